Source: an optimization exercise on an open RTL-to-GDS flow (aim: small area, a short achievable clock period and few clock cycles). Production flows keep margins and buffers that such runs may drop. Where RTL was checked, it was by simulation tests only, not by an equivalence proof against the original. Runs are listed by start time; runs that overlapped did not see each other's results, and the first one shown may already differ from the original design. Some runs may be left out. An edit can pass the tests and still lose a function that they never use. No functional check of the RTL was part of run 1.

--- design/flow/design.v ---
module pipe_engine (
    input  wire         clk,
    input  wire         rst,           
    input  wire [1:0]   cfg_policy,    
    input  wire         cfg_exe_fwd,   
    input  wire         cfg_mem_fwd,   
    input  wire         cmd_valid,
    output wire         cmd_ready,
    input  wire [69:0]  cmd,
    input  wire [3:0]   tr_status,     
    input  wire [195:0] tr_rec,        
    output reg          rsp_valid,
    output reg          rsp_ok,
    output reg  [63:0]  rsp_val,
    output reg  [1:0]   rsp_pulls      
);
    localparam L = 2;
    localparam [3:0] OP_STEP    = 4'h1;
    localparam [3:0] OP_PREDICT = 4'h2;
    localparam [3:0] OP_UPDATE  = 4'h3;
    localparam [3:0] OP_RD_STAT = 4'hC;
    localparam [1:0] POL_PERFECT = 2'd1;
    localparam R_OP    = 64;    
    localparam R_S1    = 67;    
    localparam R_S1N   = 75;
    localparam R_S2    = 76;    
    localparam R_S2N   = 84;
    localparam R_D     = 85;    
    localparam R_DN    = 93;
    localparam R_CCR   = 94;
    localparam R_CCW   = 95;
    localparam R_MEM   = 96;
    localparam R_BR    = 97;
    localparam SW      = 165;
    localparam S_VALID = 0;
    localparam S_STALL = 1;
    localparam S_MISP  = 2;
    localparam S_ID    = 3;     
    localparam S_REC   = 67;    
    reg [1:0]    policy;
    reg          exe_fwd, mem_fwd;
    reg [SW-1:0] fe [0:L-1];
    reg [SW-1:0] id [0:L-1];
    reg [SW-1:0] ex [0:L-1];
    reg [SW-1:0] ma [0:L-1];
    reg [63:0]   op_count;
    reg          halt, fetch_stall, trace_error, trace_done;
    reg          halt_id_valid;
    reg [63:0]   halt_id;
    reg [63:0]   stat_cycles, stat_retired, stat_branches, stat_mispred;
    reg [63:0]   stat_cat [0:4];
    reg          busy;
    reg          exec_now;
    reg [69:0]   cmd_q;
    reg [3:0]    trs_q;
    reg [195:0]  trr_q;
    assign cmd_ready = ~busy;
    function automatic qualifies(input [SW-1:0] p);
        qualifies = p[S_REC + R_DN] & (p[S_REC + R_MEM] | p[S_REC + R_CCW]);
    endfunction
    function automatic depends(input [SW-1:0] c, input [SW-1:0] p);
        reg cc_dep, reg_dep;
        begin
            cc_dep  = c[S_REC + R_CCR] & p[S_REC + R_CCW];
            reg_dep = qualifies(p) &
                      ((c[S_REC + R_S1N] & (c[S_REC + R_S1 +: 8] == p[S_REC + R_D +: 8])) |
                       (c[S_REC + R_S2N] & (c[S_REC + R_S2 +: 8] == p[S_REC + R_D +: 8])));
            depends = cc_dep | reg_dep;
        end
    endfunction
    function automatic blocks(input [SW-1:0] c, input [SW-1:0] p, input [1:0] stage,
                              input efwd, input mfwd);
        reg satisfied;
        begin
            satisfied = (stage == 2'd1 && efwd && p[S_REC + R_OP +: 3] != 3'd1) ||
                        (stage == 2'd2 && mfwd);
            blocks = p[S_VALID] && (p[S_ID +: 64] < c[S_ID +: 64]) &&
                     depends(c, p) && !satisfied;
        end
    endfunction
    reg [SW-1:0] n_fe [0:L-1];
    reg [SW-1:0] n_id [0:L-1];
    reg [SW-1:0] n_ex [0:L-1];
    reg [SW-1:0] n_ma [0:L-1];
    reg [63:0]   n_op_count;
    reg          n_halt, n_fetch_stall, n_trace_error, n_trace_done, n_halt_id_valid;
    reg [63:0]   n_halt_id;
    reg [63:0]   n_cycles, n_retired, n_branches, n_mispred;
    reg [63:0]   n_cat [0:4];
    reg [1:0]    n_pulls;
    reg [L-1:0]  direct;
    reg [1:0]    st;
    reg [97:0]   r;
    integer      i, j, c;
    always @* begin
        for (i = 0; i < L; i = i + 1) begin
            n_fe[i] = fe[i];
            n_id[i] = id[i];
            n_ex[i] = ex[i];
            n_ma[i] = ma[i];
        end
        n_op_count      = op_count;
        n_halt          = halt;
        n_fetch_stall   = fetch_stall;
        n_trace_error   = trace_error;
        n_trace_done    = trace_done;
        n_halt_id_valid = halt_id_valid;
        n_halt_id       = halt_id;
        n_cycles        = stat_cycles;
        n_retired       = stat_retired;
        n_branches      = stat_branches;
        n_mispred       = stat_mispred;
        for (c = 0; c < 5; c = c + 1) n_cat[c] = stat_cat[c];
        n_pulls = 2'd0;
        direct  = {L{1'b0}};
        st      = 2'd0;
        r       = 98'd0;
        if (!halt) begin
            n_cycles = stat_cycles + 1'b1;
            for (i = 0; i < L; i = i + 1) begin
                if (ma[i][S_VALID]) begin
                    n_retired = n_retired + 1'b1;
                    for (c = 0; c < 5; c = c + 1)
                        if ({29'd0, ma[i][S_REC + R_OP +: 3]} == c) n_cat[c] = n_cat[c] + 1'b1;
                    if (ma[i][S_MISP])
                        n_fetch_stall = 1'b0;
                    if (halt_id_valid && ma[i][S_ID +: 64] >= halt_id)
                        n_halt = 1'b1;
                end
            end
            for (i = 0; i < L; i = i + 1) begin
                n_ma[i] = (ex[i][S_VALID] && !ex[i][S_STALL]) ? ex[i] : {SW{1'b0}};
                n_ex[i] = (id[i][S_VALID] && !id[i][S_STALL]) ? id[i] : {SW{1'b0}};
            end
            for (i = 0; i < L; i = i + 1) begin
                n_id[i] = fe[i][S_VALID] ? fe[i] : {SW{1'b0}};
                n_id[i][S_STALL] = 1'b0;
            end
            for (i = 0; i < L; i = i + 1) begin
                if (n_id[i][S_VALID]) begin
                    for (j = 0; j < L; j = j + 1) begin
                        if (j != i && blocks(n_id[i], n_id[j], 2'd0, exe_fwd, mem_fwd)) direct[i] = 1'b1;
                        if (blocks(n_id[i], n_ex[j], 2'd1, exe_fwd, mem_fwd)) direct[i] = 1'b1;
                        if (blocks(n_id[i], n_ma[j], 2'd2, exe_fwd, mem_fwd)) direct[i] = 1'b1;
                    end
                end
            end
            for (i = 0; i < L; i = i + 1) begin
                if (n_id[i][S_VALID]) begin
                    n_id[i][S_STALL] = direct[i];
                    for (j = 0; j < L; j = j + 1)
                        if (j != i && n_id[j][S_VALID] && direct[j] &&
                            n_id[j][S_ID +: 64] < n_id[i][S_ID +: 64])
                            n_id[i][S_STALL] = 1'b1;
                end
            end
            for (i = 0; i < L; i = i + 1) begin
                if (n_id[i][S_VALID] && n_id[i][S_STALL]) begin
                end else if (n_fetch_stall) begin
                    n_fe[i] = {SW{1'b0}};
                end else begin
                    if (n_trace_done) begin
                        st = 2'd1;                       
                    end else begin
                        st = trs_q[2*n_pulls +: 2];
                        r  = trr_q[98*n_pulls +: 98];
                        n_pulls = n_pulls + 1'b1;
                    end
                    if (st == 2'd0 && r[R_OP +: 3] <= 3'd4) begin
                        n_op_count = n_op_count + 1'b1;
                        n_fe[i] = {r, n_op_count, 1'b0, 1'b0, 1'b1};
                        if (policy != POL_PERFECT && r[R_OP +: 3] == 3'd3) begin
                            n_branches = n_branches + 1'b1;
                            if (!r[R_BR]) begin
                                n_mispred = n_mispred + 1'b1;
                                n_fe[i][S_MISP] = 1'b1;
                                n_fetch_stall = 1'b1;
                            end
                        end
                    end else begin
                        n_fe[i] = {SW{1'b0}};
                        n_trace_done = 1'b1;
                        if (st != 2'd1) n_trace_error = 1'b1;
                        n_halt_id = n_op_count;
                        n_halt_id_valid = 1'b1;
                        if (n_retired == n_op_count) n_halt = 1'b1;
                    end
                end
            end
        end
    end
    reg [63:0] csr_val;
    reg        csr_ok;
    always @* begin
        csr_ok  = 1'b1;
        csr_val = 64'd0;
        case (cmd_q[11:4])
            8'h00: csr_val = L;
            8'h01: csr_val = {62'd0, policy};
            8'h02: csr_val = {63'd0, exe_fwd};
            8'h03: csr_val = {63'd0, mem_fwd};
            8'h10: csr_val = stat_cycles;
            8'h11: csr_val = stat_retired;
            8'h12: csr_val = stat_branches;
            8'h13: csr_val = stat_mispred;
            8'h14: csr_val = stat_cat[0];
            8'h15: csr_val = stat_cat[1];
            8'h16: csr_val = stat_cat[2];
            8'h17: csr_val = stat_cat[3];
            8'h18: csr_val = stat_cat[4];
            8'h20: csr_val = {58'd0, 1'b0, halt_id_valid, trace_done, trace_error, fetch_stall, halt};
            8'h21: csr_val = op_count;
            8'h22: csr_val = halt_id;
            8'h23: csr_val = 64'd0;    
            8'h24: csr_val = 64'd0;    
            default: csr_ok = 1'b0;
        endcase
    end
    always @(posedge clk) begin
        if (rst) begin
            policy  <= cfg_policy;
            exe_fwd <= cfg_exe_fwd;
            mem_fwd <= cfg_mem_fwd;
            for (i = 0; i < L; i = i + 1) begin
                fe[i] <= {SW{1'b0}};
                id[i] <= {SW{1'b0}};
                ex[i] <= {SW{1'b0}};
                ma[i] <= {SW{1'b0}};
            end
            op_count      <= 64'd0;
            halt          <= 1'b0;
            fetch_stall   <= 1'b0;
            trace_error   <= 1'b0;
            trace_done    <= 1'b0;
            halt_id_valid <= 1'b0;
            halt_id       <= 64'd0;
            stat_cycles   <= 64'd0;
            stat_retired  <= 64'd0;
            stat_branches <= 64'd0;
            stat_mispred  <= 64'd0;
            for (c = 0; c < 5; c = c + 1) stat_cat[c] <= 64'd0;
            busy      <= 1'b0;
            exec_now  <= 1'b0;
            rsp_valid <= 1'b0;
            rsp_ok    <= 1'b0;
            rsp_val   <= 64'd0;
            rsp_pulls <= 2'd0;
        end else begin
            rsp_valid <= 1'b0;
            if (cmd_valid && cmd_ready) begin
                cmd_q    <= cmd;
                trs_q    <= tr_status;
                trr_q    <= tr_rec;
                busy     <= 1'b1;
                exec_now <= 1'b1;
            end
            if (exec_now) begin
                exec_now  <= 1'b0;
                busy      <= 1'b0;
                rsp_valid <= 1'b1;
                rsp_ok    <= 1'b1;
                rsp_val   <= 64'd0;
                rsp_pulls <= 2'd0;
                case (cmd_q[3:0])
                    OP_STEP: begin
                        for (i = 0; i < L; i = i + 1) begin
                            fe[i] <= n_fe[i];
                            id[i] <= n_id[i];
                            ex[i] <= n_ex[i];
                            ma[i] <= n_ma[i];
                        end
                        op_count      <= n_op_count;
                        halt          <= n_halt;
                        fetch_stall   <= n_fetch_stall;
                        trace_error   <= n_trace_error;
                        trace_done    <= n_trace_done;
                        halt_id_valid <= n_halt_id_valid;
                        halt_id       <= n_halt_id;
                        stat_cycles   <= n_cycles;
                        stat_retired  <= n_retired;
                        stat_branches <= n_branches;
                        stat_mispred  <= n_mispred;
                        for (c = 0; c < 5; c = c + 1) stat_cat[c] <= n_cat[c];
                        rsp_val[0] <= n_halt;
                        rsp_pulls  <= n_pulls;
                    end
                    OP_PREDICT: begin
                        if (policy == POL_PERFECT) rsp_ok <= 1'b0;
                        else                       rsp_val[0] <= 1'b1;
                    end
                    OP_UPDATE: begin
                        stat_branches <= stat_branches + 1'b1;
                        if (cmd_q[68] != cmd_q[69])
                            stat_mispred <= stat_mispred + 1'b1;
                    end
                    OP_RD_STAT: begin
                        rsp_ok  <= csr_ok;
                        rsp_val <= csr_val;
                    end
                    default: begin
                        rsp_ok <= 1'b0;
                    end
                endcase
            end
        end
    end
endmodule
--- design/flow/run.sh ---
#!/bin/bash
# synth_recipe.tcl (not shown) runs the flow's synth.tcl, then flattens the netlist and writes it again
# the make line also repeats each setting of config.mk as NAME=value (left out here)
make -C /OpenROAD-flow-scripts/flow DESIGN_CONFIG=/design/flow/config.mk WORK_HOME=/design/flow/orfs CLKGATE_MAP_FILE= SYNTH_SCRIPT=/design/flow/synth_recipe.tcl finish
--- design/flow/config.mk ---
export PLATFORM = sky130hd
export DESIGN_NAME = pipe_engine
export DESIGN_NICKNAME = pipe_engine
export VERILOG_FILES = /design/flow/design.v
export SDC_FILE = /design/flow/constraint.sdc
export NUM_CORES = 4
export LEC_CHECK = 0
export CAP_MARGIN = 20
export CORE_MARGIN = 2
export CORE_UTILIZATION = 40
export PLACE_DENSITY = 0.6
export SLEW_MARGIN = 20
--- design/flow/constraint.sdc ---
create_clock -name core_clock -period 12.0 [get_ports {clk}]
set_input_delay 2.4000 -clock core_clock [delete_from_list [all_inputs] [get_ports {clk}]]
set_output_delay 2.4000 -clock core_clock [all_outputs]
set_load 0.01 [all_outputs]
==> summary.md, run 1 <==
| Metric | Value |
|---|---|
| Outcome | `finished clean` |
| Fmax | `101 MHz` |
| Antenna viol nets, final | `0` |
| Hold Vio Cnt, Final | `0` |
| Post-Syn Area | `111,000 µm²` |
| Syn Inst Count | `14.6k` |
| Reg-to-Reg Start | `ex[0][0]$_SDFFE_PP0P_` |
| Vias in the first global route | `103k` |
| Register area share after synthesis | `28.4%` |
| Initial core utilization | `40.1%` |
| Synth-to-layout area growth | `10.2%` |
| Most frequent cells after synthesis | `nand2_1 (1,659), dfxtp_1 (1,439), nor2_1 (1,364), a21oi_1 (1,062), clkbuf_1 (943)` |
| Clock Skews | `80.0 ps` |
| Top-area cell type share of the netlist area | `26.0%` |
| Grt ovf | `0` |
| CP Cell Sequence | `nor2b_4, and2_1, ha_1, nand4_1, nor4_1, nand3_1, a211oi_1, o31ai_1, nand4_1, nand3_1, or3_1, buf_4, a211oi_4, buf_4, nand4_1, a31o_2, or3_1, nor4_1, nand3_1, xnor2_1, a21oi_1` |
| Slew margin rel. | `11.0%` |
| CP max stage cell | `nor4_1` |
| Clk sink count | `1,529` |
| Clk slew on worst S/H paths | `60 ps` |
| Post-synth top flop | `dfxtp_1` |
| CP required | `12,730 ps` |
| Routed Wire Length | `498,000 µm` |
| Syn nets | `15.6k` |
| Die Area | `281,000 µm²` |
| Area of the multi-input gates | `74,300 µm²` |
| Hold_sp | `rsp_val[40]$_SDFFE_PP0P_` |
| Die H | `530 µm` |
| CP Class | `reg -> reg` |
| Pin count of the biggest net entering global routing | `208` |
| DRC Markers | `0` |
| Sequential cell area | `31,500 µm²` |
| CP Capture Type | `register` |
| Clk buf depth | `4` |
| Clk latency of the worst-skew pair | `940 ps` |
| Mapped Avg Cell Area | `7.59 µm²` |
| Hold endpoint | `rsp_val[40]$_SDFFE_PP0P_` |
| # IOs | `346` |
| Hold_buf cts | `0` |
| Core Box Area | `276,000 µm²` |
| Total CTS buffers | `189` |
| Initial antenna violation count | `31` |
| Crit-path max cell delay | `1000 ps` |
| Critical-path maximum fanout | `19` |
| Async S/R FF share, synth | `0%` |
| H-tree levels | `4` |
| Layout fillers | `28.1k` |
| DRT Pass-1 Iters | `8` |
| Routed vias | `113k` |
| IO buf count | `161` |
| RR Endpoint | `stat_branches[45]$_SDFFE_PP0P_` |
| Synth area leader | `dfxtp_1` |
| Global-route wire length before repair | `722,000 µm` |
| Final period utilization | `82.3%` |
| Top post-synthesis cells by area | `dfxtp_1 (26%), ha_1 (8.1%), nand2_1 (5.6%)` |
| Total track usage | `34.1%` |
| Layout Nets | `15.1k` |
| Row count | `193` |
| HPWL after DPL | `376,000 µm` |
| RSZ-0062 raised after global routing | `no` |
| Setup Fix Bufs, Post-CTS | `0` |
| Gates resized, CTS repair | `0` |
| Die width | `530 µm` |
| Setup Total Neg Slack | `0 ps` |
| Most frequent cell after synthesis | `nand2_1` |
| Synth warn | `11` |
| Share of layout cells above drive strength 1 | `5.81%` |
| Slew @ Worst Pin | `1330 ps` |
| HP Class | `reg -> reg` |
| EDFF count, synth | `90` |
| Buffers & Inverters on Critical Path | `2` |
| Routed WL per cell | `27.6 µm` |
| Crit start category | `register` |
| Worst R2R Path Depth | `21` |
| Routability-driven placement congestion ratio | `1.02` |
| Synth unique cells | `110` |
| Crit-path leading delay family | `simple AND/OR/NAND/NOR gates` |
| MaxCap Viol Count | `0` |
| Synth Register Bits | `1,529` |
| Arrival time at the worst endpoint | `10,600 ps` |
| Reg2reg setup slack | `2130 ps` |
| CTS tree | `built` |
| Initial DRC Count | `13.4k` |
| Tmin final | `9870 ps` |
| Max-slew violations | `0` |
| Root buffer cell | `clkbuf_16` |
| Hold Crit Depth | `2` |
| Final setup violation count | `0` |
| Via/cell ratio | `6.28` |
==> worst min-delay path, delay by kind of cell (launching register included) <==
| family | cells | cell delay [ps] |
|---|---|---|
| AO/OA/AOI/OAI | 1 | 50 |
| flip-flops | 1 | 320 |
| AND/OR/NAND/NOR | 1 | 50 |
==> registers in the layout, indices dropped and copies added, names as in the netlist, 2 cells and up <==
| name | flops |
|---|---|
| rsp_pulls | 2 |
| cmd_q | 14 |
| stat_retired | 64 |
| op_count | 64 |
| stat_cycles | 64 |
| policy | 2 |
| stat_mispred | 64 |
| ex | 162 |
| rsp_val | 64 |
| halt_id | 64 |
| stat_cat | 320 |
| trr_q | 68 |
| fe | 198 |
| stat_branches | 64 |
| id | 162 |
| ma | 138 |
| trs_q | 4 |
==> worst max-delay path by stage <==
stage                               start                             end  slack [ps]  depth (start not counted)
floorplan           fe[0][0]$_SDFFE_PP0P_  stat_branches[26]$_SDFFE_PP0P_        4320                         35
global placement    ex[0][0]$_SDFFE_PP0P_  stat_branches[45]$_SDFFE_PP0P_        2430                         21
detailed placement  ex[0][0]$_SDFFE_PP0P_  stat_branches[45]$_SDFFE_PP0P_        2540                         21
CTS                 ex[0][0]$_SDFFE_PP0P_  stat_branches[45]$_SDFFE_PP0P_        2430                         21
global route        ex[0][0]$_SDFFE_PP0P_  stat_branches[58]$_SDFFE_PP0P_        2050                         23
finish              ex[0][0]$_SDFFE_PP0P_  stat_branches[45]$_SDFFE_PP0P_        2130                         21
==> cells by family after synthesis <==
kind of cell,after synthesis,synth area share [%]
simple gates,5984,26.7
fa+ha+maj,714,8.06
buf+inv,1400,4.81
mux,111,1.24
xor+xnor,1097,8.76
flops,1529,28.4
compound gates,3773,22.0
==> layer usage <==
metal	track usage, %	share of wire (%)	wire [µm]
met1	44.4	41	204000
met2	52.4	43	216000
met3	5.58	8.3	41500
met4	21.7	7.2	35900
met5	0	0.037	185
==> cells in the final DEF, fill, tap and decap left out, types with 44 or more instances in the layout <==
cell,count
clkbuf_16,192
nor3b_1,50
a221oi_1,113
nand4_1,364
o2111ai_1,44
o22ai_1,100
a22o_1,383
mux2i_1,51
a21oi_1,1060
buf_4,255
clkdlybuf4s50_1,160
edfxtp_1,90
a211oi_1,86
nand3b_1,65
nor4_1,197
or2_2,50
or4_1,57
nor2b_1,107
a21o_1,139
o21ai_0,902
xnor2_1,625
and3_1,201
dfxtp_1,1436
or3_1,185
nor2_1,1339
nand3_1,662
and4_1,57
ha_1,714
xor2_1,465
and2_1,345
nand2b_1,93
o211ai_1,103
a31oi_1,162
nand2_1,1654
inv_1,309
nor3_1,338
nand4b_1,46
a22oi_1,191
==> cell type report <==
cell class / count / area share, %
Sequential cell: 1529 / 25.8
Multi-Input combinational cell: 11700 / 60.9
Timing Repair Buffer: 430 / 3.03
Clock buffer: 253 / 4.41
Inverter: 317 / 0.977
Clock inverter: 91 / 1.07
Tap cell: 3705 / 3.80
Antenna cell: 20 / 0.0410
==> metrics by stage <==
stage | std cells | hold WS [ps] | setup slack [ps] | instance area, µm² | utilization [%]
3_5_place_dp | 17700 | 439 | 2540 | 115000 | 41.8
4_1_cts | 18000 | 455 | 2430 | 122000 | 44.2
6_report | 18000 | 453 | 2130 | 122000 | 44.2
3_3_place_gp | 17700 | 434 | 2430 | 115000 | 41.8
2_1_floorplan | 14600 | 425 | 4320 | 111000 | -
5_1_grt | 18000 | 470 | 2050 | 122000 | 44.2
Power of run 1 is not shown: the default activity estimate is doubtful for this run.
==> run 2: changes to the inputs <==
==> design/flow/design.v (replaced) <==
module pipe_engine (
    input  wire         clk,
    input  wire         rst,           
    input  wire [1:0]   cfg_policy,    
    input  wire         cfg_exe_fwd,   
    input  wire         cfg_mem_fwd,   
    input  wire         cmd_valid,
    output wire         cmd_ready,
    input  wire [69:0]  cmd,
    input  wire [3:0]   tr_status,     
    input  wire [195:0] tr_rec,        
    output wire         rsp_valid,
    output reg          rsp_ok,
    output reg  [63:0]  rsp_val,
    output reg  [1:0]   rsp_pulls      
);
    localparam R_OP    = 64;    
    localparam R_S1    = 67;    
    localparam R_S1N   = 75;
    localparam R_S2    = 76;    
    localparam R_S2N   = 84;
    localparam R_D     = 85;    
    localparam R_DN    = 93;
    localparam R_CCR   = 94;
    localparam R_CCW   = 95;
    localparam R_MEM   = 96;
    localparam R_BR    = 97;
    reg [1:0]  policy;
    reg        exe_fwd, mem_fwd;
    reg        fe_v   [0:1];
    reg        fe_m   [0:1];
    reg [2:0]  fe_op  [0:1];
    reg [7:0]  fe_d   [0:1];
    reg        fe_q   [0:1];
    reg        fe_ccw [0:1];
    reg        fe_dO  [0:1];
    reg [1:0]  fe_dI  [0:1];
    reg [1:0]  fe_dE  [0:1];
    reg        fe_o1;               
    reg        id_v   [0:1];
    reg        id_st  [0:1];
    reg        id_m   [0:1];
    reg [2:0]  id_op  [0:1];
    reg [7:0]  id_d   [0:1];
    reg        id_q   [0:1];
    reg        id_ccw [0:1];
    reg        ex_v   [0:1];
    reg        ex_m   [0:1];
    reg [2:0]  ex_op  [0:1];
    reg        ma_v   [0:1];
    reg        ma_m   [0:1];
    reg [2:0]  ma_op  [0:1];
    reg [3:0]  inflight;
    reg        halt, fetch_stall, trace_error, trace_done;
    localparam NC = 9;
    localparam LB = 10;                  
    reg [LB-1:0]    cnt_lo [0:NC-1];
    reg [63:LB]     cnt_hi [0:NC-1];
    reg [NC-1:0]    pend;                
    wire            busy = |pend;
    wire [63:0] stat_cycles   = {cnt_hi[0], cnt_lo[0]};
    wire [63:0] stat_branches = {cnt_hi[1], cnt_lo[1]};
    wire [63:0] stat_mispred  = {cnt_hi[2], cnt_lo[2]};
    wire [63:0] op_count      = {cnt_hi[8], cnt_lo[8]};
    assign cmd_ready = !busy;
    assign rsp_valid = cmd_valid && !busy;
    wire [3:0] opc     = cmd[3:0];
    wire       perfect = (policy == 2'd1);
    wire       at      = !perfect;             
    wire       acc     = cmd_valid && !busy;   
    wire       do_step = acc && opc == 4'h1 && !halt;
    wire       do_upd  = acc && opc == 4'h3;
    integer    i, j, c;
    reg  [1:0] blk_i, blk_e;       
    reg  [1:0] direct;
    reg  [1:0] stall;
    always @* begin
        for (j = 0; j < 2; j = j + 1) begin
            blk_i[j] = id_v[j] && !id_st[j] && !(exe_fwd && id_op[j] != 3'd1);
            blk_e[j] = ex_v[j] && !mem_fwd;
        end
        direct[0] = (fe_dO[0] && fe_v[1] &&  fe_o1) || |(fe_dI[0] & blk_i) || |(fe_dE[0] & blk_e);
        direct[1] = (fe_dO[1] && fe_v[0] && !fe_o1) || |(fe_dI[1] & blk_i) || |(fe_dE[1] & blk_e);
        stall[0]  = fe_v[0] && (direct[0] || (fe_v[1] &&  fe_o1 && direct[1]));
        stall[1]  = fe_v[1] && (direct[1] || (fe_v[0] && !fe_o1 && direct[0]));
    end
    wire rest_empty = !(ex_v[0] | ex_v[1] | id_v[0] | id_v[1] | fe_v[0] | fe_v[1]);
    wire wb_any     = ma_v[0] | ma_v[1];
    wire halt_wb    = trace_done & wb_any & rest_empty;
    wire fs         = fetch_stall & !((ma_v[0] & ma_m[0]) | (ma_v[1] & ma_m[1]));
    wire [1:0]  st0  = tr_status[1:0];
    wire [1:0]  st1  = tr_status[3:2];
    wire [97:0] rec0 = tr_rec[97:0];
    wire [97:0] rec1 = tr_rec[195:98];
    wire hold0  = stall[0];
    wire act0   = !hold0 && !fs;                  
    wire take0  = act0 && !trace_done;            
    wire good0  = take0 && st0 == 2'd0 && rec0[R_OP +: 3] <= 3'd4;
    wire br0    = good0 && at && rec0[R_OP +: 3] == 3'd3;
    wire mis0   = br0 && !rec0[R_BR];
    wire end0   = act0 && !good0;
    wire err0   = take0 && !good0 && st0 != 2'd1;
    wire [1:0]  sts  = take0 ? st1 : st0;
    wire [97:0] recs = take0 ? rec1 : rec0;
    wire hold1  = stall[1];
    wire act1   = !hold1 && !fs && !mis0;
    wire take1  = act1 && !trace_done && !end0;
    wire good1  = take1 && sts == 2'd0 && recs[R_OP +: 3] <= 3'd4;
    wire br1    = good1 && at && recs[R_OP +: 3] == 3'd3;
    wire mis1   = br1 && !recs[R_BR];
    wire end1   = act1 && !good1;
    wire err1   = take1 && !good1 && sts != 2'd1;
    wire n_halt = halt_wb | (end0 & rest_empty) | (end1 & rest_empty & !good0);
    function automatic dep(input [97:0] r, input pq, input pccw, input [7:0] pd);
        dep = (r[R_CCR] & pccw) |
              (pq & ((r[R_S1N] & (r[R_S1 +: 8] == pd)) | (r[R_S2N] & (r[R_S2 +: 8] == pd))));
    endfunction
    reg [1:0] nI0, nE0, nI1, nE1;
    reg       nO1;
    always @* begin
        for (j = 0; j < 2; j = j + 1) begin
            nI0[j] = dep(rec0, fe_q[j], fe_ccw[j], fe_d[j]);
            nE0[j] = dep(rec0, id_q[j], id_ccw[j], id_d[j]);
            nI1[j] = dep(recs, fe_q[j], fe_ccw[j], fe_d[j]);
            nE1[j] = dep(recs, id_q[j], id_ccw[j], id_d[j]);
        end
        nO1 = take0 ? dep(rec1, rec0[R_DN] & (rec0[R_MEM] | rec0[R_CCW]), rec0[R_CCW], rec0[R_D +: 8])
                    : nI1[0];
    end
    wire [63:0] stat_retired = op_count - inflight;
    reg [NC-1:0] wsel;
    always @* begin
        wsel = {NC{1'b0}};
        for (c = NC - 1; c >= 0; c = c - 1)
            if (pend[c]) wsel = {{NC-1{1'b0}}, 1'b1} << c;
    end
    wire [7:0] csr   = cmd[11:4];
    wire       is_rd = (opc == 4'hC) && !busy;
    wire s_cyc = (is_rd && csr == 8'h10) || wsel[0];
    wire s_ret =  is_rd && csr == 8'h11;
    wire s_br  = (is_rd && csr == 8'h12) || wsel[1];
    wire s_mis = (is_rd && csr == 8'h13) || wsel[2];
    wire s_c0  = (is_rd && csr == 8'h14) || wsel[3];
    wire s_c1  = (is_rd && csr == 8'h15) || wsel[4];
    wire s_c2  = (is_rd && csr == 8'h16) || wsel[5];
    wire s_c3  = (is_rd && csr == 8'h17) || wsel[6];
    wire s_c4  = (is_rd && csr == 8'h18) || wsel[7];
    wire s_opc = (is_rd && (csr == 8'h21 || (csr == 8'h22 && trace_done))) || wsel[8];
    wire [63:0] mux = ({64{s_cyc}} & stat_cycles)   | ({64{s_ret}} & stat_retired) |
                      ({64{s_br}}  & stat_branches) | ({64{s_mis}} & stat_mispred) |
                      ({64{s_c0}}  & {cnt_hi[3], cnt_lo[3]}) | ({64{s_c1}} & {cnt_hi[4], cnt_lo[4]}) |
                      ({64{s_c2}}  & {cnt_hi[5], cnt_lo[5]}) | ({64{s_c3}} & {cnt_hi[6], cnt_lo[6]}) |
                      ({64{s_c4}}  & {cnt_hi[7], cnt_lo[7]}) | ({64{s_opc}} & op_count);
    wire [63:LB] hi_inc = mux[63:LB] + 1'b1;
    always @* begin
        rsp_ok    = 1'b1;
        rsp_val   = mux;
        rsp_pulls = 2'd0;
        case (opc)
            4'h1: begin
                rsp_val[0] = halt | n_halt;
                if (!halt) rsp_pulls = {1'b0, take0} + {1'b0, take1};
            end
            4'h2: begin
                rsp_ok     = !perfect;
                rsp_val[0] = !perfect;
            end
            4'h3: ;
            4'hC: begin
                case (csr)
                    8'h00: rsp_val[1:0] = 2'd2;
                    8'h01: rsp_val[1:0] = policy;
                    8'h02: rsp_val[0]   = exe_fwd;
                    8'h03: rsp_val[0]   = mem_fwd;
                    8'h10, 8'h11, 8'h12, 8'h13, 8'h14, 8'h15, 8'h16, 8'h17, 8'h18: ;
                    8'h20: rsp_val[4:0] = {trace_done, trace_done, trace_error, fetch_stall, halt};
                    8'h21, 8'h22, 8'h23, 8'h24: ;
                    default: rsp_ok = 1'b0;
                endcase
            end
            default: rsp_ok = 1'b0;
        endcase
    end
    wire [1:0] ret_cat [0:4];
    genvar g;
    generate
        for (g = 0; g < 5; g = g + 1) begin : g_cat
            assign ret_cat[g] = {1'b0, ma_v[0] && ma_op[0] == g} + {1'b0, ma_v[1] && ma_op[1] == g};
        end
    endgenerate
    wire [1:0] n_good = {1'b0, good0} + {1'b0, good1};
    reg  [1:0] cinc [0:NC-1];            
    wire [1:0] n_wb   = {1'b0, ma_v[0]} + {1'b0, ma_v[1]};
    wire [1:0] n_br   = do_step ? {1'b0, br0} + {1'b0, br1} : {1'b0, do_upd};
    wire       n_mis  = do_step ? (mis0 | mis1) : (do_upd && cmd[68] != cmd[69]);
    always @* begin
        cinc[0] = {1'b0, do_step};
        cinc[1] = n_br;
        cinc[2] = {1'b0, n_mis};
        for (c = 0; c < 5; c = c + 1) cinc[3 + c] = do_step ? ret_cat[c] : 2'd0;
        cinc[8] = do_step ? n_good : 2'd0;
    end
    reg [LB:0] lo_sum [0:NC-1];          
    always @* begin
        for (c = 0; c < NC; c = c + 1) lo_sum[c] = {1'b0, cnt_lo[c]} + cinc[c];
    end
    wire [63:LB] hi_d = rst ? {64-LB{1'b0}} : hi_inc;
    always @(posedge clk) begin
        for (c = 0; c < NC; c = c + 1)
            if (rst || wsel[c]) cnt_hi[c] <= hi_d;
    end
    always @(posedge clk) begin
        if (rst) begin
            policy  <= cfg_policy;
            exe_fwd <= cfg_exe_fwd;
            mem_fwd <= cfg_mem_fwd;
            for (i = 0; i < 2; i = i + 1) begin
                fe_v[i]  <= 1'b0;
                id_v[i]  <= 1'b0;
                id_st[i] <= 1'b0;
                ex_v[i]  <= 1'b0;
                ma_v[i]  <= 1'b0;
            end
            fe_o1         <= 1'b0;
            inflight      <= 4'd0;
            halt          <= 1'b0;
            fetch_stall   <= 1'b0;
            trace_error   <= 1'b0;
            trace_done    <= 1'b0;
            for (c = 0; c < NC; c = c + 1) cnt_lo[c] <= {LB{1'b0}};
            pend <= {NC{1'b0}};
        end else begin
            for (c = 0; c < NC; c = c + 1) begin
                cnt_lo[c] <= lo_sum[c][LB-1:0];
                if (lo_sum[c][LB]) pend[c] <= 1'b1;
                if (wsel[c]) pend[c] <= 1'b0;
            end
            if (do_step) begin
                inflight    <= inflight + n_good - n_wb;
                halt        <= n_halt;
                fetch_stall <= fs | mis0 | mis1;
                trace_error <= trace_error | err0 | err1;
                trace_done  <= trace_done | end0 | end1;
                for (i = 0; i < 2; i = i + 1) begin
                    ma_v[i]   <= ex_v[i];
                    ma_m[i]   <= ex_m[i];
                    ma_op[i]  <= ex_op[i];
                    ex_v[i]   <= id_v[i] & !id_st[i];
                    ex_m[i]   <= id_m[i];
                    ex_op[i]  <= id_op[i];
                    id_v[i]   <= fe_v[i];
                    id_st[i]  <= stall[i];
                    id_m[i]   <= fe_m[i];
                    id_op[i]  <= fe_op[i];
                    id_d[i]   <= fe_d[i];
                    id_q[i]   <= fe_q[i];
                    id_ccw[i] <= fe_ccw[i];
                end
                fe_o1 <= hold1 & (!hold0 | fe_o1);
                if (hold0) begin
                    fe_dE[0] <= fe_dI[0];
                    fe_dI[0] <= {fe_dO[0], 1'b0};
                end else begin
                    fe_v[0]   <= good0;
                    fe_m[0]   <= mis0;
                    fe_op[0]  <= rec0[R_OP +: 3];
                    fe_d[0]   <= rec0[R_D +: 8];
                    fe_q[0]   <= rec0[R_DN] & (rec0[R_MEM] | rec0[R_CCW]);
                    fe_ccw[0] <= rec0[R_CCW];
                    fe_dO[0]  <= nI0[1];
                    fe_dI[0]  <= nI0;
                    fe_dE[0]  <= nE0;
                end
                if (hold1) begin
                    fe_dE[1] <= fe_dI[1];
                    fe_dI[1] <= {1'b0, fe_dO[1]};
                end else begin
                    fe_v[1]   <= good1;
                    fe_m[1]   <= mis1;
                    fe_op[1]  <= recs[R_OP +: 3];
                    fe_d[1]   <= recs[R_D +: 8];
                    fe_q[1]   <= recs[R_DN] & (recs[R_MEM] | recs[R_CCW]);
                    fe_ccw[1] <= recs[R_CCW];
                    fe_dO[1]  <= nO1;
                    fe_dI[1]  <= nI1;
                    fe_dE[1]  <= nE1;
                end
            end
        end
    end
endmodule
--- a/design/flow/config.mk
+++ b/design/flow/config.mk
@@ -9,4 +9,8 @@
 export CORE_MARGIN = 2
 export CORE_UTILIZATION = 40
+export CTS_BUF_LIST = sky130_fd_sc_hd__clkbuf_16
+export CTS_CLUSTER_DIAMETER = 80
+export CTS_CLUSTER_SIZE = 24
 export PLACE_DENSITY = 0.6
+export SETUP_SLACK_MARGIN = 5
 export SLEW_MARGIN = 20
==> run 2 against run 1 <==
Against the previous run:
- still clean on timing, DRC and antenna
- first-iteration DRC count down 69%
- synthesized cell count down 80%
- utilization up 6.7 points
- wire length down 71%
==> summary.md, run 2 <==
| Metric | Value |
|---|---|
| Fmax | `139 MHz (was 101 MHz)` |
| Slew margin rel. | `26.6% (was 11.0%)` |
| Layout Nets | `3,723 (was 15.1k)` |
| RR Endpoint | `cnt_hi[7][58]$_DFFE_PP_ (was stat_branches[45]$_SDFFE_PP0P_)` |
| Critical Path End | `rsp_val[42] (was stat_branches[45]$_SDFFE_PP0P_)` |
| Pin count of the biggest net entering global routing | `104 (was 208)` |
| H-tree levels | `2 (was 4)` |
| Clk buf depth | `3 (was 4)` |
| Via/cell ratio | `6.56 (was 6.28)` |
| IO buf count | `161 (unchanged)` |
| Largest family of logic cells by synthesized area | `simple AND/OR/NAND/NOR gates (unchanged)` |
| Top post-synthesis cells by area | `edfxtp_1 (50%), dfxtp_1 (6.8%), xor2_1 (3.9%) (was dfxtp_1 (26%), ha_1 (8.1%), nand2_1 (5.6%))` |
| Tmin final | `7180 ps (was 9870 ps)` |
| Crit-path leading delay family | `buffers and inverters (was simple AND/OR/NAND/NOR gates)` |
| Async S/R FF share, synth | `0% (unchanged)` |
| RSZ-0062 raised after global routing | `yes (was no)` |
| Commonest non-fill, non-tap cell in the layout | `edfxtp_1 (was nand2_1)` |
| Most frequent cell after synthesis | `edfxtp_1 (was nand2_1)` |
| Slew @ Worst Pin | `1090 ps (was 1330 ps)` |
| Met3 routed WL | `17,200 µm (was 41,500 µm)` |
| Clk latency of the worst-skew pair | `630 ps (was 940 ps)` |
| CP Capture Type | `primary output (was register)` |
| Critical path depth in cells | `13 (was 21)` |
| Syn nets | `3,303 (was 15.6k)` |
| CP required | `9600 ps (was 12,730 ps)` |
| HP Class | `reg -> reg (unchanged)` |
| Global-route wire length before repair | `201,000 µm (was 722,000 µm)` |
| Multiplexer area fraction after synthesis | `1.26% (was 1.24%)` |
| Setup Total Neg Slack | `0 ps (unchanged)` |
| Share of layout cells above drive strength 1 | `23.0% (was 5.81%)` |
| Mapped Avg Cell Area | `11.6 µm² (was 7.59 µm²)` |
| Post-Syn Area | `34,600 µm² (was 111,000 µm²)` |
| Crit path top cell by count | `buf_12` |
| Initial antenna violation count | `8 (was 31)` |
| Reg-to-Reg Start | `pend[0]$_SDFFE_PP0P_ (was ex[0][0]$_SDFFE_PP0P_)` |
| Total CTS buffers | `38 (was 189)` |
| Synth-to-layout area growth | `25.7% (was 10.2%)` |
| CP max stage cell | `nor3_4 (was nor4_1)` |
| Sequential cell area | `19,500 µm² (was 31,500 µm²)` |
| DRC Markers | `0 (unchanged)` |
| Clk sink count | `690 (was 1,529)` |
| Max reg flops | `486 (was 320)` |
| Core Box Area | `85,400 µm² (was 276,000 µm²)` |
| Fin util | `50.9% (was 44.2%)` |
| Synth area leader | `edfxtp_1 (was dfxtp_1)` |
| Synth warn | `27 (was 11)` |
| Vias in the first global route | `28.6k (was 103k)` |
| Xor-xnor portion of the synthesized cell area | `6.66% (was 8.76%)` |
| Simple-Gate Fraction of Synth Area | `16.7% (was 26.7%)` |
| Routed WL per cell | `31.3 µm (was 27.6 µm)` |
| Final period utilization | `59.8% (was 82.3%)` |
| Synth unique cells | `98 (was 110)` |
| Adder-Cell Fraction of Synth Area | `1.94% (was 8.06%)` |
| Max-slew violations | `0 (unchanged)` |
| Outcome | `finished clean (unchanged)` |
| Die Area | `88,900 µm² (was 281,000 µm²)` |
| Commonest non-fill, non-tap cells in the layout | `edfxtp_1 (572), buf_4 (281), nor2_1 (193) (was nand2_1 (1,654), dfxtp_1 (1,436), nor2_1 (1,339))` |
| Reg with most FFs | `cnt_hi (was stat_cat)` |
| Root buffer cell | `clkbuf_16 (unchanged)` |
| CP Class | `in -> out (was reg -> reg)` |
| CP Cell Sequence | `buf_12, nor4_4, buf_4, nand4_4, buf_12, nor3_4, buf_12, buf_12, buf_4, a22o_1, a2111oi_4, o211ai_2, buf_2 (was nor2b_4, and2_1, ha_1, nand4_1, nor4_1, nand3_1, a211oi_1, o31ai_1, nand4_1, nand3_1, or3_1, buf_4, a211oi_4, buf_4, nand4_1, a31o_2, or3_1, nor4_1, nand3_1, xnor2_1, a21oi_1)` |
| Area of the multi-input gates | `15,400 µm² (was 74,300 µm²)` |
| Top flop regs | `cnt_hi x486, cnt_lo x90 (was stat_cat x320, fe x198)` |
| Hold Vio Cnt, Final | `0 (unchanged)` |
| MaxCap Viol Count | `0 (unchanged)` |
| Crit start category | `input pin (was register)` |
| Grt ovf | `0 (unchanged)` |
| Most frequent cells after synthesis | `edfxtp_1 (572), nand2_1 (202), nor2_1 (201), xor2_1 (155), a22oi_1 (127) (was nand2_1 (1,659), dfxtp_1 (1,439), nor2_1 (1,364), a21oi_1 (1,062), clkbuf_1 (943))` |
| Top-area cell type share of the netlist area | `49.6% (was 26.0%)` |
| Final setup violation count | `0 (unchanged)` |
| Die H | `298 µm (was 530 µm)` |
| Row count | `107 (was 193)` |
| DR WL met2 | `62,700 µm (was 216,000 µm)` |
| Layout fillers | `7,412 (was 28.1k)` |
| DR top layer | `met5 (unchanged)` |
| Antenna viol nets, final | `0 (unchanged)` |
| Initial DRC Count | `4,191 (was 13.4k)` |
| Routed Wire Length | `143,000 µm (was 498,000 µm)` |
| Clock Skews | `42.1 ps (was 80.0 ps)` |
| HPWL after DPL | `84,400 µm (was 376,000 µm)` |
| Critical-path maximum fanout | `8 (was 19)` |
| EDFF count, synth | `572 (was 90)` |
| Crit-path max cell delay | `360 ps (was 1000 ps)` |
| Routability-driven placement congestion ratio | `0.960 (was 1.02)` |
| Die width | `298 µm (was 530 µm)` |
| Clk slew on worst S/H paths | `90 ps (was 60 ps)` |
| DRT Pass-1 Iters | `8 (unchanged)` |
| Syn Inst Count | `2,979 (was 14.6k)` |
| Arrival time at the worst endpoint | `4780 ps (was 10,600 ps)` |
| Wl on met1 | `53,500 µm (was 204,000 µm)` |
| Worst R2R Path Depth | `16 (was 21)` |
| CTS tree | `built (unchanged)` |
| Routed vias | `30.0k (was 113k)` |
| Synth Register Bits | `690 (was 1,529)` |
| Worst setup startpoint | `cmd[0] (was ex[0][0]$_SDFFE_PP0P_)` |
| Total track usage | `30.9% (was 34.1%)` |
| # IOs | `346 (unchanged)` |
| Initial core utilization | `40.5% (was 40.1%)` |
| Buffers & Inverters on Critical Path | `7 (was 2)` |
| Reg2reg setup slack | `5450 ps (was 2130 ps)` |
| Post-synth top flop | `edfxtp_1 (was dfxtp_1)` |
| Compound-Gate Fraction of Synth Area | `14.0% (was 22.0%)` |
| Register area share after synthesis | `56.5% (was 28.4%)` |
[run 2: cells by family (layout without fill, tap and decap cells)]
family,count (synthesis),after routing
AND/OR/NAND/NOR,1044,1046
flip-flops,690,690
AO/OA/AOI/OAI,654,658
XOR/XNOR,263,263
buffers and inverters,240,676
adder cells (fa/ha/maj),47,47
multiplexers,41,41
other,0,6
[run 2: layout make-up]
class	instances	share of cell area [%]
Tap cell	1144	3.29
Antenna cell	6	0.0345
Timing Repair Buffer	551	13.1
Inverter	63	0.544
Multi-Input combinational cell	2055	35.4
Sequential cell	690	44.9
Clock buffer	41	2.36
Clock inverter	21	0.360
[run 2: worst min path at each step]
stage,from,end,cells after the start
global placement,ex_m[0]$_DFFE_PP_,ma_m[0]$_DFFE_PP_,0
finish,ex_op[1][2]$_DFFE_PP_,ma_op[1][2]$_DFFE_PP_,0
CTS,ex_m[0]$_DFFE_PP_,ma_m[0]$_DFFE_PP_,0
floorplan,id_m[0]$_DFFE_PP_,ex_m[0]$_DFFE_PP_,0
detailed placement,ex_op[1][1]$_DFFE_PP_,ma_op[1][1]$_DFFE_PP_,0
global route,fe_op[0][2]$_DFFE_PP_,id_op[0][2]$_DFFE_PP_,0
[run 2: metrics by stage]
step / hold slack, ps / setup slack, ps / area, µm² / std cells
finish: 419 / 4820 / 43500 / 4571
global route: 433 / 4770 / 43500 / 4566
CTS: 424 / 4890 / 42200 / 4478
detailed placement: 405 / 2750 / 37600 / 4183
global placement: 401 / 2760 / 37600 / 4183
floorplan: 400 / 4940 / 34800 / 2979
[run 2: worst register-to-register path, stage by stage (launching register included)]
cell and delay (ps):
dfxtp_2 320, buf_4 290, or4_1 910, nor2_4 240, buf_4 620, and3_4 520, bufbuf_16 310, a22oi_1 60
nand3_1 80, a211o_1 150, buf_4 130, buf_4 110, nand4_1 330, nor4bb_1 870, nor2b_2 690, nand4b_1 200
mux2_1 460
[run 2: layer usage]
| metal | vias to the layer above | global-route usage, % |
|---|---|---|
| li1 | 12400 | - |
| met1 | 14800 | 39.6 |
| met2 | 2267 | 47.4 |
| met3 | 563 | 8.25 |
| met4 | 8 | 17.5 |
| met5 | - | 0 |
[run 2: what timing repair did]
item,4_1_cts,5_1_grt
hold buffers,0,0
pin swaps,121,88
resized for setup,564,148
setup buffers,210,82
endpoints found under the setup margin,520,92
gates cloned,23,5
Testbench counts for the RTL of run 2, summed over its fixed seeds: cycles 12,018.
Power of run 2 is not shown: the default activity estimate is doubtful for this run.
==> run 3: changes to the inputs <==
==> design/flow/flow/run.sh (new file) <==
#!/bin/bash
# Standard layout (standard.sh), with one change: ORFS's synthesis runs a
# copy of the ORFS scripts folder whose ABC mapping script is
# flow/abc_speed.script (area-recovering mapping, no ABC buffering/sizing;
# OpenROAD's repair steps size and buffer afterwards). Registers, their
# names and cell types are those of the standard synthesis: ABC maps only
# the combinational logic.
set -euo pipefail
cd "$(dirname "$0")/.."
rm -rf scripts_mod
cp -r "$FLOW_HOME/scripts" scripts_mod
cp flow/abc_speed.script scripts_mod/abc_speed.script
bash standard.sh SCRIPTS_DIR="$PWD/scripts_mod" finish > make_finish.log 2>&1
==> design/flow/flow/abc_speed.script (new file) <==
&get -n
&st
&syn2
&dch
&nf -R 30
&put
==> design/flow/standard.sh (new file) <==
#!/bin/bash
# synth_recipe.tcl (not shown) runs the flow's synth.tcl, then flattens the netlist and writes it again
# the make line also repeats each setting of config.mk as NAME=value (left out here)
make -C /OpenROAD-flow-scripts/flow DESIGN_CONFIG=/design/flow/config.mk WORK_HOME=/design/flow/orfs CLKGATE_MAP_FILE= SYNTH_SCRIPT=/design/flow/synth_recipe.tcl "${@:-finish}"
removed: design/flow/run.sh
==> run 3 against run 2 <==
Against the previous run:
- synthesized cell count fell by 21%
- highest routed layer unchanged
- fmax fell by 3.8%
- non-clock buffer count fell by 44
==> summary.md, run 3 <==
| Metric | Value |
|---|---|
| Routed Wire Length | `108,000 µm (was 143,000 µm)` |
| Synth warn | `27 (unchanged)` |
| Setup Total Neg Slack | `0 ps (unchanged)` |
| Syn nets | `2,686 (was 3,303)` |
| Design area | `40,400 µm² (was 43,500 µm²)` |
| Max-slew violations | `0 (unchanged)` |
| Crit start category | `input pin (unchanged)` |
| Hold_buf cts | `0 (unchanged)` |
| Top flop regs | `cnt_hi x486, cnt_lo x90 (unchanged)` |
| Root buffer cell | `clkbuf_16 (unchanged)` |
| Slew @ Worst Pin | `1140 ps (was 1090 ps)` |
| Fmax | `134 MHz (was 139 MHz)` |
| Pin count of the biggest net entering global routing | `75 (was 104)` |
| Clock Skews | `38.0 ps (was 42.1 ps)` |
| Final setup violation count | `0 (unchanged)` |
| Tmin final | `7460 ps (was 7180 ps)` |
| Routability-driven placement congestion ratio | `0.903 (was 0.960)` |
| Via/cell ratio | `6.15 (was 6.56)` |
| Routed WL per cell | `27.5 µm (was 31.3 µm)` |
| Layout Nets | `3,240 (was 3,723)` |
| Core Box Area | `75,800 µm² (was 85,400 µm²)` |
| Initial core utilization | `40.3% (was 40.5%)` |
| Outcome | `finished clean (unchanged)` |
| Arrival time at the worst endpoint | `5060 ps (was 4780 ps)` |
| Initial antenna violation count | `1 (was 8)` |
| Async S/R FF share, synth | `0% (unchanged)` |
| Commonest non-fill, non-tap cells in the layout | `edfxtp_1 (572), buf_4 (189), nand2_1 (165) (was edfxtp_1 (572), buf_4 (281), nor2_1 (193))` |
| Global-route wire length before repair | `155,000 µm (was 201,000 µm)` |
| CP Capture Type | `primary output (unchanged)` |
| Routed vias | `24.1k (was 30.0k)` |
| Area after DPL | `34,300 µm² (was 37,600 µm²)` |
| Commonest non-fill, non-tap cell in the layout | `edfxtp_1 (unchanged)` |
| CP required | `9600 ps (about the same)` |
| Fin util | `53.3% (was 50.9%)` |
| Clk slew on worst S/H paths | `90 ps (about the same)` |
| Mapped Avg Cell Area | `12.9 µm² (was 11.6 µm²)` |
| DRC Markers | `0 (unchanged)` |
| HPWL after DPL | `58,200 µm (was 84,400 µm)` |
| Layout fillers | `6,258 (was 7,412)` |
| Syn Inst Count | `2,362 (was 2,979)` |
| Hold Vio Cnt, Final | `0 (unchanged)` |
| Fin cells | `3,922 (was 4,571)` |
| Synth-to-layout area growth | `32.4% (was 25.7%)` |
| CTS tree | `built (unchanged)` |
| Critical-path maximum fanout | `4 (was 8)` |
| Final period utilization | `62.2% (was 59.8%)` |
| Met1 usage in global routing | `36.7% (was 39.6%)` |
| Post-Syn Area | `30,500 µm² (was 34,600 µm²)` |
| Reg with most FFs | `cnt_hi (unchanged)` |
| Top post-synthesis cells by area | `edfxtp_1 (56%), dfxtp_1 (7.7%), a222oi_1 (4.1%) (was edfxtp_1 (50%), dfxtp_1 (6.8%), xor2_1 (3.9%))` |
| RSZ-0062 raised after global routing | `yes (unchanged)` |
| Most frequent cell after synthesis | `edfxtp_1 (unchanged)` |
| Max reg flops | `486 (unchanged)` |
| Register area share after synthesis | `64.0% (was 56.5%)` |
| Post-synth top flop | `edfxtp_1 (unchanged)` |
| Total CTS buffers | `40 (was 38)` |
| HP Class | `reg -> reg (unchanged)` |
| Die H | `280 µm (was 298 µm)` |
| Clk sink count | `690 (unchanged)` |
| Global route hottest layer | `met2 (unchanged)` |
| GR Layer Usage met2 | `42.2% (was 47.4%)` |
| CP Class | `in -> out (unchanged)` |
| Share of layout cells above drive strength 1 | `25.8% (was 23.0%)` |
| EDFF count, synth | `572 (unchanged)` |
| DRT Pass-1 Iters | `7 (was 8)` |
| Synth Register Bits | `690 (unchanged)` |
| Antenna viol nets, final | `0 (unchanged)` |
| Initial DRC Count | `3,120 (was 4,191)` |
| Synth unique cells | `58 (was 98)` |
| H-tree levels | `2 (unchanged)` |
| Clk buf depth | `3 (unchanged)` |
| Clk latency of the worst-skew pair | `610 ps (was 630 ps)` |
| IO buf count | `161 (unchanged)` |
| Die Area | `78,600 µm² (was 88,900 µm²)` |
| GR Layer Usage met3 | `5.07% (was 8.25%)` |
| Top-area cell type share of the netlist area | `56.2% (was 49.6%)` |
| Synth area leader | `edfxtp_1 (unchanged)` |
| Die width | `280 µm (was 298 µm)` |
| Vias in the first global route | `23.5k (was 28.6k)` |
| Total track usage | `26.8% (was 30.9%)` |
| Slew margin rel. | `23.8% (was 26.6%)` |
| Row count | `101 (was 107)` |
| Most frequent cells after synthesis | `edfxtp_1 (572), nor2_1 (199), nand2_1 (179), xor2_1 (137), a222oi_1 (126) (was edfxtp_1 (572), nand2_1 (202), nor2_1 (201), xor2_1 (155), a22oi_1 (127))` |
| MaxCap Viol Count | `0 (unchanged)` |
| Grt ovf | `0 (unchanged)` |
| Dpl cells | `3,535 (was 4,183)` |
| # IOs | `346 (unchanged)` |
-- run 3: cell count changes after synthesis, moves of 42 or more --
cell	before	now
clkbuf_1	102	0
a222oi_1	40	126
a22oi_1	127	47
clkinv_1	1	65
inv_1	62	0
nand4_1	86	27
buf_2	42	0
-- run 3: kinds of logic (layout without fill, tap and decap cells) --
logic type / count (synthesis) / in the layout / synth area share [%]
flops: 690 / 690 / 64.0
buf+inv: 65 / 640 / 0.799
simple gates: 846 / 851 / 13.8
other cells: 0 / 2 / 0
compound gates: 442 / 442 / 11.3
xor+xnor: 250 / 250 / 7.17
mux: 22 / 22 / 0.725
fa+ha+maj: 47 / 47 / 2.20
-- run 3: area by class of cell --
type / instances / area, µm² / share of cell area (%)
Antenna cell: 2 / 5.00 / 0.0124
Clock buffer: 42 / 1050 / 2.60
Clock inverter: 26 / 253 / 0.625
Inverter: 65 / 282 / 0.696
Multi-Input combinational cell: 1612 / 12400 / 30.6
Sequential cell: 690 / 19500 / 48.3
Tap cell: 978 / 1220 / 3.03
Timing Repair Buffer: 507 / 5690 / 14.1
-- run 3: critical path, cell delays in order --
cell       delay (ps)
buf_6              90
or4b_4            210
nand3b_1          120
buf_6             140
o31ai_4            60
buf_6             140
buf_6             120
a222oi_1          770
o2111ai_4         280
nor3_2            200
o22ai_1           110
nor3_2            200
a21oi_1            70
buf_2             160
-- run 3: what timing repair did --
| action | in CTS | in global routing |
|---|---|---|
| cloned | 32 | 4 |
| setup buffers | 192 | 87 |
| endpoints found under the setup margin | 508 | 201 |
| resized for setup | 590 | 181 |
| pin swaps | 99 | 103 |
-- run 3: stage by stage --
stage	hold WS, ps	worst slack (ps)
finish	422	4540
global route	418	4480
CTS	419	4590
detailed placement	405	2090
global placement	404	2150
floorplan	400	3490
-- run 3: worst paths after layout --
path	cells past startpoint	to	slack (ps)	from
max	14	rsp_val[0]	4540	cmd[8]
min	0	id_op[1][1]$_DFFE_PP_	420	fe_op[1][1]$_DFFE_PP_
max reg2reg	26	cnt_hi[4][61]$_DFFE_PP_	5350	pend[1]$_SDFFE_PP0P_
min reg2reg	0	id_op[1][1]$_DFFE_PP_	420	fe_op[1][1]$_DFFE_PP_
-- run 3: metal layers --
metal / part of all wire, % / up-vias
li1: - / 10400
met4: 4.3 / 2
met1: 41 / 12100
met2: 45 / 1344
met3: 10 / 237
met5: 0.011 / -
Power of run 3 is not shown: the default activity estimate is doubtful for this run.
==> run 4: changes to the inputs <==
--- a/design/flow/design.v
+++ b/design/flow/design.v
@@ -54,13 +54,20 @@
     reg        halt, fetch_stall, trace_error, trace_done;
     localparam NC = 9;
-    localparam LB = 10;                  
+    localparam LB = 11;                  
     reg [LB-1:0]    cnt_lo [0:NC-1];
-    reg [63:LB]     cnt_hi [0:NC-1];
+    reg [63:LB]     cnt_hi [0:NC-1];     
+    reg [NC-1:0]    cnt_z;               
     reg [NC-1:0]    pend;                
-    wire            busy = |pend;
-    wire [63:0] stat_cycles   = {cnt_hi[0], cnt_lo[0]};
-    wire [63:0] stat_branches = {cnt_hi[1], cnt_lo[1]};
-    wire [63:0] stat_mispred  = {cnt_hi[2], cnt_lo[2]};
-    wire [63:0] op_count      = {cnt_hi[8], cnt_lo[8]};
+    reg [3:0]       rot;                 
+    wire            busy = (rot != 4'd0) || (|pend);
+    reg [63:0] cval [0:NC-1];
+    always @* begin
+        for (c = 0; c < NC; c = c + 1)
+            cval[c] = {cnt_z[c] ? {64-LB{1'b0}} : cnt_hi[c], cnt_lo[c]};
+    end
+    wire [63:0] stat_cycles   = cval[0];
+    wire [63:0] stat_branches = cval[1];
+    wire [63:0] stat_mispred  = cval[2];
+    wire [63:0] op_count      = cval[8];
     assign cmd_ready = !busy;
     assign rsp_valid = cmd_valid && !busy;
@@ -129,31 +136,7 @@
     end
     wire [63:0] stat_retired = op_count - inflight;
-    reg [NC-1:0] wsel;
-    always @* begin
-        wsel = {NC{1'b0}};
-        for (c = NC - 1; c >= 0; c = c - 1)
-            if (pend[c]) wsel = {{NC-1{1'b0}}, 1'b1} << c;
-    end
-    wire [7:0] csr   = cmd[11:4];
-    wire       is_rd = (opc == 4'hC) && !busy;
-    wire s_cyc = (is_rd && csr == 8'h10) || wsel[0];
-    wire s_ret =  is_rd && csr == 8'h11;
-    wire s_br  = (is_rd && csr == 8'h12) || wsel[1];
-    wire s_mis = (is_rd && csr == 8'h13) || wsel[2];
-    wire s_c0  = (is_rd && csr == 8'h14) || wsel[3];
-    wire s_c1  = (is_rd && csr == 8'h15) || wsel[4];
-    wire s_c2  = (is_rd && csr == 8'h16) || wsel[5];
-    wire s_c3  = (is_rd && csr == 8'h17) || wsel[6];
-    wire s_c4  = (is_rd && csr == 8'h18) || wsel[7];
-    wire s_opc = (is_rd && (csr == 8'h21 || (csr == 8'h22 && trace_done))) || wsel[8];
-    wire [63:0] mux = ({64{s_cyc}} & stat_cycles)   | ({64{s_ret}} & stat_retired) |
-                      ({64{s_br}}  & stat_branches) | ({64{s_mis}} & stat_mispred) |
-                      ({64{s_c0}}  & {cnt_hi[3], cnt_lo[3]}) | ({64{s_c1}} & {cnt_hi[4], cnt_lo[4]}) |
-                      ({64{s_c2}}  & {cnt_hi[5], cnt_lo[5]}) | ({64{s_c3}} & {cnt_hi[6], cnt_lo[6]}) |
-                      ({64{s_c4}}  & {cnt_hi[7], cnt_lo[7]}) | ({64{s_opc}} & op_count);
-    wire [63:LB] hi_inc = mux[63:LB] + 1'b1;
     always @* begin
         rsp_ok    = 1'b1;
-        rsp_val   = mux;
+        rsp_val   = 64'd0;
         rsp_pulls = 2'd0;
         case (opc)
@@ -168,12 +151,23 @@
             4'h3: ;
             4'hC: begin
-                case (csr)
-                    8'h00: rsp_val[1:0] = 2'd2;
-                    8'h01: rsp_val[1:0] = policy;
-                    8'h02: rsp_val[0]   = exe_fwd;
-                    8'h03: rsp_val[0]   = mem_fwd;
-                    8'h10, 8'h11, 8'h12, 8'h13, 8'h14, 8'h15, 8'h16, 8'h17, 8'h18: ;
-                    8'h20: rsp_val[4:0] = {trace_done, trace_done, trace_error, fetch_stall, halt};
-                    8'h21, 8'h22, 8'h23, 8'h24: ;
+                case (cmd[11:4])
+                    8'h00: rsp_val = 64'd2;
+                    8'h01: rsp_val = {62'd0, policy};
+                    8'h02: rsp_val = {63'd0, exe_fwd};
+                    8'h03: rsp_val = {63'd0, mem_fwd};
+                    8'h10: rsp_val = stat_cycles;
+                    8'h11: rsp_val = stat_retired;
+                    8'h12: rsp_val = stat_branches;
+                    8'h13: rsp_val = stat_mispred;
+                    8'h14: rsp_val = cval[3];
+                    8'h15: rsp_val = cval[4];
+                    8'h16: rsp_val = cval[5];
+                    8'h17: rsp_val = cval[6];
+                    8'h18: rsp_val = cval[7];
+                    8'h20: rsp_val = {59'd0, trace_done, trace_done, trace_error, fetch_stall, halt};
+                    8'h21: rsp_val = op_count;
+                    8'h22: rsp_val = trace_done ? op_count : 64'd0;
+                    8'h23: ;
+                    8'h24: ;
                     default: rsp_ok = 1'b0;
                 endcase
@@ -190,8 +184,9 @@
     endgenerate
     wire [1:0] n_good = {1'b0, good0} + {1'b0, good1};
-    reg  [1:0] cinc [0:NC-1];            
     wire [1:0] n_wb   = {1'b0, ma_v[0]} + {1'b0, ma_v[1]};
     wire [1:0] n_br   = do_step ? {1'b0, br0} + {1'b0, br1} : {1'b0, do_upd};
     wire       n_mis  = do_step ? (mis0 | mis1) : (do_upd && cmd[68] != cmd[69]);
+    reg  [1:0] cinc [0:NC-1];            
+    reg [LB:0] lo_sum [0:NC-1];          
     always @* begin
         cinc[0] = {1'b0, do_step};
@@ -200,13 +195,12 @@
         for (c = 0; c < 5; c = c + 1) cinc[3 + c] = do_step ? ret_cat[c] : 2'd0;
         cinc[8] = do_step ? n_good : 2'd0;
-    end
-    reg [LB:0] lo_sum [0:NC-1];          
-    always @* begin
         for (c = 0; c < NC; c = c + 1) lo_sum[c] = {1'b0, cnt_lo[c]} + cinc[c];
     end
-    wire [63:LB] hi_d = rst ? {64-LB{1'b0}} : hi_inc;
+    wire [63:LB] ring_in = (cnt_z[NC-1] ? {64-LB{1'b0}} : cnt_hi[NC-1]) + pend[NC-1];
     always @(posedge clk) begin
-        for (c = 0; c < NC; c = c + 1)
-            if (rst || wsel[c]) cnt_hi[c] <= hi_d;
+        if (busy) begin
+            cnt_hi[0] <= ring_in;
+            for (c = 1; c < NC; c = c + 1) cnt_hi[c] <= cnt_hi[c-1];
+        end
     end
     always @(posedge clk) begin
@@ -229,10 +223,17 @@
             trace_done    <= 1'b0;
             for (c = 0; c < NC; c = c + 1) cnt_lo[c] <= {LB{1'b0}};
-            pend <= {NC{1'b0}};
+            cnt_z <= {NC{1'b1}};
+            pend  <= {NC{1'b0}};
+            rot   <= 4'd0;
         end else begin
-            for (c = 0; c < NC; c = c + 1) begin
-                cnt_lo[c] <= lo_sum[c][LB-1:0];
-                if (lo_sum[c][LB]) pend[c] <= 1'b1;
-                if (wsel[c]) pend[c] <= 1'b0;
+            if (busy) begin
+                cnt_z <= {cnt_z[NC-2:0], cnt_z[NC-1] & !pend[NC-1]};
+                pend  <= {pend[NC-2:0], 1'b0};
+                rot   <= (rot == NC - 1) ? 4'd0 : rot + 4'd1;
+            end else begin
+                for (c = 0; c < NC; c = c + 1) begin
+                    cnt_lo[c] <= lo_sum[c][LB-1:0];
+                    if (lo_sum[c][LB]) pend[c] <= 1'b1;
+                end
             end
             if (do_step) begin
==> design/flow/run.sh (new file) <==
#!/bin/bash
# synth_recipe.tcl (not shown) runs the flow's synth.tcl, then flattens the netlist and writes it again
# the make line also repeats each setting of config.mk as NAME=value (left out here)
make -C /OpenROAD-flow-scripts/flow DESIGN_CONFIG=/design/flow/config.mk WORK_HOME=/design/flow/orfs CLKGATE_MAP_FILE= SYNTH_SCRIPT=/design/flow/synth_recipe.tcl finish
removed: design/flow/flow/run.sh
removed: design/flow/flow/abc_speed.script
removed: design/flow/standard.sh
==> run 4 against run 3 <==
Against the previous run:
- still clean on timing, DRC and antenna
- clock-buffer cell count decreased by 2
- synthesized area increased by 7.6%
- cell count is 3.7% higher
- clock skew barely moved
- utilization fell by 6.1 points
- critical path type unchanged
==> summary.md, run 4 <==
| Metric | Value |
|---|---|
| Outcome | `finished clean (unchanged)` |
| Core Box Area | `81,700 µm² (was 75,800 µm²)` |
| CP Cell Sequence | `buf_8, nand2b_4, nor3_4, buf_6, nand3b_1, buf_6, buf_8, buf_4, nor2_4, buf_4, a22o_1, a221oi_1, a31oi_1, dlygate4sd2_1 (was buf_6, or4b_4, nand3b_1, buf_6, o31ai_4, buf_6, buf_6, a222oi_1, o2111ai_4, nor3_2, o22ai_1, nor3_2, a21oi_1, buf_2)` |
| # IOs | `346 (unchanged)` |
| Die width | `291 µm (was 280 µm)` |
| Pin count of the biggest net entering global routing | `104 (was 75)` |
| Routed vias | `24.3k (was 24.1k)` |
| Max reg flops | `477 (was 486)` |
| Root buffer cell | `clkbuf_16 (unchanged)` |
| Clk buf depth | `3 (unchanged)` |
| Synth unique cells | `85 (was 58)` |
| Tmin final | `7030 ps (was 7460 ps)` |
| DRC Markers | `0 (unchanged)` |
| Clk latency of the worst-skew pair | `630 ps (was 610 ps)` |
| Commonest non-fill, non-tap cells in the layout | `edfxtp_1 (563), nor2_1 (252), nand2_1 (244) (was edfxtp_1 (572), buf_4 (189), nand2_1 (165))` |
| HPWL after DPL | `60,800 µm (was 58,200 µm)` |
| RSZ-0062 raised after global routing | `yes (unchanged)` |
| Synth Register Bits | `703 (was 690)` |
| Syn nets | `3,113 (was 2,686)` |
| EDFF count, synth | `563 (was 572)` |
| Initial core utilization | `40.2% (was 40.3%)` |
| H-tree levels | `2 (unchanged)` |
| Die Area | `84,400 µm² (was 78,600 µm²)` |
| Most frequent cell after synthesis | `edfxtp_1 (unchanged)` |
| Hold Vio Cnt, Final | `0 (unchanged)` |
| Routability-driven placement congestion ratio | `0.903 (about the same)` |
| Crit start category | `input pin (unchanged)` |
| Final setup violation count | `0 (unchanged)` |
| Layout fillers | `7,296 (was 6,258)` |
| Crit-path max cell delay | `320 ps (was 770 ps)` |
| Final period utilization | `58.6% (was 62.2%)` |
| Vias in the first global route | `23.5k (about the same)` |
| Initial antenna violation count | `3 (was 1)` |
| Crit-path leading delay family | `buffers and inverters (was compound AO/OA/AOI/OAI gates)` |
| Critical-path maximum fanout | `5 (was 4)` |
| IO buf count | `161 (unchanged)` |
| Reg with most FFs | `cnt_hi (unchanged)` |
| MaxCap Viol Count | `0 (unchanged)` |
| Top flop regs | `cnt_hi x477, cnt_lo x99 (was cnt_hi x486, cnt_lo x90)` |
| Via/cell ratio | `5.97 (was 6.15)` |
| Share of layout cells above drive strength 1 | `12.8% (was 25.8%)` |
| Antenna cells | `0 (was 2)` |
| Register area share after synthesis | `60.0% (was 64.0%)` |
| Routed Wire Length | `99,400 µm (was 108,000 µm)` |
| Top post-synthesis cells by area | `edfxtp_1 (51%), dfxtp_1 (8.5%), xor2_1 (5.1%) (was edfxtp_1 (56%), dfxtp_1 (7.7%), a222oi_1 (4.1%))` |
| Antenna viol nets, final | `0 (unchanged)` |
| CTS tree | `built (unchanged)` |
| Slew @ Worst Pin | `1100 ps (was 1140 ps)` |
| Arrival time at the worst endpoint | `4630 ps (was 5060 ps)` |
| Fmax | `142 MHz (was 134 MHz)` |
| Clk sink count | `703 (was 690)` |
| Commonest non-fill, non-tap cell in the layout | `edfxtp_1 (unchanged)` |
| Slew margin rel. | `26.5% (was 23.8%)` |
| DRT Pass-1 Iters | `9 (was 7)` |
| CP Class | `in -> out (unchanged)` |
| Mapped Avg Cell Area | `11.8 µm² (was 12.9 µm²)` |
| Max-slew violations | `0 (unchanged)` |
| CP Capture Type | `primary output (unchanged)` |
| CP max stage cell | `dlygate4sd2_1 (was a222oi_1)` |
| Clk slew on worst S/H paths | `100 ps (was 90 ps)` |
| Clock Skews | `38.4 ps (was 38.0 ps)` |
| Initial DRC Count | `2,749 (was 3,120)` |
| Synth area leader | `edfxtp_1 (unchanged)` |
| Total track usage | `22.7% (was 26.8%)` |
| Grt ovf | `0 (unchanged)` |
| Syn Inst Count | `2,786 (was 2,362)` |
| Post-synth top flop | `edfxtp_1 (unchanged)` |
| Global-route wire length before repair | `148,000 µm (was 155,000 µm)` |
| CP required | `9600 ps (about the same)` |
| Synth warn | `28 (was 27)` |
| Async S/R FF share, synth | `0% (unchanged)` |
| Row count | `105 (was 101)` |
| Post-Syn Area | `32,900 µm² (was 30,500 µm²)` |
| Setup Total Neg Slack | `0 ps (unchanged)` |
| Total CTS buffers | `40 (unchanged)` |
| Most frequent cells after synthesis | `edfxtp_1 (563), nor2_1 (267), nand2_1 (246), xor2_1 (192), dfxtp_1 (140) (was edfxtp_1 (572), nor2_1 (199), nand2_1 (179), xor2_1 (137), a222oi_1 (126))` |
| Synth-to-layout area growth | `17.3% (was 32.4%)` |
| HP Class | `reg -> reg (unchanged)` |
| Top-area cell type share of the netlist area | `51.5% (was 56.2%)` |
| Buffers & Inverters on Critical Path | `7 (was 5)` |
| Die H | `291 µm (was 280 µm)` |
| Layout Nets | `3,302 (was 3,240)` |
| Routed WL per cell | `24.4 µm (was 27.5 µm)` |
==> run 4: changes by cell type in the layout (fill, tap and decap cells not counted), moves of 29 or more <==
cell,before,now
a22oi_1,38,107
nand2_1,165,244
nand4_1,27,56
buf_6,112,19
nor2_1,151,252
a222oi_1,126,32
clkinv_1,50,4
inv_1,8,63
a221oi_1,18,51
nor2_2,35,4
a21oi_1,65,113
buf_4,189,74
xor2_1,135,192
==> run 4: layout make-up <==
class | count | area [µm²] | share of cell area [%]
sequential | 703 | 19700 | 51.1
tap | 1070 | 1340 | 3.47
multi-input combinational | 1876 | 13000 | 33.6
inverter | 61 | 236 | 0.613
timing repair buffer | 293 | 3040 | 7.90
clock buffer | 40 | 1000 | 2.60
clock inverter | 25 | 264 | 0.685
==> run 4: worst paths after layout <==
kind	start	slack (ps)	cells past startpoint	endpoint
worst min register to register	ex_m[1]$_DFFE_PP_	420	0	ma_m[1]$_DFFE_PP_
worst max register to register	id_op[0][1]$_DFFE_PP_	6900	19	cnt_lo[1][8]$_SDFFE_PP0P_
worst min-delay path	ex_m[1]$_DFFE_PP_	420	0	ma_m[1]$_DFFE_PP_
worst max-delay path	cmd[9]	4970	14	rsp_val[2]
==> run 4: kinds of logic (layout without fill, tap and decap cells) <==
logic type,count (synthesis),in the layout,synth area share [%]
DFF,703,703,60.0
buffers and inverters,209,419,2.53
AOI/OAI and AO/OA,558,558,12.2
adders and majority gates,50,50,2.16
xor gates and xnor gates,307,307,8.18
muxes,32,32,1.36
and+or+nand+nor,927,929,13.6
==> run 4: repair_timing <==
| item | CTS | global route |
|---|---|---|
| hold buffers | 0 | 0 |
| endpoints found under the hold margin | 0 | 0 |
| pin swaps | 74 | 39 |
| gates resized for setup | 404 | 76 |
| cloned | 15 | 2 |
| setup buffers | 61 | 20 |
| endpoints found under the setup margin | 67 | 63 |
==> run 4: metal layers <==
layer | GRT usage, % | up-vias | wire, µm
li1 | - | 10800 | -
met1 | 32.6 | 12100 | 43000
met2 | 35.3 | 1167 | 44900
met3 | 4.23 | 167 | 8800
met4 | 6.32 | 4 | 2720
met5 | 0 | - | 21
==> run 4: per-stage QoR <==
stage | instances | worst slack [ps] | hold WS [ps] | area, µm² | utilization (%)
after floorplan | 2786 | 5020 | 400 | 32900 | -
after global placement | 3905 | 2470 | 404 | 35600 | 43.6
after detailed placement | 3905 | 2470 | 405 | 35600 | 43.6
after CTS | 4046 | 4900 | 419 | 38200 | 46.8
after global routing | 4068 | 4920 | 425 | 38500 | 47.2
final | 4068 | 4970 | 421 | 38500 | 47.2
Testbench counts for the RTL of run 4, summed over its fixed seeds: cycles 12,018.
Power of run 4 is not shown: the default activity estimate is doubtful for this run.
==> run 5: changes to the inputs <==
==> design/flow/flow/run.sh (new file) <==
#!/bin/bash
# Standard layout (standard.sh), with one change: ORFS's synthesis runs a
# copy of the ORFS scripts folder whose ABC mapping script is
# flow/abc_speed.script (area-recovering mapping, no ABC buffering/sizing;
# OpenROAD's repair steps size and buffer afterwards). Registers, their
# names and cell types are those of the standard synthesis: ABC maps only
# the combinational logic.
set -euo pipefail
cd "$(dirname "$0")/.."
rm -rf scripts_mod
cp -r "$FLOW_HOME/scripts" scripts_mod
cp flow/abc_speed.script scripts_mod/abc_speed.script
bash standard.sh SCRIPTS_DIR="$PWD/scripts_mod" finish > make_finish.log 2>&1
==> design/flow/flow/abc_speed.script (new file) <==
&get -n
&st
&syn2
&dch
&nf -R 30
&put
==> design/flow/standard.sh (new file) <==
#!/bin/bash
# synth_recipe.tcl (not shown) runs the flow's synth.tcl, then flattens the netlist and writes it again
# the make line also repeats each setting of config.mk as NAME=value (left out here)
make -C /OpenROAD-flow-scripts/flow DESIGN_CONFIG=/design/flow/config.mk WORK_HOME=/design/flow/orfs CLKGATE_MAP_FILE= SYNTH_SCRIPT=/design/flow/synth_recipe.tcl "${@:-finish}"
removed: design/flow/run.sh
==> run 5 against run 4 <==
Against the previous run:
- worst hold slack worse by 3.3 ps
- die area down 2.7%
- worst setup slack worse by 160 ps
- via count up 4.8%
- highest routed layer unchanged
- clock-buffer cell count up 4
- cell count up 2.0%
- clock skew down 5.1 ps
- synthesized cell count down 5.3%
- first-iteration DRC count up 15%
- synthesized area down 2.8%
==> summary.md, run 5 <==
| Metric | Value |
|---|---|
| Syn nets | `2,965 (was 3,113)` |
| Max-slew violations | `0 (unchanged)` |
| Buffers & Inverters on Critical Path | `8 (was 7)` |
| Via/cell ratio | `6.13 (was 5.97)` |
| Die H | `287 µm (was 291 µm)` |
| Slew margin rel. | `19.3% (was 26.5%)` |
| Routed Wire Length | `107,000 µm (was 99,400 µm)` |
| Synth Register Bits | `703 (unchanged)` |
| Slew @ Worst Pin | `1210 ps (was 1100 ps)` |
| Async S/R FF share, synth | `0% (unchanged)` |
| GR Layer Usage met3 | `3.58% (was 4.23%)` |
| Grt ovf | `0 (unchanged)` |
| IO buf count | `161 (unchanged)` |
| Hold Vio Cnt, Final | `0 (unchanged)` |
| Core Box Area | `79,000 µm² (was 81,700 µm²)` |
| Setup Total Neg Slack | `0 ps (unchanged)` |
| CP required | `9600 ps (about the same)` |
| CTS tree | `built (unchanged)` |
| Synth-to-layout area growth | `25.8% (was 17.3%)` |
| Synth warn | `28 (unchanged)` |
| Antenna cells | `0 (unchanged)` |
| Layout Nets | `3,398 (was 3,302)` |
| Critical Path End | `rsp_val[52] (was rsp_val[2])` |
| Arrival time at the worst endpoint | `4790 ps (was 4630 ps)` |
| CP Class | `in -> out (unchanged)` |
| Critical path depth in cells | `16 (was 14)` |
| Fin worst setup slack | `4810 ps (was 4970 ps)` |
| DRT Pass-1 Iters | `9 (unchanged)` |
| Top flop regs | `cnt_hi x477, cnt_lo x99 (unchanged)` |
| Total CTS buffers | `41 (was 40)` |
| Global-route wire length before repair | `158,000 µm (was 148,000 µm)` |
| Syn Inst Count | `2,638 (was 2,786)` |
| Reg2reg setup slack | `6220 ps (was 6900 ps)` |
| CP max stage cell | `nor3_4 (was dlygate4sd2_1)` |
| Crit path top cell by count | `buf_12` |
| Share of layout cells above drive strength 1 | `18.8% (was 12.8%)` |
| Tmin final | `7190 ps (was 7030 ps)` |
| Layout fillers | `6,779 (was 7,296)` |
| Total track usage | `25.3% (was 22.7%)` |
| Clk slew on worst S/H paths | `100 ps (about the same)` |
| Global route hottest layer | `met2 (unchanged)` |
| Outcome | `finished clean (unchanged)` |
| Initial antenna violation count | `3 (unchanged)` |
| Reg-to-Reg Start | `exe_fwd$_DFFE_PP_ (was id_op[0][1]$_DFFE_PP_)` |
| HPWL after DPL | `63,300 µm (was 60,800 µm)` |
| Fmax | `139 MHz (was 142 MHz)` |
| Final setup violation count | `0 (unchanged)` |
| Post-synth top flop | `edfxtp_1 (unchanged)` |
| MaxCap Viol Count | `0 (unchanged)` |
| Post-Place Worst Slack | `2140 ps (was 2470 ps)` |
| Post-Syn Area | `31,900 µm² (was 32,900 µm²)` |
| Commonest non-fill, non-tap cell in the layout | `edfxtp_1 (unchanged)` |
| Mapped Avg Cell Area | `12.1 µm² (was 11.8 µm²)` |
| Top post-synthesis cells by area | `edfxtp_1 (53%), dfxtp_1 (8.8%), xor2_1 (4.0%) (was edfxtp_1 (51%), dfxtp_1 (8.5%), xor2_1 (5.1%))` |
| Register area share after synthesis | `61.7% (was 60.0%)` |
| Root buffer cell | `clkbuf_16 (unchanged)` |
| Synth unique cells | `52 (was 85)` |
| Most frequent cells after synthesis | `edfxtp_1 (563), nor2_1 (231), nand2_1 (215), a21oi_1 (146), xor2_1 (146) (was edfxtp_1 (563), nor2_1 (267), nand2_1 (246), xor2_1 (192), dfxtp_1 (140))` |
| # IOs | `346 (unchanged)` |
| Routability-driven placement congestion ratio | `0.914 (was 0.903)` |
| Initial core utilization | `40.4% (was 40.2%)` |
| Crit-path max cell delay | `250 ps (was 320 ps)` |
| Die width | `287 µm (was 291 µm)` |
| CP Capture Type | `primary output (unchanged)` |
| Row count | `103 (was 105)` |
| GR Layer Usage met2 | `40.5% (was 35.3%)` |
| EDFF count, synth | `563 (unchanged)` |
| HP Class | `reg -> reg (unchanged)` |
| Max reg flops | `477 (unchanged)` |
| Top-area cell type share of the netlist area | `52.9% (was 51.5%)` |
| Clk sink count | `703 (unchanged)` |
| Clock Skews | `33.3 ps (was 38.4 ps)` |
| Final period utilization | `59.9% (was 58.6%)` |
| Critical-path maximum fanout | `7 (was 5)` |
| Vias in the first global route | `24.8k (was 23.5k)` |
| RSZ-0062 raised after global routing | `yes (unchanged)` |
| Clk latency of the worst-skew pair | `630 ps (about the same)` |
| Initial DRC Count | `3,163 (was 2,749)` |
| Clk buf depth | `3 (unchanged)` |
| Worst hold-check slack | `418 ps (was 421 ps)` |
| Routed vias | `25.4k (was 24.3k)` |
| Worst setup startpoint | `cmd[10] (was cmd[9])` |
| Crit-path leading delay family | `buffers and inverters (unchanged)` |
| Dpl cells | `3,895 (was 3,905)` |
| Reg with most FFs | `cnt_hi (unchanged)` |
| DRC Markers | `0 (unchanged)` |
| Routed WL per cell | `25.9 µm (was 24.4 µm)` |
| Hold_sp | `ex_m[0]$_DFFE_PP_ (was ex_m[1]$_DFFE_PP_)` |
| Met1 usage in global routing | `35.5% (was 32.6%)` |
| Fin cells | `4,150 (was 4,068)` |
| Commonest non-fill, non-tap cells in the layout | `edfxtp_1 (563), nand2_1 (204), nor2_1 (199) (was edfxtp_1 (563), nor2_1 (252), nand2_1 (244))` |
| CP Cell Sequence | `buf_8, nor3_4, nand2_4, or2_0, buf_6, buf_4, buf_12, nor3_4, buf_12, buf_12, buf_16, a22o_1, a221oi_2, and3_1, a21oi_2, buf_2 (was buf_8, nand2b_4, nor3_4, buf_6, nand3b_1, buf_6, buf_8, buf_4, nor2_4, buf_4, a22o_1, a221oi_1, a31oi_1, dlygate4sd2_1)` |
| H-tree levels | `2 (unchanged)` |
| Most frequent cell after synthesis | `edfxtp_1 (unchanged)` |
| RR Endpoint | `cnt_lo[1][10]$_SDFFE_PP0P_ (was cnt_lo[1][8]$_SDFFE_PP0P_)` |
| Crit start category | `input pin (unchanged)` |
| Pin count of the biggest net entering global routing | `225 (was 104)` |
| Worst R2R Path Depth | `25 (was 19)` |
| Antenna viol nets, final | `0 (unchanged)` |
| Synth area leader | `edfxtp_1 (unchanged)` |
| Die Area | `82,100 µm² (was 84,400 µm²)` |
## run 5: cell types whose count changed in the layout (fill, tap and decap cells not counted), sizes merged, moves of 30 or more
cell    delta
nand2     -31
xor2      -46
nor3      +33
a222oi    +35
inv       -55
buf      +110
nor2      -36
nor2b     +30
clkinv    +53
## run 5: how the worst min path moves through the flow
| stage | cells past startpoint | endpoint | slack, ps |
|---|---|---|---|
| 2_1_floorplan | 0 | ex_m[0]$_DFFE_PP_ | 400 |
| 3_3_place_gp | 0 | id_op[1][1]$_DFFE_PP_ | 400 |
| 3_5_place_dp | 0 | id_op[0][0]$_DFFE_PP_ | 400 |
| 4_1_cts | 0 | ma_m[0]$_DFFE_PP_ | 420 |
| 5_1_grt | 0 | ma_m[0]$_DFFE_PP_ | 430 |
| 6_report | 0 | ma_m[0]$_DFFE_PP_ | 420 |
## run 5: stage by stage
stage	util (%)	cell area, µm²
floorplan	-	32000
global placement	44.8	35400
detailed placement	44.8	35400
CTS	49.8	39300
global route	50.9	40200
finish	50.9	40200
## run 5: repair_timing
item	CTS	global route
hold buffers	0	0
endpoints found under the setup margin	66	63
setup buffers	125	29
resized for setup	554	130
gates cloned	22	6
pin swaps	126	75
## run 5: per-layer routing
metal	part of all wire [%]	routed length (µm)	up-vias
met1	42	44700	12700
li1	-	-	11200
met3	8.7	9340	212
met5	0.012	13	-
met4	3.2	3410	2
met2	46	49900	1335
## run 5: cell families (layout without fill, tap and decap cells)
family                     after synthesis  count (layout)  share of synthesized area (%)
AOI/OAI and AO/OA                      575             575                           12.6
xor gates and xnor gates               257             257                           7.05
adders and majority gates               50              50                           2.22
buffers and inverters                   55             515                          0.646
DFF                                    703             703                           61.7
muxes                                   23              23                          0.732
and+or+nand+nor                        975             977                           15.1
## run 5: final cells by class
class | count | area (µm²) | share of cell area, %
clock inverter | 28 | 297 | 0.738
timing repair buffer | 388 | 4210 | 10.5
multi-input combinational | 1882 | 13300 | 33.2
tap | 1050 | 1310 | 3.27
inverter | 55 | 214 | 0.533
sequential | 703 | 19700 | 49.1
clock buffer | 44 | 1100 | 2.74
Power of run 5 is not shown: the default activity estimate is doubtful for this run.
==> run 6: changes to the inputs <==
--- a/design/flow/design.v
+++ b/design/flow/design.v
@@ -51,23 +51,14 @@
     reg        ma_m   [0:1];
     reg [2:0]  ma_op  [0:1];
-    reg [3:0]  inflight;
     reg        halt, fetch_stall, trace_error, trace_done;
-    localparam NC = 9;
+    localparam NC = 10;
     localparam LB = 11;                  
-    reg [LB-1:0]    cnt_lo [0:NC-1];
-    reg [63:LB]     cnt_hi [0:NC-1];     
-    reg [NC-1:0]    cnt_z;               
+    reg [LB-1:0]    cnt_lo [0:NC-1];     
     reg [NC-1:0]    pend;                
-    reg [3:0]       rot;                 
-    wire            busy = (rot != 4'd0) || (|pend);
-    reg [63:0] cval [0:NC-1];
-    always @* begin
-        for (c = 0; c < NC; c = c + 1)
-            cval[c] = {cnt_z[c] ? {64-LB{1'b0}} : cnt_hi[c], cnt_lo[c]};
-    end
-    wire [63:0] stat_cycles   = cval[0];
-    wire [63:0] stat_branches = cval[1];
-    wire [63:0] stat_mispred  = cval[2];
-    wire [63:0] op_count      = cval[8];
+    reg [63:LB]     r_hi  [0:NC-1];      
+    reg [3:0]       r_id  [0:NC-1];      
+    reg [NC-1:0]    r_z;                 
+    wire            busy = |pend;
+    localparam LAST = NC - 1;
     assign cmd_ready = !busy;
     assign rsp_valid = cmd_valid && !busy;
@@ -135,8 +126,23 @@
                     : nI1[0];
     end
-    wire [63:0] stat_retired = op_count - inflight;
+    wire [7:0] csr  = cmd[11:4];
+    wire       is_rd = (opc == 4'hC);
+    wire       g1   = is_rd && csr[7:4] == 4'h1;
+    wire       g2op = is_rd && (csr == 8'h21 || (csr == 8'h22 && trace_done));
+    reg [LB-1:0] rd_lo;
+    reg [63:LB]  rd_hi;
+    always @* begin
+        rd_lo = {LB{1'b0}};
+        for (c = 0; c < NC - 1; c = c + 1)
+            if (g1 && csr[3:0] == c) rd_lo = rd_lo | cnt_lo[c];
+        if (g2op) rd_lo = rd_lo | cnt_lo[NC-1];
+        rd_hi = {64-LB{1'b0}};
+        for (c = 0; c < NC; c = c + 1)
+            if (!r_z[c] && (r_id[c] == NC - 1 ? g2op : (g1 && csr[3:0] == r_id[c])))
+                rd_hi = rd_hi | r_hi[c];
+    end
     always @* begin
         rsp_ok    = 1'b1;
-        rsp_val   = 64'd0;
+        rsp_val   = {rd_hi, rd_lo};
         rsp_pulls = 2'd0;
         case (opc)
@@ -151,23 +157,12 @@
             4'h3: ;
             4'hC: begin
-                case (cmd[11:4])
-                    8'h00: rsp_val = 64'd2;
-                    8'h01: rsp_val = {62'd0, policy};
-                    8'h02: rsp_val = {63'd0, exe_fwd};
-                    8'h03: rsp_val = {63'd0, mem_fwd};
-                    8'h10: rsp_val = stat_cycles;
-                    8'h11: rsp_val = stat_retired;
-                    8'h12: rsp_val = stat_branches;
-                    8'h13: rsp_val = stat_mispred;
-                    8'h14: rsp_val = cval[3];
-                    8'h15: rsp_val = cval[4];
-                    8'h16: rsp_val = cval[5];
-                    8'h17: rsp_val = cval[6];
-                    8'h18: rsp_val = cval[7];
-                    8'h20: rsp_val = {59'd0, trace_done, trace_done, trace_error, fetch_stall, halt};
-                    8'h21: rsp_val = op_count;
-                    8'h22: rsp_val = trace_done ? op_count : 64'd0;
-                    8'h23: ;
-                    8'h24: ;
+                case (csr)
+                    8'h00: rsp_val[1:0] = 2'd2;
+                    8'h01: rsp_val[1:0] = policy;
+                    8'h02: rsp_val[0]   = exe_fwd;
+                    8'h03: rsp_val[0]   = mem_fwd;
+                    8'h10, 8'h11, 8'h12, 8'h13, 8'h14, 8'h15, 8'h16, 8'h17, 8'h18: ;
+                    8'h20: rsp_val[4:0] = {trace_done, trace_done, trace_error, fetch_stall, halt};
+                    8'h21, 8'h22, 8'h23, 8'h24: ;
                     default: rsp_ok = 1'b0;
                 endcase
@@ -191,16 +186,16 @@
     always @* begin
         cinc[0] = {1'b0, do_step};
-        cinc[1] = n_br;
-        cinc[2] = {1'b0, n_mis};
-        for (c = 0; c < 5; c = c + 1) cinc[3 + c] = do_step ? ret_cat[c] : 2'd0;
-        cinc[8] = do_step ? n_good : 2'd0;
+        cinc[1] = do_step ? n_wb : 2'd0;
+        cinc[2] = n_br;
+        cinc[3] = {1'b0, n_mis};
+        for (c = 0; c < 5; c = c + 1) cinc[4 + c] = do_step ? ret_cat[c] : 2'd0;
+        cinc[9] = do_step ? n_good : 2'd0;
         for (c = 0; c < NC; c = c + 1) lo_sum[c] = {1'b0, cnt_lo[c]} + cinc[c];
     end
-    wire [63:LB] ring_in = (cnt_z[NC-1] ? {64-LB{1'b0}} : cnt_hi[NC-1]) + pend[NC-1];
+    wire         last_p  = pend[r_id[LAST]];
+    wire [63:LB] ring_in = (r_z[LAST] ? {64-LB{1'b0}} : r_hi[LAST]) + last_p;
     always @(posedge clk) begin
-        if (busy) begin
-            cnt_hi[0] <= ring_in;
-            for (c = 1; c < NC; c = c + 1) cnt_hi[c] <= cnt_hi[c-1];
-        end
+        r_hi[0] <= ring_in;
+        for (c = 1; c < NC; c = c + 1) r_hi[c] <= r_hi[c-1];
     end
     always @(posedge clk) begin
@@ -217,5 +212,4 @@
             end
             fe_o1         <= 1'b0;
-            inflight      <= 4'd0;
             halt          <= 1'b0;
             fetch_stall   <= 1'b0;
@@ -223,12 +217,13 @@
             trace_done    <= 1'b0;
             for (c = 0; c < NC; c = c + 1) cnt_lo[c] <= {LB{1'b0}};
-            cnt_z <= {NC{1'b1}};
-            pend  <= {NC{1'b0}};
-            rot   <= 4'd0;
+            for (c = 0; c < NC; c = c + 1) r_id[c] <= c;
+            r_z  <= {NC{1'b1}};
+            pend <= {NC{1'b0}};
         end else begin
+            r_id[0] <= r_id[LAST];
+            for (c = 1; c < NC; c = c + 1) r_id[c] <= r_id[c-1];
+            r_z <= {r_z[NC-2:0], r_z[LAST] & !last_p};
             if (busy) begin
-                cnt_z <= {cnt_z[NC-2:0], cnt_z[NC-1] & !pend[NC-1]};
-                pend  <= {pend[NC-2:0], 1'b0};
-                rot   <= (rot == NC - 1) ? 4'd0 : rot + 4'd1;
+                pend[r_id[LAST]] <= 1'b0;
             end else begin
                 for (c = 0; c < NC; c = c + 1) begin
@@ -238,5 +233,4 @@
             end
             if (do_step) begin
-                inflight    <= inflight + n_good - n_wb;
                 halt        <= n_halt;
                 fetch_stall <= fs | mis0 | mis1;
==> design/flow/run.sh (new file) <==
#!/bin/bash
# synth_recipe.tcl (not shown) runs the flow's synth.tcl, then flattens the netlist and writes it again
# the make line also repeats each setting of config.mk as NAME=value (left out here)
make -C /OpenROAD-flow-scripts/flow DESIGN_CONFIG=/design/flow/config.mk WORK_HOME=/design/flow/orfs CLKGATE_MAP_FILE= SYNTH_SCRIPT=/design/flow/synth_recipe.tcl finish
removed: design/flow/flow/run.sh
removed: design/flow/flow/abc_speed.script
removed: design/flow/standard.sh
==> run 6 against run 5 <==
Against the previous run:
- register-to-register slack improved by 690 ps
- critical endpoint is now rsp_val[12]
- die area is 9.0% lower
- first-iteration DRC count decreased by 47%
- sequential cell count increased by 98
==> summary.md, run 6 <==
| Metric | Value |
|---|---|
| Register area share after synthesis | `58.2% (was 61.7%)` |
| HPWL after DPL | `52,900 µm (was 63,300 µm)` |
| Root buffer cell | `clkbuf_16 (unchanged)` |
| GR Layer Usage met3 | `3.12% (was 3.58%)` |
| Via/cell ratio | `5.57 (was 6.13)` |
| Crit start category | `input pin (unchanged)` |
| Arrival time at the worst endpoint | `4760 ps (was 4790 ps)` |
| Tmin final | `7160 ps (was 7190 ps)` |
| Routability-driven placement congestion ratio | `0.888 (was 0.914)` |
| IO buf count | `161 (unchanged)` |
| Routed vias | `22.2k (was 25.4k)` |
| Row count | `98 (was 103)` |
| MaxCap Viol Count | `0 (unchanged)` |
| CP Class | `in -> out (unchanged)` |
| CTS tree | `built (unchanged)` |
| Initial core utilization | `40.5% (was 40.4%)` |
| Core Box Area | `71,700 µm² (was 79,000 µm²)` |
| Fin cells | `3,975 (was 4,150)` |
| Clock Skews | `56.1 ps (was 33.3 ps)` |
| Hold_buf cts | `0 (unchanged)` |
| Die H | `273 µm (was 287 µm)` |
| # IOs | `346 (unchanged)` |
| Commonest non-fill, non-tap cells in the layout | `dfxtp_1 (714), nor2_1 (202), xor2_1 (200) (was edfxtp_1 (563), nand2_1 (204), nor2_1 (199))` |
| Final period utilization | `59.7% (was 59.9%)` |
| Most frequent cells after synthesis | `dfxtp_1 (715), nor2_1 (222), nand2_1 (205), xor2_1 (200), a22oi_1 (178) (was edfxtp_1 (563), nor2_1 (231), nand2_1 (215), a21oi_1 (146), xor2_1 (146))` |
| Die width | `273 µm (was 287 µm)` |
| RSZ-0062 raised after global routing | `yes (unchanged)` |
| Mapped Avg Cell Area | `10.8 µm² (was 12.1 µm²)` |
| Hold Vio Cnt, Final | `0 (unchanged)` |
| Clk buf depth | `3 (unchanged)` |
| Initial DRC Count | `1,674 (was 3,163)` |
| Total CTS buffers | `44 (was 41)` |
| Total track usage | `23.3% (was 25.3%)` |
| Slew margin rel. | `35.8% (was 19.3%)` |
| Outcome | `finished clean (unchanged)` |
| H-tree levels | `2 (unchanged)` |
| Worst hold-check slack | `301 ps (was 418 ps)` |
| Routed Wire Length | `89,700 µm (was 107,000 µm)` |
| Dpl cells | `3,687 (was 3,895)` |
| DRT Pass-1 Iters | `7 (was 9)` |
| Clk slew on worst S/H paths | `90 ps (was 100 ps)` |
| GR Layer Usage met2 | `40.3% (was 40.5%)` |
| Synth area leader | `dfxtp_1 (was edfxtp_1)` |
| Share of layout cells above drive strength 1 | `19.6% (was 18.8%)` |
| Top flop regs | `r_hi x530, cnt_lo x110, r_id x40 (was cnt_hi x477, cnt_lo x99)` |
| Global-route wire length before repair | `135,000 µm (was 158,000 µm)` |
| Die Area | `74,800 µm² (was 82,100 µm²)` |
| Top-area cell type share of the netlist area | `49.3% (was 52.9%)` |
| Clk latency of the worst-skew pair | `640 ps (was 630 ps)` |
| Max-slew violations | `0 (unchanged)` |
| Pin count of the biggest net entering global routing | `91 (was 225)` |
| Syn Inst Count | `2,680 (was 2,638)` |
| Antenna viol nets, final | `0 (unchanged)` |
| Slew @ Worst Pin | `950 ps (was 1210 ps)` |
| Commonest non-fill, non-tap cell in the layout | `dfxtp_1 (was edfxtp_1)` |
| Synth warn | `28 (unchanged)` |
| Met1 usage in global routing | `29.3% (was 35.5%)` |
| Vias in the first global route | `22.3k (was 24.8k)` |
| Post-synth top flop | `dfxtp_1 (was edfxtp_1)` |
| Clk sink count | `801 (was 703)` |
| Global route hottest layer | `met2 (unchanged)` |
| Synth Register Bits | `801 (was 703)` |
| Initial antenna violation count | `0 (was 3)` |
| Routed WL per cell | `22.6 µm (was 25.9 µm)` |
| Critical-path maximum fanout | `6 (was 7)` |
| Fmax | `140 MHz (was 139 MHz)` |
| Final setup violation count | `0 (unchanged)` |
| EDFF count, synth | `86 (was 563)` |
| Antenna cells | `0 (unchanged)` |
| Reg with most FFs | `r_hi (was cnt_hi)` |
| Layout Nets | `3,330 (was 3,398)` |
| Sequential cell area | `16,900 µm² (was 19,700 µm²)` |
| Max reg flops | `530 (was 477)` |
| Synth-to-layout area growth | `27.6% (was 25.8%)` |
| Synth unique cells | `70 (was 52)` |
| Syn nets | `3,002 (was 2,965)` |
| CP required | `9600 ps (about the same)` |
| Area of the multi-input gates | `12,600 µm² (was 13,300 µm²)` |
| Setup Total Neg Slack | `0 ps (unchanged)` |
| Grt ovf | `0 (unchanged)` |
| Most frequent cell after synthesis | `dfxtp_1 (was edfxtp_1)` |
| Top post-synthesis cells by area | `dfxtp_1 (49%), edfxtp_1 (8.9%), xor2_1 (6.0%) (was edfxtp_1 (53%), dfxtp_1 (8.8%), xor2_1 (4.0%))` |
| Async S/R FF share, synth | `0% (unchanged)` |
| DRC Markers | `0 (unchanged)` |
| Fin util | `51.6% (was 50.9%)` |
| CP Capture Type | `primary output (unchanged)` |
| Post-Syn Area | `29,000 µm² (was 31,900 µm²)` |
| HP Class | `reg -> reg (unchanged)` |
| Layout fillers | `6,150 (was 6,779)` |
[run 6: cell types whose count changed after synthesis, sizes merged, moves of 55 or more]
cell	change
clkbuf	+105
dfxtp	+575
a21oi	-62
nor3	-63
edfxtp	-477
a22oi	+60
nand4	+61
clkinv	-55
[run 6: through the flow]
step,instance area (µm²),worst slack (ps)
floorplan,29100,5010
global placement,31700,1680
detailed placement,31700,1680
CTS,36100,4780
global route,37000,4780
finish,37000,4840
[run 6: metal layers]
metal  vias up  part of all wire [%]  wire [µm]
met2       658                    49      43900
li1      10300                     -          -
met4         0                   4.4       3940
met1     11000                    42      37500
met5         -                     0          0
met3       195                   4.9       4380
[run 6: what timing repair did]
item	4_1_cts	5_1_grt
setup buffers	154	32
endpoints found under the setup margin	67	66
pin swaps	114	101
gates resized for setup	589	115
cloned	34	5
hold endpoints to repair	0	0
[run 6: cells by family (layout without fill, tap and decap cells)]
group	count (synthesis)	in the layout	share of synthesized area [%]
and+or+nand+nor	838	848	14.3
DFF	801	801	58.2
AOI/OAI and AO/OA	490	490	12.5
xor gates and xnor gates	313	313	9.44
buffers and inverters	168	503	2.25
adders and majority gates	45	45	2.15
muxes	25	25	1.19
[run 6: final timing paths]
path	from	endpoint	slack [ps]	cells after the start
worst max-delay path	cmd[5]	rsp_val[12]	4840	16
worst min-delay path	r_hi[5][22]$_DFF_P_	r_hi[6][22]$_DFF_P_	300	0
worst max register to register	r_id[9][0]$_SDFF_PP1_	r_hi[0][63]$_DFF_P_	6910	15
worst min register to register	r_hi[5][22]$_DFF_P_	r_hi[6][22]$_DFF_P_	300	0
[run 6: area by class of cell]
| class | count | area share [%] |
|---|---|---|
| multi-input combinational | 1721 | 33.9 |
| sequential | 801 | 45.6 |
| tap | 950 | 3.21 |
| clock inverter | 18 | 0.662 |
| inverter | 32 | 0.338 |
| timing repair buffer | 408 | 13.2 |
| clock buffer | 45 | 3.04 |
[run 6: critical path, cell delays in order]
cell	delay, ps
buf_6	110
buf_12	120
nor2b_2	150
nand2_1	80
nand2_2	90
and3_4	270
a21oi_4	230
nor2_4	80
buf_6	130
buf_6	120
buf_12	120
buf_16	130
a22o_1	230
a221oi_2	170
nand4_1	120
buf_4	180
Testbench counts for the RTL of run 6, summed over its fixed seeds: cycles 12,016.
Power of run 6 is not shown: the default activity estimate is doubtful for this run.
==> run 7: changes to the inputs <==
--- a/design/flow/config.mk
+++ b/design/flow/config.mk
@@ -10,6 +10,6 @@
 export CORE_UTILIZATION = 40
 export CTS_BUF_LIST = sky130_fd_sc_hd__clkbuf_16
-export CTS_CLUSTER_DIAMETER = 80
-export CTS_CLUSTER_SIZE = 24
+export CTS_CLUSTER_DIAMETER = 100
+export CTS_CLUSTER_SIZE = 32
 export PLACE_DENSITY = 0.6
 export SETUP_SLACK_MARGIN = 5
==> run 7 against run 6 <==
Against the previous run:
- worst setup slack got worse by 70 ps
- still clean
- via count is 0.28% lower
- clock-buffer cell count decreased by 10
- global-route usage shrank 0.26 points
- wire length rose by 0.30%
- worst hold slack improved by 22 ps
- clock skew down 21 ps
==> summary.md, run 7 <==
| Metric | Value |
|---|---|
| Global-route wire length before repair | `133,000 µm (was 135,000 µm)` |
| Tmin final | `7230 ps (was 7160 ps)` |
| Slew margin rel. | `35.3% (was 35.8%)` |
| Hold endpoint | `r_hi[9][34]$_DFF_P_ (was r_hi[6][22]$_DFF_P_)` |
| Top-area cell type share of the netlist area | `49.3% (unchanged)` |
| Crit-path max cell delay | `230 ps (was 270 ps)` |
| Synth warn | `28 (unchanged)` |
| Mapped Avg Cell Area | `10.8 µm² (unchanged)` |
| Commonest non-fill, non-tap cells in the layout | `dfxtp_1 (714), nor2_1 (202), xor2_1 (200) (unchanged)` |
| Fmax | `138 MHz (was 140 MHz)` |
| Synth area leader | `dfxtp_1 (unchanged)` |
| Wl on met1 | `37,400 µm (was 37,500 µm)` |
| Final setup violation count | `0 (unchanged)` |
| Clk buf depth | `3 (unchanged)` |
| Routability-driven placement congestion ratio | `0.888 (unchanged)` |
| Post-Syn Area | `29,000 µm² (unchanged)` |
| Outcome | `finished clean (unchanged)` |
| Synth unique cells | `70 (unchanged)` |
| Routed Wire Length | `90,000 µm (was 89,700 µm)` |
| Hold Vio Cnt, Final | `0 (unchanged)` |
| Vias in the first global route | `22.0k (was 22.3k)` |
| Clk slew on worst S/H paths | `120 ps (was 90 ps)` |
| Top flop regs | `r_hi x530, cnt_lo x110, r_id x40 (unchanged)` |
| Antenna viol nets, final | `0 (unchanged)` |
| Reg2reg setup slack | `6850 ps (was 6910 ps)` |
| Via/cell ratio | `5.56 (was 5.57)` |
| Initial antenna violation count | `1 (was 0)` |
| Crit-path leading delay family | `buffers and inverters (unchanged)` |
| Max-slew violations | `0 (unchanged)` |
| DRC Markers | `0 (unchanged)` |
| Top post-synthesis cells by area | `dfxtp_1 (49%), edfxtp_1 (8.9%), xor2_1 (6.0%) (unchanged)` |
| Arrival time at the worst endpoint | `4830 ps (was 4760 ps)` |
| DR WL met2 | `44,000 µm (was 43,900 µm)` |
| Max reg flops | `530 (unchanged)` |
| Fin worst setup slack | `4770 ps (was 4840 ps)` |
| Synth-to-layout area growth | `26.3% (was 27.6%)` |
| Layout Nets | `3,333 (was 3,330)` |
| Met3 routed WL | `4880 µm (was 4380 µm)` |
| Antenna cells | `0 (unchanged)` |
| Initial core utilization | `40.5% (unchanged)` |
| HP Class | `reg -> reg (unchanged)` |
| MaxCap Viol Count | `0 (unchanged)` |
| Routed vias | `22.1k (was 22.2k)` |
| RR Endpoint | `r_hi[0][63]$_DFF_P_ (unchanged)` |
| Syn Inst Count | `2,680 (unchanged)` |
| Post-Place Worst Slack | `1680 ps (unchanged)` |
| Worst hold-check slack | `323 ps (was 301 ps)` |
| Setup Total Neg Slack | `0 ps (unchanged)` |
| Syn nets | `3,002 (unchanged)` |
| Core Box Area | `71,700 µm² (unchanged)` |
| Die width | `273 µm (unchanged)` |
| RSZ-0062 raised after global routing | `yes (unchanged)` |
| Buffers & Inverters on Critical Path | `8 (was 7)` |
| Most frequent cells after synthesis | `dfxtp_1 (715), nor2_1 (222), nand2_1 (205), xor2_1 (200), a22oi_1 (178) (unchanged)` |
| Clk sink count | `801 (unchanged)` |
| EDFF count, synth | `86 (unchanged)` |
| Slew @ Worst Pin | `958 ps (was 950 ps)` |
| CP max stage cell | `a22o_1 (was and3_4)` |
| Die Area | `74,800 µm² (unchanged)` |
| HPWL after DPL | `52,900 µm (unchanged)` |
| Clock Skews | `35.4 ps (was 56.1 ps)` |
| Synth Register Bits | `801 (unchanged)` |
| Critical-path maximum fanout | `7 (was 6)` |
| Register area share after synthesis | `58.2% (unchanged)` |
| Async S/R FF share, synth | `0% (unchanged)` |
| Post-synth top flop | `dfxtp_1 (unchanged)` |
| Row count | `98 (unchanged)` |
| Hold_sp | `r_hi[8][34]$_DFF_P_ (was r_hi[5][22]$_DFF_P_)` |
| Hold_buf cts | `0 (unchanged)` |
| Crit start category | `input pin (unchanged)` |
| Commonest non-fill, non-tap cell in the layout | `dfxtp_1 (unchanged)` |
| CP required | `9600 ps (about the same)` |
| DR top layer | `met5 (was met4)` |
| Crit path top cell by count | `buf_6 (unchanged)` |
| Grt ovf | `0 (unchanged)` |
| Total track usage | `23.0% (was 23.3%)` |
| # IOs | `346 (unchanged)` |
| Worst R2R Path Depth | `15 (unchanged)` |
| H-tree levels | `2 (unchanged)` |
| Share of layout cells above drive strength 1 | `19.0% (was 19.6%)` |
| Hold Crit Depth | `0 (unchanged)` |
| Pin count of the biggest net entering global routing | `91 (unchanged)` |
| Final period utilization | `60.3% (was 59.7%)` |
| Reg-to-Reg Start | `r_id[9][0]$_SDFF_PP1_ (unchanged)` |
| Initial DRC Count | `1,625 (was 1,674)` |
| Clk latency of the worst-skew pair | `620 ps (was 640 ps)` |
| Die H | `273 µm (unchanged)` |
| Reg with most FFs | `r_hi (unchanged)` |
| Total CTS buffers | `35 (was 44)` |
| CP Cell Sequence | `buf_6, buf_12, nor2b_4, nand2_2, nand2_2, and3_4, buf_12, buf_6, a21oi_4, nor2_4, buf_6, buf_12, buf_8, a22o_1, a221oi_2, nand4_1, buf_6 (was buf_6, buf_12, nor2b_2, nand2_1, nand2_2, and3_4, a21oi_4, nor2_4, buf_6, buf_6, buf_12, buf_16, a22o_1, a221oi_2, nand4_1, buf_4)` |
| Root buffer cell | `clkbuf_16 (unchanged)` |
| Routed WL per cell | `22.6 µm (about the same)` |
| DRT Pass-1 Iters | `7 (unchanged)` |
| Most frequent cell after synthesis | `dfxtp_1 (unchanged)` |
| CP Class | `in -> out (unchanged)` |
| CTS tree | `built (unchanged)` |
| IO buf count | `161 (unchanged)` |
| CP Capture Type | `primary output (unchanged)` |
run 7: cell types whose count changed in the layout (fill, tap and decap cells not counted), sizes merged, moves of 2 or more:
cell,previous run,this run
clkbuf,51,42
clkinv,8,2
clkinvlp,2,0
dlygate4sd2,3,5
inv,40,46
buf,317,328
run 7: kinds of logic after synthesis:
family	count (synthesis)	synth area share [%]
compound gates	490	12.5
xor+xnor	313	9.44
fa+ha+maj	45	2.15
buf+inv	168	2.25
flops	801	58.2
mux	25	1.19
simple gates	838	14.3
run 7: repair_timing:
item                       4_1_cts  5_1_grt
gates cloned                    31        8
setup buffers                  144       54
pin swaps                      125       92
setup endpoints to repair       67       66
gates resized for setup        592       78
run 7: stage by stage:
step                      area (µm²)  util, %  cells
final                          36700     51.1   3975
after global routing           36700     51.1   3975
after CTS                      35800     49.9   3913
after detailed placement       31700     44.2   3687
after global placement         31700     44.1   3686
after floorplan                29100        -   2680
run 7: how the worst max path moves through the flow:
stage / cells past startpoint / slack, ps / start / end
floorplan: 12 / 5010 / cmd[1] / rsp_val[25]
global placement: 10 / 1680 / cmd[7] / rsp_val[52]
detailed placement: 11 / 1680 / cmd[7] / rsp_val[27]
CTS: 12 / 4750 / cmd[10] / rsp_val[2]
global route: 15 / 4700 / cmd[1] / rsp_val[13]
finish: 17 / 4770 / cmd[5] / rsp_val[39]
run 7: area by class of cell:
class                   count  area, µm²
inverters                  32        125
well taps                 950       1190
flip-flops and latches    801      16900
fillers                  6204      35100
clock inverters            16        224
multi-input cells        1720      12500
clock buffers              35        876
repair buffers            421       4880
run 7: routing by layer:
| layer | global-route usage (%) | vias up |
|---|---|---|
| met5 | 0 | - |
| met4 | 8.38 | 2 |
| met3 | 3.14 | 191 |
| met2 | 40.2 | 691 |
| met1 | 28.9 | 10900 |
| li1 | - | 10300 |
run 7: worst reg2reg max path: cells and delay by family (launching register included):
kind,cells,cell delay (ps)
AO/OA/AOI/OAI,2,550
XOR/XNOR,1,180
adder cells (fa/ha/maj),2,550
flip-flops,1,670
multiplexers,1,320
AND/OR/NAND/NOR,9,2740
Power of run 7 is not shown: the default activity estimate is doubtful for this run.
==> run 8: changes to the inputs <==
--- a/design/flow/config.mk
+++ b/design/flow/config.mk
@@ -10,7 +10,7 @@
 export CORE_UTILIZATION = 40
 export CTS_BUF_LIST = sky130_fd_sc_hd__clkbuf_16
-export CTS_CLUSTER_DIAMETER = 100
-export CTS_CLUSTER_SIZE = 32
+export CTS_CLUSTER_DIAMETER = 80
+export CTS_CLUSTER_SIZE = 24
 export PLACE_DENSITY = 0.6
-export SETUP_SLACK_MARGIN = 5
+export SETUP_SLACK_MARGIN = 4.75
 export SLEW_MARGIN = 20
==> run 8 against run 7 <==
Against the previous run:
- still clean on timing, DRC and antenna
- worst hold slack got worse by 4.2 ps
- cell area is 4.3% lower
- global-route usage down 0.86 points
- clock-buffer cell count increased by 10
- clock skew is 14 ps higher
- wire length down 4.7%
- via count decreased by 2.2%
- synthesized cell count did not move
- utilization down 2.2 points
- worst setup slack got worse by 42 ps
- critical path depth fell by 5
- cell count is 2.1% lower
- critical endpoint is now rsp_val[2]
- largest cell class unchanged
==> summary.md, run 8 <==
| Metric | Value |
|---|---|
| Initial core utilization | `40.5% (unchanged)` |
| Total track usage | `22.2% (was 23.0%)` |
| HPWL after DPL | `51,400 µm (was 52,900 µm)` |
| Crit start category | `input pin (unchanged)` |
| Top-area cell type share of the netlist area | `49.3% (unchanged)` |
| IO buf count | `161 (unchanged)` |
| DRT Pass-1 Iters | `5 (was 7)` |
| Die H | `273 µm (unchanged)` |
| Register area share after synthesis | `58.2% (unchanged)` |
| Syn Inst Count | `2,680 (unchanged)` |
| Buffers & Inverters on Critical Path | `3 (was 8)` |
| Crit-path leading delay family | `simple AND/OR/NAND/NOR gates (was buffers and inverters)` |
| Antenna viol nets, final | `0 (unchanged)` |
| Top flop regs | `r_hi x530, cnt_lo x110, r_id x40 (unchanged)` |
| EDFF count, synth | `86 (unchanged)` |
| Clk slew on worst S/H paths | `90 ps (was 120 ps)` |
| Clk sink count | `801 (unchanged)` |
| Top post-synthesis cells by area | `dfxtp_1 (49%), edfxtp_1 (8.9%), xor2_1 (6.0%) (unchanged)` |
| Adder-Cell Fraction of Synth Area | `2.15% (unchanged)` |
| Async S/R FF share, synth | `0% (unchanged)` |
| Final period utilization | `60.6% (was 60.3%)` |
| Antenna cells | `0 (unchanged)` |
| Synth warn | `28 (unchanged)` |
| Largest family of logic cells by synthesized area | `simple AND/OR/NAND/NOR gates (unchanged)` |
| Hold_buf cts | `0 (unchanged)` |
| Commonest non-fill, non-tap cell in the layout | `dfxtp_1 (unchanged)` |
| MaxCap Viol Count | `0 (unchanged)` |
| # IOs | `346 (unchanged)` |
| Mapped Avg Cell Area | `10.8 µm² (unchanged)` |
| Routed Wire Length | `85,800 µm (was 90,000 µm)` |
| Synth unique cells | `70 (unchanged)` |
| CP Class | `in -> out (unchanged)` |
| Routed WL per cell | `22.0 µm (was 22.6 µm)` |
| Multiplexer area fraction after synthesis | `1.19% (unchanged)` |
| H-tree levels | `2 (unchanged)` |
| Row count | `98 (unchanged)` |
| Slew margin rel. | `37.8% (was 35.3%)` |
| CTS tree | `built (unchanged)` |
| Clock Skews | `49.6 ps (was 35.4 ps)` |
| Clk buf depth | `3 (unchanged)` |
| Via/cell ratio | `5.55 (was 5.56)` |
| Routability-driven placement congestion ratio | `0.886 (was 0.888)` |
| HP Class | `reg -> reg (unchanged)` |
| Most frequent cells after synthesis | `dfxtp_1 (715), nor2_1 (222), nand2_1 (205), xor2_1 (200), a22oi_1 (178) (unchanged)` |
| Die Area | `74,800 µm² (unchanged)` |
| Pin count of the biggest net entering global routing | `77 (was 91)` |
| Syn nets | `3,002 (unchanged)` |
| CP Capture Type | `primary output (unchanged)` |
| CP Cell Sequence | `buf_6, nor2_4, nand4_1, or3b_4, or3_4, nor3_4, buf_4, a22o_1, a221oi_2, and3_1, a21oi_2, buf_2 (was buf_6, buf_12, nor2b_4, nand2_2, nand2_2, and3_4, buf_12, buf_6, a21oi_4, nor2_4, buf_6, buf_12, buf_8, a22o_1, a221oi_2, nand4_1, buf_6)` |
| Synth area leader | `dfxtp_1 (unchanged)` |
| Max-slew violations | `0 (unchanged)` |
| Arrival time at the worst endpoint | `4870 ps (was 4830 ps)` |
| Total CTS buffers | `44 (was 35)` |
| Grt ovf | `0 (unchanged)` |
| Commonest non-fill, non-tap cells in the layout | `dfxtp_1 (714), nand2_1 (203), nor2_1 (202) (was dfxtp_1 (714), nor2_1 (202), xor2_1 (200))` |
| Max reg flops | `530 (unchanged)` |
| RSZ-0062 raised after global routing | `yes (unchanged)` |
| Most frequent cell after synthesis | `dfxtp_1 (unchanged)` |
| Reg with most FFs | `r_hi (unchanged)` |
| Outcome | `finished clean (unchanged)` |
| Initial antenna violation count | `2 (was 1)` |
| Vias in the first global route | `21.6k (was 22.0k)` |
| Die width | `273 µm (unchanged)` |
| Core Box Area | `71,700 µm² (unchanged)` |
| Compound-Gate Fraction of Synth Area | `12.5% (unchanged)` |
| Share of layout cells above drive strength 1 | `14.2% (was 19.0%)` |
| Clk latency of the worst-skew pair | `640 ps (was 620 ps)` |
| Worst hold-check slack | `318 ps (was 323 ps)` |
| Post-Syn Area | `29,000 µm² (unchanged)` |
| Simple-Gate Fraction of Synth Area | `14.3% (unchanged)` |
| Post-synth top flop | `dfxtp_1 (unchanged)` |
| Layout Nets | `3,248 (was 3,333)` |
| Final setup violation count | `0 (unchanged)` |
| DRC Markers | `0 (unchanged)` |
| Synth Register Bits | `801 (unchanged)` |
| Tmin final | `7270 ps (was 7230 ps)` |
| Fin util | `48.9% (was 51.1%)` |
| Setup Total Neg Slack | `0 ps (unchanged)` |
| Root buffer cell | `clkbuf_16 (unchanged)` |
| Crit-path max cell delay | `450 ps (was 230 ps)` |
| Initial DRC Count | `1,562 (was 1,625)` |
| Xor-xnor portion of the synthesized cell area | `9.44% (unchanged)` |
| CP required | `9600 ps (about the same)` |
| Synth-to-layout area growth | `20.9% (was 26.3%)` |
| Critical-path maximum fanout | `6 (was 7)` |
| Global-route wire length before repair | `128,000 µm (was 133,000 µm)` |
| Routed vias | `21.6k (was 22.1k)` |
| Fmax | `137 MHz (was 138 MHz)` |
| Slew @ Worst Pin | `920 ps (was 958 ps)` |
| CP max stage cell | `or3b_4 (was a22o_1)` |
| Hold Vio Cnt, Final | `0 (unchanged)` |
[run 8: cell families after synthesis]
family	Yosys count
mux	25
fa+ha+maj	45
compound gates	490
buf+inv	168
flops	801
xor+xnor	313
simple gates	838
[run 8: layer usage]
| layer | GRT usage (%) | vias up | share of wire, % |
|---|---|---|---|
| met1 | 28.9 | 10600 | 43 |
| met2 | 37.1 | 699 | 47 |
| met5 | 0 | - | 0.015 |
| met3 | 3.51 | 153 | 6.2 |
| met4 | 7.98 | 2 | 3.6 |
| li1 | - | 10100 | - |
[run 8: layout make-up]
type	instances	area, µm²
fill	6448	36600
sequential	801	16900
multi-input combinational	1718	12000
timing repair buffer	329	3500
tap	950	1190
clock buffer	45	1130
clock inverter	18	246
inverter	32	123
[run 8: path summary, 6_finish.rpt]
path	startpoint	to	slack [ps]	depth (start not counted)
min	r_hi[8][54]$_DFF_P_	r_hi[9][54]$_DFF_P_	320	0
min reg2reg	r_hi[8][54]$_DFF_P_	r_hi[9][54]$_DFF_P_	320	0
max	cmd[11]	rsp_val[2]	4730	12
max reg2reg	id_op[0][0]$_DFFE_PP_	cnt_lo[2][9]$_SDFFE_PP0P_	6980	18
[run 8: worst register-to-register path, stage by stage (launching register included)]
cell and delay (ps):
edfxtp_1 380, or3b_1 270, a21oi_1 120, o31ai_1 570, o211ai_4 440, inv_4 680, mux2i_1 410, nor2_1 80
nand4_1 150, inv_1 70, ha_1 280, a21oi_1 60, nor2_1 90, ha_1 200, a21oi_1 120, nor3_1 570
nand3_1 170, xor2_1 170, nor2_1 50
[run 8: what timing repair did]
| action | CTS | global route |
|---|---|---|
| resized for setup | 383 | 61 |
| cloned | 23 | 2 |
| pin swaps | 62 | 45 |
| setup endpoints to repair | 67 | 64 |
| setup buffers | 102 | 17 |
[run 8: stage by stage]
step	cell area (µm²)	worst slack, ps	std cells
after detailed placement	31700	2520	3686
final	35100	4730	3893
after global placement	31700	2550	3686
after global routing	35100	4660	3893
after floorplan	29000	4830	2680
after CTS	35000	4680	3874
Power of run 8 is not shown: the default activity estimate is doubtful for this run.
==> run 9: changes to the inputs <==
--- a/design/flow/design.v
+++ b/design/flow/design.v
@@ -57,5 +57,10 @@
     reg [NC-1:0]    pend;                
     reg [63:LB]     r_hi  [0:NC-1];      
+    reg [3:0]       rot;                 
     reg [3:0]       r_id  [0:NC-1];      
+    always @* begin
+        for (c = 0; c < NC; c = c + 1)
+            r_id[c] = (c >= rot) ? c - rot : c + NC - rot;
+    end
     reg [NC-1:0]    r_z;                 
     wire            busy = |pend;
@@ -217,10 +222,9 @@
             trace_done    <= 1'b0;
             for (c = 0; c < NC; c = c + 1) cnt_lo[c] <= {LB{1'b0}};
-            for (c = 0; c < NC; c = c + 1) r_id[c] <= c;
+            rot  <= 4'd0;
             r_z  <= {NC{1'b1}};
             pend <= {NC{1'b0}};
         end else begin
-            r_id[0] <= r_id[LAST];
-            for (c = 1; c < NC; c = c + 1) r_id[c] <= r_id[c-1];
+            rot <= (rot == NC - 1) ? 4'd0 : rot + 4'd1;
             r_z <= {r_z[NC-2:0], r_z[LAST] & !last_p};
             if (busy) begin
==> run 9 against run 8 <==
Against the previous run:
- via count grew 7.5%
- clock skew down 8.7 ps
- first-iteration DRC count is 6.8% higher
- synthesized cell count grew 12%
- synthesized area increased by 4.5%
- still clean on timing, DRC and antenna
- largest cell class unchanged
- fmax is 0.63% higher
- sequential cell count is 36 lower
- clock-buffer cell count is 2 lower
- cell area grew 4.1%
==> summary.md, run 9 <==
| Metric | Value |
|---|---|
| Outcome | `finished clean (unchanged)` |
| Crit path top cell by count | `buf_12` |
| DRT Pass-1 Iters | `7 (was 5)` |
| Area of the multi-input gates | `14,000 µm² (was 12,000 µm²)` |
| CP Cell Sequence | `buf_8, buf_12, nor2b_4, a21o_1, and3_4, nand3_2, o31a_4, buf_4, buf_12, nor3b_2, a221o_1, a221oi_2, o2111ai_4, buf_2 (was buf_6, nor2_4, nand4_1, or3b_4, or3_4, nor3_4, buf_4, a22o_1, a221oi_2, and3_1, a21oi_2, buf_2)` |
| Synth Register Bits | `765 (was 801)` |
| RR Endpoint | `r_hi[0][60]$_DFF_P_ (was cnt_lo[2][9]$_SDFFE_PP0P_)` |
| Post-Syn Area | `30,300 µm² (was 29,000 µm²)` |
| Antenna cells | `0 (unchanged)` |
| HP Class | `reg -> reg (unchanged)` |
| Core Box Area | `74,700 µm² (was 71,700 µm²)` |
| Commonest non-fill, non-tap cell in the layout | `dfxtp_1 (unchanged)` |
| Die width | `279 µm (was 273 µm)` |
| Synth area leader | `dfxtp_1 (unchanged)` |
| RSZ-0062 raised after global routing | `yes (unchanged)` |
| EDFF count, synth | `86 (unchanged)` |
| Synth warn | `28 (unchanged)` |
| Top-area cell type share of the netlist area | `44.8% (was 49.3%)` |
| Syn nets | `3,343 (was 3,002)` |
| Async S/R FF share, synth | `0% (unchanged)` |
| Commonest non-fill, non-tap cells in the layout | `dfxtp_1 (675), nand2_1 (337), nor2_1 (220) (was dfxtp_1 (714), nand2_1 (203), nor2_1 (202))` |
| # IOs | `346 (unchanged)` |
| Routed WL per cell | `21.9 µm (was 22.0 µm)` |
| Global-route wire length before repair | `138,000 µm (was 128,000 µm)` |
| Grt ovf | `0 (unchanged)` |
| DRC Markers | `0 (unchanged)` |
| H-tree levels | `2 (unchanged)` |
| Syn Inst Count | `3,010 (was 2,680)` |
| Routability-driven placement congestion ratio | `0.907 (was 0.886)` |
| Fin cells | `4,159 (was 3,893)` |
| CP Capture Type | `primary output (unchanged)` |
| Tmin final | `7230 ps (was 7270 ps)` |
| CP Class | `in -> out (unchanged)` |
| Hold_sp | `r_hi[5][58]$_DFF_P_ (was r_hi[8][54]$_DFF_P_)` |
| Pin count of the biggest net entering global routing | `108 (was 77)` |
| Clk buf depth | `3 (unchanged)` |
| IO buf count | `161 (unchanged)` |
| Register area share after synthesis | `53.3% (was 58.2%)` |
| Antenna viol nets, final | `0 (unchanged)` |
| Dpl cells | `4,016 (was 3,686)` |
| Critical-path maximum fanout | `7 (was 6)` |
| Top flop regs | `r_hi x530, cnt_lo x110 (was r_hi x530, cnt_lo x110, r_id x40)` |
| MaxCap Viol Count | `0 (unchanged)` |
| Initial DRC Count | `1,668 (was 1,562)` |
| Reg2reg setup slack | `5520 ps (was 6980 ps)` |
| Row count | `100 (was 98)` |
| Hold Crit Depth | `0 (unchanged)` |
| CP max stage cell | `a221o_1 (was or3b_4)` |
| Max-slew violations | `0 (unchanged)` |
| CTS tree | `built (unchanged)` |
| Synth unique cells | `89 (was 70)` |
| Initial antenna violation count | `1 (was 2)` |
| Setup Total Neg Slack | `0 ps (unchanged)` |
| Post-synth top flop | `dfxtp_1 (unchanged)` |
| Sequential cell area | `16,200 µm² (was 16,900 µm²)` |
| Worst R2R Path Depth | `18 (unchanged)` |
| Most frequent cells after synthesis | `dfxtp_1 (679), nand2_1 (339), nor2_1 (223), inv_1 (199), xor2_1 (182) (was dfxtp_1 (715), nor2_1 (222), nand2_1 (205), xor2_1 (200), a22oi_1 (178))` |
| Synth-to-layout area growth | `20.5% (was 20.9%)` |
| Clk slew on worst S/H paths | `90 ps (about the same)` |
| Slew @ Worst Pin | `1050 ps (was 920 ps)` |
| Layout fillers | `6,697 (was 6,448)` |
| Most frequent cell after synthesis | `dfxtp_1 (unchanged)` |
| Crit start category | `input pin (unchanged)` |
| Hold endpoint | `r_hi[6][58]$_DFF_P_ (was r_hi[9][54]$_DFF_P_)` |
| Top post-synthesis cells by area | `dfxtp_1 (45%), edfxtp_1 (8.5%), xor2_1 (5.3%) (was dfxtp_1 (49%), edfxtp_1 (8.9%), xor2_1 (6.0%))` |
| Mapped Avg Cell Area | `10.1 µm² (was 10.8 µm²)` |
| Crit-path max cell delay | `310 ps (was 450 ps)` |
| Reg-to-Reg Start | `rot[2]$_SDFF_PP0_ (was id_op[0][0]$_DFFE_PP_)` |
| Initial core utilization | `40.6% (was 40.5%)` |
| Via/cell ratio | `5.59 (was 5.55)` |
| Root buffer cell | `clkbuf_16 (unchanged)` |
| Final setup violation count | `0 (unchanged)` |
| Final period utilization | `60.2% (was 60.6%)` |
| Die Area | `78,000 µm² (was 74,800 µm²)` |
| Total track usage | `22.6% (was 22.2%)` |
| Clk sink count | `765 (was 801)` |
| Max reg flops | `530 (unchanged)` |
| Total CTS buffers | `43 (was 44)` |
| HPWL after DPL | `55,500 µm (was 51,400 µm)` |
| Fmax | `138 MHz (was 137 MHz)` |
| Die H | `279 µm (was 273 µm)` |
| Vias in the first global route | `23.6k (was 21.6k)` |
| Hold Vio Cnt, Final | `0 (unchanged)` |
| Clock Skews | `40.9 ps (was 49.6 ps)` |
| Layout Nets | `3,504 (was 3,248)` |
| Reg with most FFs | `r_hi (unchanged)` |
| Share of layout cells above drive strength 1 | `15.3% (was 14.2%)` |
| Clk latency of the worst-skew pair | `620 ps (was 640 ps)` |
| Arrival time at the worst endpoint | `4830 ps (was 4870 ps)` |
| CP required | `9600 ps (about the same)` |
| Routed vias | `23.2k (was 21.6k)` |
| Slew margin rel. | `29.6% (was 37.8%)` |
| Routed Wire Length | `91,100 µm (was 85,800 µm)` |
[run 9: area by class of cell]
class                      instances  area share [%]
tap                              969            3.32
clock inverter                    21           0.675
multi-input combinational       1887            38.4
inverter                         202            2.11
timing repair buffer             272            8.28
clock buffer                      43            2.95
sequential                       765            44.3
[run 9: kinds of logic (layout without fill, tap and decap cells)]
logic type	count (synthesis)	in the layout	share of synthesized area (%)
AND/OR/NAND/NOR	991	991	16.0
multiplexers	47	47	1.99
adder cells (fa/ha/maj)	56	56	2.51
XOR/XNOR	294	294	8.49
flip-flops	765	765	53.3
AO/OA/AOI/OAI	497	499	13.1
buffers and inverters	360	538	4.56
[run 9: routing by layer]
layer | track usage (%) | routed length, µm
met5 | 0 | 13
met4 | 6.44 | 2510
met3 | 3.22 | 5190
met2 | 38.3 | 43200
met1 | 30.0 | 40200
[run 9: worst max path at each step]
stage	cells past startpoint	slack [ps]	to	from
finish	14	4770	rsp_val[41]	cmd[4]
global route	14	4680	rsp_val[44]	cmd[4]
CTS	14	4750	rsp_val[24]	cmd[7]
detailed placement	11	2560	rsp_val[58]	cmd[5]
global placement	11	2590	rsp_val[27]	cmd[5]
floorplan	13	5000	rsp_val[14]	cmd[7]
[run 9: through the flow]
stage	instance area, µm²	util (%)	hold WS [ps]	setup WS, ps
6_report	36500	48.9	328	4770
5_1_grt	36500	48.9	337	4680
4_1_cts	36000	48.2	335	4750
3_5_place_dp	32900	44.1	329	2560
3_3_place_gp	32900	44.1	328	2590
2_1_floorplan	30300	-	323	5000
[run 9: timing repair]
item                                    4_1_cts  5_1_grt
gates resized for setup                     460       81
hold buffers                                  0        0
cloned                                       19        5
setup buffers                                41       14
endpoints found under the setup margin       65       55
pin swaps                                    64       26
[run 9: worst max-delay path, delay by kind of cell]
kind,cells,cell delay (ps)
and+or+nand+nor,4,480
AOI/OAI and AO/OA,5,1200
buffers and inverters,5,710
Testbench counts for the RTL of run 9, summed over its fixed seeds: cycles 12,016.
Power of run 9 is not shown: the default activity estimate is doubtful for this run.
==> run 10: changes to the inputs <==
--- a/design/flow/design.v
+++ b/design/flow/design.v
@@ -57,10 +57,5 @@
     reg [NC-1:0]    pend;                
     reg [63:LB]     r_hi  [0:NC-1];      
-    reg [3:0]       rot;                 
     reg [3:0]       r_id  [0:NC-1];      
-    always @* begin
-        for (c = 0; c < NC; c = c + 1)
-            r_id[c] = (c >= rot) ? c - rot : c + NC - rot;
-    end
     reg [NC-1:0]    r_z;                 
     wire            busy = |pend;
@@ -222,9 +217,10 @@
             trace_done    <= 1'b0;
             for (c = 0; c < NC; c = c + 1) cnt_lo[c] <= {LB{1'b0}};
-            rot  <= 4'd0;
+            for (c = 0; c < NC; c = c + 1) r_id[c] <= c;
             r_z  <= {NC{1'b1}};
             pend <= {NC{1'b0}};
         end else begin
-            rot <= (rot == NC - 1) ? 4'd0 : rot + 4'd1;
+            r_id[0] <= r_id[LAST];
+            for (c = 1; c < NC; c = c + 1) r_id[c] <= r_id[c-1];
             r_z <= {r_z[NC-2:0], r_z[LAST] & !last_p};
             if (busy) begin
--- a/design/flow/config.mk
+++ b/design/flow/config.mk
@@ -13,4 +13,4 @@
 export CTS_CLUSTER_SIZE = 24
 export PLACE_DENSITY = 0.6
-export SETUP_SLACK_MARGIN = 4.75
+export SETUP_SLACK_MARGIN = 4.5
 export SLEW_MARGIN = 20
==> run 10 against run 9 <==
Against the previous run:
- worst hold slack worse by 5.0 ps
- fmax is 2.6% lower
- via count is 7.6% lower
- sequential cell count is 36 higher
- worst setup slack worse by 190 ps
- non-clock buffer count is 27 higher
- critical path depth is 1 lower
- cell count is 7.1% lower
- clock skew is 7.5 ps higher
==> summary.md, run 10 <==
| Metric | Value |
|---|---|
| Most frequent cells after synthesis | `dfxtp_1 (715), nor2_1 (222), nand2_1 (205), xor2_1 (200), a22oi_1 (178) (was dfxtp_1 (679), nand2_1 (339), nor2_1 (223), inv_1 (199), xor2_1 (182))` |
| Synth unique cells | `70 (was 89)` |
| Slew margin rel. | `39.4% (was 29.6%)` |
| Critical-path maximum fanout | `7 (unchanged)` |
| Worst hold-check slack | `323 ps (was 328 ps)` |
| Initial antenna violation count | `2 (was 1)` |
| Async S/R FF share, synth | `0% (unchanged)` |
| Register area share after synthesis | `58.2% (was 53.3%)` |
| Die Area | `74,800 µm² (was 78,000 µm²)` |
| Initial core utilization | `40.5% (was 40.6%)` |
| Top-area cell type share of the netlist area | `49.3% (was 44.8%)` |
| Initial DRC Count | `1,600 (was 1,668)` |
| Final period utilization | `61.8% (was 60.2%)` |
| Met3 routed WL | `4730 µm (was 5190 µm)` |
| Via/cell ratio | `5.56 (was 5.59)` |
| RSZ-0062 raised after global routing | `no (was yes)` |
| Arrival time at the worst endpoint | `5020 ps (was 4830 ps)` |
| Wl on met1 | `36,700 µm (was 40,200 µm)` |
| H-tree levels | `2 (unchanged)` |
| Commonest non-fill, non-tap cell in the layout | `dfxtp_1 (unchanged)` |
| Sequential cell area | `16,900 µm² (was 16,200 µm²)` |
| HP Class | `reg -> reg (unchanged)` |
| EDFF count, synth | `86 (unchanged)` |
| # IOs | `346 (unchanged)` |
| Commonest non-fill, non-tap cells in the layout | `dfxtp_1 (714), nand2_1 (204), nor2_1 (203) (was dfxtp_1 (675), nand2_1 (337), nor2_1 (220))` |
| Syn Inst Count | `2,680 (was 3,010)` |
| MaxCap Viol Count | `0 (unchanged)` |
| Syn nets | `3,002 (was 3,343)` |
| HPWL after DPL | `51,400 µm (was 55,500 µm)` |
| Share of layout cells above drive strength 1 | `12.0% (was 15.3%)` |
| CTS tree | `built (unchanged)` |
| Synth warn | `28 (unchanged)` |
| Tmin final | `7420 ps (was 7230 ps)` |
| Clk latency of the worst-skew pair | `640 ps (was 620 ps)` |
| CP Capture Type | `primary output (unchanged)` |
| DR WL met2 | `39,500 µm (was 43,200 µm)` |
| Mapped Avg Cell Area | `10.8 µm² (was 10.1 µm²)` |
| Max-slew violations | `0 (unchanged)` |
| Die width | `273 µm (was 279 µm)` |
| Clk buf depth | `3 (unchanged)` |
| Synth-to-layout area growth | `19.5% (was 20.5%)` |
| Synth Register Bits | `801 (was 765)` |
| Total track usage | `21.9% (was 22.6%)` |
| IO buf count | `161 (unchanged)` |
| Crit start category | `input pin (unchanged)` |
| Routability-driven placement congestion ratio | `0.886 (was 0.907)` |
| DRC Markers | `0 (unchanged)` |
| Setup Total Neg Slack | `0 ps (unchanged)` |
| Fmax | `135 MHz (was 138 MHz)` |
| Pin count of the biggest net entering global routing | `77 (was 108)` |
| CP required | `9600 ps (about the same)` |
| Post-Syn Area | `29,000 µm² (was 30,300 µm²)` |
| Hold Vio Cnt, Final | `0 (unchanged)` |
| Post-Place Worst Slack | `2520 ps (was 2560 ps)` |
| Layout Nets | `3,218 (was 3,504)` |
| Root buffer cell | `clkbuf_16 (unchanged)` |
| Max reg flops | `530 (unchanged)` |
| Top post-synthesis cells by area | `dfxtp_1 (49%), edfxtp_1 (8.9%), xor2_1 (6.0%) (was dfxtp_1 (45%), edfxtp_1 (8.5%), xor2_1 (5.3%))` |
| Top flop regs | `r_hi x530, cnt_lo x110, r_id x40 (was r_hi x530, cnt_lo x110)` |
| Global-route wire length before repair | `127,000 µm (was 138,000 µm)` |
| Post-synth top flop | `dfxtp_1 (unchanged)` |
| Clk sink count | `801 (was 765)` |
| Total CTS buffers | `44 (was 43)` |
| Die H | `273 µm (was 279 µm)` |
| Outcome | `finished clean (unchanged)` |
| Most frequent cell after synthesis | `dfxtp_1 (unchanged)` |
| DR top layer | `met5 (unchanged)` |
| Row count | `98 (was 100)` |
| Layout fillers | `6,504 (was 6,697)` |
| Antenna viol nets, final | `0 (unchanged)` |
| Reg with most FFs | `r_hi (unchanged)` |
| Vias in the first global route | `21.5k (was 23.6k)` |
| Core Box Area | `71,700 µm² (was 74,700 µm²)` |
| DRT Pass-1 Iters | `8 (was 7)` |
| Final setup violation count | `0 (unchanged)` |
| Area of the multi-input gates | `11,900 µm² (was 14,000 µm²)` |
| Fin worst setup slack | `4580 ps (was 4770 ps)` |
| Clk slew on worst S/H paths | `90 ps (about the same)` |
| Routed WL per cell | `21.8 µm (was 21.9 µm)` |
| Hold_buf cts | `0 (unchanged)` |
| Routed Wire Length | `84,100 µm (was 91,100 µm)` |
| Fin util | `48.4% (was 48.9%)` |
| Slew @ Worst Pin | `897 ps (was 1050 ps)` |
| Synth area leader | `dfxtp_1 (unchanged)` |
| Clock Skews | `48.5 ps (was 40.9 ps)` |
| CP Class | `in -> out (unchanged)` |
| Antenna cells | `0 (unchanged)` |
| Grt ovf | `0 (unchanged)` |
| Routed vias | `21.5k (was 23.2k)` |
## run 10: cell count changes in the layout (fill, tap and decap cells not counted), sizes merged, moves of 25 or more
| cell | previous run | this run |
|---|---|---|
| nor3b | 69 | 6 |
| a22oi | 16 | 178 |
| o221a | 53 | 0 |
| a221o | 53 | 0 |
| dlygate4sd2 | 1 | 26 |
| inv | 213 | 41 |
| dfxtp | 679 | 715 |
| nand4 | 60 | 114 |
| nand2 | 339 | 205 |
| a22o | 3 | 61 |
| o2111ai | 55 | 0 |
## run 10: metal layers
layer	vias to the layer above	track usage [%]
met5	-	0
met1	10600	28.5
met3	148	3.42
li1	10000	-
met4	2	8.14
met2	669	36.5
## run 10: final cells by class
class / count / share of cell area [%]
clock inverters: 18 / 0.710
flip-flops and latches: 801 / 48.7
clock buffers: 45 / 3.24
multi-input cells: 1718 / 34.4
repair buffers: 299 / 9.16
inverters: 32 / 0.353
well taps: 950 / 3.43
## run 10: kinds of logic after synthesis
group | share of synthesized area (%)
AOI/OAI and AO/OA | 12.5
xor gates and xnor gates | 9.44
adders and majority gates | 2.15
buffers and inverters | 2.25
DFF | 58.2
muxes | 1.19
and+or+nand+nor | 14.3
## run 10: repair_timing
action                                  CTS  global route
gates resized for setup                 281            38
endpoints found under the hold margin     0             0
pin swaps                                46            22
gates cloned                             18             1
endpoints found under the setup margin   65            57
setup buffers                            90             5
## run 10: path summary, 6_finish.rpt
check             cells after the start  slack (ps)                  start             endpoint
hold reg to reg                       0         320    r_hi[8][54]$_DFF_P_  r_hi[9][54]$_DFF_P_
setup reg to reg                     15        6970  r_id[9][0]$_SDFF_PP1_  r_hi[0][63]$_DFF_P_
setup / recovery                     13        4580                 cmd[0]           rsp_val[3]
hold / removal                        0         320    r_hi[8][54]$_DFF_P_  r_hi[9][54]$_DFF_P_
## run 10: worst max-delay path, stage by stage
cell and delay [ps]:
buf_2 170, nor2_2 150, nand4_1 140, or3b_4 470, or3_4 460, buf_4 160, nor2_4 120, buf_4 160
a22o_1 140, a221oi_1 60, and3_1 210, a21oi_2 200, buf_2 170
## run 10: stage by stage
stage	area, µm²	std cells
after global routing	34700	3863
after global placement	31700	3686
after floorplan	29000	2680
after CTS	34600	3857
final	34700	3863
after detailed placement	31700	3686
Testbench counts for the RTL of run 10, summed over its fixed seeds: cycles 12,016.
Power of run 10 is not shown: the default activity estimate is doubtful for this run.
==> run 11: changes to the inputs <==
--- a/design/flow/config.mk
+++ b/design/flow/config.mk
@@ -8,9 +8,9 @@
 export CAP_MARGIN = 20
 export CORE_MARGIN = 2
-export CORE_UTILIZATION = 40
+export CORE_UTILIZATION = 50
 export CTS_BUF_LIST = sky130_fd_sc_hd__clkbuf_16
 export CTS_CLUSTER_DIAMETER = 80
 export CTS_CLUSTER_SIZE = 24
-export PLACE_DENSITY = 0.6
-export SETUP_SLACK_MARGIN = 4.5
+export PLACE_DENSITY = 0.7
+export SETUP_SLACK_MARGIN = 4.75
 export SLEW_MARGIN = 20
==> run 11 against run 10 <==
Against the previous run:
- cell count shrank 4.5%
- synthesized area unchanged
- non-clock buffer count is 14 higher
- sequential share of layout area is 0.068 points lower
- worst setup slack gained 150 ps
- global-route usage up 4.6 points
- via count grew 0.72%
- worst hold slack gained 27 ps
- clock-buffer cell count is 2 lower
- critical path depth increased by 2
- wire length shrank 2.2%
- highest routed layer is now met4
- critical endpoint is now rsp_val[63]
==> summary.md, run 11 <==
| Metric | Value |
|---|---|
| Outcome | `finished clean (unchanged)` |
| Post-synth top flop | `dfxtp_1 (unchanged)` |
| Area after DPL | `31,500 µm² (was 31,700 µm²)` |
| Clk slew on worst S/H paths | `90 ps (about the same)` |
| Tmin final | `7260 ps (was 7420 ps)` |
| Synth Register Bits | `801 (unchanged)` |
| Routed vias | `21.6k (was 21.5k)` |
| Antenna viol nets, final | `0 (unchanged)` |
| Routed WL per cell | `22.3 µm (was 21.8 µm)` |
| IO buf count | `161 (unchanged)` |
| CTS tree | `built (unchanged)` |
| MaxCap Viol Count | `0 (unchanged)` |
| DRC Markers | `0 (unchanged)` |
| Die Area | `60,000 µm² (was 74,800 µm²)` |
| Max-slew violations | `0 (unchanged)` |
| Slew margin rel. | `36.6% (was 39.4%)` |
| Final setup violation count | `0 (unchanged)` |
| Setup Total Neg Slack | `0 ps (unchanged)` |
| HPWL after DPL | `50,000 µm (was 51,400 µm)` |
| CP Capture Type | `primary output (unchanged)` |
| Arrival time at the worst endpoint | `4860 ps (was 5020 ps)` |
| Wl on met1 | `34,600 µm (was 36,700 µm)` |
| CP Class | `in -> out (unchanged)` |
| Top-area cell type share of the netlist area | `49.3% (unchanged)` |
| Synth unique cells | `70 (unchanged)` |
| Clock Skews | `21.0 ps (was 48.5 ps)` |
| Pin count of the biggest net entering global routing | `72 (was 77)` |
| Dpl cells | `3,504 (was 3,686)` |
| Total track usage | `26.5% (was 21.9%)` |
| Commonest non-fill, non-tap cells in the layout | `dfxtp_1 (714), nand2_1 (203), nor2_1 (202) (was dfxtp_1 (714), nand2_1 (204), nor2_1 (203))` |
| Synth warn | `28 (unchanged)` |
| Worst hold-check slack | `350 ps (was 323 ps)` |
| Total CTS buffers | `43 (was 44)` |
| Global-route wire length before repair | `125,000 µm (was 127,000 µm)` |
| Layout Nets | `3,229 (was 3,218)` |
| Async S/R FF share, synth | `0% (unchanged)` |
| Syn Inst Count | `2,680 (unchanged)` |
| Reg with most FFs | `r_hi (unchanged)` |
| Register area share after synthesis | `58.2% (unchanged)` |
| Max reg flops | `530 (unchanged)` |
| Hold_buf cts | `0 (unchanged)` |
| Top flop regs | `r_hi x530, cnt_lo x110, r_id x40 (unchanged)` |
| # IOs | `346 (unchanged)` |
| Syn nets | `3,002 (unchanged)` |
| Initial core utilization | `50.4% (was 40.5%)` |
| Hold Vio Cnt, Final | `0 (unchanged)` |
| Antenna cells | `0 (unchanged)` |
| Routability-driven placement congestion ratio | `0.944 (was 0.886)` |
| Die H | `245 µm (was 273 µm)` |
| Mapped Avg Cell Area | `10.8 µm² (unchanged)` |
| Root buffer cell | `clkbuf_16 (unchanged)` |
| Area of the multi-input gates | `12,100 µm² (was 11,900 µm²)` |
| Fin cells | `3,690 (was 3,863)` |
| Commonest non-fill, non-tap cell in the layout | `dfxtp_1 (unchanged)` |
| Routed Wire Length | `82,300 µm (was 84,100 µm)` |
| Clk sink count | `801 (unchanged)` |
| HP Class | `reg -> reg (unchanged)` |
| Design area | `34,800 µm² (was 34,700 µm²)` |
| Critical-path maximum fanout | `10 (was 7)` |
| Initial antenna violation count | `0 (was 2)` |
| Vias in the first global route | `21.7k (was 21.5k)` |
| Post-Syn Area | `29,000 µm² (unchanged)` |
| Fmax | `138 MHz (was 135 MHz)` |
| CP required | `9600 ps (about the same)` |
| Crit start category | `input pin (unchanged)` |
| DRT Pass-1 Iters | `7 (was 8)` |
| DR top layer | `met4 (was met5)` |
| Via/cell ratio | `5.86 (was 5.56)` |
| Most frequent cells after synthesis | `dfxtp_1 (715), nor2_1 (222), nand2_1 (205), xor2_1 (200), a22oi_1 (178) (unchanged)` |
| Clk latency of the worst-skew pair | `620 ps (was 640 ps)` |
| Initial DRC Count | `1,583 (was 1,600)` |
| Layout fillers | `4,532 (was 6,504)` |
| Share of layout cells above drive strength 1 | `13.9% (was 12.0%)` |
| Die width | `245 µm (was 273 µm)` |
| Met3 routed WL | `5060 µm (was 4730 µm)` |
| Top post-synthesis cells by area | `dfxtp_1 (49%), edfxtp_1 (8.9%), xor2_1 (6.0%) (unchanged)` |
| Core Box Area | `57,600 µm² (was 71,700 µm²)` |
| Final period utilization | `60.5% (was 61.8%)` |
| EDFF count, synth | `86 (unchanged)` |
| Synth area leader | `dfxtp_1 (unchanged)` |
| Row count | `88 (was 98)` |
| Slew @ Worst Pin | `944 ps (was 897 ps)` |
| H-tree levels | `2 (unchanged)` |
| Synth-to-layout area growth | `19.7% (was 19.5%)` |
| RSZ-0062 raised after global routing | `yes (was no)` |
| Sequential cell area | `16,900 µm² (unchanged)` |
| Most frequent cell after synthesis | `dfxtp_1 (unchanged)` |
| Clk buf depth | `3 (unchanged)` |
| DR WL met2 | `40,000 µm (was 39,500 µm)` |
| Grt ovf | `0 (unchanged)` |
run 11: cell counts after synthesis:
Identical to the previous run, type by type.
run 11: path summary, 6_finish.rpt:
check | start | to | slack (ps) | cells after the start
max | cmd[4] | rsp_val[63] | 4740 | 15
min | r_hi[8][54]$_DFF_P_ | r_hi[9][54]$_DFF_P_ | 350 | 0
max reg2reg | r_id[9][0]$_SDFF_PP1_ | r_hi[0][63]$_DFF_P_ | 7010 | 15
min reg2reg | r_hi[8][54]$_DFF_P_ | r_hi[9][54]$_DFF_P_ | 350 | 0
run 11: what timing repair did:
item	CTS	global route
setup buffers	82	19
setup endpoints to repair	66	62
pin swaps	51	43
hold endpoints to repair	0	0
cloned	18	4
gates resized for setup	348	90
run 11: per-layer routing:
layer / vias up / global-route usage [%]
met5: - / 0
met4: 0 / 8.97
met3: 163 / 3.65
met2: 793 / 45.2
met1: 10600 / 34.5
li1: 10000 / -
run 11: cell families (layout without fill, tap and decap cells):
group | after synthesis | after routing | share of synthesized area (%)
compound gates | 490 | 490 | 12.5
xor+xnor | 313 | 313 | 9.44
fa+ha+maj | 45 | 45 | 2.15
buf+inv | 168 | 408 | 2.25
flops | 801 | 801 | 58.2
mux | 25 | 25 | 1.19
simple gates | 838 | 843 | 14.3
run 11: stage by stage:
stage / setup slack, ps / utilization (%)
after floorplan: 4830 / -
after global placement: 2230 / 54.7
after detailed placement: 2230 / 54.7
after CTS: 4730 / 59.7
after global routing: 4650 / 60.4
final: 4740 / 60.4
run 11: final cells by class:
class / count / area share (%)
flip-flops and latches: 801 / 48.6
inverters: 32 / 0.353
well taps: 765 / 2.75
clock buffers: 43 / 3.10
repair buffers: 313 / 9.83
clock inverters: 20 / 0.652
multi-input cells: 1716 / 34.7
run 11: critical path, stage by stage:
cell and delay, ps:
clkdlybuf4s15_2 240, buf_12 160, buf_4 200, xnor2_1 140
nand4_1 110, nor3_2 60, a21oi_4 170, nor2_4 50
buf_12 140, buf_12 130, buf_16 140, a22o_1 250
a221oi_2 270, nand4_1 190, buf_4 200
Power of run 11 is not shown: the default activity estimate is doubtful for this run.
==> run 12: changes to the inputs <==
--- a/design/flow/design.v
+++ b/design/flow/design.v
@@ -57,5 +57,10 @@
     reg [NC-1:0]    pend;                
     reg [63:LB]     r_hi  [0:NC-1];      
+    reg [3:0]       rot;                 
     reg [3:0]       r_id  [0:NC-1];      
+    always @* begin
+        for (c = 0; c < NC; c = c + 1)
+            r_id[c] = (c >= rot) ? c - rot : c + NC - rot;
+    end
     reg [NC-1:0]    r_z;                 
     wire            busy = |pend;
@@ -217,10 +222,9 @@
             trace_done    <= 1'b0;
             for (c = 0; c < NC; c = c + 1) cnt_lo[c] <= {LB{1'b0}};
-            for (c = 0; c < NC; c = c + 1) r_id[c] <= c;
+            rot  <= 4'd0;
             r_z  <= {NC{1'b1}};
             pend <= {NC{1'b0}};
         end else begin
-            r_id[0] <= r_id[LAST];
-            for (c = 1; c < NC; c = c + 1) r_id[c] <= r_id[c-1];
+            rot <= (rot == NC - 1) ? 4'd0 : rot + 4'd1;
             r_z <= {r_z[NC-2:0], r_z[LAST] & !last_p};
             if (busy) begin
==> run 12 against run 11 <==
Against the previous run:
- worst hold slack worse by 14 ps
- clock skew up 14 ps
- sequential cell count is 36 lower
- critical path type unchanged
- global-route usage rose by 0.81 points
- largest cell class unchanged
- synthesized cell count increased by 12%
- register-to-register slack worse by 1600 ps
- critical path depth decreased by 1
- wire length increased by 8.1%
- critical endpoint is now rsp_val[0]
==> summary.md, run 12 <==
| Metric | Value |
|---|---|
| Outcome | `finished clean (unchanged)` |
| Routed vias | `23.5k (was 21.6k)` |
| Commonest non-fill, non-tap cells in the layout | `dfxtp_1 (674), nand2_1 (336), nor2_1 (219) (was dfxtp_1 (714), nand2_1 (203), nor2_1 (202))` |
| Syn Inst Count | `3,010 (was 2,680)` |
| Syn nets | `3,343 (was 3,002)` |
| Commonest non-fill, non-tap cell in the layout | `dfxtp_1 (unchanged)` |
| Hold Vio Cnt, Final | `0 (unchanged)` |
| Worst R2R Path Depth | `18 (was 15)` |
| Synth warn | `28 (unchanged)` |
| Synth area leader | `dfxtp_1 (unchanged)` |
| Share of layout cells above drive strength 1 | `14.6% (was 13.9%)` |
| Hold_buf cts | `0 (unchanged)` |
| EDFF count, synth | `86 (unchanged)` |
| Worst setup startpoint | `cmd[0] (was cmd[4])` |
| Post-synth top flop | `dfxtp_1 (unchanged)` |
| Clk slew on worst S/H paths | `90 ps (about the same)` |
| MaxCap Viol Count | `0 (unchanged)` |
| Top-area cell type share of the netlist area | `44.8% (was 49.3%)` |
| Async S/R FF share, synth | `0% (unchanged)` |
| Routed Wire Length | `88,900 µm (was 82,300 µm)` |
| Reg2reg setup slack | `5420 ps (was 7010 ps)` |
| Reg-to-Reg Start | `rot[1]$_SDFF_PP0_ (was r_id[9][0]$_SDFF_PP1_)` |
| Die width | `250 µm (was 245 µm)` |
| Layout fillers | `4,855 (was 4,532)` |
| Initial core utilization | `50.4% (about the same)` |
| Final setup violation count | `0 (unchanged)` |
| Antenna cells | `0 (unchanged)` |
| Top post-synthesis cells by area | `dfxtp_1 (45%), edfxtp_1 (8.5%), xor2_1 (5.3%) (was dfxtp_1 (49%), edfxtp_1 (8.9%), xor2_1 (6.0%))` |
| DRC Markers | `0 (unchanged)` |
| Most frequent cell after synthesis | `dfxtp_1 (unchanged)` |
| H-tree levels | `2 (unchanged)` |
| Initial antenna violation count | `2 (was 0)` |
| Clk buf depth | `3 (unchanged)` |
| Most frequent cells after synthesis | `dfxtp_1 (679), nand2_1 (339), nor2_1 (223), inv_1 (199), xor2_1 (182) (was dfxtp_1 (715), nor2_1 (222), nand2_1 (205), xor2_1 (200), a22oi_1 (178))` |
| Grt ovf | `0 (unchanged)` |
| Routed WL per cell | `22.4 µm (was 22.3 µm)` |
| Setup Total Neg Slack | `0 ps (unchanged)` |
| Slew @ Worst Pin | `877 ps (was 944 ps)` |
| Critical Path End | `rsp_val[0] (was rsp_val[63])` |
| Final period utilization | `61.1% (was 60.5%)` |
| Max-slew violations | `0 (unchanged)` |
| Layout Nets | `3,504 (was 3,229)` |
| Register area share after synthesis | `53.3% (was 58.2%)` |
| Core Box Area | `60,100 µm² (was 57,600 µm²)` |
| RR Endpoint | `r_hi[0][61]$_DFF_P_ (was r_hi[0][63]$_DFF_P_)` |
| IO buf count | `161 (unchanged)` |
| Mapped Avg Cell Area | `10.1 µm² (was 10.8 µm²)` |
| Pin count of the biggest net entering global routing | `84 (was 72)` |
| CP required | `9600 ps (about the same)` |
| Via/cell ratio | `5.93 (was 5.86)` |
| HPWL after DPL | `53,100 µm (was 50,000 µm)` |
| Critical-path maximum fanout | `11 (was 10)` |
| RSZ-0062 raised after global routing | `yes (unchanged)` |
| Top flop regs | `r_hi x530, cnt_lo x110 (was r_hi x530, cnt_lo x110, r_id x40)` |
| CTS tree | `built (unchanged)` |
| # IOs | `346 (unchanged)` |
| Post-Syn Area | `30,300 µm² (was 29,000 µm²)` |
| Synth unique cells | `89 (was 70)` |
| Synth-to-layout area growth | `18.8% (was 19.7%)` |
| DRT Pass-1 Iters | `6 (was 7)` |
| Die H | `250 µm (was 245 µm)` |
| Vias in the first global route | `23.6k (was 21.7k)` |
| HP Class | `reg -> reg (unchanged)` |
| Initial DRC Count | `1,802 (was 1,583)` |
| Crit start category | `input pin (unchanged)` |
| CP Capture Type | `primary output (unchanged)` |
| Total track usage | `27.3% (was 26.5%)` |
| Antenna viol nets, final | `0 (unchanged)` |
| Clk sink count | `765 (was 801)` |
| Global-route wire length before repair | `135,000 µm (was 125,000 µm)` |
| Root buffer cell | `clkbuf_16 (unchanged)` |
| Max reg flops | `530 (unchanged)` |
| Row count | `90 (was 88)` |
| Die Area | `62,600 µm² (was 60,000 µm²)` |
| Arrival time at the worst endpoint | `4940 ps (was 4860 ps)` |
| Fmax | `136 MHz (was 138 MHz)` |
| Tmin final | `7340 ps (was 7260 ps)` |
| Synth Register Bits | `765 (was 801)` |
| Routability-driven placement congestion ratio | `0.910 (was 0.944)` |
| Clk latency of the worst-skew pair | `620 ps (about the same)` |
| Total CTS buffers | `41 (was 43)` |
| Clock Skews | `34.5 ps (was 21.0 ps)` |
| CP Class | `in -> out (unchanged)` |
| Reg with most FFs | `r_hi (unchanged)` |
| Slew margin rel. | `41.5% (was 36.6%)` |
run 12: metal layers:
layer / global-route usage, % / part of all wire [%] / up-vias
met5: 0 / 0.011 / -
met4: 8.93 / 3.3 / 2
met3: 3.65 / 6.6 / 165
met2: 47.0 / 49 / 852
met1: 35.4 / 42 / 11600
li1: - / - / 10900
run 12: how the worst min path moves through the flow:
stage	startpoint	end	depth (start not counted)
floorplan	r_hi[0][11]$_DFF_P_	r_hi[1][11]$_DFF_P_	0
global placement	r_hi[0][34]$_DFF_P_	r_hi[1][34]$_DFF_P_	0
detailed placement	r_hi[0][23]$_DFF_P_	r_hi[1][23]$_DFF_P_	0
CTS	r_hi[4][28]$_DFF_P_	r_hi[5][28]$_DFF_P_	0
global route	r_hi[3][26]$_DFF_P_	r_hi[4][26]$_DFF_P_	0
finish	r_hi[4][28]$_DFF_P_	r_hi[5][28]$_DFF_P_	0
run 12: per-stage QoR:
step                instances  cell area (µm²)  utilization (%)  worst slack (ps)  hold slack, ps
floorplan                3010            30300                -              5000             323
global placement         3824            32600             54.3              2600             327
detailed placement       3824            32600             54.3              2600             329
CTS                      3949            35400             58.8              4660             338
global route             3970            36000             59.9              4620             342
finish                   3970            36000             59.9              4660             336
run 12: area by class of cell:
class	count	area [µm²]	area share [%]
clock inverter	19	200	0.556
tap	782	978	2.72
sequential	765	16200	44.9
clock buffer	41	1030	2.85
inverter	202	763	2.12
multi-input combinational	1893	13900	38.6
timing repair buffer	268	2960	8.22
run 12: kinds of logic after synthesis:
logic type,count (synthesis),share of synthesized area (%)
simple gates,991,16.0
buf+inv,360,4.56
flops,765,53.3
mux,47,1.99
fa+ha+maj,56,2.51
xor+xnor,294,8.49
compound gates,497,13.1
run 12: worst max-delay path, stage by stage:
cell,delay [ps]
buf_8,90
and4bb_4,260
and3_4,210
and3_4,220
buf_4,150
buf_4,120
buf_4,170
a222oi_1,510
nand2_1,120
nor2_1,120
a21o_1,140
a21o_1,150
o31ai_4,100
clkbuf_2,150
run 12: repair_timing:
item                       CTS  global route
resized for setup          394           118
setup endpoints to repair   64            61
pin swaps                   60            67
cloned                      21             9
setup buffers               44            12
Testbench counts for the RTL of run 12, summed over its fixed seeds: cycles 12,016.
Power of run 12 is not shown: the default activity estimate is doubtful for this run.

[what the ideal ports hide]
The flow's constraints put no driver on any port. The routed layouts listed below were extracted and timed again, unchanged, in two steps.
Step 1 sets driving cells, clkbuf_16 on the clock port and buf_2 on the other inputs (assumed; they add their load-dependent delay and slew).
Step 2 also shifts input and output timing later by t, the mid clock arrival at the registers, as if the neighbouring blocks saw the same clock.
Three values: ideal ports, drivers, drivers and shift; two values: the first two.
run	shift t [ns]	slack for setup (ns)	hold WS [ns]	latest minus earliest clock arrival (ns)
run 1	1.000	2.129 / 2.129 / 2.129	0.453 / 0.453 / 0.453	0.081 / 0.081
run 2	0.682	4.819 / 4.752 / 4.467	0.419 / 0.419 / 0.419	0.042 / 0.042
run 3	0.656	4.539 / 4.507 / 3.944	0.422 / 0.422 / 0.422	0.038 / 0.038
run 4	0.674	4.972 / 4.931 / 4.931	0.421 / 0.421 / 0.421	0.040 / 0.039
run 5	0.675	4.813 / 4.769 / 4.392	0.418 / 0.418 / 0.418	0.037 / 0.037
run 6	0.679	4.839 / 4.794 / 4.794	0.301 / 0.301 / 0.301	0.059 / 0.059
run 7	0.663	4.769 / 4.717 / 4.717	0.323 / 0.323 / 0.323	0.047 / 0.046
run 8	0.676	4.727 / 4.696 / 4.696	0.318 / 0.318 / 0.318	0.050 / 0.051
run 9	0.668	4.772 / 4.732 / 4.732	0.328 / 0.328 / 0.328	0.042 / 0.041
run 10	0.676	4.583 / 4.562 / 4.562	0.323 / 0.323 / 0.323	0.049 / 0.049
run 11	0.671	4.737 / 4.695 / 4.695	0.350 / 0.350 / 0.350	0.024 / 0.023
run 12	0.666	4.665 / 4.613 / 4.613	0.336 / 0.336 / 0.336	0.038 / 0.038
After both steps setup and hold are still met in every run listed. The setup slack of run 3, which loses most, moves by -0.032 ns with the drivers and by -0.595 ns with both steps.
